Context: an optimization exercise on an open-source flow, tuned for small area and a short achievable clock period. The choices shown serve that exercise and are no tape-out recipe.
In this exercise RTL edits were held to simulation tests only and were not proved equivalent to the original.
The runs stand in the order in which they began. Some may have run side by side, so a run need not build on the results above it, and the first need not be the original design.
Some runs may be left out. An edit can pass the tests and still lose a function that they never use.
Power figures rest on the tool's default switching activity, not on a simulated workload.

**design.v**
```verilog
module spfc_packer (
    input  wire        clk,
    input  wire        rst,
    input  wire        in_valid,
    input  wire [1:0]  in_op,
    input  wire [31:0] in_rg,
    input  wire [31:0] in_ba,
    input  wire [15:0] in_pk,
    output reg         out_valid,
    output reg  [15:0] out_pk,
    output reg  [31:0] out_rg,
    output reg  [31:0] out_ba
);
    localparam [1:0] OP_PACK565    = 2'd0;
    localparam [1:0] OP_UNPACK565  = 2'd1;
    localparam [1:0] OP_PACK1555   = 2'd2;
    localparam [1:0] OP_UNPACK1555 = 2'd3;
    function [5:0] scale_down;
        input [15:0] v;
        input [5:0]  m;
        reg   [23:0] num;
        reg   [23:0] quo;
        begin
            num = 2 * m * v + 24'd65535;
            quo = num / 24'd131070;
            scale_down = quo[5:0];
        end
    endfunction
    function [15:0] scale_up;
        input [5:0] q;
        input [5:0] m;
        reg   [23:0] num;
        reg   [23:0] quo;
        begin
            num = 24'd131070 * q + m;
            quo = num / (2 * m);
            scale_up = quo[15:0];
        end
    endfunction
    wire [15:0] ch_r = in_rg[15:0];
    wire [15:0] ch_g = in_rg[31:16];
    wire [15:0] ch_b = in_ba[15:0];
    wire [15:0] ch_a = in_ba[31:16];
    wire [4:0]  r5 = scale_down(ch_r, 6'd31);
    wire [5:0]  g6 = scale_down(ch_g, 6'd63);
    wire [4:0]  g5 = scale_down(ch_g, 6'd31);
    wire [4:0]  b5 = scale_down(ch_b, 6'd31);
    wire [15:0] w565  = {r5, g6, b5};
    wire [15:0] p565  = (ch_a == 16'd0) ? 16'h0000 :
                        (w565 == 16'h0000) ? 16'h0821 : w565;
    wire [15:0] w1555 = {1'b0, r5, g5, b5};
    wire [15:0] p1555 = (ch_a == 16'd0) ? 16'h0000 :
                        (w1555 == 16'h0000) ? 16'h0421 : w1555;
    wire        pk_zero = (in_pk == 16'h0000);
    wire [15:0] u565_r = pk_zero ? 16'd0 : scale_up({1'b0, in_pk[15:11]}, 6'd31);
    wire [15:0] u565_g = pk_zero ? 16'd0 : scale_up(in_pk[10:5], 6'd63);
    wire [15:0] u565_b = pk_zero ? 16'd0 : scale_up({1'b0, in_pk[4:0]}, 6'd31);
    wire [15:0] u1555_r = pk_zero ? 16'd0 : scale_up({1'b0, in_pk[14:10]}, 6'd31);
    wire [15:0] u1555_g = pk_zero ? 16'd0 : scale_up({1'b0, in_pk[9:5]}, 6'd31);
    wire [15:0] u1555_b = pk_zero ? 16'd0 : scale_up({1'b0, in_pk[4:0]}, 6'd31);
    wire [15:0] u_a = pk_zero ? 16'd0 : 16'hFFFF;
    always @(posedge clk) begin
        if (rst)
            out_valid <= 1'b0;
        else
            out_valid <= in_valid;
    end
    always @(posedge clk) begin
        if (in_valid) begin
            case (in_op)
                OP_PACK565: begin
                    out_pk <= p565;
                    out_rg <= 32'd0;
                    out_ba <= 32'd0;
                end
                OP_UNPACK565: begin
                    out_pk <= 16'd0;
                    out_rg <= {u565_g, u565_r};
                    out_ba <= {u_a, u565_b};
                end
                OP_PACK1555: begin
                    out_pk <= p1555;
                    out_rg <= 32'd0;
                    out_ba <= 32'd0;
                end
                default: begin
                    out_pk <= 16'd0;
                    out_rg <= {u1555_g, u1555_r};
                    out_ba <= {u_a, u1555_b};
                end
            endcase
        end
    end
endmodule
```
**run.sh**
```bash
#!/bin/bash
# synth_recipe.tcl (not shown) runs the flow's synth.tcl, then flattens the netlist and writes it again
# the make line also repeats each setting of config.mk as NAME=value (left out here)
make -C /OpenROAD-flow-scripts/flow DESIGN_CONFIG=/design/flow/config.mk WORK_HOME=/design/flow/orfs CLKGATE_MAP_FILE= SYNTH_SCRIPT=/design/flow/synth_recipe.tcl finish
```
**config.mk**
```make
export PLATFORM = sky130hd
export DESIGN_NAME = spfc_packer
export DESIGN_NICKNAME = spfc_packer
export VERILOG_FILES = /design/flow/design.v
export SDC_FILE = /design/flow/constraint.sdc
export NUM_CORES = 4
export LEC_CHECK = 0
export CAP_MARGIN = 20
export CORE_MARGIN = 2
export CORE_UTILIZATION = 40
export SLEW_MARGIN = 20
```
**constraint.sdc**
```tcl
create_clock -name core_clock -period 27.0 [get_ports {clk}]
set_input_delay 5.4000 -clock core_clock [delete_from_list [all_inputs] [get_ports {clk}]]
set_output_delay 5.4000 -clock core_clock [all_outputs]
set_load 0.01 [all_outputs]
```
==> metrics.log, run 1 <==
[metrics] total placed cells including tap cells: ~8500
[metrics] Die X-Extent: 356 µm
[metrics] CTS tree: built
[metrics] IO buf count: approximately 170
[metrics] longest individual stage delay on the worst path: 960 ps
[metrics] Post-Synthesis Cell Area: 0.0495 mm²
[metrics] Least-Margin Pin Slew: 1170 ps
[metrics] share of cells above drive strength 1: 6.14%
[metrics] capturing element type of the critical path: register
[metrics] GRT overflow: 0
[metrics] Filler cells: 12700
[metrics] Root Buffer Master: sky130_fd_sc_hd__clkbuf_16
[metrics] Clock Pin Slew Worst Setup and Hold Paths: 70 ps
[metrics] # diodes: 0
[metrics] filler-free cell count of the finished design: approximately 8500
[metrics] Post-synth EDFFs: 65
[metrics] class of the most critical hold timing path: input pin to register
[metrics] run status: finished clean
[metrics] detail-routed net length per standard cell: 19.2 µm
[metrics] startpoint type of the worst setup path: input pin
[metrics] CP max stage cell: sky130_fd_sc_hd__clkdlybuf4s50_1
[metrics] initial antenna violation count: 2
[metrics] number of vias in the routed layout: about 54000
[metrics] die height: 356 µm
[metrics] Post-synth ARST share: 0%
[metrics] Finish-stage setup viols: 0
[metrics] Worst Hold Slack: ~5400 ps
[metrics] TritonCTS Buffers: 9
[metrics] number of design rule violations left after detail routing: 0
[metrics] post-synth cell types: roughly 150
[metrics] final hold violation count: 0
[metrics] maximum fanout along the worst path: 17
[metrics] Crit path top cell by count: sky130_fd_sc_hd__fa_1
[metrics] critical path data required time: 27240 ps
[metrics] hold-fix buffers at CTS: 0
[metrics] Setup Crit Path Kind: input pin to register
[metrics] count of synthesis-stage warnings from yosys: 1
[metrics] commonest register cell after synthesis: sky130_fd_sc_hd__edfxtp_1
[metrics] utilization after layout: 43.0%
[metrics] multi-input logic area: roughly 0.046 mm²
[metrics] number of I/O pins: about 170
[metrics] tightest slew margin relative to the limit: 21.4%
[metrics] Avg Vias per Cell: 6.34
[metrics] synthesized area divided by synthesized cell count: 7.21 µm²
[metrics] arrival time of the worst setup path: 25980 ps
[metrics] sequential share of the synthesized area: 3.99%
[metrics] area growth from synthesis to layout: 7.15%
[metrics] leading cell types in the layout, fill and taps excluded: sky130_fd_sc_hd__nor2_1 (679), sky130_fd_sc_hd__nand2_1 (515), sky130_fd_sc_hd__xnor2_1 (411)
[metrics] synthesized netlist cell count: 6861
[metrics] post-route clock period utilization: 95.3%
[metrics] post-route ant nets: 0
[metrics] first-pass GRT wire length: 263 mm
[metrics] largest net degree at the start of global routing: 42
[metrics] Max Fclk: 0.0389 GHz
[metrics] cell type with the largest total area after synthesis: sky130_fd_sc_hd__fa_1
[metrics] GPL Wtd Cong: 0.974
[metrics] Initial DRT Pass Iterations: 8
[metrics] H-tree depth: 3
[metrics] HPWL after DPL: approximately 130 mm
[metrics] first element of the critical path: in_pk[5]
[metrics] floorplan row count: 129
[metrics] total nets after synthesis: ~7400
[metrics] Pins Over Slew Limit: 0
[metrics] Final nets: 7428
[metrics] Die ar.: 0.126 mm²
[metrics] effective utilization at floorplan: 40.2%
[metrics] worst-case setup margin in the final layout: about 1300 ps
[metrics] GRT Resource Usage Total: 24.8%
[metrics] Seq cells post-synth: 66
[metrics] standard cell core area: ~0.12 mm²
[metrics] worst setup timing slack at the placement stage: 915 ps
[metrics] final routed wirelength across all metal layers: about 160 mm
[metrics] detailed router's first-iteration violation count: 4490
[metrics] FF/Latch Area: between 0.0015 and 0.002 mm²
[metrics] vias in the first global route: 49900
[metrics] number of clock sinks: 66
[metrics] area share of the largest cell type after synthesis: 8.70%
[metrics] number of maximum-capacitance constraint violations: 0
[metrics] worst setup path endpoint: out_rg[17]
[metrics] Synth area leaders: sky130_fd_sc_hd__fa_1 (8.7%), sky130_fd_sc_hd__xnor2_1 (7.3%), sky130_fd_sc_hd__ha_1 (6.1%)
[metrics] most frequent standard cell in the layout excluding fill and tap cells: sky130_fd_sc_hd__nor2_1
[metrics] Period minus WS final: 25740 ps
[metrics] number of buffers between clock root and the deepest sink: 2
Yosys cell counts (34+ instances only):
| master | count |
|---|---|
| sky130_fd_sc_hd__o31ai_1 | 62 |
| sky130_fd_sc_hd__o21ai_1 | 62 |
| sky130_fd_sc_hd__o31a_1 | 37 |
| sky130_fd_sc_hd__nand4_1 | 102 |
| sky130_fd_sc_hd__o211a_1 | 34 |
| sky130_fd_sc_hd__o22ai_1 | 43 |
| sky130_fd_sc_hd__ha_1 | 240 |
| sky130_fd_sc_hd__a21o_1 | 113 |
| sky130_fd_sc_hd__a2111oi_0 | 34 |
| sky130_fd_sc_hd__clkbuf_1 | 125 |
| sky130_fd_sc_hd__nor4_1 | 88 |
| sky130_fd_sc_hd__o211ai_1 | 108 |
| sky130_fd_sc_hd__nand3_1 | 256 |
| sky130_fd_sc_hd__or3_1 | 112 |
| sky130_fd_sc_hd__a21oi_1 | 399 |
| sky130_fd_sc_hd__a211o_1 | 42 |
| sky130_fd_sc_hd__nand2b_1 | 91 |
| sky130_fd_sc_hd__mux2i_1 | 81 |
| sky130_fd_sc_hd__a21boi_0 | 53 |
| sky130_fd_sc_hd__nor2b_1 | 72 |
| sky130_fd_sc_hd__a211oi_1 | 125 |
| sky130_fd_sc_hd__and3_1 | 118 |
| sky130_fd_sc_hd__nand2_1 | 515 |
| sky130_fd_sc_hd__o21ai_0 | 362 |
| sky130_fd_sc_hd__o21a_1 | 83 |
| sky130_fd_sc_hd__or2_2 | 86 |
| sky130_fd_sc_hd__and2_1 | 122 |
| sky130_fd_sc_hd__nor2_1 | 682 |
| sky130_fd_sc_hd__and4_1 | 40 |
| sky130_fd_sc_hd__a31oi_1 | 121 |
| sky130_fd_sc_hd__nor3b_1 | 56 |
| sky130_fd_sc_hd__nor3_1 | 259 |
| sky130_fd_sc_hd__mux2_2 | 37 |
| sky130_fd_sc_hd__or4_1 | 39 |
| sky130_fd_sc_hd__edfxtp_1 | 65 |
| sky130_fd_sc_hd__inv_1 | 293 |
| sky130_fd_sc_hd__xnor2_1 | 412 |
| sky130_fd_sc_hd__o2111ai_1 | 48 |
| sky130_fd_sc_hd__fa_1 | 215 |
| sky130_fd_sc_hd__xor2_1 | 202 |
timing repair:
item,in CTS,in global routing
setup buffers,0,0
resized for setup,0,6
endpoints found under the setup margin,0,2
layout make-up:
cell class              instances  share of cell area (%)
well taps                    1637                    3.86
inverters                     294                    2.08
multi-input cells            6306                    86.0
repair buffers                211                    3.76
flip-flops and latches         66                    3.72
clock inverters                 7                   0.144
clock buffers                   9                   0.425
worst min-delay path by stage:
stage	depth (start not counted)	slack [ps]	start	to
4_1_cts	1	5430	in_valid	out_rg[20]
2_1_floorplan	1	5470	rst	out_valid
3_5_place_dp	1	5920	in_valid	out_rg[20]
5_1_grt	1	5450	in_valid	out_rg[21]
3_3_place_gp	1	5910	in_valid	out_rg[19]
6_report	1	5430	in_valid	out_rg[20]
cells by family (layout without fill, tap and decap cells):
kind of cell | after synthesis | after routing | synth area share (%)
buffers and inverters | 489 | 521 | 3.99
multiplexers | 121 | 121 | 2.56
adder cells (fa/ha/maj) | 472 | 472 | 15.1
flip-flops | 66 | 66 | 3.99
AO/OA/AOI/OAI | 2249 | 2249 | 32.6
XOR/XNOR | 623 | 623 | 11.2
AND/OR/NAND/NOR | 2841 | 2841 | 30.5
critical path: cells and delay by family:
| family | cells | cell delay [ps] |
|---|---|---|
| compound gates | 26 | 9200 |
| xor+xnor | 2 | 910 |
| fa+ha+maj | 5 | 2500 |
| buf+inv | 4 | 1310 |
| mux | 1 | 540 |
| simple gates | 18 | 6070 |
flip-flops by register name, summed over array words and instances, names as in the netlist:
signal and cells:
out_ba 17, out_pk 16, out_rg 32, out_valid 1
layer usage:
layer	vias up	global-route usage (%)	share of wire (%)
met5	-	0	0
met4	0	8.00	2.9
met3	244	2.31	5.5
met2	1793	40.8	46
met1	25800	34.0	46
li1	26200	-	-
through the flow:
stage	instance area (µm²)	TNS [ps]
6_report	53000	0
5_1_grt	53000	-12.7
4_1_cts	52900	0
3_5_place_dp	52600	0
3_3_place_gp	52600	0
2_1_floorplan	49500	0
Power of run 1 is left out: the tool's default activity adds up to more than one toggle a clock period on the data nets, which glitch-free logic cannot reach.
==> run 2, diff against run 1 <==
==> design.v (replaced) <==
module spfc_packer (
    input  wire        clk,
    input  wire        rst,
    input  wire        in_valid,
    input  wire [1:0]  in_op,
    input  wire [31:0] in_rg,
    input  wire [31:0] in_ba,
    input  wire [15:0] in_pk,
    output reg         out_valid,
    output wire [15:0] out_pk,
    output wire [31:0] out_rg,
    output wire [31:0] out_ba
);
    function [11:0] thr31;
        input [4:0] t;
        integer i, k;
        begin
            thr31 = 12'd2048;
            for (i = 0; i < 32; i = i + 1)
                if (t == i) begin
                    k = (i < 16) ? i + 1 : i;
                    thr31 = (131070 * k - 65535 + 61) / 62 - 2048 * i;
                end
        end
    endfunction
    function [4:0] sd31;
        input [15:0] v;
        reg ge;
        begin
            ge = ({1'b0, v[10:0]} >= thr31(v[15:11]));
            sd31 = v[15] ? (v[15:11] - 5'd1 + {4'd0, ge}) : (v[15:11] + {4'd0, ge});
        end
    endfunction
    function [10:0] thr63;
        input [5:0] t;
        integer i, k;
        begin
            thr63 = 11'd1024;
            for (i = 0; i < 64; i = i + 1)
                if (t == i) begin
                    k = (i < 32) ? i + 1 : i;
                    thr63 = (131070 * k - 65535 + 125) / 126 - 1024 * i;
                end
        end
    endfunction
    function [5:0] sd63;
        input [15:0] v;
        reg ge;
        begin
            ge = ({1'b0, v[9:0]} >= thr63(v[15:10]));
            sd63 = v[15] ? (v[15:10] - 6'd1 + {5'd0, ge}) : (v[15:10] + {5'd0, ge});
        end
    endfunction
    function [15:0] su63;
        input [5:0] q;
        integer i;
        begin
            su63 = 16'd0;
            for (i = 0; i < 64; i = i + 1)
                if (q == i)
                    su63 = (131070 * i + 63) / 126;
        end
    endfunction
    wire [15:0] ch_r = in_rg[15:0];
    wire [15:0] ch_g = in_rg[31:16];
    wire [15:0] ch_b = in_ba[15:0];
    wire [15:0] ch_a = in_ba[31:16];
    wire        is_pack = ~in_op[0];
    wire        is_565  = ~in_op[1];
    wire [4:0]  r5 = sd31(ch_r);
    wire [4:0]  b5 = sd31(ch_b);
    wire [5:0]  g6 = sd63(ch_g);
    wire [4:0]  g5 = sd31(ch_g);
    wire        a_zero = (ch_a == 16'd0);
    wire        blk565  = (ch_r < 16'd1058) && (ch_g < 16'd521)  && (ch_b < 16'd1058);
    wire        blk1555 = (ch_r < 16'd1058) && (ch_g < 16'd1058) && (ch_b < 16'd1058);
    wire [15:0] w565  = {r5, g6, b5} | (blk565 ? 16'h0821 : 16'h0000);
    wire [15:0] w1555 = {1'b0, r5, g5, b5} | (blk1555 ? 16'h0421 : 16'h0000);
    wire [15:0] pk_word = a_zero ? 16'h0000 : (is_565 ? w565 : w1555);
    wire [15:0] up_word = is_565 ? in_pk : {in_pk[14:10], in_pk[9:5], in_pk[15], in_pk[4:0]};
    wire        up_nz   = (in_pk != 16'd0);
    reg  [15:0] w_q;
    reg         m565_q;
    reg         nz_q;
    always @(posedge clk) begin
        if (rst)
            out_valid <= 1'b0;
        else
            out_valid <= in_valid;
    end
    always @(posedge clk) begin
        w_q    <= is_pack ? pk_word : up_word;
        m565_q <= is_565;
        nz_q   <= up_nz;
    end
    wire [4:0]  u_r  = w_q[15:11];
    wire [4:0]  u_b  = w_q[4:0];
    wire [15:0] u_g6 = su63(w_q[10:5]);
    wire [4:0]  u_g5 = w_q[10:6];
    wire [15:0] u_g  = m565_q ? u_g6 : {u_g5, u_g5, u_g5, u_g5[4]};
    assign out_pk = w_q;
    assign out_rg = {u_g, u_r, u_r, u_r, u_r[4]};
    assign out_ba = {{16{nz_q}}, u_b, u_b, u_b, u_b[4]};
endmodule
==> metrics.log, run 2 <==
[metrics] area growth from synthesis to layout: 35.2%
[metrics] standard cell core area: 0.00876 mm²
[metrics] Filler cells: 867
[metrics] class of the most critical hold timing path: input pin to register
[metrics] Worst Hold Slack: 5680 ps
[metrics] largest net degree at the start of global routing: 34
[metrics] number of I/O pins: about 170
[metrics] FF/Latch Area: 380 µm²
[metrics] cell area reported after detailed placement: 0.00487 mm²
[metrics] vias in the first global route: between 3000 and 4000
[metrics] Seq cells post-synth: 19
[metrics] number of design rule violations left after detail routing: 0
[metrics] Pins Over Slew Limit: 0
[metrics] worst setup timing slack at the placement stage: 17020 ps
[metrics] number of maximum-capacitance constraint violations: 0
[metrics] tightest slew margin relative to the limit: 35.1%
[metrics] largest reg by FF count: w_q
[metrics] multi-input logic area: about 0.0026 mm²
[metrics] H-tree depth: 1
[metrics] detailed router's first-iteration violation count: 156
[metrics] area share of the largest cell type after synthesis: 19.3%
[metrics] first element of the critical path: in_rg[30]
[metrics] synthesized area divided by synthesized cell count: 7.57 µm²
[metrics] number of buffers between clock root and the deepest sink: 2
[metrics] CP max stage cell: sky130_fd_sc_hd__clkdlybuf4s50_1
[metrics] number of vias in the routed layout: 3700
[metrics] Worst Hold Launch: rst
[metrics] cell type with the largest total area after synthesis: sky130_fd_sc_hd__ha_1
[metrics] Total Power Consumption: between 0.1 and 0.15 mW
[metrics] worst setup path endpoint: w_q[6]
[metrics] Root Buffer Master: sky130_fd_sc_hd__clkbuf_8
[metrics] Finish-stage setup viols: 0
[metrics] Max Fclk: 0.106 GHz
[metrics] static leakage power: slightly above 2 nW
[metrics] Total Negative Setup Slacks: 0 ps
[metrics] final hold violation count: 0
[metrics] run status: finished clean
[metrics] Post-Synthesis Cell Area: 0.00363 mm²
[metrics] sequential share of the synthesized area: a little over a tenth
[metrics] GPL Wtd Cong: 0.901
[metrics] Post CTS Setup Buffer Count: 0
[metrics] power per cell area: 30.0 mW/mm²
[metrics] CTS tree: built
[metrics] Clock Pin Slew Worst Setup and Hold Paths: 70 ps
[metrics] most frequent standard cell in the layout excluding fill and tap cells: sky130_fd_sc_hd__clkdlybuf4s50_1
[metrics] worst-case setup margin in the final layout: 17580 ps
[metrics] share of cells above drive strength 1: 4.39%
[metrics] commonest register cell after synthesis: sky130_fd_sc_hd__dfxtp_1
[metrics] Least-Margin Pin Slew: 970 ps
[metrics] Post-synth EDFFs: 0
[metrics] effective utilization at floorplan: 41.5%
[metrics] hold-fix buffers at CTS: 0
[metrics] GRT Resource Usage Total: ~22%
[metrics] initial antenna violation count: 0
[metrics] post-route clock period utilization: 34.9%
[metrics] Die ar.: 0.00987 mm²
[metrics] floorplan row count: 34
[metrics] Initial DRT Pass Iterations: 4
[metrics] post-route ant nets: 0
[metrics] capturing element type of the critical path: register
[metrics] longest individual stage delay on the worst path: 890 ps
[metrics] synthesized netlist cell count: between 400 and 500
[metrics] TritonCTS Buffers: 3
[metrics] final routed wirelength across all metal layers: 11.1 mm
[metrics] startpoint type of the worst setup path: input pin
[metrics] arrival time of the worst setup path: 9580 ps
[metrics] Setup Crit Path Kind: input pin to register
[metrics] IO buf count: 165
[metrics] commonest cells in the netlist: sky130_fd_sc_hd__nand2_1 (59), sky130_fd_sc_hd__ha_1 (56), sky130_fd_sc_hd__buf_4 (54), sky130_fd_sc_hd__o21ai_0 (33), sky130_fd_sc_hd__nor2_1 (24)
[metrics] Avg Vias per Cell: about 5.5
[metrics] filler-free cell count of the finished design: approximately 680
[metrics] Final nets: 711
[metrics] flip-flop count of the largest register after layout: 16
[metrics] first-pass GRT wire length: 17.7 mm
[metrics] detail-routed net length per standard cell: 16.4 µm
[metrics] count of synthesis-stage warnings from yosys: 1
[metrics] leading cell types in the layout, fill and taps excluded: sky130_fd_sc_hd__clkdlybuf4s50_1 (164), sky130_fd_sc_hd__nand2_1 (59), sky130_fd_sc_hd__ha_1 (56)
[metrics] die height: 99.3 µm
[metrics] utilization after layout: 56.1%
[metrics] post-synth cell types: 61
[metrics] RSZ-0062 raised after global routing: false
[metrics] # diodes: 0
[metrics] GRT overflow: 0
[metrics] top-count cell post-synth: sky130_fd_sc_hd__nand2_1
[metrics] peak ir drop on the vdd network: roughly 0.015 mV
[metrics] summed area of non-filler cells in the final layout: just under 0.005 mm²
[metrics] HPWL after DPL: between 9 and 10 mm
[metrics] Crit path top cell by count: sky130_fd_sc_hd__ha_1
[metrics] list of cells traversed by the critical path: clkdlybuf4s50_1 > nand2b_1 > nor2_1 > nand2_1 > nor2_1 > a21oi_1 > ha_1 > a21o_1 > a2111oi_0 > o21ai_1 > a31oi_1 > nor2b_1 > o22a_1 > ha_1 > ha_1 > mux4_2 > a22o_1
[metrics] Synth area leaders: sky130_fd_sc_hd__ha_1 (19%), sky130_fd_sc_hd__buf_4 (11%), sky130_fd_sc_hd__dfxtp_1 (10%)
[metrics] count of cells resized by post-cts repair: 0
[metrics] total placed cells including tap cells: 673
[metrics] Die X-Extent: 99.3 µm
[metrics] maximum fanout along the worst path: 16
[metrics] critical path data required time: 27150 ps
[metrics] Post-synth ARST share: 0%
[metrics] Period minus WS final: around 9400 ps
[metrics] number of clock sinks: 19
[metrics] total nets after synthesis: 621
## run 2: changes by cell type in the layout (fill, tap and decap cells not counted), moves of 194 or more
cell                      previous run  this run
sky130_fd_sc_hd__a21oi_1           399        17
sky130_fd_sc_hd__inv_1             292        20
sky130_fd_sc_hd__xor2_1            202         8
sky130_fd_sc_hd__nand3_1           256        12
sky130_fd_sc_hd__o21ai_0           362        33
sky130_fd_sc_hd__nand2_1           515        59
sky130_fd_sc_hd__fa_1              215         0
sky130_fd_sc_hd__nor2_1            679        24
sky130_fd_sc_hd__xnor2_1           411        17
sky130_fd_sc_hd__nor3_1            259         4
## run 2: cell type report
cell class | instances | area share [%]
clock inverters | 1 | 0.102
repair buffers | 165 | 33.5
clock buffers | 3 | 0.840
inverters | 21 | 1.60
multi-input cells | 360 | 53.5
flip-flops and latches | 19 | 7.74
well taps | 108 | 2.75
## run 2: worst min path at each step
stage                     cells after the start        end
after floorplan                               1  out_valid
after detailed placement                      2  out_valid
after global placement                        2  out_valid
after global routing                          2  out_valid
after CTS                                     2  out_valid
final                                         2  out_valid
## run 2: cells by family (layout without fill, tap and decap cells)
logic type / count (synthesis) / in the layout / share of synthesized area (%)
AND/OR/NAND/NOR: 133 / 133 / 17.2
multiplexers: 17 / 17 / 5.40
buffers and inverters: 101 / 190 / 17.2
XOR/XNOR: 25 / 25 / 6.02
AO/OA/AOI/OAI: 129 / 129 / 24.4
adder cells (fa/ha/maj): 56 / 56 / 19.3
flip-flops: 19 / 19 / 10.5
## run 2: layer usage
layer  GRT usage (%)  vias to the layer above  share of wire [%]
li1                -                     1862                  -
met1            28.0                     1712                 45
met2            38.9                      116                 49
met3            2.53                       10                5.0
met4            4.32                        0                1.3
met5               0                        -                  0
## run 2: power by group
group          leakage (nW)  total, mW  switching (mW)  internal [mW]
sequential            0.160     0.0358         0.00465         0.0311
clock                0.0255     0.0195         0.00923         0.0102
combinational          1.88     0.0920          0.0416         0.0504
total                  2.06      0.147          0.0555         0.0918
## run 2: worst max-delay path, delay by kind of cell
kind / cells / cell delay, ps
AO/OA/AOI/OAI: 7 / 1350
adder cells (fa/ha/maj): 3 / 820
buffers and inverters: 1 / 890
AND/OR/NAND/NOR: 5 / 670
multiplexers: 1 / 450
==> run 3, diff against run 2 <==
==> flow/run.sh (new file) <==
#!/bin/bash
# Standard layout with plain buf_1 port buffers, and the resizer's setup
# repair aimed at a margin so that it shortens the paths.
export BUFFER_PORTS_ARGS="-buffer_cell sky130_fd_sc_hd__buf_1"
bash standard.sh SETUP_SLACK_MARGIN=19 finish > standard.log 2>&1
==> standard.sh (new file) <==
#!/bin/bash
# synth_recipe.tcl (not shown) runs the flow's synth.tcl, then flattens the netlist and writes it again
# the make line also repeats each setting of config.mk as NAME=value (left out here)
make -C /OpenROAD-flow-scripts/flow DESIGN_CONFIG=/design/flow/config.mk WORK_HOME=/design/flow/orfs CLKGATE_MAP_FILE= SYNTH_SCRIPT=/design/flow/synth_recipe.tcl "${@:-finish}"
removed: run.sh
==> metrics.log, run 3 <==
[metrics] run status: finished clean
[metrics] GRT overflow: 0
[metrics] Total Negative Setup Slacks: 0 ps
[metrics] Finish-stage setup viols: 0
[metrics] worst-case setup margin in the final layout: around 19000 ps
[metrics] Initial DRT Pass Iterations: 4
[metrics] Post-synth EDFFs: 0
[metrics] RSZ-0062 raised after global routing: true
[metrics] Max Fclk: 0.120 GHz
[metrics] count of synthesis-stage warnings from yosys: 1
[metrics] H-tree depth: 1
[metrics] share of cells above drive strength 1: about an eighth
[metrics] commonest cells in the netlist: sky130_fd_sc_hd__nand2_1 (59), sky130_fd_sc_hd__ha_1 (56), sky130_fd_sc_hd__buf_4 (54), sky130_fd_sc_hd__o21ai_0 (33), sky130_fd_sc_hd__nor2_1 (24)
[metrics] Avg Vias per Cell: 5.38
[metrics] Die X-Extent: approximately 99 µm
[metrics] static leakage power: about 1.8 nW
[metrics] startpoint type of the worst setup path: input pin
[metrics] # diodes: 0
[metrics] detail-routed net length per standard cell: ~15 µm
[metrics] Period minus WS final: 8340 ps
[metrics] post-synth cell types: 61
[metrics] Root Buffer Master: sky130_fd_sc_hd__clkbuf_8
[metrics] capturing element type of the critical path: register
[metrics] GRT Resource Usage Total: 19.4%
[metrics] number of I/O pins: 166
[metrics] Clock Pin Slew Worst Setup and Hold Paths: 70 ps
[metrics] tightest slew margin relative to the limit: 46.8%
[metrics] leading cell types in the layout, fill and taps excluded: sky130_fd_sc_hd__buf_1 (152), sky130_fd_sc_hd__nand2_1 (55), sky130_fd_sc_hd__ha_1 (50)
[metrics] TritonCTS Buffers: 3
[metrics] peak ir drop on the vdd network: 0.0177 mV
[metrics] main combinational cell family by area after synthesis: compound AO/OA/AOI/OAI gates
[metrics] area share of and/or/nand/nor cells after synthesis: 17.2%
[metrics] Adder-Cell Fraction of Synth Area: 19.3%
[metrics] most frequent standard cell in the layout excluding fill and tap cells: sky130_fd_sc_hd__buf_1
[metrics] Pins Over Slew Limit: 0
[metrics] Total Power Consumption: 0.131 mW
[metrics] Final nets: roughly 730
[metrics] class of the most critical hold timing path: input pin to register
[metrics] number of design rule violations left after detail routing: 0
[metrics] power per cell area: 30.7 mW/mm²
[metrics] worst setup timing slack at the placement stage: approximately 18000 ps
[metrics] area growth from synthesis to layout: 17.2%
[metrics] HPWL after DPL: 8.18 mm
[metrics] Compound-Gate Fraction of Synth Area: between 20% and 30%
[metrics] final routed wirelength across all metal layers: around 10 mm
[metrics] number of maximum-capacitance constraint violations: 0
[metrics] detailed router's first-iteration violation count: 96
[metrics] initial antenna violation count: 0
[metrics] vias in the first global route: 3501
[metrics] fraction of synthesized area in multiplexers: under 10%
[metrics] flip-flop count of the largest register after layout: 16
[metrics] largest delay contributor family on the critical path: compound AO/OA/AOI/OAI gates
[metrics] floorplan row count: 34
[metrics] list of cells traversed by the critical path: buf_8 > buf_12 > nand2b_4 > nor2_4 > nand2_2 > nor2_4 > a21oi_2 > ha_1 > a21o_1 > a2111oi_4 > o21ai_1 > a31oi_1 > nor2b_1 > o22a_1 > ha_4 > ha_4 > mux4_2 > a22o_1
[metrics] commonest register cell after synthesis: sky130_fd_sc_hd__dfxtp_1
[metrics] largest reg by FF count: w_q
[metrics] CTS tree: built
[metrics] Die ar.: 0.00987 mm²
[metrics] synthesized-area fraction occupied by xor and xnor cells: 6.02%
[metrics] Seq cells post-synth: 19
[metrics] IO buf count: 165
[metrics] hold-fix buffers at CTS: 0
[metrics] Synth area leaders: sky130_fd_sc_hd__ha_1 (19%), sky130_fd_sc_hd__buf_4 (11%), sky130_fd_sc_hd__dfxtp_1 (10%)
[metrics] Least-Margin Pin Slew: 798 ps
[metrics] CP max stage cell: sky130_fd_sc_hd__mux4_2
[metrics] number of clock sinks: 19
[metrics] Post-Synthesis Cell Area: 0.00363 mm²
[metrics] number of buffers and inverters on the critical path: 2
[metrics] Setup Crit Path Kind: input pin to register
[metrics] final hold violation count: 0
[metrics] number of buffers between clock root and the deepest sink: 2
[metrics] die height: 99.3 µm
[metrics] sequential share of the synthesized area: 10.5%
[metrics] post-route ant nets: 0
[metrics] cell type with the largest total area after synthesis: sky130_fd_sc_hd__ha_1
[metrics] cell area reported after detailed placement: about 0.004 mm²
[metrics] number of vias in the routed layout: approximately 3700
[metrics] arrival time of the worst setup path: 8490 ps
[metrics] synthesized netlist cell count: 480
[metrics] standard cell core area: 0.00876 mm²
[metrics] post-route clock period utilization: 30.9%
[metrics] total nets after synthesis: 621
[metrics] longest individual stage delay on the worst path: 450 ps
[metrics] largest net degree at the start of global routing: 27
[metrics] area share of the largest cell type after synthesis: approximately 19%
[metrics] summed area of non-filler cells in the final layout: roughly 0.0043 mm²
[metrics] synthesized area divided by synthesized cell count: 7.57 µm²
[metrics] critical path data required time: 27150 ps
[metrics] first-pass GRT wire length: 16.1 mm
[metrics] effective utilization at floorplan: 41.5%
[metrics] GPL Wtd Cong: approximately 0.88
[metrics] top-count cell post-synth: sky130_fd_sc_hd__nand2_1
[metrics] Post-synth ARST share: 0%
[metrics] maximum fanout along the worst path: 4
## run 3: changes by cell type in the layout (fill, tap and decap cells not counted), sizes merged
cell           change
buf              +175
bufbuf             +1
clkbuf             +4
clkdlybuf4s50    -164
## run 3: final timing paths
| kind | start | slack, ps | endpoint | cells after the start |
|---|---|---|---|---|
| max | in_rg[31] | 18660 | w_q[6] | 18 |
| min | rst | 5290 | out_valid | 2 |
## run 3: where the power goes
group          internal [mW]  switching [mW]  total [mW]
Sequential            0.0311         0.00426      0.0354
Clock                 0.0102         0.00932      0.0196
Combinational         0.0332          0.0427      0.0759
## run 3: timing repair
| item | CTS | global route |
|---|---|---|
| gates cloned | 1 | 0 |
| gates resized for setup | 37 | 22 |
| setup endpoints to repair | 11 | 14 |
| setup buffers | 9 | 4 |
| hold endpoints to repair | 0 | 0 |
| pin swaps | 11 | 7 |
## run 3: kinds of logic after synthesis
| group | Yosys count |
|---|---|
| simple gates | 133 |
| compound gates | 129 |
| buf+inv | 101 |
| fa+ha+maj | 56 |
| xor+xnor | 25 |
| flops | 19 |
| mux | 17 |
## run 3: layout make-up
cell class / instances / area [µm²]
fillers: 911 / 4500
multi-input cells: 360 / 2790
repair buffers: 181 / 835
flip-flops and latches: 19 / 380
well taps: 108 / 135
inverters: 21 / 78.8
clock buffers: 3 / 41.3
clock inverters: 1 / 5.00
## run 3: metal layers
metal | share of wire (%) | up-vias | GRT usage [%]
met4 | 0.92 | 0 | 3.06
met1 | 43 | 1712 | 23.9
met3 | 5.3 | 10 | 1.05
met5 | 0 | - | 0
met2 | 51 | 120 | 37.6
li1 | - | 1888 | -
## run 3: through the flow
stage | utilization (%) | std cells | hold WS (ps)
after global routing | 48.6 | 693 | 5310
final | 48.6 | 693 | 5290
after CTS | 47.5 | 689 | 5280
after detailed placement | 44.6 | 675 | 5560
after floorplan | - | 480 | 5470
after global placement | 44.6 | 675 | 5560
==> run 4, diff against run 3 <==
==> design.v (replaced) <==
module spfc_packer (
    input  wire        clk,
    input  wire        rst,
    input  wire        in_valid,
    input  wire [1:0]  in_op,
    input  wire [31:0] in_rg,
    input  wire [31:0] in_ba,
    input  wire [15:0] in_pk,
    output reg         out_valid,
    output wire [15:0] out_pk,
    output wire [31:0] out_rg,
    output wire [31:0] out_ba
);
    function [11:0] thr31;
        input [4:0] t;
        integer i, k;
        begin
            thr31 = 12'd2048;
            for (i = 0; i < 32; i = i + 1)
                if (t == i) begin
                    k = (i < 16) ? i + 1 : i;
                    thr31 = (131070 * k - 65535 + 61) / 62 - 2048 * i;
                end
        end
    endfunction
    function [10:0] thr63;
        input [5:0] t;
        integer i, k;
        begin
            thr63 = 11'd1024;
            for (i = 0; i < 64; i = i + 1)
                if (t == i) begin
                    k = (i < 32) ? i + 1 : i;
                    thr63 = (131070 * k - 65535 + 125) / 126 - 1024 * i;
                end
        end
    endfunction
    function [15:0] su63;
        input [5:0] q;
        integer i;
        begin
            su63 = 16'd0;
            for (i = 0; i < 64; i = i + 1)
                if (q == i)
                    su63 = (131070 * i + 63) / 126;
        end
    endfunction
    wire [15:0] ch_r = in_rg[15:0];
    wire [15:0] ch_g = in_rg[31:16];
    wire [15:0] ch_b = in_ba[15:0];
    wire [15:0] ch_a = in_ba[31:16];
    wire        is_pack = ~in_op[0];
    wire        is_565  = ~in_op[1];
    wire        ge_r   = {1'b0, ch_r[10:0]} >= thr31(ch_r[15:11]);
    wire        ge_b   = {1'b0, ch_b[10:0]} >= thr31(ch_b[15:11]);
    wire        ge_g31 = {1'b0, ch_g[10:0]} >= thr31(ch_g[15:11]);
    wire        ge_g63 = {1'b0, ch_g[9:0]}  >= thr63(ch_g[15:10]);
    wire        ge_g   = is_565 ? ge_g63 : ge_g31;
    wire        a_zero = (ch_a == 16'd0);
    wire        r_blk  = (ch_r < 16'd1058);
    wire        b_blk  = (ch_b < 16'd1058);
    wire        g_blk  = is_565 ? (ch_g < 16'd521) : (ch_g < 16'd1058);
    wire        blk    = r_blk & g_blk & b_blk;
    reg  [5:0]  r_q;
    reg  [6:0]  g_q;
    reg  [5:0]  b_q;
    reg         m565_q;
    always @(posedge clk) begin
        if (rst)
            out_valid <= 1'b0;
        else
            out_valid <= in_valid;
    end
    always @(posedge clk) begin
        m565_q <= is_565;
        if (is_pack) begin
            r_q <= {~a_zero & (ge_r | blk), ch_r[15:11] & {5{~a_zero}}};
            g_q <= {~a_zero & (ge_g | blk),
                    (is_565 ? ch_g[15:10] : {1'b0, ch_g[15:11]}) & {6{~a_zero}}};
            b_q <= {~a_zero & (ge_b | blk), ch_b[15:11] & {5{~a_zero}}};
        end else begin
            r_q <= {in_pk != 16'd0, is_565 ? in_pk[15:11] : in_pk[14:10]};
            g_q <= {1'b0, is_565 ? in_pk[10:5] : {1'b0, in_pk[9:5]}};
            b_q <= {1'b0, in_pk[4:0]};
        end
    end
    wire [4:0]  q_r = r_q[4:0] - {4'd0, r_q[4]} + {4'd0, r_q[5]};
    wire [4:0]  q_b = b_q[4:0] - {4'd0, b_q[4]} + {4'd0, b_q[5]};
    wire [5:0]  q_g = g_q[5:0] - {5'd0, m565_q ? g_q[5] : g_q[4]} + {5'd0, g_q[6]};
    assign out_pk = m565_q ? {q_r, q_g, q_b} : {1'b0, q_r, q_g[4:0], q_b};
    wire [4:0]  u_r  = r_q[4:0];
    wire [4:0]  u_b  = b_q[4:0];
    wire [15:0] u_g6 = su63(g_q[5:0]);
    wire [4:0]  u_g5 = g_q[4:0];
    wire [15:0] u_g  = m565_q ? u_g6 : {u_g5, u_g5, u_g5, u_g5[4]};
    assign out_rg = {u_g, u_r, u_r, u_r, u_r[4]};
    assign out_ba = {{16{r_q[5]}}, u_b, u_b, u_b, u_b[4]};
endmodule
==> flow/run.sh (replaced) <==
#!/bin/bash
# The standard layout (standard.sh), with plain buf_1 cells as the port
# buffers instead of the resizer's default choice.
export BUFFER_PORTS_ARGS="-buffer_cell sky130_fd_sc_hd__buf_1"
bash standard.sh finish > standard.log 2>&1
==> metrics.log, run 4 <==
[metrics] run status: finished clean
[metrics] Min-Delay Path Depth: 2
[metrics] arrival time of the worst setup path: 3040 ps
[metrics] first-pass GRT wire length: 16.7 mm
[metrics] maximum fanout along the worst path: 13
[metrics] Period minus WS final: around 8400 ps
[metrics] commonest cells in the netlist: sky130_fd_sc_hd__nand2_1 (64), sky130_fd_sc_hd__ha_1 (63), sky130_fd_sc_hd__inv_1 (43), sky130_fd_sc_hd__buf_4 (42), sky130_fd_sc_hd__o21ai_0 (38)
[metrics] number of clock sinks: 21
[metrics] Logic pwr share: about three fifths
[metrics] Synth area leaders: sky130_fd_sc_hd__ha_1 (21%), sky130_fd_sc_hd__dfxtp_1 (11%), sky130_fd_sc_hd__buf_4 (8.5%)
[metrics] Least-Margin Pin Slew: 856 ps
[metrics] Max Fclk: 0.118 GHz
[metrics] worst-case setup margin in the final layout: 18560 ps
[metrics] cell-internal power: 0.0793 mW
[metrics] Initial DRT Pass Iterations: 4
[metrics] Post-synth EDFFs: 0
[metrics] net switching share of the total power: 45.1%
[metrics] Seq cells post-synth: 21
[metrics] number of maximum-capacitance constraint violations: 0
[metrics] detail-routed net length per standard cell: 14.4 µm
[metrics] initial antenna violation count: 0
[metrics] CTS tree: built
[metrics] number of buffers between clock root and the deepest sink: 2
[metrics] power per cell area: 35.0 mW/mm²
[metrics] Final nets: 765
[metrics] Root Buffer Master: sky130_fd_sc_hd__clkbuf_8
[metrics] routed metal-1 wirelength: about 4.7 mm
[metrics] Worst Hold Slack: 5310 ps
[metrics] largest net degree at the start of global routing: 20
[metrics] GRT overflow: 0
[metrics] area share of the largest cell type after synthesis: 21.2%
[metrics] detailed router's first-iteration violation count: between 100 and 150
[metrics] count of cells resized by post-cts repair: 0
[metrics] floorplan row count: 35
[metrics] TritonCTS Buffers: 3
[metrics] largest registers ranked by flip-flop count: g_q: 7 flops, b_q: 6 flops, r_q: 6 flops
[metrics] Die X-Extent: 100 µm
[metrics] most frequent standard cell in the layout excluding fill and tap cells: sky130_fd_sc_hd__buf_1
[metrics] largest reg by FF count: g_q
[metrics] critical path data required time: 21600 ps
[metrics] post-synth cell types: 48
[metrics] Post-synth ARST share: 0%
[metrics] Clock Pin Slew Worst Setup and Hold Paths: 70 ps
[metrics] worst setup timing slack at the placement stage: 18830 ps
[metrics] highest routed metal layer: met4
[metrics] hold-fix buffers at CTS: 0
[metrics] wire length on met2: 5.19 mm
[metrics] Setup Crit Path Kind: register to output pin
[metrics] synthesized area divided by synthesized cell count: between 7 and 8 µm²
[metrics] post-route ant nets: 0
[metrics] sequential group share of total power: approximately a quarter
[metrics] RSZ-0062 raised after global routing: false
[metrics] # diodes: 0
[metrics] effective utilization at floorplan: 40.7%
[metrics] die height: 100 µm
[metrics] final hold violation count: 0
[metrics] total placed cells including tap cells: a little over 700
[metrics] HPWL after DPL: 8.71 mm
[metrics] leading cell types in the layout, fill and taps excluded: sky130_fd_sc_hd__buf_1 (165), sky130_fd_sc_hd__nand2_1 (64), sky130_fd_sc_hd__ha_1 (63)
[metrics] flip-flop count of the largest register after layout: 7
[metrics] static leakage power: 1.79 nW
[metrics] IO buf count: approximately 170
[metrics] Total Power Consumption: around 0.14 mW
[metrics] H-tree depth: 1
[metrics] area growth from synthesis to layout: 10.8%
[metrics] amount of wire on met3 after detailed routing: 389 µm
[metrics] final routed wirelength across all metal layers: approximately 10 mm
[metrics] Avg Vias per Cell: 5.36
[metrics] capturing element type of the critical path: output pin
[metrics] sequential share of the synthesized area: 11.3%
[metrics] summed area of non-filler cells in the final layout: a little over 0.004 mm²
[metrics] Finish-stage setup viols: 0
[metrics] standard cell core area: 0.00915 mm²
[metrics] clock power share: approximately 13%
[metrics] GPL Wtd Cong: 0.926
[metrics] number of vias in the routed layout: 3881
[metrics] top-count cell post-synth: sky130_fd_sc_hd__nand2_1
[metrics] synthesized netlist cell count: 509
[metrics] startpoint type of the worst setup path: register
[metrics] number of I/O pins: 166
[metrics] peak ir drop on the vdd network: 0.0138 mV
[metrics] Filler cells: between 900 and 1000
[metrics] Net Switching: 0.0652 mW
[metrics] Total Negative Setup Slacks: 0 ps
[metrics] utilization after layout: 45.1%
[metrics] cell type with the largest total area after synthesis: sky130_fd_sc_hd__ha_1
[metrics] count of synthesis-stage warnings from yosys: 1
[metrics] number of design rule violations left after detail routing: 0
[metrics] commonest register cell after synthesis: sky130_fd_sc_hd__dfxtp_1
[metrics] GRT Resource Usage Total: 20.0%
[metrics] tightest slew margin relative to the limit: 42.2%
[metrics] class of the most critical hold timing path: input pin to register
[metrics] filler-free cell count of the finished design: 724
[metrics] Die ar.: 0.0101 mm²
[metrics] vias in the first global route: 3561
[metrics] cell area reported after detailed placement: 0.00408 mm²
[metrics] Post-Synthesis Cell Area: ~0.0037 mm²
[metrics] total nets after synthesis: between 600 and 700
[metrics] Pins Over Slew Limit: 0
[metrics] Post CTS Setup Buffer Count: 0
[metrics] share of cells above drive strength 1: approximately 1.6%
[metrics] post-route clock period utilization: 31.3%
==> run 4: cell types whose count changed after synthesis, sizes merged, moves of 5 or more <==
cell    delta
inv       +23
buf       -22
a21oi     +11
clkbuf     +8
ha         +7
nor2b      +7
mux2       -6
nor2       -6
nand2      +5
==> run 4: power by group through the flow <==
stage	Combinational (mW)	Clock (mW)	Sequential, mW
floorplan	0.0653	0	0.0375
global placement	0.0854	0	0.0388
detailed placement	0.0866	0	0.0391
CTS	0.0871	0.0201	0.0383
global route	0.0984	0.0219	0.0389
finish	0.0869	0.0194	0.0382
==> run 4: final timing paths <==
check  startpoint          to  slack, ps
min           rst   out_valid       5310
max        m565_q  out_pk[10]      18560
==> run 4: worst max-delay path, stage by stage (launching register included) <==
cell and delay [ps]:
sky130_fd_sc_hd__dfxtp_1 540, sky130_fd_sc_hd__inv_1 260, sky130_fd_sc_hd__nand2_1 220, sky130_fd_sc_hd__o21ai_0 120, sky130_fd_sc_hd__ha_1 280, sky130_fd_sc_hd__inv_1 40, sky130_fd_sc_hd__ha_1 180, sky130_fd_sc_hd__a21o_1 170
sky130_fd_sc_hd__a21oi_1 210, sky130_fd_sc_hd__o21ai_0 110, sky130_fd_sc_hd__a21oi_1 190, sky130_fd_sc_hd__xnor2_1 110, sky130_fd_sc_hd__a21oi_1 180, sky130_fd_sc_hd__buf_1 170
==> run 4: logic make-up (layout without fill, tap and decap cells) <==
family          Yosys count  after routing  share of synthesized area, %
flops                    21             21                          11.3
simple gates            143            143                          17.8
compound gates          135            135                          24.0
fa+ha+maj                66             66                          22.8
mux                      11             11                          3.12
buf+inv                 108            212                          15.1
xor+xnor                 25             25                          5.88
==> run 4: area by class of cell <==
cell class | count | area [µm²] | share of cell area, %
Multi-Input combinational cell | 380 | 2740 | 66.4
Timing Repair Buffer | 165 | 619 | 15.0
Sequential cell | 21 | 420 | 10.2
Inverter | 43 | 161 | 3.91
Tap cell | 111 | 139 | 3.37
Clock buffer | 4 | 45.0 | 1.09
==> run 4: layer usage <==
metal / track usage [%] / vias up
li1: - / 1978
met1: 26.2 / 1779
met2: 35.5 / 114
met3: 1.46 / 10
met4: 5.48 / 0
met5: 0 / -
==> run 5, diff against run 4 <==
--- a/design.v
+++ b/design.v
@@ -35,6 +35,29 @@
                 end
         end
     endfunction
+    function ge16;
+        input [15:0] a;
+        input [15:0] b;
+        reg   [15:0] g, p;
+        integer l, i, n;
+        begin
+            g = a & ~b;
+            p = a | ~b;
+            n = 16;
+            for (l = 0; l < 4; l = l + 1) begin
+                for (i = 0; i < 8; i = i + 1)
+                    if (2 * i + 1 < n) begin
+                        g[i] = g[2 * i + 1] | (p[2 * i + 1] & g[2 * i]);
+                        p[i] = p[2 * i + 1] & p[2 * i];
+                    end else if (2 * i < n) begin
+                        g[i] = g[2 * i];
+                        p[i] = p[2 * i];
+                    end
+                n = (n + 1) / 2;
+            end
+            ge16 = g[0] | p[0];
+        end
+    endfunction
     function [15:0] su63;
         input [5:0] q;
         integer i;
@@ -51,20 +74,21 @@
     wire [15:0] ch_a = in_ba[31:16];
     wire        is_pack = ~in_op[0];
     wire        is_565  = ~in_op[1];
-    wire        ge_r   = {1'b0, ch_r[10:0]} >= thr31(ch_r[15:11]);
-    wire        ge_b   = {1'b0, ch_b[10:0]} >= thr31(ch_b[15:11]);
-    wire        ge_g31 = {1'b0, ch_g[10:0]} >= thr31(ch_g[15:11]);
-    wire        ge_g63 = {1'b0, ch_g[9:0]}  >= thr63(ch_g[15:10]);
+    wire        ge_r   = ge16({5'b0, ch_r[10:0]}, {4'b0, thr31(ch_r[15:11])});
+    wire        ge_b   = ge16({5'b0, ch_b[10:0]}, {4'b0, thr31(ch_b[15:11])});
+    wire        ge_g31 = ge16({5'b0, ch_g[10:0]}, {4'b0, thr31(ch_g[15:11])});
+    wire        ge_g63 = ge16({6'b0, ch_g[9:0]}, {5'b0, thr63(ch_g[15:10])});
     wire        ge_g   = is_565 ? ge_g63 : ge_g31;
     wire        a_zero = (ch_a == 16'd0);
-    wire        r_blk  = (ch_r < 16'd1058);
-    wire        b_blk  = (ch_b < 16'd1058);
-    wire        g_blk  = is_565 ? (ch_g < 16'd521) : (ch_g < 16'd1058);
+    wire        r_blk  = ~ge16(ch_r, 16'd1058);
+    wire        b_blk  = ~ge16(ch_b, 16'd1058);
+    wire        g_blk  = is_565 ? ~ge16(ch_g, 16'd521) : ~ge16(ch_g, 16'd1058);
     wire        blk    = r_blk & g_blk & b_blk;
     reg  [5:0]  r_q;
     reg  [6:0]  g_q;
     reg  [5:0]  b_q;
     reg         m565_q;
+    reg         nz_q;
     always @(posedge clk) begin
         if (rst)
             out_valid <= 1'b0;
@@ -73,20 +97,39 @@
     end
     always @(posedge clk) begin
         m565_q <= is_565;
+        nz_q   <= in_pk != 16'd0;
         if (is_pack) begin
             r_q <= {~a_zero & (ge_r | blk), ch_r[15:11] & {5{~a_zero}}};
             g_q <= {~a_zero & (ge_g | blk),
-                    (is_565 ? ch_g[15:10] : {1'b0, ch_g[15:11]}) & {6{~a_zero}}};
+                    (is_565 ? ch_g[15:10] : {ch_g[15], ch_g[15:11]}) & {6{~a_zero}}};
             b_q <= {~a_zero & (ge_b | blk), ch_b[15:11] & {5{~a_zero}}};
         end else begin
-            r_q <= {in_pk != 16'd0, is_565 ? in_pk[15:11] : in_pk[14:10]};
+            r_q <= {1'b0, is_565 ? in_pk[15:11] : in_pk[14:10]};
             g_q <= {1'b0, is_565 ? in_pk[10:5] : {1'b0, in_pk[9:5]}};
             b_q <= {1'b0, in_pk[4:0]};
         end
     end
-    wire [4:0]  q_r = r_q[4:0] - {4'd0, r_q[4]} + {4'd0, r_q[5]};
-    wire [4:0]  q_b = b_q[4:0] - {4'd0, b_q[4]} + {4'd0, b_q[5]};
-    wire [5:0]  q_g = g_q[5:0] - {5'd0, m565_q ? g_q[5] : g_q[4]} + {5'd0, g_q[6]};
+    function [5:0] stepq;
+        input [5:0] t;
+        input       msb;
+        input       step;
+        reg   [5:0] x, all1;
+        reg         dec;
+        integer i;
+        begin
+            dec = ~step & msb;
+            x = t ^ {6{dec}};
+            all1[0] = step ^ msb;
+            for (i = 1; i < 6; i = i + 1)
+                all1[i] = all1[i - 1] & x[i - 1];
+            stepq = t ^ all1;
+        end
+    endfunction
+    wire [5:0]  q_r6 = stepq({1'b0, r_q[4:0]}, r_q[4], r_q[5]);
+    wire [5:0]  q_b6 = stepq({1'b0, b_q[4:0]}, b_q[4], b_q[5]);
+    wire [4:0]  q_r = q_r6[4:0];
+    wire [4:0]  q_b = q_b6[4:0];
+    wire [5:0]  q_g = stepq(g_q[5:0], g_q[5], g_q[6]);
     assign out_pk = m565_q ? {q_r, q_g, q_b} : {1'b0, q_r, q_g[4:0], q_b};
     wire [4:0]  u_r  = r_q[4:0];
     wire [4:0]  u_b  = b_q[4:0];
@@ -94,5 +137,5 @@
     wire [4:0]  u_g5 = g_q[4:0];
     wire [15:0] u_g  = m565_q ? u_g6 : {u_g5, u_g5, u_g5, u_g5[4]};
     assign out_rg = {u_g, u_r, u_r, u_r, u_r[4]};
-    assign out_ba = {{16{r_q[5]}}, u_b, u_b, u_b, u_b[4]};
+    assign out_ba = {{16{nz_q}}, u_b, u_b, u_b, u_b[4]};
 endmodule
==> metrics.log, run 5 <==
[metrics] run status: finished clean
[metrics] Max Fclk: approximately 0.12 GHz
[metrics] post-route ant nets: 0
[metrics] largest registers ranked by flip-flop count: g_q: 7 flops, b_q: 6 flops, r_q: 6 flops
[metrics] number of vias in the routed layout: about 4000
[metrics] hold-fix buffers at CTS: 0
[metrics] leading cell types in the layout, fill and taps excluded: sky130_fd_sc_hd__buf_1 (162), sky130_fd_sc_hd__nand2_1 (62), sky130_fd_sc_hd__nor2_1 (38)
[metrics] count of synthesis-stage warnings from yosys: 1
[metrics] power per cell area: approximately 34 mW/mm²
[metrics] tightest slew margin relative to the limit: between 40 and 50%
[metrics] Total Power Consumption: 0.130 mW
[metrics] Initial DRT Pass Iterations: 5
[metrics] GPL Wtd Cong: 0.921
[metrics] vias in the first global route: 3590
[metrics] Avg Vias per Cell: 5.58
[metrics] synthesized netlist cell count: 511
[metrics] Setup Crit Path Kind: register to output pin
[metrics] H-tree depth: 1
[metrics] peak ir drop on the vdd network: 0.0146 mV
[metrics] detailed router's first-iteration violation count: 175
[metrics] largest net degree at the start of global routing: 29
[metrics] Period minus WS final: 8210 ps
[metrics] number of maximum-capacitance constraint violations: 0
[metrics] Root Buffer Master: sky130_fd_sc_hd__clkbuf_8
[metrics] die height: roughly 98 µm
[metrics] post-synth cell types: 69
[metrics] FF/Latch Area: 440 µm²
[metrics] final hold violation count: 0
[metrics] Post CTS Setup Buffer Count: 0
[metrics] most frequent standard cell in the layout excluding fill and tap cells: sky130_fd_sc_hd__buf_1
[metrics] Pins Over Slew Limit: 0
[metrics] total nets after synthesis: 599
[metrics] Total Negative Setup Slacks: 0 ps
[metrics] count of cells resized by post-cts repair: 0
[metrics] multi-input logic area: 0.00246 mm²
[metrics] flip-flop count of the largest register after layout: 7
[metrics] largest reg by FF count: g_q
[metrics] GRT overflow: 0
[metrics] first-pass GRT wire length: 16.6 mm
[metrics] GRT Resource Usage Total: approximately 20%
[metrics] Final nets: 680
[metrics] Seq cells post-synth: 22
[metrics] effective utilization at floorplan: 40.8%
[metrics] RSZ-0062 raised after global routing: false
[metrics] routed metal-1 wirelength: 4.36 mm
[metrics] top-count cell post-synth: sky130_fd_sc_hd__nand2_1
[metrics] number of I/O pins: 166
[metrics] post-route clock period utilization: 30.4%
[metrics] detail-routed net length per standard cell: 14.1 µm
[metrics] highest routed metal layer: met4
[metrics] commonest cells in the netlist: sky130_fd_sc_hd__nand2_1 (62), sky130_fd_sc_hd__buf_4 (48), sky130_fd_sc_hd__nor2_1 (38), sky130_fd_sc_hd__a21oi_1 (32)
[metrics] amount of wire on met3 after detailed routing: 554 µm
[metrics] synthesized area divided by synthesized cell count: 6.86 µm²
[metrics] number of buffers between clock root and the deepest sink: 2
[metrics] Filler cells: 914
[metrics] share of cells above drive strength 1: 4.06%
[metrics] Post-synth ARST share: 0%
[metrics] Synth area leaders: sky130_fd_sc_hd__dfxtp_1 (13%), sky130_fd_sc_hd__buf_4 (10%), sky130_fd_sc_hd__nand2_1 (6.6%)
[metrics] static leakage power: 1.41 nW
[metrics] HPWL after DPL: 7.73 mm
[metrics] capturing element type of the critical path: output pin
[metrics] area share of the largest cell type after synthesis: 12.6%
[metrics] commonest register cell after synthesis: sky130_fd_sc_hd__dfxtp_1
[metrics] number of clock sinks: 22
[metrics] final routed wirelength across all metal layers: approximately 9.8 mm
[metrics] cell type with the largest total area after synthesis: sky130_fd_sc_hd__dfxtp_1
[metrics] Die X-Extent: 97.6 µm
[metrics] Die ar.: 0.00952 mm²
[metrics] # diodes: 0
[metrics] wire length on met2: 4.75 mm
[metrics] standard cell core area: around 0.0086 mm²
[metrics] sequential share of the synthesized area: 12.6%
[metrics] Post-Synthesis Cell Area: 0.00350 mm²
[metrics] class of the most critical hold timing path: input pin to register
[metrics] Finish-stage setup viols: 0
[metrics] area growth from synthesis to layout: 7.93%
[metrics] startpoint type of the worst setup path: register
[metrics] Least-Margin Pin Slew: 894 ps
[metrics] arrival time of the worst setup path: about 2800 ps
[metrics] maximum fanout along the worst path: 15
[metrics] initial antenna violation count: 0
[metrics] number of design rule violations left after detail routing: 0
[metrics] IO buf count: 163
[metrics] CTS tree: built
[metrics] Post-synth EDFFs: 0
[metrics] critical path data required time: 21600 ps
[metrics] TritonCTS Buffers: 3
[metrics] Clock Pin Slew Worst Setup and Hold Paths: 70 ps
[metrics] floorplan row count: 34
## run 5: cells by family after synthesis
group / after synthesis / synth area share, %
flops: 22 / 12.6
simple gates: 187 / 26.9
fa+ha+maj: 4 / 1.39
buf+inv: 107 / 17.4
xor+xnor: 25 / 6.25
compound gates: 155 / 32.1
mux: 11 / 3.39
## run 5: metal layers
layer  vias up  GRT usage [%]
li1       1963              -
met1      1779           26.1
met2       145           35.2
met3        16           1.58
met4         0           5.66
met5         -              0
## run 5: worst max-delay path, cell delays in order, from the launching register on
cell	delay, ps
sky130_fd_sc_hd__dfxtp_1	500
sky130_fd_sc_hd__ha_1	570
sky130_fd_sc_hd__xnor2_1	170
sky130_fd_sc_hd__nor3_1	460
sky130_fd_sc_hd__o21ai_0	170
sky130_fd_sc_hd__a221oi_1	310
sky130_fd_sc_hd__a21oi_1	60
sky130_fd_sc_hd__nor2_1	150
sky130_fd_sc_hd__buf_1	160
## run 5: layout make-up
type | count | share of cell area (%)
clock buffer | 4 | 1.46
inverter | 20 | 1.99
multi-input combinational | 382 | 65.1
sequential | 22 | 11.6
tap | 108 | 3.57
timing repair buffer | 163 | 16.2
## run 5: path summary, 6_finish.rpt
check | endpoint | slack (ps) | cells after the start | start
min | out_valid | 5290 | 2 | rst
max | out_pk[14] | 18790 | 8 | r_q[4]
## run 5: metrics by stage
step	cells	setup WS [ps]	utilization (%)	area (µm²)	hold slack, ps
floorplan	511	19640	-	3500	5470
global placement	695	19090	43.3	3720	5560
detailed placement	695	19030	43.3	3720	5570
CTS	699	18800	44.0	3780	5300
global route	699	18510	44.0	3780	5290
finish	699	18790	44.0	3780	5290
## run 5: power by group
group / switching (mW) / leakage (nW) / total (mW) / internal [mW]
registers: 0.00603 / 0.185 / 0.0412 / 0.0352
clock network: 0.00980 / 0.0288 / 0.0228 / 0.0130
logic: 0.0387 / 1.19 / 0.0657 / 0.0269
total: 0.0546 / 1.41 / 0.130 / 0.0751
==> run 6, diff against run 5 <==
==> flow/run.sh (replaced) <==
#!/bin/bash
# The standard layout (standard.sh), with plain buf_1 cells as the port
# buffers, and the resizer's setup repair aimed at a margin below the
# clock period so that it shortens the longest paths.
export BUFFER_PORTS_ARGS="-buffer_cell sky130_fd_sc_hd__buf_1"
bash standard.sh SETUP_SLACK_MARGIN=20 finish > standard.log 2>&1
==> metrics.log, run 6 <==
[metrics] GPL Wtd Cong: 0.915
[metrics] # diodes: 0
[metrics] maximum fanout along the worst path: 5
[metrics] post-synth cell types: 69
[metrics] HPWL after DPL: 7.59 mm
[metrics] Die ar.: 0.00952 mm²
[metrics] FF/Latch Area: roughly 480 µm²
[metrics] leading cell types in the layout, fill and taps excluded: sky130_fd_sc_hd__buf_1 (139), sky130_fd_sc_hd__nand2_1 (59), sky130_fd_sc_hd__nor2_1 (36)
[metrics] total nets after synthesis: approximately 600
[metrics] Total Power Consumption: 0.148 mW
[metrics] Avg Vias per Cell: between 5 and 6
[metrics] power per cell area: ~34 mW/mm²
[metrics] number of maximum-capacitance constraint violations: 0
[metrics] Total Negative Setup Slacks: 0 ps
[metrics] initial antenna violation count: 0
[metrics] GRT overflow: 0
[metrics] cell type with the largest total area after synthesis: sky130_fd_sc_hd__dfxtp_1
[metrics] number of vias in the routed layout: 3956
[metrics] area growth from synthesis to layout: 23.6%
[metrics] detail-routed net length per standard cell: between 10 and 15 µm
[metrics] post-route ant nets: 0
[metrics] CTS tree: built
[metrics] TritonCTS Buffers: 3
[metrics] floorplan row count: 34
[metrics] largest registers ranked by flip-flop count: g_q: 7 flops, b_q: 6 flops, r_q: 6 flops
[metrics] first-pass GRT wire length: 16.3 mm
[metrics] standard cell core area: 0.00859 mm²
[metrics] area share of the largest cell type after synthesis: 12.6%
[metrics] arrival time of the worst setup path: 1870 ps
[metrics] class of the most critical hold timing path: input pin to register
[metrics] number of design rule violations left after detail routing: 0
[metrics] Pins Over Slew Limit: 0
[metrics] number of I/O pins: 166
[metrics] Clock Pin Slew Worst Setup and Hold Paths: 80 ps
[metrics] IO buf count: 163
[metrics] RSZ-0062 raised after global routing: true
[metrics] Synth area leaders: sky130_fd_sc_hd__dfxtp_1 (13%), sky130_fd_sc_hd__buf_4 (10%), sky130_fd_sc_hd__nand2_1 (6.6%)
[metrics] H-tree depth: 1
[metrics] Filler cells: between 800 and 900
[metrics] flip-flop count of the largest register after layout: 7
[metrics] GRT Resource Usage Total: 19.8%
[metrics] synthesized netlist cell count: 511
[metrics] Post-synth EDFFs: 0
[metrics] tightest slew margin relative to the limit: 49.6%
[metrics] run status: finished clean
[metrics] startpoint type of the worst setup path: register
[metrics] summed area of non-filler cells in the final layout: 0.00433 mm²
[metrics] static leakage power: about 1.7 nW
[metrics] Die X-Extent: about 98 µm
[metrics] Initial DRT Pass Iterations: 5
[metrics] sequential share of the synthesized area: between 10 and 15%
[metrics] final routed wirelength across all metal layers: approximately 10 mm
[metrics] number of buffers between clock root and the deepest sink: 2
[metrics] commonest cells in the netlist: sky130_fd_sc_hd__nand2_1 (62), sky130_fd_sc_hd__buf_4 (48), sky130_fd_sc_hd__nor2_1 (38), sky130_fd_sc_hd__a21oi_1 (32)
[metrics] Seq cells post-synth: 22
[metrics] largest reg by FF count: g_q
[metrics] post-route clock period utilization: approximately 27%
[metrics] synthesized area divided by synthesized cell count: 6.86 µm²
[metrics] peak ir drop on the vdd network: 0.0183 mV
[metrics] capturing element type of the critical path: output pin
[metrics] effective utilization at floorplan: 40.8%
[metrics] multi-input logic area: 0.00270 mm²
[metrics] share of cells above drive strength 1: roughly a fifth
[metrics] Finish-stage setup viols: 0
[metrics] number of clock sinks: 22
[metrics] most frequent standard cell in the layout excluding fill and tap cells: sky130_fd_sc_hd__buf_1
[metrics] cell area reported after detailed placement: around 0.0038 mm²
[metrics] Final nets: 706
[metrics] count of synthesis-stage warnings from yosys: 1
[metrics] Least-Margin Pin Slew: 755 ps
[metrics] commonest register cell after synthesis: sky130_fd_sc_hd__dfxtp_1
[metrics] Root Buffer Master: sky130_fd_sc_hd__clkbuf_8
[metrics] vias in the first global route: between 3000 and 4000
[metrics] final hold violation count: 0
[metrics] Post-synth ARST share: 0%
[metrics] Max Fclk: 0.138 GHz
[metrics] critical path data required time: 21600 ps
[metrics] top-count cell post-synth: sky130_fd_sc_hd__nand2_1
[metrics] Post-Synthesis Cell Area: 0.00350 mm²
[metrics] die height: between 90 and 100 µm
[metrics] largest net degree at the start of global routing: 29
[metrics] Period minus WS final: 7270 ps
[metrics] Setup Crit Path Kind: register to output pin
[metrics] detailed router's first-iteration violation count: 170
## run 6: worst max-delay path, stage by stage, from the launching register on
cell and delay [ps]:
sky130_fd_sc_hd__dfxtp_2 330, sky130_fd_sc_hd__inv_2 40, sky130_fd_sc_hd__ha_4 190, sky130_fd_sc_hd__buf_4 140, sky130_fd_sc_hd__buf_6 110, sky130_fd_sc_hd__xor2_1 170, sky130_fd_sc_hd__a22o_1 190, sky130_fd_sc_hd__a32o_1 210
sky130_fd_sc_hd__a21oi_2 100, sky130_fd_sc_hd__buf_2 130
## run 6: report_power, final
group          internal [mW]  total [mW]  switching, mW
logic                 0.0370      0.0811         0.0441
clock network         0.0160      0.0259        0.00984
registers             0.0354      0.0409        0.00553
total                 0.0885       0.148         0.0594
## run 6: layout make-up
cell class                 instances  share of cell area, %
clock buffer                       4                   1.53
inverter                          20                   1.76
multi-input combinational        382                   62.3
sequential                        22                   11.0
tap                              108                   3.12
timing repair buffer             189                   20.3
## run 6: per-stage QoR
| stage | setup WS, ps | cells | hold slack [ps] | utilization [%] |
|---|---|---|---|---|
| after floorplan | 19900 | 511 | 5470 | - |
| after global placement | 19110 | 695 | 5560 | 43.7 |
| after detailed placement | 19100 | 695 | 5560 | 43.7 |
| after CTS | 19710 | 706 | 5290 | 46.4 |
| after global routing | 19550 | 725 | 5290 | 50.4 |
| final | 19730 | 725 | 5290 | 50.4 |
## run 6: worst paths after layout
path / startpoint / to / slack, ps / cells after the start
worst min-delay path: rst / out_valid / 5290 / 2
worst max-delay path: r_q[5] / out_pk[13] / 19730 / 9
## run 6: timing repair
action / in CTS / in global routing
resized for setup: 47 / 69
endpoints found under the setup margin: 18 / 15
pin swaps: 9 / 24
hold buffers: 0 / 0
setup buffers: 7 / 19
## run 6: layer usage
metal	up-vias	GRT usage [%]	routed length, µm
li1	2014	-	-
met1	1796	26.3	4370
met2	140	35.0	5070
met3	6	1.15	486
met4	0	4.38	79
met5	-	0	0
## run 6: cells by family after synthesis
| logic type | share of synthesized area [%] |
|---|---|
| AO/OA/AOI/OAI | 32.1 |
| AND/OR/NAND/NOR | 26.9 |
| adder cells (fa/ha/maj) | 1.39 |
| buffers and inverters | 17.4 |
| XOR/XNOR | 6.25 |
| multiplexers | 3.39 |
| flip-flops | 12.6 |
==> run 7, diff against run 6 <==
--- a/design.v
+++ b/design.v
@@ -84,6 +84,10 @@
     wire        b_blk  = ~ge16(ch_b, 16'd1058);
     wire        g_blk  = is_565 ? ~ge16(ch_g, 16'd521) : ~ge16(ch_g, 16'd1058);
     wire        blk    = r_blk & g_blk & b_blk;
+    wire [4:0]  dec_r = ch_r[15:11] - {4'd0, ch_r[15]};
+    wire [4:0]  dec_b = ch_b[15:11] - {4'd0, ch_b[15]};
+    wire [5:0]  dec_g = is_565 ? ch_g[15:10] - {5'd0, ch_g[15]}
+                               : {1'b0, ch_g[15:11] - {4'd0, ch_g[15]}};
     reg  [5:0]  r_q;
     reg  [6:0]  g_q;
     reg  [5:0]  b_q;
@@ -99,37 +103,19 @@
         m565_q <= is_565;
         nz_q   <= in_pk != 16'd0;
         if (is_pack) begin
-            r_q <= {~a_zero & (ge_r | blk), ch_r[15:11] & {5{~a_zero}}};
+            r_q <= {~a_zero & (ge_r | blk), dec_r & {5{~a_zero}}};
             g_q <= {~a_zero & (ge_g | blk),
-                    (is_565 ? ch_g[15:10] : {ch_g[15], ch_g[15:11]}) & {6{~a_zero}}};
-            b_q <= {~a_zero & (ge_b | blk), ch_b[15:11] & {5{~a_zero}}};
+                    dec_g & {6{~a_zero}}};
+            b_q <= {~a_zero & (ge_b | blk), dec_b & {5{~a_zero}}};
         end else begin
             r_q <= {1'b0, is_565 ? in_pk[15:11] : in_pk[14:10]};
             g_q <= {1'b0, is_565 ? in_pk[10:5] : {1'b0, in_pk[9:5]}};
             b_q <= {1'b0, in_pk[4:0]};
         end
     end
-    function [5:0] stepq;
-        input [5:0] t;
-        input       msb;
-        input       step;
-        reg   [5:0] x, all1;
-        reg         dec;
-        integer i;
-        begin
-            dec = ~step & msb;
-            x = t ^ {6{dec}};
-            all1[0] = step ^ msb;
-            for (i = 1; i < 6; i = i + 1)
-                all1[i] = all1[i - 1] & x[i - 1];
-            stepq = t ^ all1;
-        end
-    endfunction
-    wire [5:0]  q_r6 = stepq({1'b0, r_q[4:0]}, r_q[4], r_q[5]);
-    wire [5:0]  q_b6 = stepq({1'b0, b_q[4:0]}, b_q[4], b_q[5]);
-    wire [4:0]  q_r = q_r6[4:0];
-    wire [4:0]  q_b = q_b6[4:0];
-    wire [5:0]  q_g = stepq(g_q[5:0], g_q[5], g_q[6]);
+    wire [4:0]  q_r = r_q[4:0] + {4'd0, r_q[5]};
+    wire [4:0]  q_b = b_q[4:0] + {4'd0, b_q[5]};
+    wire [5:0]  q_g = g_q[5:0] + {5'd0, g_q[6]};
     assign out_pk = m565_q ? {q_r, q_g, q_b} : {1'b0, q_r, q_g[4:0], q_b};
     wire [4:0]  u_r  = r_q[4:0];
     wire [4:0]  u_b  = b_q[4:0];
==> flow/run.sh (replaced) <==
#!/bin/bash
# The standard layout (standard.sh), with plain buf_1 cells as the port
# buffers instead of the resizer's default choice.
export BUFFER_PORTS_ARGS="-buffer_cell sky130_fd_sc_hd__buf_1"
bash standard.sh finish > standard.log 2>&1
==> metrics.log, run 7 <==
[metrics] top-count cell post-synth: sky130_fd_sc_hd__nand2_1
[metrics] Period minus WS final: 7860 ps
[metrics] RSZ-0062 raised after global routing: false
[metrics] # diodes: 0
[metrics] run status: finished clean
[metrics] Seq cells post-synth: 22
[metrics] count of synthesis-stage warnings from yosys: 1
[metrics] final routed wirelength across all metal layers: 9.85 mm
[metrics] commonest register cell after synthesis: sky130_fd_sc_hd__dfxtp_1
[metrics] Clock Pin Slew Worst Setup and Hold Paths: 80 ps
[metrics] Initial DRT Pass Iterations: 5
[metrics] capturing element type of the critical path: register
[metrics] number of I/O pins: about 170
[metrics] post-route ant nets: 0
[metrics] post-synth cell types: 62
[metrics] Die X-Extent: 96.0 µm
[metrics] Final nets: 685
[metrics] class of the most critical hold timing path: input pin to register
[metrics] filler-free cell count of the finished design: approximately 700
[metrics] count of cells resized by post-cts repair: 0
[metrics] peak ir drop on the vdd network: 0.0158 mV
[metrics] Avg Vias per Cell: 5.54
[metrics] synthesized area divided by synthesized cell count: 6.83 µm²
[metrics] leading cell types in the layout, fill and taps excluded: sky130_fd_sc_hd__buf_1 (163), sky130_fd_sc_hd__nand2_1 (74), sky130_fd_sc_hd__o21ai_0 (37)
[metrics] HPWL after DPL: 7.98 mm
[metrics] Pins Over Slew Limit: 0
[metrics] largest net degree at the start of global routing: 27
[metrics] total placed cells including tap cells: 686
[metrics] arrival time of the worst setup path: 7980 ps
[metrics] summed area of non-filler cells in the final layout: approximately 0.0037 mm²
[metrics] GRT overflow: 0
[metrics] commonest cells in the netlist: sky130_fd_sc_hd__nand2_1 (74), sky130_fd_sc_hd__buf_4 (48), sky130_fd_sc_hd__o21ai_0 (37), sky130_fd_sc_hd__nor2_1 (29)
[metrics] TritonCTS Buffers: 3
[metrics] Post-Synthesis Cell Area: 0.00338 mm²
[metrics] cell area reported after detailed placement: between 0.003 and 0.004 mm²
[metrics] GRT Resource Usage Total: 19.8%
[metrics] share of cells above drive strength 1: under 10%
[metrics] detailed router's first-iteration violation count: between 150 and 200
[metrics] total nets after synthesis: 594
[metrics] CTS tree: built
[metrics] Post-synth EDFFs: 0
[metrics] Max Fclk: approximately 0.13 GHz
[metrics] first-pass GRT wire length: 14.7 mm
[metrics] Root Buffer Master: sky130_fd_sc_hd__clkbuf_8
[metrics] Post-synth ARST share: 0%
[metrics] static leakage power: 1.40 nW
[metrics] detail-routed net length per standard cell: 14.3 µm
[metrics] Die ar.: 0.00921 mm²
[metrics] H-tree depth: 1
[metrics] hold-fix buffers at CTS: 0
[metrics] largest registers ranked by flip-flop count: g_q: 7 flops, b_q: 6 flops, r_q: 6 flops
[metrics] area growth from synthesis to layout: 9.62%
[metrics] die height: 96.0 µm
[metrics] maximum fanout along the worst path: 15
[metrics] number of maximum-capacitance constraint violations: 0
[metrics] cell type with the largest total area after synthesis: sky130_fd_sc_hd__dfxtp_1
[metrics] sequential share of the synthesized area: 13.0%
[metrics] number of buffers between clock root and the deepest sink: 2
[metrics] Synth area leaders: sky130_fd_sc_hd__dfxtp_1 (13%), sky130_fd_sc_hd__buf_4 (11%), sky130_fd_sc_hd__nand2_1 (8.2%)
[metrics] Post CTS Setup Buffer Count: 0
[metrics] number of design rule violations left after detail routing: 0
[metrics] effective utilization at floorplan: between 40% and 50%
[metrics] startpoint type of the worst setup path: input pin
[metrics] number of vias in the routed layout: 3826
[metrics] standard cell core area: about 0.008 mm²
[metrics] power per cell area: 33.1 mW/mm²
[metrics] vias in the first global route: ~3200
[metrics] floorplan row count: 33
[metrics] Setup Crit Path Kind: input pin to register
[metrics] largest reg by FF count: g_q
[metrics] Total Negative Setup Slacks: 0 ps
[metrics] area share of the largest cell type after synthesis: 13.0%
[metrics] tightest slew margin relative to the limit: 35.2%
[metrics] synthesized netlist cell count: 495
[metrics] number of clock sinks: 22
[metrics] Finish-stage setup viols: 0
[metrics] initial antenna violation count: 0
[metrics] Least-Margin Pin Slew: 973 ps
[metrics] GPL Wtd Cong: 0.925
[metrics] flip-flop count of the largest register after layout: 7
[metrics] post-route clock period utilization: 29.1%
[metrics] most frequent standard cell in the layout excluding fill and tap cells: sky130_fd_sc_hd__buf_1
[metrics] final hold violation count: 0
[metrics] critical path data required time: 27110 ps
[metrics] IO buf count: ~160
[run 7: cell count changes after synthesis, moves of 11 or more]
| cell | change |
|---|---|
| sky130_fd_sc_hd__a22o_1 | -16 |
| sky130_fd_sc_hd__ha_1 | +11 |
| sky130_fd_sc_hd__o21ai_0 | +14 |
| sky130_fd_sc_hd__nand2_1 | +12 |
| sky130_fd_sc_hd__a21oi_1 | -12 |
| sky130_fd_sc_hd__nand3_1 | +11 |
[run 7: where the power goes]
part           internal [mW]  switching (mW)  total, mW
Clock                 0.0130          0.0105     0.0235
Sequential            0.0354         0.00469     0.0401
Combinational         0.0230          0.0361     0.0591
Total                 0.0715          0.0512      0.123
[run 7: path summary, 6_finish.rpt]
kind / end / slack, ps / from / cells past startpoint
setup / recovery: g_q[6] / 19140 / in_rg[27] / 9
hold / removal: out_valid / 5290 / rst / 2
[run 7: through the flow]
| step | utilization (%) | setup WS (ps) | hold WS, ps | power, mW |
|---|---|---|---|---|
| 6_report | 45.1 | 19140 | 5290 | 0.123 |
| 5_1_grt | 45.1 | 18990 | 5290 | 0.132 |
| 4_1_cts | 45.1 | 19170 | 5280 | 0.123 |
| 3_5_place_dp | 44.4 | 18890 | 5560 | 0.0996 |
| 3_3_place_gp | 44.4 | 18950 | 5560 | 0.0988 |
| 2_1_floorplan | - | 19600 | 5470 | 0.0847 |
[run 7: metal layers]
metal / global-route usage (%) / wire, µm
met3: 0.783 / 569
met5: 0 / 0
met4: 6.55 / 172
met2: 35.2 / 4820
met1: 25.5 / 4290
[run 7: critical path, stage by stage]
cell	delay, ps
sky130_fd_sc_hd__buf_1	550
sky130_fd_sc_hd__nand2_2	210
sky130_fd_sc_hd__a221o_1	400
sky130_fd_sc_hd__a21o_1	190
sky130_fd_sc_hd__maj3_2	310
sky130_fd_sc_hd__maj3_2	310
sky130_fd_sc_hd__maj3_2	300
sky130_fd_sc_hd__a211oi_1	200
sky130_fd_sc_hd__a211oi_1	100
[run 7: layout make-up]
type                       instances  area [µm²]
clock buffer                       4        55.1
fill                             889        4510
inverter                          20        75.1
multi-input combinational        375        2390
sequential                        22         440
tap                              105         131
timing repair buffer             164         619
[run 7: kinds of logic (layout without fill, tap and decap cells)]
group | count (synthesis) | count (layout) | synth area share [%]
fa+ha+maj | 21 | 21 | 7.36
xor+xnor | 24 | 24 | 6.22
mux | 10 | 10 | 3.22
compound gates | 138 | 138 | 28.0
buf+inv | 98 | 188 | 16.4
simple gates | 182 | 182 | 25.7
flops | 22 | 22 | 13.0
==> run 8, diff against run 7 <==
==> flow/run.sh (replaced) <==
#!/bin/bash
# The standard layout (standard.sh), with plain buf_1 cells as the port
# buffers, and the resizer's setup repair aimed at a margin below the
# clock period so that it shortens the longest paths.
export BUFFER_PORTS_ARGS="-buffer_cell sky130_fd_sc_hd__buf_1"
bash standard.sh SETUP_SLACK_MARGIN=19.5 finish > standard.log 2>&1
==> metrics.log, run 8 <==
[metrics] GPL Wtd Cong: about 0.92
[metrics] number of vias in the routed layout: 3852
[metrics] HPWL after DPL: between 7 and 8 mm
[metrics] Avg Vias per Cell: 5.58
[metrics] Post-synth ARST share: 0%
[metrics] Post-synth EDFFs: 0
[metrics] cell type with the largest total area after synthesis: sky130_fd_sc_hd__dfxtp_1
[metrics] Least-Margin Pin Slew: between 800 and 900 ps
[metrics] # diodes: 0
[metrics] vias in the first global route: 3176
[metrics] top-count cell post-synth: sky130_fd_sc_hd__nand2_1
[metrics] arrival time of the worst setup path: 7570 ps
[metrics] initial antenna violation count: 0
[metrics] Post CTS Setup Buffer Count: 0
[metrics] tightest slew margin relative to the limit: between 40% and 50%
[metrics] commonest cells in the netlist: sky130_fd_sc_hd__nand2_1 (74), sky130_fd_sc_hd__buf_4 (48), sky130_fd_sc_hd__o21ai_0 (37), sky130_fd_sc_hd__nor2_1 (29)
[metrics] leading cell types in the layout, fill and taps excluded: sky130_fd_sc_hd__buf_1 (155), sky130_fd_sc_hd__nand2_1 (74), sky130_fd_sc_hd__o21ai_0 (37)
[metrics] class of the most critical hold timing path: input pin to register
[metrics] Finish-stage setup viols: 0
[metrics] Final nets: 685
[metrics] Die ar.: 0.00921 mm²
[metrics] Clock Pin Slew Worst Setup and Hold Paths: approximately 80 ps
[metrics] final hold violation count: 0
[metrics] largest registers ranked by flip-flop count: g_q: 7 flops, b_q: 6 flops, r_q: 6 flops
[metrics] Die X-Extent: 96.0 µm
[metrics] post-route clock period utilization: about 28%
[metrics] post-route ant nets: 0
[metrics] number of I/O pins: between 150 and 200
[metrics] capturing element type of the critical path: register
[metrics] static leakage power: 1.43 nW
[metrics] number of design rule violations left after detail routing: 0
[metrics] Filler cells: 890
[metrics] maximum fanout along the worst path: 11
[metrics] power per cell area: 33.0 mW/mm²
[metrics] commonest register cell after synthesis: sky130_fd_sc_hd__dfxtp_1
[metrics] Synth area leaders: sky130_fd_sc_hd__dfxtp_1 (13%), sky130_fd_sc_hd__buf_4 (11%), sky130_fd_sc_hd__nand2_1 (8.2%)
[metrics] number of clock sinks: 22
[metrics] Max Fclk: 0.134 GHz
[metrics] peak ir drop on the vdd network: ~0.016 mV
[metrics] Setup Crit Path Kind: input pin to register
[metrics] Seq cells post-synth: 22
[metrics] area growth from synthesis to layout: 10.7%
[metrics] list of cells traversed by the critical path: clkbuf_2 > nand2_2 > a221o_1 > a21o_1 > maj3_2 > maj3_2 > maj3_2 > a211oi_1 > a211oi_1
[metrics] largest net degree at the start of global routing: 27
[metrics] GRT Resource Usage Total: 19.8%
[metrics] most frequent standard cell in the layout excluding fill and tap cells: sky130_fd_sc_hd__buf_1
[metrics] detailed router's first-iteration violation count: 174
[metrics] Period minus WS final: 7450 ps
[metrics] floorplan row count: 33
[metrics] CTS tree: built
[metrics] detail-routed net length per standard cell: approximately 14 µm
[metrics] worst setup timing slack at the placement stage: 18890 ps
[metrics] Total Negative Setup Slacks: 0 ps
[metrics] RSZ-0062 raised after global routing: true
[metrics] sequential share of the synthesized area: a little over an eighth
[metrics] synthesized area divided by synthesized cell count: 6.83 µm²
[metrics] flip-flop count of the largest register after layout: 7
[metrics] total nets after synthesis: 594
[metrics] standard cell core area: 0.00822 mm²
[metrics] number of maximum-capacitance constraint violations: 0
[metrics] startpoint type of the worst setup path: input pin
[metrics] H-tree depth: 1
[metrics] Crit path top cell by count: sky130_fd_sc_hd__maj3_2
[metrics] run status: finished clean
[metrics] largest reg by FF count: g_q
[metrics] GRT overflow: 0
[metrics] longest individual stage delay on the worst path: 360 ps
[metrics] share of cells above drive strength 1: 5.64%
[metrics] count of synthesis-stage warnings from yosys: 1
[metrics] Root Buffer Master: sky130_fd_sc_hd__clkbuf_8
[metrics] post-synth cell types: 62
[metrics] number of buffers between clock root and the deepest sink: 2
[metrics] synthesized netlist cell count: 495
[metrics] critical path data required time: 27120 ps
[metrics] hold-fix buffers at CTS: 0
[metrics] IO buf count: between 150 and 200
[metrics] Initial DRT Pass Iterations: 5
[metrics] Post-Synthesis Cell Area: 0.00338 mm²
[metrics] Worst Hold Slack: approximately 5300 ps
[metrics] die height: 96.0 µm
[metrics] worst-case setup margin in the final layout: 19550 ps
[metrics] TritonCTS Buffers: 3
[metrics] first-pass GRT wire length: between 10 and 15 mm
[metrics] Pins Over Slew Limit: 0
[metrics] effective utilization at floorplan: 41.2%
[metrics] final routed wirelength across all metal layers: 9.97 mm
[metrics] CP max stage cell: sky130_fd_sc_hd__a221o_1
[metrics] area share of the largest cell type after synthesis: 13.0%
-- run 8: layer usage --
metal	up-vias	track usage [%]	share of wire (%)
met5	-	0	0
met4	0	6.55	2.2
met3	16	0.783	5.7
met2	170	35.2	49
met1	1744	25.6	43
li1	1922	-	-
-- run 8: worst paths after layout --
kind / to / cells past startpoint / from
setup / recovery: g_q[6] / 9 / in_rg[26]
hold / removal: out_valid / 2 / rst
-- run 8: layout make-up --
cell class | count | area (µm²) | area share (%)
Timing Repair Buffer | 164 | 634 | 16.9
Tap cell | 105 | 131 | 3.51
Inverter | 20 | 75.1 | 2.01
Clock buffer | 4 | 55.1 | 1.47
Multi-Input combinational cell | 375 | 2400 | 64.2
Sequential cell | 22 | 443 | 11.8
-- run 8: cells by family (layout without fill, tap and decap cells) --
family	after synthesis	in the layout	share of synthesized area [%]
compound gates	138	138	28.0
simple gates	182	182	25.7
mux	10	10	3.22
fa+ha+maj	21	21	7.36
buf+inv	98	188	16.4
xor+xnor	24	24	6.22
flops	22	22	13.0
-- run 8: metrics by stage --
step           util, %  total power [mW]  cell area (µm²)  instances
6_report          45.6             0.123             3740        690
5_1_grt           45.6             0.133             3740        690
3_5_place_dp      44.4            0.0996             3650        686
2_1_floorplan        -            0.0847             3380        495
4_1_cts           45.2             0.123             3720        690
3_3_place_gp      44.4            0.0988             3650        686
-- run 8: repair_timing --
item                                    CTS  global route
gates resized for setup                   4            17
endpoints found under the setup margin    2             4
pin swaps                                 0             3
-- run 8: critical path, delay by kind of cell --
family	cells	cell delay, ps
buf+inv	1	240
compound gates	4	850
fa+ha+maj	3	920
simple gates	1	150
-- run 8: where the power goes --
part	internal, mW	leakage, nW	switching, mW
Clock	0.0130	0.0288	0.0105
Combinational	0.0234	1.22	0.0363
Sequential	0.0355	0.185	0.00468
==> run 9, diff against run 8 <==
==> flow/run.sh (replaced) <==
#!/bin/bash
# The standard layout (standard.sh), with plain buf_1 cells as the port
# buffers, and the resizer's setup repair aimed at a margin below the
# clock period so that it shortens the longest paths.
export BUFFER_PORTS_ARGS="-buffer_cell sky130_fd_sc_hd__buf_1"
bash standard.sh SETUP_SLACK_MARGIN=20.5 finish > standard.log 2>&1
==> metrics.log, run 9 <==
[metrics] IO buf count: 163
[metrics] summed area of non-filler cells in the final layout: 0.00479 mm²
[metrics] number of clock sinks: 22
[metrics] most frequent standard cell in the layout excluding fill and tap cells: sky130_fd_sc_hd__buf_1
[metrics] Root Buffer Master: sky130_fd_sc_hd__clkbuf_8
[metrics] static leakage power: 1.90 nW
[metrics] # diodes: 0
[metrics] GRT Max-Usage Layer: met2
[metrics] RSZ-0062 raised after global routing: true
[metrics] Die X-Extent: 96.0 µm
[metrics] detail-routed net length per standard cell: 15.9 µm
[metrics] standard cell core area: just over 0.008 mm²
[metrics] largest reg by FF count: g_q
[metrics] number of I/O pins: ~170
[metrics] cell area reported after detailed placement: between 0.003 and 0.004 mm²
[metrics] largest net degree at the start of global routing: 23
[metrics] GRT Resource Usage Total: around 22%
[metrics] Seq cells post-synth: 22
[metrics] share of cells above drive strength 1: 31.2%
[metrics] die height: about 96 µm
[metrics] Least-Margin Pin Slew: 447 ps
[metrics] area share of the largest cell type after synthesis: 13.0%
[metrics] first-pass GRT wire length: 16.6 mm
[metrics] Finish-stage setup viols: 0
[metrics] peak ir drop on the vdd network: about 0.017 mV
[metrics] power per cell area: 31.6 mW/mm²
[metrics] Min-Delay Path Depth: 2
[metrics] Clock Pin Slew Worst Setup and Hold Paths: 80 ps
[metrics] Worst Hold Launch: rst
[metrics] longest individual stage delay on the worst path: about 310 ps
[metrics] largest registers ranked by flip-flop count: g_q: 7 flops, b_q: 6 flops, r_q: 6 flops
[metrics] sequential share of the synthesized area: 13.0%
[metrics] met1 usage in global routing: 25.8%
[metrics] Initial DRT Pass Iterations: 4
[metrics] Max Fclk: 0.138 GHz
[metrics] Hold Path Sink: out_valid
[metrics] Crit path top cell by count: sky130_fd_sc_hd__maj3_2
[metrics] Final nets: 715
[metrics] effective utilization at floorplan: between 40% and 50%
[metrics] post-synth cell types: 62
[metrics] area growth from synthesis to layout: 41.7%
[metrics] Die ar.: approximately 0.0092 mm²
[metrics] Setup Crit Path Kind: input pin to register
[metrics] Pins Over Slew Limit: 0
[metrics] maximum fanout along the worst path: 20
[metrics] run status: finished clean
[metrics] flip-flop count of the largest register after layout: 7
[metrics] number of maximum-capacitance constraint violations: 0
[metrics] Post-Synthesis Cell Area: roughly 0.0034 mm²
[metrics] CP max stage cell: sky130_fd_sc_hd__maj3_2
[metrics] total nets after synthesis: 594
[metrics] Post-synth ARST share: 0%
[metrics] number of design rule violations left after detail routing: 0
[metrics] vias in the first global route: around 3600
[metrics] final hold violation count: 0
[metrics] commonest cells in the netlist: sky130_fd_sc_hd__nand2_1 (74), sky130_fd_sc_hd__buf_4 (48), sky130_fd_sc_hd__o21ai_0 (37), sky130_fd_sc_hd__nor2_1 (29)
[metrics] startpoint type of the worst setup path: input pin
[metrics] Total Negative Setup Slacks: 0 ps
[metrics] number of vias in the routed layout: 4128
[metrics] global routing usage on met2: 42.7%
[metrics] Period minus WS final: 7220 ps
[metrics] Synth area leaders: sky130_fd_sc_hd__dfxtp_1 (13%), sky130_fd_sc_hd__buf_4 (11%), sky130_fd_sc_hd__nand2_1 (8.2%)
[metrics] top-count cell post-synth: sky130_fd_sc_hd__nand2_1
[metrics] tightest slew margin relative to the limit: 69.8%
[metrics] GRT overflow: 0
[metrics] commonest register cell after synthesis: sky130_fd_sc_hd__dfxtp_1
[metrics] largest delay contributor family on the critical path: adder cells
[metrics] final routed wirelength across all metal layers: approximately 11 mm
[metrics] GPL Wtd Cong: 0.872
[metrics] capturing element type of the critical path: register
[metrics] count of synthesis-stage warnings from yosys: 1
[metrics] class of the most critical hold timing path: input pin to register
[metrics] initial antenna violation count: 0
[metrics] CTS tree: built
[metrics] detailed router's first-iteration violation count: 156
[metrics] H-tree depth: 1
[metrics] critical path data required time: 27140 ps
[metrics] synthesized netlist cell count: 495
[metrics] post-route ant nets: 0
[metrics] number of buffers and inverters on the critical path: 1
[metrics] Avg Vias per Cell: 5.73
[metrics] post-route clock period utilization: 26.8%
[metrics] hold-fix buffers at CTS: 0
[metrics] TritonCTS Buffers: 3
[metrics] list of cells traversed by the critical path: buf_6 > o2bb2ai_1 > a221o_1 > a21o_1 > maj3_2 > maj3_2 > maj3_2 > a211oi_2 > a211oi_1
[metrics] synthesized area divided by synthesized cell count: between 6 and 7 µm²
[metrics] Post-synth EDFFs: 0
[metrics] met3 usage in global routing: around 1.3%
[metrics] number of buffers between clock root and the deepest sink: 2
[metrics] HPWL after DPL: 8.19 mm
[metrics] cell type with the largest total area after synthesis: sky130_fd_sc_hd__dfxtp_1
[metrics] floorplan row count: 33
[metrics] leading cell types in the layout, fill and taps excluded: sky130_fd_sc_hd__buf_1 (114), sky130_fd_sc_hd__nand2_1 (56), sky130_fd_sc_hd__o21ai_0 (27), sky130_fd_sc_hd__buf_4 (27), sky130_fd_sc_hd__nor2_1 (26)
[metrics] arrival time of the worst setup path: 7360 ps
## run 9: cell families after synthesis
logic type	Yosys count	share of synthesized area, %
XOR/XNOR	24	6.22
buffers and inverters	98	16.4
AO/OA/AOI/OAI	138	28.0
AND/OR/NAND/NOR	182	25.7
multiplexers	10	3.22
adder cells (fa/ha/maj)	21	7.36
flip-flops	22	13.0
## run 9: power breakdown
part / switching (mW) / total, mW / internal, mW
logic: 0.0460 / 0.0867 / 0.0407
clock network: 0.0104 / 0.0234 / 0.0130
registers: 0.00559 / 0.0414 / 0.0358
total: 0.0620 / 0.151 / 0.0895
## run 9: how the worst max path moves through the flow
stage / to / from / slack (ps) / cells after the start
CTS: g_q[6] / in_rg[27] / 19760 / 9
detailed placement: g_q[6] / in_rg[27] / 18880 / 9
floorplan: g_q[6] / in_rg[31] / 19650 / 9
global placement: g_q[6] / in_rg[27] / 18930 / 9
finish: g_q[6] / in_rg[31] / 19780 / 9
global route: b_q[5] / in_ba[1] / 19680 / 9
## run 9: final cells by class
type	count	area, µm²
clock buffer	4	55.1
fill	758	3420
inverter	20	82.6
multi-input combinational	375	2910
sequential	22	472
tap	105	131
timing repair buffer	194	1150
## run 9: stage by stage
stage	total power [mW]	setup slack, ps	hold WS [ps]	std cells	utilization [%]
final	0.151	19780	5280	720	58.3
after global routing	0.161	19680	5280	720	58.3
after CTS	0.142	19760	5270	714	54.6
after detailed placement	0.102	18880	5560	686	45.3
after global placement	0.101	18930	5560	686	45.3
after floorplan	0.0872	19650	5470	495	-
## run 9: timing repair
action                     CTS  global route
setup buffers               23             6
setup endpoints to repair   46            62
pin swaps                   30            23
cloned                       1             0
resized for setup          160            67
## run 9: per-layer routing
layer | share of wire (%) | vias up | routed length, µm
li1 | - | 1995 | -
met1 | 40 | 1919 | 4550
met2 | 52 | 186 | 5980
met3 | 5.3 | 28 | 610
met4 | 2.7 | 0 | 304
met5 | 0 | - | 0
==> run 10, diff against run 9 <==
==> flow/run.sh (replaced) <==
#!/bin/bash
# The standard layout (standard.sh), with plain buf_1 cells as the port
# buffers, and the resizer's setup repair aimed at a margin below the
# clock period so that it shortens the longest paths.
export BUFFER_PORTS_ARGS="-buffer_cell sky130_fd_sc_hd__buf_1"
bash standard.sh SETUP_SLACK_MARGIN=20.5 SETUP_MOVE_SEQUENCE=sizeup,swap SKIP_GATE_CLONING=1 RECOVER_POWER=100 finish > standard.log 2>&1
==> metrics.log, run 10 <==
[metrics] run status: finished clean
[metrics] largest reg by FF count: g_q
[metrics] count of synthesis-stage warnings from yosys: 1
[metrics] static leakage power: 1.59 nW
[metrics] GRT overflow: 0
[metrics] number of vias in the routed layout: 3972
[metrics] Setup Crit Path Kind: input pin to register
[metrics] capturing element type of the critical path: register
[metrics] list of cells traversed by the critical path: clkbuf_1 > nand2_4 > a221o_1 > a21o_1 > maj3_2 > maj3_2 > maj3_2 > a211oi_2 > a211oi_1
[metrics] H-tree depth: 1
[metrics] number of buffers between clock root and the deepest sink: 2
[metrics] largest net degree at the start of global routing: 27
[metrics] synthesized netlist cell count: 495
[metrics] number of I/O pins: 166
[metrics] arrival time of the worst setup path: 7980 ps
[metrics] commonest register cell after synthesis: sky130_fd_sc_hd__dfxtp_1
[metrics] Root Buffer Master: sky130_fd_sc_hd__clkbuf_8
[metrics] RSZ-0062 raised after global routing: true
[metrics] number of clock sinks: 22
[metrics] Initial DRT Pass Iterations: 5
[metrics] cell type with the largest total area after synthesis: sky130_fd_sc_hd__dfxtp_1
[metrics] synthesized area divided by synthesized cell count: 6.83 µm²
[metrics] commonest cells in the netlist: sky130_fd_sc_hd__nand2_1 (74), sky130_fd_sc_hd__buf_4 (48), sky130_fd_sc_hd__o21ai_0 (37), sky130_fd_sc_hd__nor2_1 (29)
[metrics] Seq cells post-synth: 22
[metrics] Crit path top cell by count: sky130_fd_sc_hd__maj3_2
[metrics] area growth from synthesis to layout: 23.9%
[metrics] # diodes: 0
[metrics] Post CTS Setup Buffer Count: 0
[metrics] Die X-Extent: 96.0 µm
[metrics] largest registers ranked by flip-flop count: g_q: 7 flops, b_q: 6 flops, r_q: 6 flops
[metrics] critical path data required time: 27120 ps
[metrics] CTS tree: built
[metrics] Worst Hold Slack: between 5000 and 6000 ps
[metrics] area share of the largest cell type after synthesis: 13.0%
[metrics] Total Negative Setup Slacks: 0 ps
[metrics] IO buf count: 163
[metrics] total nets after synthesis: 594
[metrics] Die ar.: 0.00921 mm²
[metrics] longest individual stage delay on the worst path: 650 ps
[metrics] Avg Vias per Cell: 5.76
[metrics] Post-synth EDFFs: 0
[metrics] final hold violation count: 0
[metrics] detailed router's first-iteration violation count: 134
[metrics] vias in the first global route: 3286
[metrics] Logic pwr share: 51.9%
[metrics] Final nets: 685
[metrics] Post-Synthesis Cell Area: about 0.0034 mm²
[metrics] share of cells above drive strength 1: between 10% and 20%
[metrics] initial antenna violation count: 0
[metrics] class of the most critical hold timing path: input pin to register
[metrics] die height: 96.0 µm
[metrics] maximum fanout along the worst path: 15
[metrics] flip-flop count of the largest register after layout: 7
[metrics] floorplan row count: 33
[metrics] sequential group share of total power: between 30% and 40%
[metrics] effective utilization at floorplan: 41.2%
[metrics] sequential share of the synthesized area: 13.0%
[metrics] first-pass GRT wire length: 15.2 mm
[metrics] Clock Pin Slew Worst Setup and Hold Paths: 80 ps
[metrics] power per cell area: between 30 and 40 mW/mm²
[metrics] HPWL after DPL: 8.19 mm
[metrics] Max Fclk: 0.127 GHz
[metrics] number of design rule violations left after detail routing: 0
[metrics] detail-routed net length per standard cell: 15.5 µm
[metrics] Total Power Consumption: 0.136 mW
[metrics] Post-synth ARST share: 0%
[metrics] post-synth cell types: between 60 and 70
[metrics] TritonCTS Buffers: 3
[metrics] GPL Wtd Cong: 0.872
[metrics] Period minus WS final: ~7900 ps
[metrics] post-route ant nets: 0
[metrics] number of maximum-capacitance constraint violations: 0
[metrics] CP max stage cell: sky130_fd_sc_hd__clkbuf_1
[metrics] post-route clock period utilization: between 20% and 30%
[metrics] cell-internal power: ~0.079 mW
[metrics] startpoint type of the worst setup path: input pin
[metrics] number of buffers and inverters on the critical path: 1
[metrics] final routed wirelength across all metal layers: 10.7 mm
[metrics] Least-Margin Pin Slew: 951 ps
[metrics] clock power share: around 17%
[metrics] peak ir drop on the vdd network: 0.0170 mV
[metrics] Finish-stage setup viols: 0
[metrics] Net Switching: 0.0566 mW
[metrics] Synth area leaders: sky130_fd_sc_hd__dfxtp_1 (13%), sky130_fd_sc_hd__buf_4 (11%), sky130_fd_sc_hd__nand2_1 (8.2%)
[metrics] top-count cell post-synth: sky130_fd_sc_hd__nand2_1
[metrics] leading cell types in the layout, fill and taps excluded: sky130_fd_sc_hd__buf_1 (118), sky130_fd_sc_hd__nand2_1 (55), sky130_fd_sc_hd__o21ai_0 (32)
[metrics] Pins Over Slew Limit: 0
[metrics] largest delay contributor family on the critical path: adder cells
[metrics] most frequent standard cell in the layout excluding fill and tap cells: sky130_fd_sc_hd__buf_1
[metrics] net switching share of the total power: 41.8%
[metrics] standard cell core area: around 0.0082 mm²
[metrics] GRT Resource Usage Total: about a fifth
[metrics] tightest slew margin relative to the limit: a little over a third
## run 10: final timing paths
| check | startpoint | endpoint | slack [ps] | depth (start not counted) |
|---|---|---|---|---|
| worst max-delay path | in_rg[27] | g_q[6] | 19140 | 9 |
| worst min-delay path | rst | out_valid | 5280 | 2 |
## run 10: power by group through the flow
stage	combinational (mW)	sequential [mW]	clock (mW)
floorplan	0.0482	0.0390	0
CTS	0.0651	0.0410	0.0238
detailed placement	0.0605	0.0413	0
global route	0.0773	0.0428	0.0248
global placement	0.0596	0.0412	0
finish	0.0704	0.0420	0.0233
## run 10: cells by family after synthesis
kind of cell,share of synthesized area [%]
adder cells (fa/ha/maj),7.36
multiplexers,3.22
AO/OA/AOI/OAI,28.0
flip-flops,13.0
buffers and inverters,16.4
XOR/XNOR,6.22
AND/OR/NAND/NOR,25.7
## run 10: what timing repair did
action / CTS / global route
pin swaps: 16 / 27
hold buffers: 0 / 0
resized for setup: 83 / 118
endpoints found under the setup margin: 46 / 62
## run 10: final cells by class
type | count | area (µm²)
Fill cell | 854 | 4030
Multi-Input combinational cell | 375 | 2690
Timing Repair Buffer | 164 | 779
Sequential cell | 22 | 454
Tap cell | 105 | 131
Inverter | 20 | 82.6
Clock buffer | 4 | 55.1
## run 10: metrics by stage
stage | util (%) | std cells | instance area (µm²) | worst slack [ps]
2_1_floorplan | - | 495 | 3510 | 19650
3_3_place_gp | 45.3 | 686 | 3720 | 18930
3_5_place_dp | 45.3 | 686 | 3720 | 18880
4_1_cts | 48.6 | 690 | 3990 | 19700
5_1_grt | 51.0 | 690 | 4190 | 19040
6_report | 51.0 | 690 | 4190 | 19140
## run 10: metal layers
| metal | global-route usage [%] | share of wire [%] | up-vias |
|---|---|---|---|
| met5 | 0 | 0 | - |
| met4 | 6.07 | 1.8 | 0 |
| li1 | - | - | 1926 |
| met1 | 24.5 | 41 | 1847 |
| met2 | 38.8 | 52 | 181 |
| met3 | 1.17 | 6.0 | 18 |
==> run 11, diff against run 10 <==
--- a/design.v
+++ b/design.v
@@ -76,9 +76,10 @@
     wire        is_565  = ~in_op[1];
     wire        ge_r   = ge16({5'b0, ch_r[10:0]}, {4'b0, thr31(ch_r[15:11])});
     wire        ge_b   = ge16({5'b0, ch_b[10:0]}, {4'b0, thr31(ch_b[15:11])});
-    wire        ge_g31 = ge16({5'b0, ch_g[10:0]}, {4'b0, thr31(ch_g[15:11])});
-    wire        ge_g63 = ge16({6'b0, ch_g[9:0]}, {5'b0, thr63(ch_g[15:10])});
-    wire        ge_g   = is_565 ? ge_g63 : ge_g31;
+    wire [10:0] thr_g63 = thr63(ch_g[15:10]);
+    wire [11:0] thr_g   = is_565 ? {thr_g63[10], ch_g[10] & ~thr_g63[10], thr_g63[9:0]}
+                                 : thr31(ch_g[15:11]);
+    wire        ge_g    = ge16({5'b0, ch_g[10:0]}, {4'b0, thr_g});
     wire        a_zero = (ch_a == 16'd0);
     wire        r_blk  = ~ge16(ch_r, 16'd1058);
     wire        b_blk  = ~ge16(ch_b, 16'd1058);
==> flow/run.sh (replaced) <==
#!/bin/bash
# The standard layout (standard.sh), with plain buf_1 cells as the port
# buffers, and the resizer's setup repair aimed at a margin below the
# clock period so that it shortens the longest paths.
export BUFFER_PORTS_ARGS="-buffer_cell sky130_fd_sc_hd__buf_1"
bash standard.sh SETUP_SLACK_MARGIN=19.5 finish > standard.log 2>&1
==> metrics.log, run 11 <==
[metrics] power per cell area: 35.4 mW/mm²
[metrics] top-count cell post-synth: sky130_fd_sc_hd__nand2_1
[metrics] largest reg by FF count: g_q
[metrics] TritonCTS Buffers: 3
[metrics] die height: 94.1 µm
[metrics] post-route clock period utilization: 27.2%
[metrics] effective utilization at floorplan: 41.6%
[metrics] list of cells traversed by the critical path: buf_1 > nand2b_1 > a211oi_1 > a2bb2oi_1 > a221o_1 > a31oi_1 > o21ai_1 > a221oi_2 > nor2_1
[metrics] Post CTS Setup Buffer Count: 0
[metrics] Total Negative Setup Slacks: 0 ps
[metrics] first element of the critical path: in_rg[26]
[metrics] worst setup timing slack at the placement stage: 19050 ps
[metrics] Post-Synthesis Cell Area: 0.00325 mm²
[metrics] vias in the first global route: 3131
[metrics] Seq cells post-synth: 22
[metrics] static leakage power: 1.36 nW
[metrics] number of design rule violations left after detail routing: 0
[metrics] total placed cells including tap cells: about 660
[metrics] startpoint type of the worst setup path: input pin
[metrics] run status: finished clean
[metrics] GRT Resource Usage Total: 19.4%
[metrics] arrival time of the worst setup path: 7490 ps
[metrics] RSZ-0062 raised after global routing: true
[metrics] number of vias in the routed layout: roughly 3600
[metrics] total nets after synthesis: 569
[metrics] Final nets: around 660
[metrics] most frequent standard cell in the layout excluding fill and tap cells: sky130_fd_sc_hd__buf_1
[metrics] commonest cells in the netlist: sky130_fd_sc_hd__nand2_1 (75), sky130_fd_sc_hd__buf_4 (52), sky130_fd_sc_hd__o21ai_0 (39), sky130_fd_sc_hd__nor2_1 (31), sky130_fd_sc_hd__dfxtp_1 (22)
[metrics] count of synthesis-stage warnings from yosys: 1
[metrics] CP max stage cell: sky130_fd_sc_hd__buf_1
[metrics] # diodes: 0
[metrics] Post-synth EDFFs: 0
[metrics] Avg Vias per Cell: roughly 5.4
[metrics] flip-flop count of the largest register after layout: 7
[metrics] Max Fclk: 0.136 GHz
[metrics] utilization after layout: between 40% and 50%
[metrics] detail-routed net length per standard cell: 13.4 µm
[metrics] synthesized area divided by synthesized cell count: ~6.9 µm²
[metrics] class of the most critical hold timing path: input pin to register
[metrics] detailed router's first-iteration violation count: 131
[metrics] area growth from synthesis to layout: 10.3%
[metrics] longest individual stage delay on the worst path: between 400 and 500 ps
[metrics] Period minus WS final: around 7300 ps
[metrics] synthesized netlist cell count: 470
[metrics] CTS tree: built
[metrics] Finish-stage setup viols: 0
[metrics] final routed wirelength across all metal layers: 8.89 mm
[metrics] post-route ant nets: 0
[metrics] number of maximum-capacitance constraint violations: 0
[metrics] peak ir drop on the vdd network: 0.0147 mV
[metrics] HPWL after DPL: 7.26 mm
[metrics] capturing element type of the critical path: register
[metrics] floorplan row count: 32
[metrics] worst-case setup margin in the final layout: between 15000 and 20000 ps
[metrics] Die ar.: 0.00886 mm²
[metrics] largest registers ranked by flip-flop count: g_q: 7 flops, b_q: 6 flops, r_q: 6 flops
[metrics] sequential share of the synthesized area: 13.6%
[metrics] Least-Margin Pin Slew: about 720 ps
[metrics] Worst Hold Launch: rst
[metrics] maximum fanout along the worst path: 16
[metrics] GRT overflow: 0
[metrics] filler-free cell count of the finished design: approximately 670
[metrics] Clock Pin Slew Worst Setup and Hold Paths: 70 ps
[metrics] number of buffers and inverters on the critical path: 1
[metrics] IO buf count: approximately 160
[metrics] final hold violation count: 0
[metrics] Synth area leaders: sky130_fd_sc_hd__dfxtp_1 (14%), sky130_fd_sc_hd__buf_4 (12%), sky130_fd_sc_hd__nand2_1 (8.7%)
[metrics] largest delay contributor family on the critical path: compound AO/OA/AOI/OAI gates
[metrics] initial antenna violation count: 0
[metrics] area share of the largest cell type after synthesis: a little over an eighth
[metrics] number of clock sinks: 22
[metrics] number of I/O pins: between 150 and 200
[metrics] cell type with the largest total area after synthesis: sky130_fd_sc_hd__dfxtp_1
[metrics] GPL Wtd Cong: between 0.9 and 1
[metrics] standard cell core area: 0.00781 mm²
[metrics] hold-fix buffers at CTS: 0
[metrics] number of buffers between clock root and the deepest sink: 2
[metrics] Post-synth ARST share: 0%
[metrics] commonest register cell after synthesis: sky130_fd_sc_hd__dfxtp_1
[metrics] Pins Over Slew Limit: 0
[metrics] share of cells above drive strength 1: 5.50%
[metrics] critical path data required time: about 27000 ps
[metrics] Root Buffer Master: sky130_fd_sc_hd__clkbuf_8
[metrics] Die X-Extent: 94.1 µm
[metrics] Initial DRT Pass Iterations: 4
[metrics] tightest slew margin relative to the limit: 51.9%
[metrics] first-pass GRT wire length: 14.4 mm
[metrics] leading cell types in the layout, fill and taps excluded: sky130_fd_sc_hd__buf_1 (159), sky130_fd_sc_hd__nand2_1 (75), sky130_fd_sc_hd__o21ai_0 (39)
[metrics] Setup Crit Path Kind: input pin to register
[metrics] H-tree depth: 1
[metrics] post-synth cell types: 66
[metrics] largest net degree at the start of global routing: 32
[run 11: worst paths after layout]
check	cells after the start	endpoint	slack, ps
max	9	g_q[6]	19650
min	2	out_valid	5280
[run 11: repair_timing]
item	4_1_cts	5_1_grt
gates resized for setup	2	5
pin swaps	0	0
endpoints found under the setup margin	1	3
endpoints found under the hold margin	0	0
[run 11: metrics by stage]
step	power (mW)	hold slack [ps]	instance area, µm²
2_1_floorplan	0.0840	5470	3250
3_3_place_gp	0.0966	5550	3500
3_5_place_dp	0.0973	5560	3500
4_1_cts	0.127	5280	3580
5_1_grt	0.137	5280	3580
6_report	0.127	5280	3580
[run 11: kinds of logic after synthesis]
| group | count (synthesis) | synth area share (%) |
|---|---|---|
| adder cells (fa/ha/maj) | 18 | 6.74 |
| AO/OA/AOI/OAI | 121 | 24.8 |
| flip-flops | 22 | 13.6 |
| XOR/XNOR | 29 | 7.82 |
| buffers and inverters | 91 | 17.4 |
| multiplexers | 9 | 3.04 |
| AND/OR/NAND/NOR | 180 | 26.6 |
[run 11: area by class of cell]
class	count	area [µm²]
clock buffer	3	41.3
clock inverter	1	30.0
fill	846	4220
inverter	16	68.8
multi-input combinational	357	2240
sequential	22	443
tap	102	128
timing repair buffer	165	632
[run 11: where the power goes]
| part | internal, mW | total, mW | switching [mW] |
|---|---|---|---|
| Clock | 0.0198 | 0.0299 | 0.0101 |
| Combinational | 0.0228 | 0.0566 | 0.0339 |
| Sequential | 0.0356 | 0.0404 | 0.00476 |
[run 11: metal layers]
metal / vias up / track usage (%) / share of wire (%)
met1: 1622 / 26.9 / 46
met3: 12 / 0.482 / 5.1
met4: 0 / 5.07 / 1.7
met5: - / 0 / 0
met2: 142 / 33.0 / 47
li1: 1828 / - / -
==> run 12, diff against run 11 <==
==> flow/run.sh (replaced) <==
#!/bin/bash
# The standard layout (standard.sh), with plain buf_1 cells as the port
# buffers, and the resizer's setup repair aimed at a margin below the
# clock period so that it shortens the longest paths.
export BUFFER_PORTS_ARGS="-buffer_cell sky130_fd_sc_hd__buf_1"
bash standard.sh SETUP_SLACK_MARGIN=19 finish > standard.log 2>&1
==> metrics.log, run 12 <==
[metrics] arrival time of the worst setup path: 7860 ps
[metrics] number of vias in the routed layout: approximately 3600
[metrics] detailed router's first-iteration violation count: 123
[metrics] Die ar.: 0.00886 mm²
[metrics] utilization after layout: 45.8%
[metrics] cell type with the largest total area after synthesis: sky130_fd_sc_hd__dfxtp_1
[metrics] sequential share of the synthesized area: 13.6%
[metrics] floorplan row count: 32
[metrics] HPWL after DPL: ~7.3 mm
[metrics] post-synth cell types: 66
[metrics] Pins Over Slew Limit: 0
[metrics] final hold violation count: 0
[metrics] static leakage power: 1.35 nW
[metrics] count of synthesis-stage warnings from yosys: 1
[metrics] number of design rule violations left after detail routing: 0
[metrics] Period minus WS final: just under 8000 ps
[metrics] number of buffers between clock root and the deepest sink: 2
[metrics] Avg Vias per Cell: 5.45
[metrics] number of clock sinks: 22
[metrics] area share of the largest cell type after synthesis: 13.6%
[metrics] met1 usage in global routing: 26.9%
[metrics] most frequent standard cell in the layout excluding fill and tap cells: sky130_fd_sc_hd__buf_1
[metrics] Total Negative Setup Slacks: 0 ps
[metrics] critical path data required time: between 20000 and 30000 ps
[metrics] RSZ-0062 raised after global routing: false
[metrics] initial antenna violation count: 0
[metrics] synthesized netlist cell count: 470
[metrics] startpoint type of the worst setup path: input pin
[metrics] CTS tree: built
[metrics] Initial DRT Pass Iterations: 4
[metrics] final routed wirelength across all metal layers: 8.94 mm
[metrics] GRT Resource Usage Total: 19.4%
[metrics] flip-flop count of the largest register after layout: 7
[metrics] vias in the first global route: 3131
[metrics] maximum fanout along the worst path: 18
[metrics] Clock Pin Slew Worst Setup and Hold Paths: 70 ps
[metrics] peak ir drop on the vdd network: 0.0146 mV
[metrics] Least-Margin Pin Slew: 821 ps
[metrics] power per cell area: 35.5 mW/mm²
[metrics] GRT overflow: 0
[metrics] global routing usage on met2: 33.0%
[metrics] largest registers ranked by flip-flop count: g_q: 7 flops, b_q: 6 flops, r_q: 6 flops
[metrics] Final nets: 664
[metrics] hold-fix buffers at CTS: 0
[metrics] Seq cells post-synth: 22
[metrics] effective utilization at floorplan: between 40% and 50%
[metrics] capturing element type of the critical path: register
[metrics] detail-routed net length per standard cell: ~13 µm
[metrics] area growth from synthesis to layout: 9.97%
[metrics] worst-case setup margin in the final layout: between 15000 and 20000 ps
[metrics] Post CTS Setup Buffer Count: 0
[metrics] run status: finished clean
[metrics] post-route clock period utilization: 28.6%
[metrics] count of cells resized by post-cts repair: 0
[metrics] Post-synth EDFFs: 0
[metrics] GRT Max-Usage Layer: met2
[metrics] H-tree depth: 1
[metrics] Post-synth ARST share: 0%
[metrics] Post-Synthesis Cell Area: 0.00325 mm²
[metrics] Die X-Extent: between 90 and 100 µm
[metrics] met3 usage in global routing: 0.482%
[metrics] total nets after synthesis: 569
[metrics] share of cells above drive strength 1: 4.26%
[metrics] number of maximum-capacitance constraint violations: 0
[metrics] leading cell types in the layout, fill and taps excluded: sky130_fd_sc_hd__buf_1 (163), sky130_fd_sc_hd__nand2_1 (75), sky130_fd_sc_hd__o21ai_0 (39)
[metrics] class of the most critical hold timing path: input pin to register
[metrics] Max Fclk: 0.130 GHz
[metrics] GPL Wtd Cong: 0.942
[metrics] commonest cells in the netlist: sky130_fd_sc_hd__nand2_1 (75), sky130_fd_sc_hd__buf_4 (52), sky130_fd_sc_hd__o21ai_0 (39), sky130_fd_sc_hd__nor2_1 (31), sky130_fd_sc_hd__dfxtp_1 (22)
[metrics] Root Buffer Master: sky130_fd_sc_hd__clkbuf_8
[metrics] TritonCTS Buffers: 3
[metrics] tightest slew margin relative to the limit: a little under half
[metrics] number of I/O pins: 166
[metrics] commonest register cell after synthesis: sky130_fd_sc_hd__dfxtp_1
[metrics] die height: 94.1 µm
[metrics] first-pass GRT wire length: 14.4 mm
[metrics] # diodes: 0
[metrics] largest reg by FF count: g_q
[metrics] Setup Crit Path Kind: input pin to register
[metrics] standard cell core area: slightly below 0.008 mm²
[metrics] IO buf count: around 160
[metrics] Synth area leaders: sky130_fd_sc_hd__dfxtp_1 (14%), sky130_fd_sc_hd__buf_4 (12%), sky130_fd_sc_hd__nand2_1 (8.7%)
[metrics] Finish-stage setup viols: 0
[metrics] largest net degree at the start of global routing: 32
[metrics] synthesized area divided by synthesized cell count: 6.91 µm²
[metrics] top-count cell post-synth: sky130_fd_sc_hd__nand2_1
[metrics] post-route ant nets: 0
[metrics] worst setup timing slack at the placement stage: between 15000 and 20000 ps
-- run 12: cell families (layout without fill, tap and decap cells) --
logic type                 after synthesis  count (layout)  share of synthesized area, %
adders and majority gates               18              18                          6.74
DFF                                     22              22                          13.6
xor gates and xnor gates                29              29                          7.82
buffers and inverters                   91             185                          17.4
muxes                                    9               9                          3.04
AOI/OAI and AO/OA                      121             121                          24.8
and+or+nand+nor                        180             180                          26.6
-- run 12: final cells by class --
cell class                      instances  area, µm²
Timing Repair Buffer                  165        627
Clock inverter                          1       30.0
Multi-Input combinational cell        357       2240
Fill cell                             845       4230
Tap cell                              102        128
Sequential cell                        22        440
Inverter                               16       65.1
Clock buffer                            3       41.3
-- run 12: layer usage --
| metal | vias to the layer above | share of wire, % | wire [µm] |
|---|---|---|---|
| li1 | 1825 | - | - |
| met1 | 1645 | 46 | 4140 |
| met2 | 145 | 47 | 4190 |
| met3 | 13 | 5.1 | 455 |
| met4 | 0 | 1.8 | 164 |
| met5 | - | 0 | 0 |
-- run 12: worst paths after layout --
check	cells past startpoint	end	slack (ps)	startpoint
hold / removal	2	out_valid	5280	rst
setup / recovery	9	g_q[6]	19280	in_rg[29]
-- run 12: report_power, final --
group | total, mW | internal, mW | leakage [nW] | switching [mW]
Clock | 0.0300 | 0.0198 | 0.0357 | 0.0102
Sequential | 0.0403 | 0.0356 | 0.185 | 0.00475
Combinational | 0.0565 | 0.0227 | 1.13 | 0.0339
Total | 0.127 | 0.0780 | 1.35 | 0.0488
-- run 12: per-stage QoR --
stage,hold WS [ps],instance area [µm²],power (mW),std cells
after CTS,5280,3570,0.127,666
after floorplan,5470,3250,0.0840,470
after global routing,5280,3570,0.137,666
after global placement,5550,3500,0.0966,662
after detailed placement,5560,3500,0.0973,662
final,5280,3570,0.127,666
-- run 12: critical path, cell delays in order --
cell and delay (ps):
sky130_fd_sc_hd__buf_1 600, sky130_fd_sc_hd__nor2_1 260, sky130_fd_sc_hd__o21ba_1 240, sky130_fd_sc_hd__or4_1 400, sky130_fd_sc_hd__a221o_1 330, sky130_fd_sc_hd__a31oi_1 140, sky130_fd_sc_hd__o21ai_1 120, sky130_fd_sc_hd__a221oi_2 260
sky130_fd_sc_hd__nor2_1 110
==> run 13, diff against run 12 <==
--- a/design.v
+++ b/design.v
@@ -89,9 +89,8 @@
     wire [4:0]  dec_b = ch_b[15:11] - {4'd0, ch_b[15]};
     wire [5:0]  dec_g = is_565 ? ch_g[15:10] - {5'd0, ch_g[15]}
                                : {1'b0, ch_g[15:11] - {4'd0, ch_g[15]}};
-    reg  [5:0]  r_q;
-    reg  [6:0]  g_q;
-    reg  [5:0]  b_q;
+    reg  [15:0] w_q;
+    reg         st_r, st_g, st_b;
     reg         m565_q;
     reg         nz_q;
     always @(posedge clk) begin
@@ -103,25 +102,35 @@
     always @(posedge clk) begin
         m565_q <= is_565;
         nz_q   <= in_pk != 16'd0;
-        if (is_pack) begin
-            r_q <= {~a_zero & (ge_r | blk), dec_r & {5{~a_zero}}};
-            g_q <= {~a_zero & (ge_g | blk),
-                    dec_g & {6{~a_zero}}};
-            b_q <= {~a_zero & (ge_b | blk), dec_b & {5{~a_zero}}};
-        end else begin
-            r_q <= {1'b0, is_565 ? in_pk[15:11] : in_pk[14:10]};
-            g_q <= {1'b0, is_565 ? in_pk[10:5] : {1'b0, in_pk[9:5]}};
-            b_q <= {1'b0, in_pk[4:0]};
-        end
+        st_r   <= ~a_zero & (ge_r | blk);
+        st_g   <= ~a_zero & (ge_g | blk);
+        st_b   <= ~a_zero & (ge_b | blk);
+        if (is_pack)
+            w_q <= (is_565 ? {dec_r, dec_g, dec_b} : {1'b0, dec_r, dec_g[4:0], dec_b})
+                   & {16{~a_zero}};
+        else
+            w_q <= in_pk;
     end
-    wire [4:0]  q_r = r_q[4:0] + {4'd0, r_q[5]};
-    wire [4:0]  q_b = b_q[4:0] + {4'd0, b_q[5]};
-    wire [5:0]  q_g = g_q[5:0] + {5'd0, g_q[6]};
-    assign out_pk = m565_q ? {q_r, q_g, q_b} : {1'b0, q_r, q_g[4:0], q_b};
-    wire [4:0]  u_r  = r_q[4:0];
-    wire [4:0]  u_b  = b_q[4:0];
-    wire [15:0] u_g6 = su63(g_q[5:0]);
-    wire [4:0]  u_g5 = g_q[4:0];
+    reg  [15:0] cy;
+    integer i;
+    always @(*) begin
+        cy = 16'd0;
+        cy[0] = st_b;
+        for (i = 1; i < 5; i = i + 1)
+            cy[i] = cy[i - 1] & w_q[i - 1];
+        cy[5] = st_g;
+        for (i = 6; i < 10; i = i + 1)
+            cy[i] = cy[i - 1] & w_q[i - 1];
+        cy[10] = m565_q ? (cy[9] & w_q[9]) : st_r;
+        cy[11] = m565_q ? st_r : (st_r & w_q[10]);
+        for (i = 12; i < 16; i = i + 1)
+            cy[i] = cy[i - 1] & w_q[i - 1];
+    end
+    assign out_pk = w_q ^ cy;
+    wire [4:0]  u_r  = m565_q ? w_q[15:11] : w_q[14:10];
+    wire [4:0]  u_b  = w_q[4:0];
+    wire [15:0] u_g6 = su63(w_q[10:5]);
+    wire [4:0]  u_g5 = w_q[9:5];
     wire [15:0] u_g  = m565_q ? u_g6 : {u_g5, u_g5, u_g5, u_g5[4]};
     assign out_rg = {u_g, u_r, u_r, u_r, u_r[4]};
     assign out_ba = {{16{nz_q}}, u_b, u_b, u_b, u_b[4]};
==> flow/run.sh (replaced) <==
#!/bin/bash
# The standard layout (standard.sh), with plain buf_1 cells as the port
# buffers, and the resizer's setup repair aimed at a margin below the
# clock period so that it shortens the longest paths.
export BUFFER_PORTS_ARGS="-buffer_cell sky130_fd_sc_hd__buf_1"
bash standard.sh SETUP_SLACK_MARGIN=19.5 finish > standard.log 2>&1
==> metrics.log, run 13 <==
[metrics] Worst Hold Slack: around 5300 ps
[metrics] Root Buffer Master: sky130_fd_sc_hd__clkbuf_8
[metrics] Die ar.: 0.00908 mm²
[metrics] detailed router's first-iteration violation count: roughly 230
[metrics] Period minus WS final: 7390 ps
[metrics] number of clock sinks: 22
[metrics] final routed wirelength across all metal layers: 9.53 mm
[metrics] cell-internal power: 0.0791 mW
[metrics] GPL Wtd Cong: 0.877
[metrics] tightest slew margin relative to the limit: 58.8%
[metrics] count of synthesis-stage warnings from yosys: 1
[metrics] GRT overflow: 0
[metrics] leading cell types in the layout, fill and taps excluded: sky130_fd_sc_hd__buf_1 (157), sky130_fd_sc_hd__nand2_1 (75), sky130_fd_sc_hd__nor2_1 (31)
[metrics] capturing element type of the critical path: output pin
[metrics] number of vias in the routed layout: 3691
[metrics] Total Negative Setup Slacks: 0 ps
[metrics] total nets after synthesis: 578
[metrics] maximum fanout along the worst path: 11
[metrics] detail-routed net length per standard cell: 14.2 µm
[metrics] post-route ant nets: 0
[metrics] worst-case setup margin in the final layout: between 15000 and 20000 ps
[metrics] total placed cells including tap cells: approximately 670
[metrics] GRT Resource Usage Total: 20.0%
[metrics] Pins Over Slew Limit: 0
[metrics] final hold violation count: 0
[metrics] multi-input logic area: ~0.0023 mm²
[metrics] run status: finished clean
[metrics] Least-Margin Pin Slew: 617 ps
[metrics] sequential share of the synthesized area: 13.2%
[metrics] Initial DRT Pass Iterations: 4
[metrics] commonest register cell after synthesis: sky130_fd_sc_hd__dfxtp_1
[metrics] static leakage power: 1.46 nW
[metrics] vias in the first global route: 3226
[metrics] filler-free cell count of the finished design: 671
[metrics] commonest cells in the netlist: sky130_fd_sc_hd__nand2_1 (75), sky130_fd_sc_hd__buf_4 (45), sky130_fd_sc_hd__nor2_1 (31), sky130_fd_sc_hd__dfxtp_1 (22)
[metrics] most frequent standard cell in the layout excluding fill and tap cells: sky130_fd_sc_hd__buf_1
[metrics] hold-fix buffers at CTS: 0
[metrics] worst setup timing slack at the placement stage: 19210 ps
[metrics] utilization after layout: 45.2%
[metrics] Die X-Extent: 95.3 µm
[metrics] share of cells above drive strength 1: 5.83%
[metrics] HPWL after DPL: 7.79 mm
[metrics] floorplan row count: 33
[metrics] CP max stage cell: sky130_fd_sc_hd__dfxtp_4
[metrics] Total Power Consumption: 0.132 mW
[metrics] RSZ-0062 raised after global routing: true
[metrics] number of design rule violations left after detail routing: 0
[metrics] Clock Pin Slew Worst Setup and Hold Paths: 80 ps
[metrics] die height: 95.3 µm
[metrics] Seq cells post-synth: 22
[metrics] post-route clock period utilization: 27.4%
[metrics] startpoint type of the worst setup path: register
[metrics] Logic pwr share: 46.3%
[metrics] peak ir drop on the vdd network: 0.0237 mV
[metrics] longest individual stage delay on the worst path: 390 ps
[metrics] Filler cells: between 800 and 900
[metrics] effective utilization at floorplan: 41.0%
[metrics] FF/Latch Area: approximately 450 µm²
[metrics] synthesized netlist cell count: 472
[metrics] Avg Vias per Cell: around 5.5
[metrics] class of the most critical hold timing path: input pin to register
[metrics] Post-Synthesis Cell Area: 0.00333 mm²
[metrics] cell type with the largest total area after synthesis: sky130_fd_sc_hd__dfxtp_1
[metrics] IO buf count: 163
[metrics] Post-synth ARST share: 0%
[metrics] H-tree depth: 1
[metrics] number of buffers between clock root and the deepest sink: 2
[metrics] largest delay contributor family on the critical path: adder cells
[metrics] net switching share of the total power: 39.9%
[metrics] power per cell area: ~36 mW/mm²
[metrics] sequential group share of total power: between 30 and 40%
[metrics] CTS tree: built
[metrics] initial antenna violation count: 0
[metrics] post-synth cell types: 69
[metrics] Finish-stage setup viols: 0
[metrics] first-pass GRT wire length: 14.8 mm
[metrics] largest net degree at the start of global routing: 35
[metrics] area growth from synthesis to layout: 10.3%
[metrics] # diodes: 0
[metrics] list of cells traversed by the critical path: ha_1 > ha_1 > ha_1 > ha_1 > ha_1 > mux2i_1 > xnor2_1 > buf_2
[metrics] Crit path top cell by count: sky130_fd_sc_hd__ha_1
[metrics] flip-flop count of the largest register after layout: 16
[metrics] Net Switching: 0.0525 mW
[metrics] arrival time of the worst setup path: 1990 ps
[metrics] Final nets: 673
[metrics] standard cell core area: slightly above 0.008 mm²
[metrics] number of maximum-capacitance constraint violations: 0
[metrics] area share of the largest cell type after synthesis: 13.2%
[metrics] number of buffers and inverters on the critical path: 1
[metrics] cell area reported after detailed placement: 0.00359 mm²
[metrics] TritonCTS Buffers: 3
[metrics] Post-synth EDFFs: 0
[metrics] clock power share: between 20% and 30%
[metrics] synthesized area divided by synthesized cell count: 7.06 µm²
[metrics] top-count cell post-synth: sky130_fd_sc_hd__nand2_1
[metrics] Max Fclk: 0.135 GHz
[metrics] largest reg by FF count: w_q
[metrics] number of I/O pins: 166
[metrics] Setup Crit Path Kind: register to output pin
[metrics] critical path data required time: 21600 ps
[metrics] Synth area leaders: sky130_fd_sc_hd__dfxtp_1 (13%), sky130_fd_sc_hd__buf_4 (10%), sky130_fd_sc_hd__nand2_1 (8.4%)
[metrics] summed area of non-filler cells in the final layout: 0.00368 mm²
run 13: cell types whose count changed after synthesis, moves of 5 or more:
| cell | before | now |
|---|---|---|
| sky130_fd_sc_hd__clkbuf_1 | 12 | 21 |
| sky130_fd_sc_hd__ha_1 | 14 | 21 |
| sky130_fd_sc_hd__o21ai_0 | 39 | 20 |
| sky130_fd_sc_hd__buf_4 | 52 | 45 |
| sky130_fd_sc_hd__o21a_1 | 0 | 6 |
| sky130_fd_sc_hd__xnor2_1 | 19 | 9 |
| sky130_fd_sc_hd__buf_2 | 8 | 3 |
| sky130_fd_sc_hd__o31ai_1 | 2 | 11 |
run 13: final timing paths:
check  cells after the start    endpoint    from
max                        8  out_pk[10]  w_q[5]
min                        2   out_valid     rst
run 13: layer usage:
metal | GRT usage (%) | routed length, µm | vias up
li1 | - | - | 1853
met1 | 24.6 | 3960 | 1710
met2 | 38.4 | 5010 | 124
met3 | 0.791 | 484 | 4
met4 | 4.11 | 72 | 0
met5 | 0 | 0 | -
run 13: area by class of cell:
class	count	area share, %
clock inverters	1	0.817
flip-flops and latches	22	12.1
repair buffers	164	17.1
clock buffers	3	1.12
multi-input cells	359	63.5
well taps	105	3.57
inverters	17	1.77
run 13: what timing repair did:
action                     in CTS  in global routing
resized for setup               3                  7
setup endpoints to repair       3                  2
hold endpoints to repair        0                  0
setup buffers                   0                  0
run 13: cells by family (layout without fill, tap and decap cells):
family / count (synthesis) / after routing / share of synthesized area, %
AND/OR/NAND/NOR: 182 / 182 / 26.7
AO/OA/AOI/OAI: 124 / 124 / 26.3
buffers and inverters: 91 / 185 / 16.7
adder cells (fa/ha/maj): 24 / 24 / 8.86
flip-flops: 22 / 22 / 13.2
XOR/XNOR: 18 / 18 / 4.73
multiplexers: 11 / 11 / 3.49
run 13: power groups by stage:
| stage | registers [mW] | logic, mW | clock network [mW] |
|---|---|---|---|
| 5_1_grt | 0.0408 | 0.0687 | 0.0319 |
| 2_1_floorplan | 0.0384 | 0.0481 | 0 |
| 3_5_place_dp | 0.0409 | 0.0609 | 0 |
| 6_report | 0.0402 | 0.0609 | 0.0306 |
| 4_1_cts | 0.0402 | 0.0612 | 0.0310 |
| 3_3_place_gp | 0.0408 | 0.0597 | 0 |
==> run 14, diff against run 13 <==
==> flow/run.sh (replaced) <==
#!/bin/bash
# The standard layout (standard.sh), with plain buf_1 cells as the port
# buffers, and the resizer's setup repair aimed at a margin below the
# clock period so that it shortens the longest paths.
export BUFFER_PORTS_ARGS="-buffer_cell sky130_fd_sc_hd__buf_1"
bash standard.sh SETUP_SLACK_MARGIN=20 finish > standard.log 2>&1
==> metrics.log, run 14 <==
[metrics] run status: finished clean
[metrics] Period minus WS final: 7240 ps
[metrics] area share of the largest cell type after synthesis: 13.2%
[metrics] peak ir drop on the vdd network: 0.0246 mV
[metrics] cell area reported after detailed placement: 0.00359 mm²
[metrics] final routed wirelength across all metal layers: around 10 mm
[metrics] post-synth cell types: between 60 and 70
[metrics] total placed cells including tap cells: 667
[metrics] Net Switching: 0.0563 mW
[metrics] H-tree depth: 1
[metrics] sequential group share of total power: 28.2%
[metrics] critical path data required time: 21600 ps
[metrics] area growth from synthesis to layout: 25.7%
[metrics] total nets after synthesis: between 500 and 600
[metrics] Final nets: slightly below 700
[metrics] final hold violation count: 0
[metrics] longest individual stage delay on the worst path: 360 ps
[metrics] vias in the first global route: 3373
[metrics] GPL Wtd Cong: 0.877
[metrics] Finish-stage setup viols: 0
[metrics] flip-flop count of the largest register after layout: 16
[metrics] Initial DRT Pass Iterations: 7
[metrics] Pins Over Slew Limit: 0
[metrics] cell-internal power: 0.0866 mW
[metrics] cell type with the largest total area after synthesis: sky130_fd_sc_hd__dfxtp_1
[metrics] number of buffers between clock root and the deepest sink: 2
[metrics] sequential share of the synthesized area: a little over an eighth
[metrics] IO buf count: around 160
[metrics] worst-case setup margin in the final layout: 19760 ps
[metrics] Post-Synthesis Cell Area: 0.00333 mm²
[metrics] class of the most critical hold timing path: input pin to register
[metrics] Clock Pin Slew Worst Setup and Hold Paths: 80 ps
[metrics] floorplan row count: 33
[metrics] standard cell core area: between 0.008 and 0.009 mm²
[metrics] clock power share: a little over a fifth
[metrics] post-route clock period utilization: 26.8%
[metrics] Crit path top cell by count: sky130_fd_sc_hd__ha_4
[metrics] list of cells traversed by the critical path: ha_4 > ha_4 > ha_4 > ha_4 > ha_4 > mux2i_1 > xnor2_1 > buf_2
[metrics] Avg Vias per Cell: 5.56
[metrics] largest delay contributor family on the critical path: adder cells
[metrics] power per cell area: between 30 and 40 mW/mm²
[metrics] capturing element type of the critical path: output pin
[metrics] Synth area leaders: sky130_fd_sc_hd__dfxtp_1 (13%), sky130_fd_sc_hd__buf_4 (10%), sky130_fd_sc_hd__nand2_1 (8.4%)
[metrics] Root Buffer Master: sky130_fd_sc_hd__clkbuf_8
[metrics] worst setup timing slack at the placement stage: 19210 ps
[metrics] Least-Margin Pin Slew: around 550 ps
[metrics] filler-free cell count of the finished design: between 600 and 700
[metrics] multi-input logic area: 0.00253 mm²
[metrics] largest net degree at the start of global routing: 33
[metrics] startpoint type of the worst setup path: register
[metrics] detailed router's first-iteration violation count: about 220
[metrics] die height: between 90 and 100 µm
[metrics] most frequent standard cell in the layout excluding fill and tap cells: sky130_fd_sc_hd__buf_1
[metrics] TritonCTS Buffers: 3
[metrics] first-pass GRT wire length: roughly 16 mm
[metrics] net switching share of the total power: 39.4%
[metrics] number of clock sinks: 22
[metrics] utilization after layout: roughly half
[metrics] summed area of non-filler cells in the final layout: 0.00419 mm²
[metrics] arrival time of the worst setup path: 1840 ps
[metrics] stages on the worst setup path: 8
[metrics] Post-synth EDFFs: 0
[metrics] CTS tree: built
[metrics] # diodes: 0
[metrics] HPWL after DPL: 7.79 mm
[metrics] commonest cells in the netlist: sky130_fd_sc_hd__nand2_1 (75), sky130_fd_sc_hd__buf_4 (45), sky130_fd_sc_hd__nor2_1 (31), sky130_fd_sc_hd__dfxtp_1 (22)
[metrics] Filler cells: 863
[metrics] hold-fix buffers at CTS: 0
[metrics] RSZ-0062 raised after global routing: true
[metrics] first element of the critical path: w_q[5]
[metrics] static leakage power: ~1.7 nW
[metrics] post-route ant nets: 0
[metrics] number of I/O pins: 166
[metrics] synthesized netlist cell count: ~470
[metrics] largest reg by FF count: w_q
[metrics] synthesized area divided by synthesized cell count: 7.06 µm²
[metrics] effective utilization at floorplan: 41.0%
[metrics] tightest slew margin relative to the limit: 63.1%
[metrics] Die ar.: 0.00908 mm²
[metrics] number of maximum-capacitance constraint violations: 0
[metrics] commonest register cell after synthesis: sky130_fd_sc_hd__dfxtp_1
[metrics] number of vias in the routed layout: 3844
[metrics] FF/Latch Area: 459 µm²
[metrics] CP max stage cell: sky130_fd_sc_hd__dfxtp_4
[metrics] maximum fanout along the worst path: 2
[metrics] Logic pwr share: 50.5%
[metrics] Total Power Consumption: between 0.1 and 0.15 mW
[metrics] Post-synth ARST share: 0%
[metrics] leading cell types in the layout, fill and taps excluded: sky130_fd_sc_hd__buf_1 (141), sky130_fd_sc_hd__nand2_1 (73), sky130_fd_sc_hd__nor2_1 (29)
[metrics] count of synthesis-stage warnings from yosys: 1
[metrics] detail-routed net length per standard cell: 15.0 µm
[metrics] number of design rule violations left after detail routing: 0
[metrics] Setup Crit Path Kind: register to output pin
[metrics] GRT Resource Usage Total: 21.1%
[metrics] Max Fclk: 0.138 GHz
[metrics] initial antenna violation count: 0
[metrics] number of buffers and inverters on the critical path: 1
[metrics] GRT overflow: 0
[metrics] top-count cell post-synth: sky130_fd_sc_hd__nand2_1
[metrics] Worst Hold Slack: between 5000 and 6000 ps
[metrics] Worst Hold Launch: rst
[metrics] share of cells above drive strength 1: 17.1%
[metrics] worst setup path endpoint: out_pk[10]
[metrics] Seq cells post-synth: 22
[metrics] Die X-Extent: 95.3 µm
[metrics] Total Negative Setup Slacks: 0 ps
[run 14: cell count changes in the layout (fill, tap and decap cells not counted), sizes merged]
cell and delta:
buf +14, clkbuf +5, bufbuf +1
[run 14: worst min-delay path by stage]
stage | to | depth (start not counted) | slack [ps]
after global placement | out_valid | 2 | 5560
final | out_valid | 2 | 5280
after CTS | out_valid | 2 | 5280
after detailed placement | out_valid | 2 | 5560
after floorplan | out_valid | 1 | 5470
after global routing | out_valid | 2 | 5290
[run 14: final cells by class]
class                   instances  area share [%]
multi-input cells             359            60.4
repair buffers                184            22.2
flip-flops and latches         22            11.0
well taps                     105            3.14
inverters                      17            1.64
clock buffers                   3           0.986
clock inverters                 1           0.717
[run 14: cells by family (layout without fill, tap and decap cells)]
| kind of cell | Yosys count | in the layout | synth area share (%) |
|---|---|---|---|
| compound gates | 124 | 124 | 26.3 |
| xor+xnor | 18 | 18 | 4.73 |
| flops | 22 | 22 | 13.2 |
| fa+ha+maj | 24 | 24 | 8.86 |
| simple gates | 182 | 182 | 26.7 |
| buf+inv | 91 | 205 | 16.7 |
| mux | 11 | 11 | 3.49 |
[run 14: power groups by stage]
| stage | clock [mW] | sequential, mW | combinational (mW) |
|---|---|---|---|
| after floorplan | 0 | 0.0384 | 0.0481 |
| after global placement | 0 | 0.0408 | 0.0597 |
| after detailed placement | 0 | 0.0409 | 0.0609 |
| after CTS | 0.0310 | 0.0400 | 0.0679 |
| after global routing | 0.0319 | 0.0408 | 0.0805 |
| final | 0.0305 | 0.0403 | 0.0721 |
[run 14: timing repair]
| item | in CTS | in global routing |
|---|---|---|
| endpoints found under the setup margin | 22 | 12 |
| gates resized for setup | 63 | 40 |
| setup buffers | 6 | 12 |
| gates cloned | 1 | 1 |
| pin swaps | 6 | 15 |
[run 14: layer usage]
layer  global-route usage, %  share of wire (%)
met3                    1.11                5.3
met5                       0                  0
met4                    5.31               0.96
met1                    25.2                 40
met2                    40.7                 53
==> run 15, diff against run 14 <==
==> design.v: back to that of run 11 <==
==> flow/run.sh (replaced) <==
#!/bin/bash
# The standard layout (standard.sh), with plain buf_1 cells as the port
# buffers, and the resizer's setup repair aimed at a margin below the
# clock period so that it shortens the longest paths.
export BUFFER_PORTS_ARGS="-buffer_cell sky130_fd_sc_hd__buf_1"
bash standard.sh SETUP_SLACK_MARGIN=19.5 CTS_BUF_LIST=sky130_fd_sc_hd__clkbuf_4 CTS_CLUSTER_SIZE=30 CTS_CLUSTER_DIAMETER=200 finish > standard.log 2>&1
==> metrics.log, run 15 <==
[metrics] run status: finished clean
[metrics] first-pass GRT wire length: ~14 mm
[metrics] Root Buffer Master: sky130_fd_sc_hd__clkbuf_4
[metrics] GRT overflow: 0
[metrics] Post CTS Setup Buffer Count: 0
[metrics] hold-fix buffers at CTS: 0
[metrics] peak ir drop on the vdd network: 0.0147 mV
[metrics] post-synth cell types: 66
[metrics] Avg Vias per Cell: 5.40
[metrics] count of synthesis-stage warnings from yosys: 1
[metrics] share of cells above drive strength 1: 5.67%
[metrics] number of vias in the routed layout: 3595
[metrics] final hold violation count: 0
[metrics] number of I/O pins: about 170
[metrics] maximum fanout along the worst path: 11
[metrics] cell area reported after detailed placement: 0.00350 mm²
[metrics] vias in the first global route: 3123
[metrics] Max Fclk: between 0.1 and 0.15 GHz
[metrics] class of the most critical hold timing path: input pin to register
[metrics] post-route clock period utilization: 27.0%
[metrics] die height: roughly 94 µm
[metrics] cell type with the largest total area after synthesis: sky130_fd_sc_hd__dfxtp_1
[metrics] floorplan row count: 32
[metrics] RSZ-0062 raised after global routing: false
[metrics] final routed wirelength across all metal layers: 8.87 mm
[metrics] power per cell area: 34.0 mW/mm²
[metrics] effective utilization at floorplan: 41.6%
[metrics] total nets after synthesis: 569
[metrics] capturing element type of the critical path: output pin
[metrics] detailed router's first-iteration violation count: 122
[metrics] top-count cell post-synth: sky130_fd_sc_hd__nand2_1
[metrics] synthesized netlist cell count: 470
[metrics] Post-Synthesis Cell Area: roughly 0.0032 mm²
[metrics] Seq cells post-synth: 22
[metrics] Synth area leaders: sky130_fd_sc_hd__dfxtp_1 (14%), sky130_fd_sc_hd__buf_4 (12%), sky130_fd_sc_hd__nand2_1 (8.7%)
[metrics] summed area of non-filler cells in the final layout: approximately 0.0036 mm²
[metrics] critical path data required time: 21600 ps
[metrics] standard cell core area: 0.00781 mm²
[metrics] detail-routed net length per standard cell: roughly 13 µm
[metrics] post-route ant nets: 0
[metrics] number of maximum-capacitance constraint violations: 0
[metrics] initial antenna violation count: 0
[metrics] Total Negative Setup Slacks: 0 ps
[metrics] sequential share of the synthesized area: 13.6%
[metrics] Die ar.: 0.00886 mm²
[metrics] Finish-stage setup viols: 0
[metrics] Clock Pin Slew Worst Setup and Hold Paths: 120 ps
[metrics] Post-synth EDFFs: 0
[metrics] Total Power Consumption: 0.121 mW
[metrics] GPL Wtd Cong: 0.942
[metrics] leading cell types in the layout, fill and taps excluded: sky130_fd_sc_hd__buf_1 (158), sky130_fd_sc_hd__nand2_1 (75), sky130_fd_sc_hd__o21ai_0 (39)
[metrics] largest net degree at the start of global routing: 32
[metrics] number of buffers between clock root and the deepest sink: 2
[metrics] tightest slew margin relative to the limit: 52.8%
[metrics] Die X-Extent: 94.1 µm
[metrics] IO buf count: 163
[metrics] # diodes: 0
[metrics] area growth from synthesis to layout: 9.78%
[metrics] Period minus WS final: between 7000 and 8000 ps
[metrics] Final nets: 664
[metrics] flip-flop count of the largest register after layout: 7
[metrics] commonest cells in the netlist: sky130_fd_sc_hd__nand2_1 (75), sky130_fd_sc_hd__buf_4 (52), sky130_fd_sc_hd__o21ai_0 (39), sky130_fd_sc_hd__nor2_1 (31), sky130_fd_sc_hd__dfxtp_1 (22)
[metrics] Pins Over Slew Limit: 0
[metrics] largest reg by FF count: g_q
[metrics] area share of the largest cell type after synthesis: 13.6%
[metrics] arrival time of the worst setup path: 1900 ps
[metrics] Post-synth ARST share: 0%
[metrics] H-tree depth: 1
[metrics] HPWL after DPL: 7.26 mm
[metrics] startpoint type of the worst setup path: register
[metrics] Least-Margin Pin Slew: 709 ps
[metrics] TritonCTS Buffers: 3
[metrics] number of clock sinks: 22
[metrics] number of design rule violations left after detail routing: 0
[metrics] largest registers ranked by flip-flop count: g_q: 7 flops, b_q: 6 flops, r_q: 6 flops
[metrics] Setup Crit Path Kind: register to output pin
[metrics] GRT Resource Usage Total: about a fifth
[metrics] CTS tree: built
[metrics] commonest register cell after synthesis: sky130_fd_sc_hd__dfxtp_1
[metrics] Initial DRT Pass Iterations: 4
[metrics] static leakage power: 1.35 nW
[metrics] most frequent standard cell in the layout excluding fill and tap cells: sky130_fd_sc_hd__buf_1
[metrics] synthesized area divided by synthesized cell count: 6.91 µm²
[metrics] Worst Hold Slack: 5240 ps
run 15: layout make-up:
class	instances	area (µm²)
fill	849	4240
tap	102	128
sequential	22	443
inverter	16	68.8
clock inverter	1	30.0
multi-input combinational	357	2240
clock buffer	3	22.5
timing repair buffer	165	633
run 15: stage by stage:
| step | setup WS [ps] | cells | utilization, % |
|---|---|---|---|
| final | 19700 | 666 | 45.7 |
| after detailed placement | 19050 | 662 | 44.9 |
| after global placement | 19090 | 662 | 44.9 |
| after global routing | 19510 | 666 | 45.7 |
| after CTS | 19550 | 666 | 45.6 |
| after floorplan | 19880 | 470 | - |
run 15: path summary, 6_finish.rpt:
kind / start / cells past startpoint / end
max: g_q[2] / 7 / out_rg[17]
min: rst / 2 / out_valid
run 15: kinds of logic after synthesis:
kind of cell,share of synthesized area (%)
and+or+nand+nor,26.6
DFF,13.6
buffers and inverters,17.4
adders and majority gates,6.74
AOI/OAI and AO/OA,24.8
muxes,3.04
xor gates and xnor gates,7.82
run 15: timing repair:
item                       4_1_cts  5_1_grt
hold endpoints to repair         0        0
gates resized for setup          2        6
setup endpoints to repair        1        3
run 15: layer usage:
| metal | track usage (%) | share of wire [%] | up-vias |
|---|---|---|---|
| li1 | - | - | 1827 |
| met3 | 0.722 | 5.2 | 6 |
| met1 | 27.0 | 46 | 1629 |
| met4 | 4.59 | 0.88 | 0 |
| met5 | 0 | 0 | - |
| met2 | 33.6 | 48 | 133 |
run 15: report_power, final:
group / switching, mW / leakage [nW] / total [mW] / internal (mW)
Sequential: 0.00475 / 0.185 / 0.0404 / 0.0356
Clock: 0.00938 / 0.0279 / 0.0244 / 0.0150
Combinational: 0.0338 / 1.14 / 0.0565 / 0.0228
Total: 0.0479 / 1.35 / 0.121 / 0.0734
run 15: critical path, stage by stage (launching register included):
cell and delay [ps]:
sky130_fd_sc_hd__dfxtp_2 460, sky130_fd_sc_hd__inv_1 70, sky130_fd_sc_hd__or4_1 510, sky130_fd_sc_hd__o21ai_0 110, sky130_fd_sc_hd__xor2_1 160, sky130_fd_sc_hd__nand2_1 60
sky130_fd_sc_hd__nand2_1 80, sky130_fd_sc_hd__buf_1 150
==> run 16, diff against run 15 <==
--- a/design.v
+++ b/design.v
@@ -58,6 +58,28 @@
             ge16 = g[0] | p[0];
         end
     endfunction
+    function [4:0] dec5;
+        input [4:0] t;
+        reg   [4:0] bw;
+        integer i;
+        begin
+            bw[0] = t[4];
+            for (i = 1; i < 5; i = i + 1)
+                bw[i] = bw[i - 1] & ~t[i - 1];
+            dec5 = t ^ bw;
+        end
+    endfunction
+    function [5:0] dec6;
+        input [5:0] t;
+        reg   [5:0] bw;
+        integer i;
+        begin
+            bw[0] = t[5];
+            for (i = 1; i < 6; i = i + 1)
+                bw[i] = bw[i - 1] & ~t[i - 1];
+            dec6 = t ^ bw;
+        end
+    endfunction
     function [15:0] su63;
         input [5:0] q;
         integer i;
@@ -85,10 +107,10 @@
     wire        b_blk  = ~ge16(ch_b, 16'd1058);
     wire        g_blk  = is_565 ? ~ge16(ch_g, 16'd521) : ~ge16(ch_g, 16'd1058);
     wire        blk    = r_blk & g_blk & b_blk;
-    wire [4:0]  dec_r = ch_r[15:11] - {4'd0, ch_r[15]};
-    wire [4:0]  dec_b = ch_b[15:11] - {4'd0, ch_b[15]};
-    wire [5:0]  dec_g = is_565 ? ch_g[15:10] - {5'd0, ch_g[15]}
-                               : {1'b0, ch_g[15:11] - {4'd0, ch_g[15]}};
+    wire [4:0]  dec_r = dec5(ch_r[15:11]);
+    wire [4:0]  dec_b = dec5(ch_b[15:11]);
+    wire [5:0]  dec_g = is_565 ? dec6(ch_g[15:10])
+                               : {1'b0, dec5(ch_g[15:11])};
     reg  [5:0]  r_q;
     reg  [6:0]  g_q;
     reg  [5:0]  b_q;
==> flow/run.sh (replaced) <==
#!/bin/bash
# The standard layout (standard.sh), with plain buf_1 cells as the port
# buffers, and the resizer's setup repair aimed at a margin below the
# clock period so that it shortens the longest paths.
export BUFFER_PORTS_ARGS="-buffer_cell sky130_fd_sc_hd__buf_1"
bash standard.sh SETUP_SLACK_MARGIN=19.5 finish > standard.log 2>&1
==> metrics.log, run 16 <==
[metrics] run status: finished clean
[metrics] GPL Wtd Cong: 0.844
[metrics] CP max stage cell: sky130_fd_sc_hd__o311a_1
[metrics] largest net degree at the start of global routing: 33
[metrics] Post-synth EDFFs: 0
[metrics] initial antenna violation count: 0
[metrics] Synth area leaders: sky130_fd_sc_hd__dfxtp_1 (13%), sky130_fd_sc_hd__buf_4 (11%), sky130_fd_sc_hd__ha_1 (8.8%)
[metrics] effective utilization at floorplan: 41.9%
[metrics] flip-flop count of the largest register after layout: 7
[metrics] sequential share of the synthesized area: 13.5%
[metrics] number of I/O pins: about 170
[metrics] Root Buffer Master: sky130_fd_sc_hd__clkbuf_8
[metrics] clock power share: a little under a quarter
[metrics] most frequent standard cell in the layout excluding fill and tap cells: sky130_fd_sc_hd__buf_1
[metrics] Post-synth ARST share: 0%
[metrics] sequential group share of total power: a little under a third
[metrics] detail-routed net length per standard cell: 14.7 µm
[metrics] IO buf count: 163
[metrics] class of the most critical hold timing path: input pin to register
[metrics] leading cell types in the layout, fill and taps excluded: sky130_fd_sc_hd__buf_1 (161), sky130_fd_sc_hd__nand2_1 (66), sky130_fd_sc_hd__o21ai_0 (30)
[metrics] static leakage power: 1.41 nW
[metrics] Period minus WS final: between 7000 and 8000 ps
[metrics] largest registers ranked by flip-flop count: g_q: 7 flops, b_q: 6 flops, r_q: 6 flops
[metrics] number of clock sinks: 22
[metrics] vias in the first global route: 3097
[metrics] Die X-Extent: around 94 µm
[metrics] total nets after synthesis: 566
[metrics] summed area of non-filler cells in the final layout: 0.00362 mm²
[metrics] critical path data required time: 27180 ps
[metrics] cell area reported after detailed placement: ~0.0035 mm²
[metrics] arrival time of the worst setup path: 7600 ps
[metrics] FF/Latch Area: between 400 and 500 µm²
[metrics] hold-fix buffers at CTS: 0
[metrics] HPWL after DPL: 7.93 mm
[metrics] post-route ant nets: 0
[metrics] share of cells above drive strength 1: 6.50%
[metrics] maximum fanout along the worst path: 13
[metrics] list of cells traversed by the critical path: buf_1 > clkinv_1 > o311a_1 > a21oi_1 > a21oi_1 > o311a_2 > o22ai_1
[metrics] post-synth cell types: 68
[metrics] TritonCTS Buffers: 3
[metrics] commonest register cell after synthesis: sky130_fd_sc_hd__dfxtp_1
[metrics] detailed router's first-iteration violation count: 160
[metrics] GRT Resource Usage Total: slightly above 20%
[metrics] Die ar.: 0.00891 mm²
[metrics] area growth from synthesis to layout: 10.8%
[metrics] CTS tree: built
[metrics] number of buffers between clock root and the deepest sink: 2
[metrics] Pins Over Slew Limit: 0
[metrics] number of buffers and inverters on the critical path: 2
[metrics] top-count cell post-synth: sky130_fd_sc_hd__nand2_1
[metrics] # diodes: 0
[metrics] Total Negative Setup Slacks: 0 ps
[metrics] Initial DRT Pass Iterations: 5
[metrics] Setup Crit Path Kind: input pin to register
[metrics] GRT overflow: 0
[metrics] count of cells resized by post-cts repair: 0
[metrics] startpoint type of the worst setup path: input pin
[metrics] synthesized netlist cell count: 458
[metrics] Filler cells: between 800 and 900
[metrics] count of synthesis-stage warnings from yosys: 1
[metrics] cell type with the largest total area after synthesis: sky130_fd_sc_hd__dfxtp_1
[metrics] number of maximum-capacitance constraint violations: 0
[metrics] filler-free cell count of the finished design: roughly 660
[metrics] largest delay contributor family on the critical path: compound AO/OA/AOI/OAI gates
[metrics] Seq cells post-synth: 22
[metrics] first-pass GRT wire length: 14.9 mm
[metrics] number of vias in the routed layout: 3590
[metrics] Clock Pin Slew Worst Setup and Hold Paths: 80 ps
[metrics] power per cell area: between 30 and 40 mW/mm²
[metrics] longest individual stage delay on the worst path: 450 ps
[metrics] multi-input logic area: 0.00227 mm²
[metrics] Post-Synthesis Cell Area: 0.00327 mm²
[metrics] number of design rule violations left after detail routing: 0
[metrics] peak ir drop on the vdd network: 0.0160 mV
[metrics] final hold violation count: 0
[metrics] largest reg by FF count: g_q
[metrics] Max Fclk: 0.135 GHz
[metrics] commonest cells in the netlist: sky130_fd_sc_hd__nand2_1 (66), sky130_fd_sc_hd__buf_4 (48), sky130_fd_sc_hd__o21ai_0 (30), sky130_fd_sc_hd__a21oi_1 (24), sky130_fd_sc_hd__ha_1 (23)
[metrics] utilization after layout: 46.4%
[metrics] total placed cells including tap cells: 652
[metrics] cell-internal power: 0.0782 mW
[metrics] Logic pwr share: about 45%
[metrics] standard cell core area: 0.00781 mm²
[metrics] Post CTS Setup Buffer Count: 0
[metrics] RSZ-0062 raised after global routing: true
[metrics] capturing element type of the critical path: register
[metrics] synthesized area divided by synthesized cell count: 7.14 µm²
[metrics] tightest slew margin relative to the limit: 50.7%
[metrics] Crit path top cell by count: sky130_fd_sc_hd__a21oi_1
[metrics] area share of the largest cell type after synthesis: 13.5%
[metrics] Least-Margin Pin Slew: between 700 and 800 ps
[metrics] Finish-stage setup viols: 0
[metrics] H-tree depth: 1
[metrics] die height: 94.4 µm
[metrics] post-route clock period utilization: 27.5%
[metrics] final routed wirelength across all metal layers: between 9 and 10 mm
[metrics] floorplan row count: 32
[metrics] Final nets: 663
[metrics] Avg Vias per Cell: approximately 5.5
[metrics] Net Switching: roughly 0.05 mW
[metrics] net switching share of the total power: 39.2%
==> run 16: layout make-up <==
class	count	area share, %
multi-input cells	341	62.6
repair buffers	165	17.4
flip-flops and latches	22	12.2
well taps	102	3.52
inverters	22	2.28
clock buffers	3	1.14
clock inverters	1	0.829
==> run 16: power by group through the flow <==
| stage | Combinational [mW] | Sequential, mW | Clock, mW |
|---|---|---|---|
| 2_1_floorplan | 0.0449 | 0.0389 | 0 |
| 3_3_place_gp | 0.0573 | 0.0410 | 0 |
| 3_5_place_dp | 0.0578 | 0.0412 | 0 |
| 4_1_cts | 0.0582 | 0.0404 | 0.0306 |
| 5_1_grt | 0.0652 | 0.0412 | 0.0317 |
| 6_report | 0.0581 | 0.0405 | 0.0300 |
==> run 16: worst paths after layout <==
path	from	depth (start not counted)	slack (ps)	end
hold / removal	rst	2	5280	out_valid
setup / recovery	in_rg[29]	7	19580	g_q[6]
==> run 16: kinds of logic (layout without fill, tap and decap cells) <==
group,Yosys count,after routing,share of synthesized area (%)
simple gates,157,157,23.7
compound gates,124,124,25.9
buf+inv,95,191,17.1
fa+ha+maj,28,28,10.5
flops,22,22,13.5
xor+xnor,19,19,5.09
mux,13,13,4.29
==> run 16: stage by stage <==
step                hold WS, ps  total power, mW  setup slack, ps
global route               5280            0.138            19390
global placement           5560           0.0983            19270
finish                     5280            0.129            19580
CTS                        5270            0.129            19540
floorplan                  5470           0.0838            20000
detailed placement         5560           0.0990            19260
==> run 16: routing by layer <==
metal | up-vias | global-route usage [%] | part of all wire [%]
met5 | - | 0 | 0
met4 | 0 | 4.11 | 0.88
met3 | 10 | 1.12 | 7.3
met2 | 168 | 37.0 | 49
met1 | 1603 | 27.6 | 43
li1 | 1809 | - | -
==> run 17, diff against run 16 <==
==> flow/run.sh (replaced) <==
#!/bin/bash
# The standard layout (standard.sh), with plain buf_1 cells as the port
# buffers, and the resizer's setup repair aimed at a margin below the
# clock period so that it shortens the longest paths.
export BUFFER_PORTS_ARGS="-buffer_cell sky130_fd_sc_hd__buf_1"
bash standard.sh SETUP_SLACK_MARGIN=19.5 CORE_UTILIZATION=65 PLACE_DENSITY=0.75 finish > standard.log 2>&1
==> metrics.log, run 17 <==
[metrics] largest reg by FF count: g_q
[metrics] HPWL after DPL: 7.24 mm
[metrics] top-count cell post-synth: sky130_fd_sc_hd__nand2_1
[metrics] leading cell types in the layout, fill and taps excluded: sky130_fd_sc_hd__buf_1 (158), sky130_fd_sc_hd__nand2_1 (66), sky130_fd_sc_hd__o21ai_0 (30)
[metrics] first element of the critical path: m565_q
[metrics] Die ar.: 0.00561 mm²
[metrics] Least-Margin Pin Slew: roughly 800 ps
[metrics] Worst Hold Launch: rst
[metrics] first-pass GRT wire length: 13.7 mm
[metrics] Setup Crit Path Kind: register to output pin
[metrics] longest individual stage delay on the worst path: 510 ps
[metrics] power per cell area: 36.3 mW/mm²
[metrics] standard cell core area: between 0.004 and 0.005 mm²
[metrics] synthesized area divided by synthesized cell count: 7.14 µm²
[metrics] Period minus WS final: 7310 ps
[metrics] CTS tree: built
[metrics] floorplan row count: 25
[metrics] final hold violation count: 0
[metrics] Seq cells post-synth: 22
[metrics] post-route clock period utilization: 27.1%
[metrics] cell type with the largest total area after synthesis: sky130_fd_sc_hd__dfxtp_1
[metrics] list of cells traversed by the critical path: inv_1 > nor3_1 > a21oi_1 > a221o_1 > nand2_1 > buf_1
[metrics] RSZ-0062 raised after global routing: false
[metrics] largest net degree at the start of global routing: 33
[metrics] final routed wirelength across all metal layers: a little over 9 mm
[metrics] tightest slew margin relative to the limit: a little under half
[metrics] Max Fclk: roughly 0.14 GHz
[metrics] Finish-stage setup viols: 0
[metrics] static leakage power: 1.42 nW
[metrics] commonest register cell after synthesis: sky130_fd_sc_hd__dfxtp_1
[metrics] sequential share of the synthesized area: 13.5%
[metrics] largest delay contributor family on the critical path: flip-flops
[metrics] Final nets: 662
[metrics] post-route ant nets: 0
[metrics] most frequent standard cell in the layout excluding fill and tap cells: sky130_fd_sc_hd__buf_1
[metrics] Worst Hold Slack: 5270 ps
[metrics] commonest cells in the netlist: sky130_fd_sc_hd__nand2_1 (66), sky130_fd_sc_hd__buf_4 (48), sky130_fd_sc_hd__o21ai_0 (30), sky130_fd_sc_hd__a21oi_1 (24), sky130_fd_sc_hd__ha_1 (23)
[metrics] Filler cells: 414
[metrics] share of cells above drive strength 1: 7.23%
[metrics] Synth area leaders: sky130_fd_sc_hd__dfxtp_1 (13%), sky130_fd_sc_hd__buf_4 (11%), sky130_fd_sc_hd__ha_1 (8.8%)
[metrics] Clock Pin Slew Worst Setup and Hold Paths: 90 ps
[metrics] peak ir drop on the vdd network: approximately 0.021 mV
[metrics] Total Negative Setup Slacks: 0 ps
[metrics] IO buf count: 163
[metrics] number of vias in the routed layout: 3739
[metrics] Avg Vias per Cell: 6.03
[metrics] TritonCTS Buffers: 3
[metrics] post-synth cell types: 68
[metrics] area growth from synthesis to layout: 9.38%
[metrics] GRT overflow: 0
[metrics] run status: finished clean
[metrics] GRT Resource Usage Total: 30.6%
[metrics] # diodes: 0
[metrics] number of design rule violations left after detail routing: 0
[metrics] Pins Over Slew Limit: 0
[metrics] Post-synth EDFFs: 0
[metrics] Initial DRT Pass Iterations: 5
[metrics] CP max stage cell: sky130_fd_sc_hd__dfxtp_2
[metrics] H-tree depth: 1
[metrics] startpoint type of the worst setup path: register
[metrics] detailed router's first-iteration violation count: 207
[metrics] number of buffers and inverters on the critical path: 2
[metrics] critical path data required time: 21600 ps
[metrics] Root Buffer Master: sky130_fd_sc_hd__clkbuf_8
[metrics] area share of the largest cell type after synthesis: 13.5%
[metrics] capturing element type of the critical path: output pin
[metrics] largest registers ranked by flip-flop count: g_q: 7 flops, b_q: 6 flops, r_q: 6 flops
[metrics] Post-synth ARST share: 0%
[metrics] Post-Synthesis Cell Area: approximately 0.0033 mm²
[metrics] initial antenna violation count: 0
[metrics] number of buffers between clock root and the deepest sink: 2
[metrics] summed area of non-filler cells in the final layout: roughly 0.0036 mm²
[metrics] detail-routed net length per standard cell: roughly 15 µm
[metrics] Die X-Extent: between 70 and 80 µm
[metrics] synthesized netlist cell count: 458
[metrics] total nets after synthesis: 566
[metrics] die height: roughly 75 µm
[metrics] class of the most critical hold timing path: input pin to register
[metrics] cell area reported after detailed placement: between 0.003 and 0.004 mm²
[metrics] number of maximum-capacitance constraint violations: 0
[metrics] effective utilization at floorplan: 68.3%
[metrics] flip-flop count of the largest register after layout: 7
[metrics] GPL Wtd Cong: 0.950
[metrics] maximum fanout along the worst path: 16
[metrics] number of clock sinks: 22
[metrics] arrival time of the worst setup path: 1910 ps
[metrics] vias in the first global route: roughly 3100
[metrics] count of synthesis-stage warnings from yosys: 1
[metrics] number of I/O pins: 166
[run 17: cell counts after synthesis]
Identical to the previous run, type by type.
[run 17: stage by stage]
step / util (%) / worst slack [ps] / std cells / power [mW]
3_5_place_dp: 73.0 / 19180 / 616 / 0.0982
2_1_floorplan: - / 20000 / 458 / 0.0838
4_1_cts: 74.7 / 19520 / 620 / 0.129
6_report: 74.7 / 19690 / 620 / 0.130
5_1_grt: 74.7 / 19610 / 620 / 0.139
3_3_place_gp: 73.0 / 19220 / 616 / 0.0966
[run 17: cell type report]
class                           instances  area (µm²)  share of cell area [%]
Tap cell                               67        83.8                    2.35
Inverter                               22        82.6                    2.31
Sequential cell                        22         443                    12.4
Timing Repair Buffer                  164         626                    17.5
Clock inverter                          1        30.0                   0.840
Multi-Input combinational cell        341        2270                    63.5
Clock buffer                            3        41.3                    1.16
[run 17: final timing paths]
kind | endpoint | cells after the start
worst max-delay path | out_rg[16] | 6
worst min-delay path | out_valid | 2
[run 17: what timing repair did]
item	CTS	global route
setup buffers	0	0
endpoints found under the setup margin	1	5
gates resized for setup	2	9
pin swaps	0	0
hold buffers	0	0
[run 17: power by group]
group	switching, mW	internal, mW
Sequential	0.00499	0.0356
Clock	0.0114	0.0198
Combinational	0.0350	0.0227
[run 17: layer usage]
layer,vias to the layer above,track usage [%],share of wire [%]
li1,1820,-,-
met1,1715,38.4,39
met4,0,7.74,1.3
met3,11,2.95,8.4
met2,193,55.7,51
met5,-,0,0
[run 17: cell families (layout without fill, tap and decap cells)]
logic type | Yosys count | count (layout) | share of synthesized area [%]
fa+ha+maj | 28 | 28 | 10.5
flops | 22 | 22 | 13.5
simple gates | 157 | 157 | 23.7
mux | 13 | 13 | 4.29
compound gates | 124 | 124 | 25.9
xor+xnor | 19 | 19 | 5.09
buf+inv | 95 | 190 | 17.1
==> run 18, diff against run 17 <==
--- a/design.v
+++ b/design.v
@@ -58,28 +58,6 @@
             ge16 = g[0] | p[0];
         end
     endfunction
-    function [4:0] dec5;
-        input [4:0] t;
-        reg   [4:0] bw;
-        integer i;
-        begin
-            bw[0] = t[4];
-            for (i = 1; i < 5; i = i + 1)
-                bw[i] = bw[i - 1] & ~t[i - 1];
-            dec5 = t ^ bw;
-        end
-    endfunction
-    function [5:0] dec6;
-        input [5:0] t;
-        reg   [5:0] bw;
-        integer i;
-        begin
-            bw[0] = t[5];
-            for (i = 1; i < 6; i = i + 1)
-                bw[i] = bw[i - 1] & ~t[i - 1];
-            dec6 = t ^ bw;
-        end
-    endfunction
     function [15:0] su63;
         input [5:0] q;
         integer i;
@@ -107,10 +85,10 @@
     wire        b_blk  = ~ge16(ch_b, 16'd1058);
     wire        g_blk  = is_565 ? ~ge16(ch_g, 16'd521) : ~ge16(ch_g, 16'd1058);
     wire        blk    = r_blk & g_blk & b_blk;
-    wire [4:0]  dec_r = dec5(ch_r[15:11]);
-    wire [4:0]  dec_b = dec5(ch_b[15:11]);
-    wire [5:0]  dec_g = is_565 ? dec6(ch_g[15:10])
-                               : {1'b0, dec5(ch_g[15:11])};
+    wire [4:0]  dec_r = ch_r[15:11] - {4'd0, ch_r[15]};
+    wire [4:0]  dec_b = ch_b[15:11] - {4'd0, ch_b[15]};
+    wire [5:0]  dec_g = is_565 ? ch_g[15:10] - {5'd0, ch_g[15]}
+                               : {1'b0, ch_g[15:11] - {4'd0, ch_g[15]}};
     reg  [5:0]  r_q;
     reg  [6:0]  g_q;
     reg  [5:0]  b_q;
==> flow/run.sh (replaced) <==
#!/bin/bash
# The standard layout (standard.sh), with plain buf_1 cells as the port
# buffers, and the resizer's setup repair aimed at a margin below the
# clock period so that it shortens the longest paths.
export BUFFER_PORTS_ARGS="-buffer_cell sky130_fd_sc_hd__buf_1"
bash standard.sh SETUP_SLACK_MARGIN=19.8 finish > standard.log 2>&1
==> metrics.log, run 18 <==
[metrics] post-route ant nets: 0
[metrics] area growth from synthesis to layout: 13.7%
[metrics] GPL Wtd Cong: 0.942
[metrics] Initial DRT Pass Iterations: 4
[metrics] Max Fclk: 0.139 GHz
[metrics] final routed wirelength across all metal layers: roughly 9.0 mm
[metrics] cell type with the largest total area after synthesis: sky130_fd_sc_hd__dfxtp_1
[metrics] Pins Over Slew Limit: 0
[metrics] leading cell types in the layout, fill and taps excluded: sky130_fd_sc_hd__buf_1 (152), sky130_fd_sc_hd__nand2_1 (75), sky130_fd_sc_hd__o21ai_0 (38)
[metrics] Post-synth ARST share: 0%
[metrics] synthesized area divided by synthesized cell count: 6.91 µm²
[metrics] detail-routed net length per standard cell: 13.5 µm
[metrics] number of clock sinks: 22
[metrics] GRT Resource Usage Total: 19.4%
[metrics] Net Switching: 0.0494 mW
[metrics] largest registers ranked by flip-flop count: g_q: 7 flops, b_q: 6 flops, r_q: 6 flops
[metrics] net switching share of the total power: between 30% and 40%
[metrics] Die ar.: 0.00886 mm²
[metrics] count of synthesis-stage warnings from yosys: 1
[metrics] total nets after synthesis: around 570
[metrics] HPWL after DPL: 7.26 mm
[metrics] hold-fix buffers at CTS: 0
[metrics] Finish-stage setup viols: 0
[metrics] Root Buffer Master: sky130_fd_sc_hd__clkbuf_8
[metrics] Post-synth EDFFs: 0
[metrics] Worst Hold Launch: rst
[metrics] RSZ-0062 raised after global routing: true
[metrics] run status: finished clean
[metrics] Least-Margin Pin Slew: 697 ps
[metrics] first-pass GRT wire length: 14.4 mm
[metrics] Clock Pin Slew Worst Setup and Hold Paths: about 70 ps
[metrics] most frequent standard cell in the layout excluding fill and tap cells: sky130_fd_sc_hd__buf_1
[metrics] # diodes: 0
[metrics] first element of the critical path: in_rg[29]
[metrics] class of the most critical hold timing path: input pin to register
[metrics] number of I/O pins: ~170
[metrics] H-tree depth: 1
[metrics] peak ir drop on the vdd network: 0.0148 mV
[metrics] Logic pwr share: 45.7%
[metrics] IO buf count: 163
[metrics] CTS tree: built
[metrics] Total Power Consumption: 0.129 mW
[metrics] commonest cells in the netlist: sky130_fd_sc_hd__nand2_1 (75), sky130_fd_sc_hd__buf_4 (52), sky130_fd_sc_hd__o21ai_0 (39), sky130_fd_sc_hd__nor2_1 (31), sky130_fd_sc_hd__dfxtp_1 (22)
[metrics] number of maximum-capacitance constraint violations: 0
[metrics] sequential share of the synthesized area: 13.6%
[metrics] largest reg by FF count: g_q
[metrics] Die X-Extent: between 90 and 100 µm
[metrics] number of vias in the routed layout: 3645
[metrics] critical path data required time: 27140 ps
[metrics] utilization after layout: 47.3%
[metrics] post-route clock period utilization: 26.7%
[metrics] tightest slew margin relative to the limit: 53.6%
[metrics] power per cell area: 35.0 mW/mm²
[metrics] TritonCTS Buffers: 3
[metrics] Synth area leaders: sky130_fd_sc_hd__dfxtp_1 (14%), sky130_fd_sc_hd__buf_4 (12%), sky130_fd_sc_hd__nand2_1 (8.7%)
[metrics] Setup Crit Path Kind: input pin to register
[metrics] startpoint type of the worst setup path: input pin
[metrics] post-synth cell types: 66
[metrics] static leakage power: 1.44 nW
[metrics] share of cells above drive strength 1: 8.42%
[metrics] synthesized netlist cell count: 470
[metrics] effective utilization at floorplan: 41.6%
[metrics] final hold violation count: 0
[metrics] floorplan row count: 32
[metrics] number of design rule violations left after detail routing: 0
[metrics] standard cell core area: 0.00781 mm²
[metrics] GRT overflow: 0
[metrics] number of buffers between clock root and the deepest sink: 2
[metrics] capturing element type of the critical path: register
[metrics] Total Negative Setup Slacks: 0 ps
[metrics] worst setup timing slack at the placement stage: approximately 19000 ps
[metrics] Avg Vias per Cell: 5.42
[metrics] arrival time of the worst setup path: 7350 ps
[metrics] Final nets: 670
[metrics] maximum fanout along the worst path: 18
[metrics] sequential group share of total power: a little under a third
[metrics] initial antenna violation count: 0
[metrics] largest net degree at the start of global routing: 32
[metrics] commonest register cell after synthesis: sky130_fd_sc_hd__dfxtp_1
[metrics] vias in the first global route: between 3000 and 4000
[metrics] worst-case setup margin in the final layout: just under 20000 ps
[metrics] detailed router's first-iteration violation count: 109
[metrics] flip-flop count of the largest register after layout: 7
[metrics] clock power share: a little under a quarter
[metrics] Period minus WS final: slightly above 7000 ps
[metrics] Post-Synthesis Cell Area: 0.00325 mm²
[metrics] Seq cells post-synth: 22
[metrics] die height: 94.1 µm
[metrics] cell-internal power: 0.0799 mW
[metrics] area share of the largest cell type after synthesis: 13.6%
[metrics] top-count cell post-synth: sky130_fd_sc_hd__nand2_1
## run 18: cell types whose count changed after synthesis, moves of 4 or more
cell	delta
sky130_fd_sc_hd__nand2_1	+9
sky130_fd_sc_hd__inv_1	-8
sky130_fd_sc_hd__o21ai_0	+9
sky130_fd_sc_hd__a21o_1	+4
sky130_fd_sc_hd__nor3_1	-5
sky130_fd_sc_hd__nand3b_1	+4
sky130_fd_sc_hd__xnor2_1	+9
sky130_fd_sc_hd__buf_4	+4
sky130_fd_sc_hd__ha_1	-9
sky130_fd_sc_hd__nand2b_1	+4
sky130_fd_sc_hd__nor2_1	+9
## run 18: routing by layer
| metal | GRT usage (%) | vias to the layer above | part of all wire, % |
|---|---|---|---|
| met3 | 0.482 | 12 | 5.9 |
| met4 | 5.07 | 0 | 1.7 |
| met5 | 0 | - | 0 |
| met1 | 26.9 | 1640 | 45 |
| met2 | 33.2 | 151 | 47 |
| li1 | - | 1842 | - |
## run 18: kinds of logic (layout without fill, tap and decap cells)
group / count (synthesis) / count (layout) / synth area share [%]
AOI/OAI and AO/OA: 121 / 121 / 24.8
xor gates and xnor gates: 29 / 29 / 7.82
adders and majority gates: 18 / 18 / 6.74
buffers and inverters: 91 / 191 / 17.4
DFF: 22 / 22 / 13.6
muxes: 9 / 9 / 3.04
and+or+nand+nor: 180 / 180 / 26.6
## run 18: critical path, stage by stage
cell                       delay (ps)
sky130_fd_sc_hd__clkbuf_4         240
sky130_fd_sc_hd__nor2_1           150
sky130_fd_sc_hd__o21ba_1          200
sky130_fd_sc_hd__or4_1            400
sky130_fd_sc_hd__a221o_1          330
sky130_fd_sc_hd__a31oi_1          140
sky130_fd_sc_hd__o21ai_1          120
sky130_fd_sc_hd__a221oi_2         260
sky130_fd_sc_hd__nor2_1           110
## run 18: cell type report
type | count | area, µm²
multi-input combinational | 357 | 2260
fill | 846 | 4110
timing repair buffer | 171 | 722
clock inverter | 1 | 30.0
clock buffer | 3 | 41.3
sequential | 22 | 450
tap | 102 | 128
inverter | 16 | 66.3
## run 18: worst paths after layout
path	endpoint	slack [ps]	depth (start not counted)
max	g_q[6]	19780	9
min	out_valid	5280	2
## run 18: stage by stage
stage          area [µm²]  hold slack [ps]  cells
3_3_place_gp         3500             5550    662
3_5_place_dp         3500             5560    662
2_1_floorplan        3250             5470    470
6_report             3700             5280    672
5_1_grt              3700             5280    672
4_1_cts              3600             5280    666
## run 18: timing repair
action | CTS | global route
pin swaps | 0 | 1
resized for setup | 11 | 18
endpoints found under the hold margin | 0 | 0
gates cloned | 0 | 1
setup endpoints to repair | 4 | 6
setup buffers | 0 | 5
## run 18: power groups by stage
| stage | clock network, mW | logic, mW | registers [mW] |
|---|---|---|---|
| final | 0.0300 | 0.0591 | 0.0402 |
| after global routing | 0.0318 | 0.0663 | 0.0411 |
| after CTS | 0.0303 | 0.0567 | 0.0404 |
| after detailed placement | 0 | 0.0562 | 0.0411 |
| after global placement | 0 | 0.0556 | 0.0410 |
| after floorplan | 0 | 0.0451 | 0.0389 |
==> run 19, diff against run 18 <==
--- a/design.v
+++ b/design.v
@@ -58,6 +58,28 @@
             ge16 = g[0] | p[0];
         end
     endfunction
+    function [4:0] dec5;
+        input [4:0] t;
+        reg   [4:0] bw;
+        integer i;
+        begin
+            bw[0] = t[4];
+            for (i = 1; i < 5; i = i + 1)
+                bw[i] = bw[i - 1] & ~t[i - 1];
+            dec5 = t ^ bw;
+        end
+    endfunction
+    function [5:0] dec6;
+        input [5:0] t;
+        reg   [5:0] bw;
+        integer i;
+        begin
+            bw[0] = t[5];
+            for (i = 1; i < 6; i = i + 1)
+                bw[i] = bw[i - 1] & ~t[i - 1];
+            dec6 = t ^ bw;
+        end
+    endfunction
     function [15:0] su63;
         input [5:0] q;
         integer i;
@@ -85,10 +107,10 @@
     wire        b_blk  = ~ge16(ch_b, 16'd1058);
     wire        g_blk  = is_565 ? ~ge16(ch_g, 16'd521) : ~ge16(ch_g, 16'd1058);
     wire        blk    = r_blk & g_blk & b_blk;
-    wire [4:0]  dec_r = ch_r[15:11] - {4'd0, ch_r[15]};
-    wire [4:0]  dec_b = ch_b[15:11] - {4'd0, ch_b[15]};
-    wire [5:0]  dec_g = is_565 ? ch_g[15:10] - {5'd0, ch_g[15]}
-                               : {1'b0, ch_g[15:11] - {4'd0, ch_g[15]}};
+    wire [4:0]  dec_r = dec5(ch_r[15:11]);
+    wire [4:0]  dec_b = dec5(ch_b[15:11]);
+    wire [5:0]  dec_g = is_565 ? dec6(ch_g[15:10])
+                               : {1'b0, dec5(ch_g[15:11])};
     reg  [5:0]  r_q;
     reg  [6:0]  g_q;
     reg  [5:0]  b_q;
==> metrics.log, run 19 <==
[metrics] run status: finished clean
[metrics] cell type with the largest total area after synthesis: sky130_fd_sc_hd__dfxtp_1
[metrics] list of cells traversed by the critical path: nand2_1 > or4_1 > o21ai_0 > xnor2_1 > o21ai_0 > clkbuf_2
[metrics] die height: 94.4 µm
[metrics] post-route ant nets: 0
[metrics] number of buffers between clock root and the deepest sink: 2
[metrics] HPWL after DPL: just under 8 mm
[metrics] post-route clock period utilization: 26.4%
[metrics] RSZ-0062 raised after global routing: false
[metrics] final hold violation count: 0
[metrics] Adder-Cell Fraction of Synth Area: a little over a tenth
[metrics] Setup Crit Path Kind: register to output pin
[metrics] initial antenna violation count: 0
[metrics] Die X-Extent: 94.4 µm
[metrics] Post-synth EDFFs: 0
[metrics] Max Fclk: 0.140 GHz
[metrics] Final nets: 675
[metrics] Avg Vias per Cell: 5.46
[metrics] top-count cell post-synth: sky130_fd_sc_hd__nand2_1
[metrics] Pins Over Slew Limit: 0
[metrics] arrival time of the worst setup path: 1720 ps
[metrics] total nets after synthesis: 566
[metrics] Initial DRT Pass Iterations: 5
[metrics] first-pass GRT wire length: about 15 mm
[metrics] Die ar.: 0.00891 mm²
[metrics] capturing element type of the critical path: output pin
[metrics] # diodes: 0
[metrics] GRT Resource Usage Total: 20.7%
[metrics] CP max stage cell: sky130_fd_sc_hd__dfxtp_1
[metrics] area growth from synthesis to layout: 15.2%
[metrics] power per cell area: 34.8 mW/mm²
[metrics] Clock Pin Slew Worst Setup and Hold Paths: 80 ps
[metrics] detail-routed net length per standard cell: between 10 and 15 µm
[metrics] H-tree depth: 1
[metrics] Period minus WS final: 7120 ps
[metrics] fraction of synthesized area in multiplexers: 4.29%
[metrics] synthesized area divided by synthesized cell count: 7.14 µm²
[metrics] main combinational cell family by area after synthesis: compound AO/OA/AOI/OAI gates
[metrics] tightest slew margin relative to the limit: approximately 50%
[metrics] area share of the largest cell type after synthesis: 13.5%
[metrics] number of design rule violations left after detail routing: 0
[metrics] synthesized-area fraction occupied by xor and xnor cells: about 5.1%
[metrics] peak ir drop on the vdd network: 0.0161 mV
[metrics] GPL Wtd Cong: 0.844
[metrics] Total Power Consumption: around 0.13 mW
[metrics] count of synthesis-stage warnings from yosys: 1
[metrics] Root Buffer Master: sky130_fd_sc_hd__clkbuf_8
[metrics] commonest cells in the netlist: sky130_fd_sc_hd__nand2_1 (66), sky130_fd_sc_hd__buf_4 (48), sky130_fd_sc_hd__o21ai_0 (30), sky130_fd_sc_hd__a21oi_1 (24), sky130_fd_sc_hd__ha_1 (23)
[metrics] summed area of non-filler cells in the final layout: 0.00377 mm²
[metrics] class of the most critical hold timing path: input pin to register
[metrics] largest reg by FF count: g_q
[metrics] floorplan row count: 32
[metrics] CTS tree: built
[metrics] total placed cells including tap cells: ~650
[metrics] largest delay contributor family on the critical path: simple AND/OR/NAND/NOR gates
[metrics] commonest register cell after synthesis: sky130_fd_sc_hd__dfxtp_1
[metrics] Total Negative Setup Slacks: 0 ps
[metrics] number of I/O pins: 166
[metrics] number of vias in the routed layout: 3645
[metrics] Filler cells: 823
[metrics] worst setup timing slack at the placement stage: 19260 ps
[metrics] largest registers ranked by flip-flop count: g_q: 7 flops, b_q: 6 flops, r_q: 6 flops
[metrics] synthesized netlist cell count: 458
[metrics] final routed wirelength across all metal layers: 9.75 mm
[metrics] most frequent standard cell in the layout excluding fill and tap cells: sky130_fd_sc_hd__buf_1
[metrics] Worst Hold Slack: 5280 ps
[metrics] static leakage power: 1.50 nW
[metrics] worst-case setup margin in the final layout: 19880 ps
[metrics] utilization after layout: between 40% and 50%
[metrics] Compound-Gate Fraction of Synth Area: 25.9%
[metrics] number of clock sinks: 22
[metrics] Post-Synthesis Cell Area: 0.00327 mm²
[metrics] post-synth cell types: roughly 70
[metrics] Least-Margin Pin Slew: 754 ps
[metrics] number of buffers and inverters on the critical path: 1
[metrics] number of maximum-capacitance constraint violations: 0
[metrics] detailed router's first-iteration violation count: 149
[metrics] cell area reported after detailed placement: 0.00355 mm²
[metrics] Post-synth ARST share: 0%
[metrics] Finish-stage setup viols: 0
[metrics] IO buf count: 163
[metrics] vias in the first global route: 3097
[metrics] longest individual stage delay on the worst path: about 420 ps
[metrics] effective utilization at floorplan: 41.9%
[metrics] TritonCTS Buffers: 3
[metrics] Synth area leaders: sky130_fd_sc_hd__dfxtp_1 (13%), sky130_fd_sc_hd__buf_4 (11%), sky130_fd_sc_hd__ha_1 (8.8%)
[metrics] standard cell core area: 0.00781 mm²
[metrics] leading cell types in the layout, fill and taps excluded: sky130_fd_sc_hd__buf_1 (152), sky130_fd_sc_hd__nand2_1 (66), sky130_fd_sc_hd__o21ai_0 (30)
[metrics] flip-flop count of the largest register after layout: 7
[metrics] Crit path top cell by count: sky130_fd_sc_hd__o21ai_0
[metrics] sequential share of the synthesized area: 13.5%
[metrics] critical path data required time: ~22000 ps
[metrics] largest net degree at the start of global routing: 33
[metrics] Seq cells post-synth: 22
[metrics] GRT overflow: 0
[metrics] share of cells above drive strength 1: 11.5%
[metrics] startpoint type of the worst setup path: register
[metrics] filler-free cell count of the finished design: 668
[metrics] maximum fanout along the worst path: 6
[metrics] area share of and/or/nand/nor cells after synthesis: 23.7%
## run 19: cell types whose count changed after synthesis, moves of 4 or more
cell	delta
sky130_fd_sc_hd__a21o_1	-4
sky130_fd_sc_hd__buf_4	-4
sky130_fd_sc_hd__ha_1	+9
sky130_fd_sc_hd__inv_1	+8
sky130_fd_sc_hd__nand2_1	-9
sky130_fd_sc_hd__nand2b_1	-4
sky130_fd_sc_hd__nand3b_1	-4
sky130_fd_sc_hd__nor2_1	-9
sky130_fd_sc_hd__nor3_1	+5
sky130_fd_sc_hd__o21ai_0	-9
sky130_fd_sc_hd__xnor2_1	-9
## run 19: final timing paths
check / start / to / slack, ps / cells after the start
min: rst / out_valid / 5280 / 2
max: g_q[1] / out_rg[17] / 19880 / 6
## run 19: power breakdown
part	internal (mW)	total (mW)	leakage [nW]	switching [mW]
sequential	0.0357	0.0402	0.186	0.00457
combinational	0.0248	0.0609	1.28	0.0361
clock	0.0198	0.0300	0.0357	0.0102
total	0.0803	0.131	1.50	0.0509
## run 19: repair_timing
item	4_1_cts	5_1_grt
endpoints found under the setup margin	5	6
resized for setup	9	18
cloned	0	1
setup buffers	0	11
endpoints found under the hold margin	0	0
hold buffers	0	0
pin swaps	0	1
## run 19: area by class of cell
class / instances / area [µm²] / area share [%]
clock buffer: 3 / 41.3 / 1.10
clock inverter: 1 / 30.0 / 0.797
inverter: 22 / 87.6 / 2.33
multi-input combinational: 341 / 2280 / 60.6
sequential: 22 / 452 / 12.0
tap: 102 / 128 / 3.39
timing repair buffer: 177 / 747 / 19.8
## run 19: cell families after synthesis
group,count (synthesis)
xor gates and xnor gates,19
adders and majority gates,28
AOI/OAI and AO/OA,124
DFF,22
and+or+nand+nor,157
muxes,13
buffers and inverters,95
## run 19: layer usage
| metal | up-vias | global-route usage, % | share of wire (%) |
|---|---|---|---|
| li1 | 1836 | - | - |
| met1 | 1634 | 27.5 | 42 |
| met2 | 165 | 37.1 | 50 |
| met3 | 10 | 1.12 | 7.2 |
| met4 | 0 | 4.11 | 0.92 |
| met5 | - | 0 | 0 |
==> run 20, diff against run 19 <==
--- a/design.v
+++ b/design.v
@@ -58,28 +58,6 @@
             ge16 = g[0] | p[0];
         end
     endfunction
-    function [4:0] dec5;
-        input [4:0] t;
-        reg   [4:0] bw;
-        integer i;
-        begin
-            bw[0] = t[4];
-            for (i = 1; i < 5; i = i + 1)
-                bw[i] = bw[i - 1] & ~t[i - 1];
-            dec5 = t ^ bw;
-        end
-    endfunction
-    function [5:0] dec6;
-        input [5:0] t;
-        reg   [5:0] bw;
-        integer i;
-        begin
-            bw[0] = t[5];
-            for (i = 1; i < 6; i = i + 1)
-                bw[i] = bw[i - 1] & ~t[i - 1];
-            dec6 = t ^ bw;
-        end
-    endfunction
     function [15:0] su63;
         input [5:0] q;
         integer i;
@@ -107,10 +85,10 @@
     wire        b_blk  = ~ge16(ch_b, 16'd1058);
     wire        g_blk  = is_565 ? ~ge16(ch_g, 16'd521) : ~ge16(ch_g, 16'd1058);
     wire        blk    = r_blk & g_blk & b_blk;
-    wire [4:0]  dec_r = dec5(ch_r[15:11]);
-    wire [4:0]  dec_b = dec5(ch_b[15:11]);
-    wire [5:0]  dec_g = is_565 ? dec6(ch_g[15:10])
-                               : {1'b0, dec5(ch_g[15:11])};
+    wire [4:0]  dec_r = ch_r[15:11] - {4'd0, ch_r[15]};
+    wire [4:0]  dec_b = ch_b[15:11] - {4'd0, ch_b[15]};
+    wire [5:0]  dec_g = is_565 ? ch_g[15:10] - {5'd0, ch_g[15]}
+                               : {1'b0, ch_g[15:11] - {4'd0, ch_g[15]}};
     reg  [5:0]  r_q;
     reg  [6:0]  g_q;
     reg  [5:0]  b_q;
==> flow/run.sh (replaced) <==
#!/bin/bash
# The standard layout (standard.sh), with plain buf_1 cells as the port
# buffers, and the resizer's setup repair aimed at a margin below the
# clock period so that it shortens the longest paths.
export BUFFER_PORTS_ARGS="-buffer_cell sky130_fd_sc_hd__buf_1"
bash standard.sh SETUP_SLACK_MARGIN=19.5 CORE_UTILIZATION=65 PLACE_DENSITY=0.75 finish > standard.log 2>&1
==> metrics.log, run 20 <==
[metrics] tightest slew margin relative to the limit: 52.8%
[metrics] worst setup timing slack at the placement stage: 19000 ps
[metrics] most frequent standard cell in the layout excluding fill and tap cells: sky130_fd_sc_hd__buf_1
[metrics] arrival time of the worst setup path: 7510 ps
[metrics] post-synth cell types: 66
[metrics] maximum fanout along the worst path: 10
[metrics] Total Negative Setup Slacks: 0 ps
[metrics] flip-flop count of the largest register after layout: 7
[metrics] number of design rule violations left after detail routing: 0
[metrics] Root Buffer Master: sky130_fd_sc_hd__clkbuf_8
[metrics] HPWL after DPL: 6.66 mm
[metrics] # diodes: 0
[metrics] vias in the first global route: 2973
[metrics] Avg Vias per Cell: around 5.7
[metrics] Finish-stage setup viols: 0
[metrics] largest registers ranked by flip-flop count: g_q: 7 flops, b_q: 6 flops, r_q: 6 flops
[metrics] Setup Crit Path Kind: input pin to register
[metrics] initial antenna violation count: 0
[metrics] CTS tree: built
[metrics] Pins Over Slew Limit: 0
[metrics] effective utilization at floorplan: approximately two thirds
[metrics] Total Power Consumption: between 0.1 and 0.15 mW
[metrics] final routed wirelength across all metal layers: 8.23 mm
[metrics] clock power share: 19.0%
[metrics] Final nets: 663
[metrics] largest reg by FF count: g_q
[metrics] commonest cells in the netlist: sky130_fd_sc_hd__nand2_1 (75), sky130_fd_sc_hd__buf_4 (52), sky130_fd_sc_hd__o21ai_0 (39), sky130_fd_sc_hd__nor2_1 (31), sky130_fd_sc_hd__dfxtp_1 (22)
[metrics] number of vias in the routed layout: 3593
[metrics] sequential share of the synthesized area: between 10% and 20%
[metrics] GRT Resource Usage Total: 28.7%
[metrics] H-tree depth: 1
[metrics] share of cells above drive strength 1: between 4 and 5%
[metrics] synthesized area divided by synthesized cell count: 6.91 µm²
[metrics] cell type with the largest total area after synthesis: sky130_fd_sc_hd__dfxtp_1
[metrics] commonest register cell after synthesis: sky130_fd_sc_hd__dfxtp_1
[metrics] Net Switching: 0.0477 mW
[metrics] net switching share of the total power: 40.1%
[metrics] RSZ-0062 raised after global routing: false
[metrics] area growth from synthesis to layout: 8.09%
[metrics] die height: 74.7 µm
[metrics] standard cell core area: between 0.004 and 0.005 mm²
[metrics] number of buffers between clock root and the deepest sink: 2
[metrics] GRT overflow: 0
[metrics] post-route ant nets: 0
[metrics] cell-internal power: 0.0712 mW
[metrics] class of the most critical hold timing path: input pin to register
[metrics] Initial DRT Pass Iterations: 5
[metrics] worst setup path endpoint: g_q[6]
[metrics] hold-fix buffers at CTS: 0
[metrics] detailed router's first-iteration violation count: 157
[metrics] Clock Pin Slew Worst Setup and Hold Paths: 70 ps
[metrics] count of synthesis-stage warnings from yosys: 1
[metrics] Period minus WS final: 7370 ps
[metrics] total nets after synthesis: 569
[metrics] Logic pwr share: 47.2%
[metrics] Die ar.: 0.00558 mm²
[metrics] number of maximum-capacitance constraint violations: 0
[metrics] cell area reported after detailed placement: ~0.0035 mm²
[metrics] run status: finished clean
[metrics] post-route clock period utilization: 27.3%
[metrics] Post-synth ARST share: 0%
[metrics] utilization after layout: about 73%
[metrics] final hold violation count: 0
[metrics] summed area of non-filler cells in the final layout: 0.00351 mm²
[metrics] startpoint type of the worst setup path: input pin
[metrics] GPL Wtd Cong: 0.870
[metrics] detail-routed net length per standard cell: roughly 13 µm
[metrics] IO buf count: 163
[metrics] static leakage power: around 1.3 nW
[metrics] Die X-Extent: 74.7 µm
[metrics] sequential group share of total power: 33.8%
[metrics] area share of the largest cell type after synthesis: 13.6%
[metrics] leading cell types in the layout, fill and taps excluded: sky130_fd_sc_hd__buf_1 (159), sky130_fd_sc_hd__nand2_1 (75), sky130_fd_sc_hd__o21ai_0 (39)
[metrics] largest net degree at the start of global routing: 32
[metrics] TritonCTS Buffers: 3
[metrics] peak ir drop on the vdd network: ~0.018 mV
[metrics] Max Fclk: 0.136 GHz
[metrics] first-pass GRT wire length: between 10 and 15 mm
[metrics] Post-synth EDFFs: 0
[metrics] floorplan row count: 25
[metrics] Post-Synthesis Cell Area: 0.00325 mm²
[metrics] number of clock sinks: 22
[metrics] synthesized netlist cell count: 470
[metrics] Seq cells post-synth: 22
[metrics] worst-case setup margin in the final layout: 19630 ps
[metrics] first element of the critical path: in_rg[27]
[metrics] power per cell area: 33.8 mW/mm²
[metrics] top-count cell post-synth: sky130_fd_sc_hd__nand2_1
[metrics] capturing element type of the critical path: register
[metrics] number of I/O pins: 166
[metrics] critical path data required time: 27140 ps
[metrics] Least-Margin Pin Slew: around 710 ps
[metrics] Synth area leaders: sky130_fd_sc_hd__dfxtp_1 (14%), sky130_fd_sc_hd__buf_4 (12%), sky130_fd_sc_hd__nand2_1 (8.7%)
run 20: logic make-up after synthesis:
group | after synthesis | synth area share (%)
AOI/OAI and AO/OA | 121 | 24.8
xor gates and xnor gates | 29 | 7.82
adders and majority gates | 18 | 6.74
buffers and inverters | 91 | 17.4
DFF | 22 | 13.6
muxes | 9 | 3.04
and+or+nand+nor | 180 | 26.6
run 20: timing repair:
item	CTS	global route
resized for setup	6	2
endpoints found under the hold margin	0	0
endpoints found under the setup margin	1	2
setup buffers	0	0
run 20: how the worst min path moves through the flow:
stage	startpoint	slack, ps	cells after the start	endpoint
after global routing	rst	5280	2	out_valid
final	rst	5290	2	out_valid
after global placement	rst	5550	2	out_valid
after detailed placement	rst	5560	2	out_valid
after CTS	rst	5290	2	out_valid
after floorplan	rst	5470	1	out_valid
run 20: metal layers:
layer	vias up	global-route usage (%)	part of all wire [%]
li1	1820	-	-
met1	1606	37.0	43
met2	151	50.7	50
met3	16	1.87	5.5
met4	0	9.92	2.1
met5	-	0	0
run 20: power by group through the flow:
stage | logic, mW | clock network [mW] | registers, mW
floorplan | 0.0451 | 0 | 0.0389
finish | 0.0561 | 0.0226 | 0.0402
global placement | 0.0545 | 0 | 0.0408
global route | 0.0633 | 0.0244 | 0.0410
detailed placement | 0.0556 | 0 | 0.0410
CTS | 0.0560 | 0.0230 | 0.0402
run 20: metrics by stage:
stage                     cells  hold slack, ps
after floorplan             470            5470
after global placement      626            5550
after detailed placement    626            5560
after CTS                   630            5290
after global routing        630            5280
final                       630            5290
run 20: worst max-delay path, stage by stage:
cell	delay, ps
sky130_fd_sc_hd__buf_1	380
sky130_fd_sc_hd__nand3b_2	200
sky130_fd_sc_hd__xnor2_1	180
sky130_fd_sc_hd__a22oi_1	100
sky130_fd_sc_hd__or2_0	240
sky130_fd_sc_hd__maj3_2	320
sky130_fd_sc_hd__maj3_2	320
sky130_fd_sc_hd__a221oi_2	270
sky130_fd_sc_hd__nor2_1	90
run 20: cell type report:
class | instances | area [µm²]
fillers | 448 | 1270
repair buffers | 164 | 624
well taps | 67 | 83.8
clock buffers | 4 | 55.1
flip-flops and latches | 22 | 442
inverters | 16 | 65.1
multi-input cells | 357 | 2240
==> run 21, diff against run 20 <==
--- a/design.v
+++ b/design.v
@@ -58,6 +58,28 @@
             ge16 = g[0] | p[0];
         end
     endfunction
+    function [4:0] dec5;
+        input [4:0] t;
+        reg   [4:0] bw;
+        integer i;
+        begin
+            bw[0] = t[4];
+            for (i = 1; i < 5; i = i + 1)
+                bw[i] = bw[i - 1] & ~t[i - 1];
+            dec5 = t ^ bw;
+        end
+    endfunction
+    function [5:0] dec6;
+        input [5:0] t;
+        reg   [5:0] bw;
+        integer i;
+        begin
+            bw[0] = t[5];
+            for (i = 1; i < 6; i = i + 1)
+                bw[i] = bw[i - 1] & ~t[i - 1];
+            dec6 = t ^ bw;
+        end
+    endfunction
     function [15:0] su63;
         input [5:0] q;
         integer i;
@@ -85,10 +107,10 @@
     wire        b_blk  = ~ge16(ch_b, 16'd1058);
     wire        g_blk  = is_565 ? ~ge16(ch_g, 16'd521) : ~ge16(ch_g, 16'd1058);
     wire        blk    = r_blk & g_blk & b_blk;
-    wire [4:0]  dec_r = ch_r[15:11] - {4'd0, ch_r[15]};
-    wire [4:0]  dec_b = ch_b[15:11] - {4'd0, ch_b[15]};
-    wire [5:0]  dec_g = is_565 ? ch_g[15:10] - {5'd0, ch_g[15]}
-                               : {1'b0, ch_g[15:11] - {4'd0, ch_g[15]}};
+    wire [4:0]  dec_r = dec5(ch_r[15:11]);
+    wire [4:0]  dec_b = dec5(ch_b[15:11]);
+    wire [5:0]  dec_g = is_565 ? dec6(ch_g[15:10])
+                               : {1'b0, dec5(ch_g[15:11])};
     reg  [5:0]  r_q;
     reg  [6:0]  g_q;
     reg  [5:0]  b_q;
==> flow/run.sh (replaced) <==
#!/bin/bash
# The standard layout (standard.sh) with three changes:
#  - synthesis maps the logic with the ABC script in flow/abc_map.script
#    (structural rewriting and area-recovering mapping) instead of ORFS's
#    speed script; everything else in synthesis, including the flip-flops,
#    is ORFS's and the standard flow's own;
#  - plain buf_1 cells as the port buffers;
#  - the resizer's setup repair aims at a margin below the clock period.
set -e
rm -rf scripts_abc
cp -r "$FLOW_HOME/scripts" scripts_abc
cp flow/abc_map.script scripts_abc/abc_area.script
export BUFFER_PORTS_ARGS="-buffer_cell sky130_fd_sc_hd__buf_1"
bash standard.sh SCRIPTS_DIR="$PWD/scripts_abc" ABC_AREA=1 synth > synth.log 2>&1
bash standard.sh SETUP_SLACK_MARGIN=19.5 finish > standard.log 2>&1
==> flow/abc_map.script (new file) <==
&get -n
&st
&syn2
&dch -f
&nf -R 1000
&st
&dch -f
&nf -R 1000
&put
==> metrics.log, run 21 <==
[metrics] run status: finished clean
[metrics] arrival time of the worst setup path: 7420 ps
[metrics] top-count cell post-synth: sky130_fd_sc_hd__nand2_1
[metrics] Period minus WS final: 7320 ps
[metrics] Worst Hold Slack: 5280 ps
[metrics] TritonCTS Buffers: 3
[metrics] number of vias in the routed layout: 3284
[metrics] Finish-stage setup viols: 0
[metrics] GRT overflow: 0
[metrics] vias in the first global route: 2723
[metrics] Seq cells post-synth: 22
[metrics] flip-flop count of the largest register after layout: 7
[metrics] class of the most critical hold timing path: input pin to register
[metrics] longest individual stage delay on the worst path: 350 ps
[metrics] synthesized area divided by synthesized cell count: 7.08 µm²
[metrics] HPWL after DPL: roughly 6.6 mm
[metrics] die height: 87.2 µm
[metrics] largest registers ranked by flip-flop count: g_q: 7 flops, b_q: 6 flops, r_q: 6 flops
[metrics] static leakage power: 1.20 nW
[metrics] Initial DRT Pass Iterations: 5
[metrics] Least-Margin Pin Slew: a little under 700 ps
[metrics] largest delay contributor family on the critical path: compound AO/OA/AOI/OAI gates
[metrics] Worst Hold Launch: rst
[metrics] Die ar.: 0.00761 mm²
[metrics] number of clock sinks: 22
[metrics] Clock Pin Slew Worst Setup and Hold Paths: 90 ps
[metrics] Hold Path Sink: out_valid
[metrics] CP max stage cell: sky130_fd_sc_hd__maj3_1
[metrics] Post-Synthesis Cell Area: 0.00277 mm²
[metrics] CTS tree: built
[metrics] area share of the largest cell type after synthesis: 15.9%
[metrics] post-route ant nets: 0
[metrics] GRT Resource Usage Total: 20.0%
[metrics] effective utilization at floorplan: 41.0%
[metrics] Die X-Extent: 87.2 µm
[metrics] Final nets: 620
[metrics] commonest cells in the netlist: sky130_fd_sc_hd__nand2_1 (55), sky130_fd_sc_hd__buf_4 (48), sky130_fd_sc_hd__o21ai_0 (33), sky130_fd_sc_hd__nor2_1 (27), sky130_fd_sc_hd__a21oi_1 (25)
[metrics] commonest register cell after synthesis: sky130_fd_sc_hd__dfxtp_1
[metrics] power per cell area: ~38 mW/mm²
[metrics] post-route clock period utilization: about 27%
[metrics] tightest slew margin relative to the limit: 53.6%
[metrics] number of design rule violations left after detail routing: 0
[metrics] total placed cells including tap cells: 587
[metrics] Pins Over Slew Limit: 0
[metrics] largest reg by FF count: g_q
[metrics] IO buf count: 163
[metrics] Post-synth EDFFs: 0
[metrics] final hold violation count: 0
[metrics] H-tree depth: 1
[metrics] Setup Crit Path Kind: input pin to register
[metrics] filler-free cell count of the finished design: 591
[metrics] GPL Wtd Cong: approximately 0.87
[metrics] detail-routed net length per standard cell: 13.6 µm
[metrics] largest net degree at the start of global routing: 28
[metrics] Crit path top cell by count: sky130_fd_sc_hd__o21ai_0
[metrics] detailed router's first-iteration violation count: 171
[metrics] standard cell core area: 0.00676 mm²
[metrics] number of I/O pins: 166
[metrics] critical path data required time: 27100 ps
[metrics] total nets after synthesis: 499
[metrics] share of cells above drive strength 1: roughly 3.5%
[metrics] capturing element type of the critical path: register
[metrics] count of synthesis-stage warnings from yosys: 1
[metrics] number of buffers between clock root and the deepest sink: 2
[metrics] hold-fix buffers at CTS: 0
[metrics] peak ir drop on the vdd network: 0.0190 mV
[metrics] post-synth cell types: 41
[metrics] Post CTS Setup Buffer Count: 0
[metrics] Avg Vias per Cell: 5.56
[metrics] worst-case setup margin in the final layout: 19680 ps
[metrics] Total Negative Setup Slacks: 0 ps
[metrics] cell type with the largest total area after synthesis: sky130_fd_sc_hd__dfxtp_1
[metrics] summed area of non-filler cells in the final layout: roughly 0.0032 mm²
[metrics] leading cell types in the layout, fill and taps excluded: sky130_fd_sc_hd__buf_1 (158), sky130_fd_sc_hd__nand2_1 (55), sky130_fd_sc_hd__o21ai_0 (32)
[metrics] final routed wirelength across all metal layers: 8.05 mm
[metrics] cell area reported after detailed placement: between 0.003 and 0.004 mm²
[metrics] number of maximum-capacitance constraint violations: 0
[metrics] Synth area leaders: sky130_fd_sc_hd__dfxtp_1 (16%), sky130_fd_sc_hd__buf_4 (13%), sky130_fd_sc_hd__ha_1 (10%)
[metrics] area growth from synthesis to layout: 16.8%
[metrics] Max Fclk: ~0.14 GHz
[metrics] maximum fanout along the worst path: 6
[metrics] Root Buffer Master: sky130_fd_sc_hd__clkbuf_8
[metrics] number of buffers and inverters on the critical path: 1
[metrics] RSZ-0062 raised after global routing: true
[metrics] worst setup timing slack at the placement stage: 18970 ps
[metrics] Post-synth ARST share: 0%
[metrics] startpoint type of the worst setup path: input pin
[metrics] first-pass GRT wire length: 12.5 mm
[metrics] utilization after layout: a little under half
[metrics] # diodes: 0
[metrics] synthesized netlist cell count: 391
[metrics] Min-Delay Path Depth: 2
[metrics] list of cells traversed by the critical path: buf_1 > nand2_1 > a21oi_1 > a221oi_1 > nor3_1 > o21ai_0 > maj3_1 > o21ai_0 > a211oi_1 > o221ai_1 > a41oi_1
[metrics] floorplan row count: 30
[metrics] Total Power Consumption: 0.122 mW
[metrics] initial antenna violation count: 0
[metrics] sequential share of the synthesized area: 15.9%
[metrics] most frequent standard cell in the layout excluding fill and tap cells: sky130_fd_sc_hd__buf_1
[run 21: changes by cell type after synthesis, moves of 6 or more]
cell / previous run / this run
sky130_fd_sc_hd__nand2_1: 75 / 55
sky130_fd_sc_hd__clkinv_1: 1 / 20
sky130_fd_sc_hd__inv_1: 13 / 0
sky130_fd_sc_hd__clkbuf_1: 12 / 0
sky130_fd_sc_hd__ha_1: 14 / 23
sky130_fd_sc_hd__buf_2: 8 / 0
sky130_fd_sc_hd__mux2_2: 7 / 0
sky130_fd_sc_hd__o21ai_0: 39 / 33
sky130_fd_sc_hd__o22ai_1: 2 / 8
sky130_fd_sc_hd__o41ai_1: 3 / 9
sky130_fd_sc_hd__xnor2_1: 19 / 13
sky130_fd_sc_hd__xor2_1: 10 / 4
[run 21: per-layer routing]
metal	GRT usage, %	vias up	part of all wire [%]
met5	0	-	0
met4	5.87	0	1.2
met3	1.61	9	6.5
met2	34.1	166	47
met1	26.8	1450	45
li1	-	1659	-
[run 21: what timing repair did]
item | in CTS | in global routing
setup endpoints to repair | 1 | 3
gates cloned | 0 | 0
resized for setup | 4 | 11
pin swaps | 0 | 0
[run 21: worst max path at each step]
stage / from / endpoint / slack [ps] / cells past startpoint
2_1_floorplan: in_rg[28] / g_q[6] / 19850 / 9
3_3_place_gp: in_rg[28] / g_q[6] / 18960 / 10
3_5_place_dp: in_rg[28] / g_q[6] / 18970 / 10
4_1_cts: in_rg[26] / g_q[6] / 19530 / 11
5_1_grt: in_rg[27] / g_q[6] / 19470 / 11
6_report: in_rg[27] / g_q[6] / 19680 / 11
[run 21: layout make-up]
type | count | area (µm²)
Multi-Input combinational cell | 301 | 1920
Clock inverter | 1 | 30.0
Sequential cell | 22 | 442
Fill cell | 714 | 3520
Tap cell | 80 | 100
Clock buffer | 3 | 41.3
Inverter | 20 | 80.1
Timing Repair Buffer | 164 | 626
[run 21: cell families after synthesis]
| kind of cell | Yosys count | share of synthesized area (%) |
|---|---|---|
| and+or+nand+nor | 139 | 22.9 |
| muxes | 4 | 1.54 |
| buffers and inverters | 68 | 15.7 |
| AOI/OAI and AO/OA | 117 | 27.8 |
| DFF | 22 | 15.9 |
| adders and majority gates | 24 | 10.7 |
| xor gates and xnor gates | 17 | 5.37 |
[run 21: power by group]
group | total [mW] | switching, mW | leakage [nW] | internal (mW)
logic | 0.0519 | 0.0319 | 0.977 | 0.0200
clock network | 0.0304 | 0.0107 | 0.0357 | 0.0198
registers | 0.0398 | 0.00426 | 0.185 | 0.0355
==> run 22, diff against run 21 <==
--- a/flow/run.sh
+++ b/flow/run.sh
@@ -12,4 +12,4 @@
 cp flow/abc_map.script scripts_abc/abc_area.script
 export BUFFER_PORTS_ARGS="-buffer_cell sky130_fd_sc_hd__buf_1"
 bash standard.sh SCRIPTS_DIR="$PWD/scripts_abc" ABC_AREA=1 synth > synth.log 2>&1
-bash standard.sh SETUP_SLACK_MARGIN=19.5 finish > standard.log 2>&1
+bash standard.sh SETUP_SLACK_MARGIN=19.5 CORE_UTILIZATION=65 PLACE_DENSITY=0.75 finish > standard.log 2>&1
==> metrics.log, run 22 <==
[metrics] largest delay contributor family on the critical path: flip-flops
[metrics] utilization after layout: 79.0%
[metrics] Setup Crit Path Kind: register to output pin
[metrics] post-route clock period utilization: a little over a quarter
[metrics] Seq cells post-synth: 22
[metrics] worst-case setup margin in the final layout: 19660 ps
[metrics] floorplan row count: 23
[metrics] commonest register cell after synthesis: sky130_fd_sc_hd__dfxtp_1
[metrics] HPWL after DPL: 6.18 mm
[metrics] GPL Wtd Cong: around 0.93
[metrics] maximum fanout along the worst path: 22
[metrics] net switching share of the total power: 38.1%
[metrics] longest individual stage delay on the worst path: 750 ps
[metrics] largest registers ranked by flip-flop count: g_q: 7 flops, b_q: 6 flops, r_q: 6 flops
[metrics] Avg Vias per Cell: just under 6
[metrics] sequential group share of total power: 32.7%
[metrics] number of clock sinks: 22
[metrics] Least-Margin Pin Slew: 713 ps
[metrics] area growth from synthesis to layout: 15.7%
[metrics] number of buffers between clock root and the deepest sink: 2
[metrics] tightest slew margin relative to the limit: 52.5%
[metrics] flip-flop count of the largest register after layout: 7
[metrics] GRT overflow: 0
[metrics] clock power share: 24.6%
[metrics] Root Buffer Master: sky130_fd_sc_hd__clkbuf_8
[metrics] Die X-Extent: 69.3 µm
[metrics] post-route ant nets: 0
[metrics] number of design rule violations left after detail routing: 0
[metrics] hold-fix buffers at CTS: 0
[metrics] sequential share of the synthesized area: between 10% and 20%
[metrics] # diodes: 0
[metrics] RSZ-0062 raised after global routing: false
[metrics] first-pass GRT wire length: 12.8 mm
[metrics] arrival time of the worst setup path: 1940 ps
[metrics] initial antenna violation count: 0
[metrics] detailed router's first-iteration violation count: 201
[metrics] cell type with the largest total area after synthesis: sky130_fd_sc_hd__dfxtp_1
[metrics] Total Power Consumption: about 0.12 mW
[metrics] top-count cell post-synth: sky130_fd_sc_hd__nand2_1
[metrics] IO buf count: around 160
[metrics] total nets after synthesis: 499
[metrics] most frequent standard cell in the layout excluding fill and tap cells: sky130_fd_sc_hd__buf_1
[metrics] Synth area leaders: sky130_fd_sc_hd__dfxtp_1 (16%), sky130_fd_sc_hd__buf_4 (13%), sky130_fd_sc_hd__ha_1 (10%)
[metrics] standard cell core area: 0.00406 mm²
[metrics] number of buffers and inverters on the critical path: 1
[metrics] static leakage power: 1.20 nW
[metrics] power per cell area: around 38 mW/mm²
[metrics] worst setup timing slack at the placement stage: 19030 ps
[metrics] commonest cells in the netlist: sky130_fd_sc_hd__nand2_1 (55), sky130_fd_sc_hd__buf_4 (48), sky130_fd_sc_hd__o21ai_0 (33), sky130_fd_sc_hd__nor2_1 (27), sky130_fd_sc_hd__a21oi_1 (25)
[metrics] largest reg by FF count: g_q
[metrics] detail-routed net length per standard cell: ~14 µm
[metrics] summed area of non-filler cells in the final layout: between 0.003 and 0.004 mm²
[metrics] first element of the critical path: m565_q
[metrics] Pins Over Slew Limit: 0
[metrics] post-synth cell types: 41
[metrics] startpoint type of the worst setup path: register
[metrics] final routed wirelength across all metal layers: 7.77 mm
[metrics] Total Negative Setup Slacks: 0 ps
[metrics] cell-internal power: 0.0754 mW
[metrics] number of I/O pins: between 150 and 200
[metrics] number of maximum-capacitance constraint violations: 0
[metrics] total placed cells including tap cells: 557
[metrics] largest net degree at the start of global routing: 28
[metrics] Post-synth EDFFs: 0
[metrics] Period minus WS final: around 7300 ps
[metrics] CP max stage cell: sky130_fd_sc_hd__dfxtp_1
[metrics] leading cell types in the layout, fill and taps excluded: sky130_fd_sc_hd__buf_1 (158), sky130_fd_sc_hd__nand2_1 (55), sky130_fd_sc_hd__o21ai_0 (32)
[metrics] Finish-stage setup viols: 0
[metrics] count of synthesis-stage warnings from yosys: 1
[metrics] capturing element type of the critical path: output pin
[metrics] Post-Synthesis Cell Area: 0.00277 mm²
[metrics] Initial DRT Pass Iterations: 6
[metrics] number of vias in the routed layout: 3326
[metrics] class of the most critical hold timing path: input pin to register
[metrics] die height: 69.3 µm
[metrics] peak ir drop on the vdd network: 0.0214 mV
[metrics] run status: finished clean
[metrics] synthesized area divided by synthesized cell count: 7.08 µm²
[metrics] vias in the first global route: 2924
[metrics] Final nets: ~620
[metrics] Die ar.: 0.00480 mm²
[metrics] list of cells traversed by the critical path: nand2_1 > nor3_1 > mux2i_1 > buf_1
[metrics] effective utilization at floorplan: between 60% and 70%
[metrics] GRT Resource Usage Total: 31.0%
[metrics] area share of the largest cell type after synthesis: ~16%
[metrics] Post-synth ARST share: 0%
[metrics] Max Fclk: 0.136 GHz
[metrics] critical path data required time: 21600 ps
[metrics] cell area reported after detailed placement: 0.00309 mm²
[metrics] worst setup path endpoint: out_pk[10]
[metrics] TritonCTS Buffers: 3
[metrics] Clock Pin Slew Worst Setup and Hold Paths: around 80 ps
[metrics] share of cells above drive strength 1: 3.52%
[metrics] stages on the worst setup path: 4
[metrics] Net Switching: 0.0465 mW
[metrics] Worst Hold Slack: 5290 ps
[metrics] H-tree depth: 1
[metrics] final hold violation count: 0
[metrics] filler-free cell count of the finished design: 562
[metrics] CTS tree: built
[metrics] Min-Delay Path Depth: 2
[metrics] Logic pwr share: 42.7%
[metrics] synthesized netlist cell count: 391
[metrics] Filler cells: 359
-- run 22: cell type report --
class / count / area (µm²) / area share (%)
inverters: 20 / 82.6 / 2.58
repair buffers: 165 / 633 / 19.8
well taps: 50 / 62.6 / 1.95
flip-flops and latches: 22 / 440 / 13.7
clock inverters: 1 / 30.0 / 0.937
clock buffers: 3 / 41.3 / 1.29
multi-input cells: 301 / 1920 / 59.8
-- run 22: cells by family (layout without fill, tap and decap cells) --
logic type	Yosys count	in the layout	synth area share [%]
AOI/OAI and AO/OA	117	117	27.8
muxes	4	4	1.54
buffers and inverters	68	189	15.7
and+or+nand+nor	139	139	22.9
adders and majority gates	24	24	10.7
xor gates and xnor gates	17	17	5.37
DFF	22	22	15.9
-- run 22: worst min path at each step --
stage	start	end	slack [ps]
after detailed placement	rst	out_valid	5580
after global routing	rst	out_valid	5290
after global placement	rst	out_valid	5560
after CTS	rst	out_valid	5300
final	rst	out_valid	5290
after floorplan	rst	out_valid	5470
-- run 22: power groups by stage --
stage | combinational, mW | clock [mW] | sequential, mW
2_1_floorplan | 0.0361 | 0 | 0.0396
3_3_place_gp | 0.0497 | 0 | 0.0404
3_5_place_dp | 0.0505 | 0 | 0.0407
4_1_cts | 0.0512 | 0.0304 | 0.0399
5_1_grt | 0.0579 | 0.0319 | 0.0405
6_report | 0.0520 | 0.0300 | 0.0399
-- run 22: metal layers --
metal	track usage [%]	vias to the layer above	wire length (µm)
met5	0	-	0
met4	12.0	0	155
met1	37.0	1467	3140
met2	56.9	180	3890
li1	-	1664	-
met3	2.62	15	583
-- run 22: timing repair --
| item | 4_1_cts | 5_1_grt |
|---|---|---|
| pin swaps | 0 | 0 |
| setup buffers | 0 | 1 |
| endpoints found under the setup margin | 1 | 2 |
| resized for setup | 3 | 11 |
| cloned | 0 | 0 |
==> run 23, diff against run 22 <==
--- a/flow/run.sh
+++ b/flow/run.sh
@@ -12,4 +12,4 @@
 cp flow/abc_map.script scripts_abc/abc_area.script
 export BUFFER_PORTS_ARGS="-buffer_cell sky130_fd_sc_hd__buf_1"
 bash standard.sh SCRIPTS_DIR="$PWD/scripts_abc" ABC_AREA=1 synth > synth.log 2>&1
-bash standard.sh SETUP_SLACK_MARGIN=19.5 CORE_UTILIZATION=65 PLACE_DENSITY=0.75 finish > standard.log 2>&1
+bash standard.sh SETUP_SLACK_MARGIN=20 finish > standard.log 2>&1
==> metrics.log, run 23 <==
[metrics] Post-synth EDFFs: 0
[metrics] IO buf count: 163
[metrics] synthesized area divided by synthesized cell count: just over 7 µm²
[metrics] Post-Synthesis Cell Area: ~0.0028 mm²
[metrics] arrival time of the worst setup path: 1570 ps
[metrics] commonest register cell after synthesis: sky130_fd_sc_hd__dfxtp_1
[metrics] die height: 87.2 µm
[metrics] Least-Margin Pin Slew: between 700 and 800 ps
[metrics] Post-synth ARST share: 0%
[metrics] effective utilization at floorplan: 41.0%
[metrics] utilization after layout: 54.1%
[metrics] Total Negative Setup Slacks: 0 ps
[metrics] Setup Crit Path Kind: register to output pin
[metrics] commonest cells in the netlist: sky130_fd_sc_hd__nand2_1 (55), sky130_fd_sc_hd__buf_4 (48), sky130_fd_sc_hd__o21ai_0 (33), sky130_fd_sc_hd__nor2_1 (27), sky130_fd_sc_hd__a21oi_1 (25)
[metrics] first-pass GRT wire length: 12.7 mm
[metrics] critical path data required time: approximately 22000 ps
[metrics] run status: finished clean
[metrics] standard cell core area: 0.00676 mm²
[metrics] most frequent standard cell in the layout excluding fill and tap cells: sky130_fd_sc_hd__buf_1
[metrics] number of clock sinks: 22
[metrics] number of buffers and inverters on the critical path: 1
[metrics] global routing usage on met2: 34.0%
[metrics] post-route ant nets: 0
[metrics] flip-flop count of the largest register after layout: 7
[metrics] peak ir drop on the vdd network: between 0.015 and 0.02 mV
[metrics] cell type with the largest total area after synthesis: sky130_fd_sc_hd__dfxtp_1
[metrics] number of design rule violations left after detail routing: 0
[metrics] summed area of non-filler cells in the final layout: 0.00366 mm²
[metrics] maximum fanout along the worst path: 5
[metrics] number of I/O pins: 166
[metrics] GRT Resource Usage Total: between 10% and 20%
[metrics] area share of the largest cell type after synthesis: between 10% and 20%
[metrics] Period minus WS final: 6970 ps
[metrics] number of buffers between clock root and the deepest sink: 2
[metrics] synthesized netlist cell count: 391
[metrics] met1 usage in global routing: 27.6%
[metrics] Die ar.: 0.00761 mm²
[metrics] class of the most critical hold timing path: input pin to register
[metrics] hold-fix buffers at CTS: 0
[metrics] startpoint type of the worst setup path: register
[metrics] Die X-Extent: 87.2 µm
[metrics] Avg Vias per Cell: 5.67
[metrics] post-synth cell types: between 40 and 50
[metrics] total nets after synthesis: 499
[metrics] top-count cell post-synth: sky130_fd_sc_hd__nand2_1
[metrics] vias in the first global route: 2786
[metrics] met3 usage in global routing: 1.23%
[metrics] HPWL after DPL: about 6.5 mm
[metrics] Max Fclk: approximately 0.14 GHz
[metrics] number of maximum-capacitance constraint violations: 0
[metrics] static leakage power: roughly 1.4 nW
[metrics] final routed wirelength across all metal layers: roughly 8.5 mm
[metrics] detail-routed net length per standard cell: 14.1 µm
[metrics] Finish-stage setup viols: 0
[metrics] Clock Pin Slew Worst Setup and Hold Paths: around 80 ps
[metrics] Worst Hold Slack: 5280 ps
[metrics] largest net degree at the start of global routing: 28
[metrics] Pins Over Slew Limit: 0
[metrics] Synth area leaders: sky130_fd_sc_hd__dfxtp_1 (16%), sky130_fd_sc_hd__buf_4 (13%), sky130_fd_sc_hd__ha_1 (10%)
[metrics] GRT overflow: 0
[metrics] Initial DRT Pass Iterations: 5
[metrics] cell area reported after detailed placement: between 0.003 and 0.004 mm²
[metrics] number of vias in the routed layout: 3406
[metrics] count of synthesis-stage warnings from yosys: 1
[metrics] initial antenna violation count: 0
[metrics] GPL Wtd Cong: between 0.8 and 0.9
[metrics] power per cell area: approximately 36 mW/mm²
[metrics] Seq cells post-synth: 22
[metrics] tightest slew margin relative to the limit: 52.5%
[metrics] post-route clock period utilization: about a quarter
[metrics] H-tree depth: 1
[metrics] worst-case setup margin in the final layout: 20030 ps
[metrics] area growth from synthesis to layout: 32.1%
[metrics] CTS tree: built
[metrics] TritonCTS Buffers: 3
[metrics] Final nets: between 600 and 700
[metrics] largest delay contributor family on the critical path: flip-flops
[metrics] CP max stage cell: sky130_fd_sc_hd__dfxtp_4
[metrics] sequential share of the synthesized area: between 10% and 20%
[metrics] detailed router's first-iteration violation count: 195
[metrics] longest individual stage delay on the worst path: approximately 400 ps
[metrics] leading cell types in the layout, fill and taps excluded: sky130_fd_sc_hd__buf_1 (146), sky130_fd_sc_hd__nand2_1 (53), sky130_fd_sc_hd__o21ai_0 (27)
[metrics] Root Buffer Master: sky130_fd_sc_hd__clkbuf_8
[metrics] floorplan row count: 30
[metrics] capturing element type of the critical path: output pin
[metrics] largest reg by FF count: g_q
[metrics] GRT Max-Usage Layer: met2
[metrics] share of cells above drive strength 1: between 15 and 20%
[metrics] worst setup timing slack at the placement stage: 19200 ps
[metrics] final hold violation count: 0
[metrics] list of cells traversed by the critical path: ha_4 > nand3_4 > nor3_4 > mux2i_2 > buf_2
[metrics] # diodes: 0
[metrics] RSZ-0062 raised after global routing: true
[metrics] largest registers ranked by flip-flop count: g_q: 7 flops, b_q: 6 flops, r_q: 6 flops
run 23: cell counts after synthesis:
No cell type changed its count.
run 23: per-layer routing:
layer	wire length, µm	up-vias
met3	533	9
li1	-	1686
met1	3820	1545
met5	0	-
met4	89	0
met2	4060	166
run 23: power by group:
part	total, mW	switching [mW]	leakage, nW	internal (mW)
sequential	0.0406	0.00487	0.187	0.0357
combinational	0.0605	0.0358	1.16	0.0247
clock	0.0297	0.00996	0.0357	0.0198
run 23: cells by family (layout without fill, tap and decap cells):
logic type | Yosys count | after routing | synth area share, %
xor gates and xnor gates | 17 | 17 | 5.37
muxes | 4 | 4 | 1.54
AOI/OAI and AO/OA | 117 | 117 | 27.8
DFF | 22 | 22 | 15.9
buffers and inverters | 68 | 198 | 15.7
adders and majority gates | 24 | 24 | 10.7
and+or+nand+nor | 139 | 139 | 22.9
run 23: per-stage QoR:
stage	total power, mW	cells
2_1_floorplan	0.0758	391
3_3_place_gp	0.0915	587
3_5_place_dp	0.0919	587
4_1_cts	0.125	596
5_1_grt	0.140	601
6_report	0.131	601
run 23: path summary, 6_finish.rpt:
check                     to  cells past startpoint  startpoint  slack [ps]
setup / recovery  out_pk[10]                      5      g_q[0]       20030
hold / removal     out_valid                      2         rst        5280
run 23: timing repair:
action | CTS | global route
setup endpoints to repair | 12 | 11
gates resized for setup | 52 | 67
pin swaps | 3 | 16
setup buffers | 5 | 5
run 23: final cells by class:
class	instances	area [µm²]
Inverter	20	104
Clock inverter	1	30.0
Sequential cell	22	462
Clock buffer	3	41.3
Timing Repair Buffer	174	748
Tap cell	80	100
Multi-Input combinational cell	301	2170
Fill cell	712	3100
==> run 24, diff against run 23 <==
--- a/flow/run.sh
+++ b/flow/run.sh
@@ -12,4 +12,4 @@
 cp flow/abc_map.script scripts_abc/abc_area.script
 export BUFFER_PORTS_ARGS="-buffer_cell sky130_fd_sc_hd__buf_1"
 bash standard.sh SCRIPTS_DIR="$PWD/scripts_abc" ABC_AREA=1 synth > synth.log 2>&1
-bash standard.sh SETUP_SLACK_MARGIN=20 finish > standard.log 2>&1
+bash standard.sh SETUP_SLACK_MARGIN=19.5 finish > standard.log 2>&1
==> flow/abc_map.script (replaced) <==
&get -n
&st
&dc2
&syn2
&dch -f
&nf -R 1000
&st
&syn2
&dch -f
&nf -R 1000
&st
&dch -f
&nf -R 1000
&put
==> metrics.log, run 24 <==
[metrics] met1 usage in global routing: between 20% and 30%
[metrics] number of clock sinks: 22
[metrics] area growth from synthesis to layout: 20.7%
[metrics] peak ir drop on the vdd network: ~0.011 mV
[metrics] Least-Margin Pin Slew: 675 ps
[metrics] Die X-Extent: about 87 µm
[metrics] Min-Delay Path Depth: 2
[metrics] sequential group share of total power: 35.2%
[metrics] synthesized area divided by synthesized cell count: 6.96 µm²
[metrics] flip-flop count of the largest register after layout: 7
[metrics] synthesized netlist cell count: 397
[metrics] largest net degree at the start of global routing: 28
[metrics] sequential share of the synthesized area: 15.9%
[metrics] largest reg by FF count: g_q
[metrics] final routed wirelength across all metal layers: 8.22 mm
[metrics] HPWL after DPL: 6.57 mm
[metrics] CTS tree: built
[metrics] Max Fclk: approximately 0.14 GHz
[metrics] area share of the largest cell type after synthesis: 15.9%
[metrics] Avg Vias per Cell: between 5 and 6
[metrics] die height: 87.1 µm
[metrics] Finish-stage setup viols: 0
[metrics] floorplan row count: 30
[metrics] worst-case setup margin in the final layout: roughly 20000 ps
[metrics] cell-internal power: 0.0670 mW
[metrics] post-synth cell types: 44
[metrics] detail-routed net length per standard cell: 13.7 µm
[metrics] clock power share: between 10% and 20%
[metrics] GPL Wtd Cong: roughly 0.9
[metrics] Net Switching: 0.0459 mW
[metrics] power per cell area: 33.9 mW/mm²
[metrics] startpoint type of the worst setup path: input pin
[metrics] list of cells traversed by the critical path: buf_12 > nor2_4 > nor2_2 > a21o_1 > a211oi_2 > o21ai_1 > maj3_2 > o21ai_1 > a21oi_1 > a221oi_1 > nor2_1 > a221oi_2 > nor3_1 > nor3_1 > nor2_1
[metrics] cell area reported after detailed placement: 0.00312 mm²
[metrics] initial antenna violation count: 0
[metrics] commonest register cell after synthesis: sky130_fd_sc_hd__dfxtp_1
[metrics] vias in the first global route: 2808
[metrics] maximum fanout along the worst path: 11
[metrics] number of buffers and inverters on the critical path: 1
[metrics] commonest cells in the netlist: sky130_fd_sc_hd__nand2_1 (63), sky130_fd_sc_hd__buf_4 (48), sky130_fd_sc_hd__o21ai_0 (32), sky130_fd_sc_hd__a21oi_1 (28), sky130_fd_sc_hd__nor2_1 (25)
[metrics] Post-synth EDFFs: 0
[metrics] stages on the worst setup path: 15
[metrics] first-pass GRT wire length: 12.6 mm
[metrics] post-route clock period utilization: 27.3%
[metrics] static leakage power: 1.27 nW
[metrics] number of buffers between clock root and the deepest sink: 2
[metrics] global routing usage on met2: 36.4%
[metrics] summed area of non-filler cells in the final layout: 0.00333 mm²
[metrics] Die ar.: 0.00758 mm²
[metrics] count of synthesis-stage warnings from yosys: 1
[metrics] final hold violation count: 0
[metrics] capturing element type of the critical path: register
[metrics] GRT Max-Usage Layer: met2
[metrics] arrival time of the worst setup path: approximately 7500 ps
[metrics] number of maximum-capacitance constraint violations: 0
[metrics] TritonCTS Buffers: 3
[metrics] leading cell types in the layout, fill and taps excluded: sky130_fd_sc_hd__buf_1 (155), sky130_fd_sc_hd__nand2_1 (61), sky130_fd_sc_hd__a21oi_1 (27)
[metrics] Pins Over Slew Limit: 0
[metrics] most frequent standard cell in the layout excluding fill and tap cells: sky130_fd_sc_hd__buf_1
[metrics] Total Power Consumption: between 0.1 and 0.15 mW
[metrics] Seq cells post-synth: 22
[metrics] Clock Pin Slew Worst Setup and Hold Paths: around 70 ps
[metrics] effective utilization at floorplan: a little over 40%
[metrics] top-count cell post-synth: sky130_fd_sc_hd__nand2_1
[metrics] post-route ant nets: 0
[metrics] utilization after layout: 49.6%
[metrics] tightest slew margin relative to the limit: 54.9%
[metrics] run status: finished clean
[metrics] detailed router's first-iteration violation count: 231
[metrics] Final nets: 630
[metrics] worst setup timing slack at the placement stage: 18740 ps
[metrics] Setup Crit Path Kind: input pin to register
[metrics] critical path data required time: 27120 ps
[metrics] Post-Synthesis Cell Area: 0.00276 mm²
[metrics] hold-fix buffers at CTS: 0
[metrics] standard cell core area: 0.00672 mm²
[metrics] longest individual stage delay on the worst path: 290 ps
[metrics] IO buf count: 163
[metrics] cell type with the largest total area after synthesis: sky130_fd_sc_hd__dfxtp_1
[metrics] H-tree depth: 1
[metrics] number of I/O pins: between 150 and 200
[metrics] CP max stage cell: sky130_fd_sc_hd__maj3_2
[metrics] Root Buffer Master: sky130_fd_sc_hd__clkbuf_8
[metrics] class of the most critical hold timing path: input pin to register
[metrics] share of cells above drive strength 1: between 7 and 8%
[metrics] Period minus WS final: 7380 ps
[metrics] Initial DRT Pass Iterations: 4
[metrics] Post-synth ARST share: 0%
[metrics] GRT Resource Usage Total: 20.0%
[metrics] number of design rule violations left after detail routing: 0
[metrics] # diodes: 0
[metrics] Logic pwr share: 48.1%
[metrics] largest registers ranked by flip-flop count: g_q: 7 flops, b_q: 6 flops, r_q: 6 flops
[metrics] GRT overflow: 0
[metrics] RSZ-0062 raised after global routing: true
[metrics] total nets after synthesis: 505
[metrics] Total Negative Setup Slacks: 0 ps
[metrics] met3 usage in global routing: 0.758%
[metrics] number of vias in the routed layout: 3309
[metrics] largest delay contributor family on the critical path: compound AO/OA/AOI/OAI gates
[metrics] net switching share of the total power: 40.6%
[metrics] Synth area leaders: sky130_fd_sc_hd__dfxtp_1 (16%), sky130_fd_sc_hd__buf_4 (13%), sky130_fd_sc_hd__ha_1 (10%)
-- run 24: cell types whose count changed after synthesis, sizes merged, moves of 3 or more --
cell	delta
nand3	-7
o22ai	+7
nand2b	+3
a21oi	+3
nand2	+8
a21o	+3
a22o	-3
o41ai	-5
nor3	+3
o2bb2ai	-3
clkinv	-3
-- run 24: power groups by stage --
stage                     clock network (mW)  logic, mW  registers [mW]
after floorplan                            0     0.0356          0.0395
after global placement                     0     0.0502          0.0404
after detailed placement                   0     0.0505          0.0406
after CTS                             0.0196     0.0517          0.0398
after global routing                  0.0211     0.0605          0.0405
final                                 0.0189     0.0543          0.0397
-- run 24: logic make-up (layout without fill, tap and decap cells) --
logic type	after synthesis	after routing	share of synthesized area [%]
buf+inv	65	188	15.4
mux	1	1	0.408
fa+ha+maj	26	26	11.5
flops	22	22	15.9
xor+xnor	15	15	4.76
compound gates	119	119	27.1
simple gates	149	149	24.9
-- run 24: what timing repair did --
item	CTS	global route
setup buffers	0	4
endpoints found under the setup margin	2	2
resized for setup	20	38
hold endpoints to repair	0	0
pin swaps	1	11
-- run 24: metal layers --
layer  routed length [µm]  vias to the layer above  share of wire, %
met5                    0                        -                 0
met4                  166                        0               2.0
met3                  504                       14               6.1
met2                 4080                      157                50
met1                 3470                     1466                42
li1                     -                     1672                 -
-- run 24: stage by stage --
step	std cells	hold slack (ps)
4_1_cts	596	5280
6_report	600	5290
3_5_place_dp	593	5560
5_1_grt	600	5310
2_1_floorplan	397	5470
3_3_place_gp	593	5560
-- run 24: final timing paths --
path | start | to | slack, ps
setup / recovery | in_rg[26] | g_q[6] | 19620
hold / removal | rst | out_valid | 5290
-- run 24: layout make-up --
class / instances / area [µm²]
sequential: 22 / 440
tap: 80 / 100
timing repair buffer: 168 / 698
fill: 708 / 3390
multi-input combinational: 310 / 1980
inverter: 17 / 77.6
clock buffer: 3 / 41.3
==> run 25, diff against run 24 <==
==> flow/abc_map.script (replaced) <==
&get -n
&st
&syn2
&dch -f
&nf -R 1000
&put
mfs2
&get -n
&st
&dch -f
&nf -R 1000
&put
==> metrics.log, run 25 <==
[metrics] commonest cells in the netlist: sky130_fd_sc_hd__nand2_1 (56), sky130_fd_sc_hd__buf_4 (48), sky130_fd_sc_hd__nor2_1 (39), sky130_fd_sc_hd__o21ai_0 (26), sky130_fd_sc_hd__ha_1 (23)
[metrics] Die ar.: 0.00745 mm²
[metrics] Clock Pin Slew Worst Setup and Hold Paths: 80 ps
[metrics] summed area of non-filler cells in the final layout: around 0.0032 mm²
[metrics] Post-synth ARST share: 0%
[metrics] # diodes: 0
[metrics] first-pass GRT wire length: 11.6 mm
[metrics] run status: finished clean
[metrics] area growth from synthesis to layout: 16.9%
[metrics] capturing element type of the critical path: register
[metrics] commonest register cell after synthesis: sky130_fd_sc_hd__dfxtp_1
[metrics] Root Buffer Master: sky130_fd_sc_hd__clkbuf_8
[metrics] largest registers ranked by flip-flop count: g_q: 7 flops, b_q: 6 flops, r_q: 6 flops
[metrics] synthesized-area fraction occupied by xor and xnor cells: under 10%
[metrics] peak ir drop on the vdd network: 0.0134 mV
[metrics] largest reg by FF count: g_q
[metrics] Max Fclk: 0.138 GHz
[metrics] Initial DRT Pass Iterations: 4
[metrics] vias in the first global route: 2502
[metrics] power per cell area: 35.6 mW/mm²
[metrics] CP max stage cell: sky130_fd_sc_hd__a222oi_1
[metrics] Compound-Gate Fraction of Synth Area: 26.9%
[metrics] Worst Hold Launch: rst
[metrics] final routed wirelength across all metal layers: 7.54 mm
[metrics] tightest slew margin relative to the limit: 54.8%
[metrics] worst setup timing slack at the placement stage: 19150 ps
[metrics] list of cells traversed by the critical path: buf_2 > nand2b_1 > nor2_1 > nor2_1 > o31a_1 > a22oi_1 > o21ai_0 > a222oi_1 > nor3_1 > o21ai_0 > a31oi_1
[metrics] Filler cells: 730
[metrics] post-synth cell types: 40
[metrics] synthesized netlist cell count: 383
[metrics] GPL Wtd Cong: around 0.96
[metrics] leading cell types in the layout, fill and taps excluded: sky130_fd_sc_hd__buf_1 (157), sky130_fd_sc_hd__nand2_1 (56), sky130_fd_sc_hd__nor2_1 (39)
[metrics] detailed router's first-iteration violation count: 137
[metrics] sequential share of the synthesized area: approximately 16%
[metrics] number of buffers between clock root and the deepest sink: 2
[metrics] RSZ-0062 raised after global routing: false
[metrics] Synth area leaders: sky130_fd_sc_hd__dfxtp_1 (16%), sky130_fd_sc_hd__buf_4 (13%), sky130_fd_sc_hd__ha_1 (11%)
[metrics] number of vias in the routed layout: 3115
[metrics] startpoint type of the worst setup path: input pin
[metrics] maximum fanout along the worst path: 16
[metrics] class of the most critical hold timing path: input pin to register
[metrics] IO buf count: between 150 and 200
[metrics] cell area reported after detailed placement: approximately 0.0031 mm²
[metrics] GRT overflow: 0
[metrics] cell type with the largest total area after synthesis: sky130_fd_sc_hd__dfxtp_1
[metrics] hold-fix buffers at CTS: 0
[metrics] effective utilization at floorplan: 40.6%
[metrics] flip-flop count of the largest register after layout: 7
[metrics] Min-Delay Path Depth: 2
[metrics] final hold violation count: 0
[metrics] fraction of synthesized area in multiplexers: 1.25%
[metrics] worst-case setup margin in the final layout: 19740 ps
[metrics] multi-input logic area: 0.00189 mm²
[metrics] most frequent standard cell in the layout excluding fill and tap cells: sky130_fd_sc_hd__buf_1
[metrics] share of cells above drive strength 1: 3.58%
[metrics] GRT Resource Usage Total: 18.5%
[metrics] initial antenna violation count: 0
[metrics] Seq cells post-synth: 22
[metrics] number of I/O pins: 166
[metrics] area share of the largest cell type after synthesis: 16.2%
[metrics] Setup Crit Path Kind: input pin to register
[metrics] main combinational cell family by area after synthesis: compound AO/OA/AOI/OAI gates
[metrics] FF/Latch Area: 440 µm²
[metrics] Post-Synthesis Cell Area: 0.00271 mm²
[metrics] Finish-stage setup viols: 0
[metrics] Hold Path Sink: out_valid
[metrics] area share of and/or/nand/nor cells after synthesis: 24.2%
[metrics] TritonCTS Buffers: 3
[metrics] number of clock sinks: 22
[metrics] number of design rule violations left after detail routing: 0
[metrics] HPWL after DPL: roughly 6.3 mm
[metrics] longest individual stage delay on the worst path: 320 ps
[metrics] floorplan row count: 30
[metrics] synthesized area divided by synthesized cell count: 7.08 µm²
[metrics] standard cell core area: 0.00668 mm²
[metrics] Adder-Cell Fraction of Synth Area: 10.6%
[metrics] Avg Vias per Cell: approximately 5.3
[metrics] Total Power Consumption: 0.113 mW
[metrics] detail-routed net length per standard cell: between 10 and 15 µm
[metrics] total nets after synthesis: 491
[metrics] count of synthesis-stage warnings from yosys: 1
[metrics] largest net degree at the start of global routing: 28
[metrics] Die X-Extent: 86.3 µm
[metrics] arrival time of the worst setup path: 7360 ps
[metrics] critical path data required time: 27100 ps
[metrics] CTS tree: built
[metrics] H-tree depth: 1
[metrics] Least-Margin Pin Slew: 678 ps
[metrics] first element of the critical path: in_rg[31]
[metrics] post-route ant nets: 0
[metrics] Final nets: 612
[metrics] top-count cell post-synth: sky130_fd_sc_hd__nand2_1
[metrics] die height: 86.3 µm
[metrics] Total Negative Setup Slacks: 0 ps
[metrics] static leakage power: 1.22 nW
[metrics] Post-synth EDFFs: 0
[metrics] Period minus WS final: 7260 ps
[metrics] number of maximum-capacitance constraint violations: 0
[metrics] Pins Over Slew Limit: 0
[metrics] post-route clock period utilization: 26.9%
run 25: cell count changes in the layout (fill, tap and decap cells not counted), sizes merged, moves of 4 or more:
cell | before | now
nand4 | 5 | 0
o21ai | 32 | 26
nand2 | 63 | 56
a21oi | 28 | 22
clkbuf | 5 | 9
buf | 166 | 159
nor2 | 25 | 39
nor3 | 12 | 5
run 25: kinds of logic (layout without fill, tap and decap cells):
family / count (synthesis) / after routing
compound gates: 109 / 109
mux: 3 / 3
xor+xnor: 17 / 17
flops: 22 / 22
buf+inv: 63 / 183
simple gates: 146 / 146
fa+ha+maj: 23 / 23
run 25: metal layers:
layer | vias up | wire [µm] | track usage [%]
li1 | 1615 | - | -
met1 | 1372 | 3440 | 25.2
met2 | 122 | 3560 | 32.1
met3 | 6 | 456 | 1.33
met5 | - | 0 | 0
met4 | 0 | 82 | 4.12
run 25: worst max-delay path by stage:
stage | to | slack, ps
global placement | g_q[6] | 19160
CTS | g_q[6] | 19510
finish | g_q[6] | 19740
global route | b_q[5] | 19510
detailed placement | g_q[6] | 19150
floorplan | b_q[5] | 19850
run 25: timing repair:
| action | 4_1_cts | 5_1_grt |
|---|---|---|
| endpoints found under the setup margin | 1 | 3 |
| setup buffers | 0 | 0 |
| resized for setup | 2 | 13 |
run 25: layout make-up:
type | count | area share, %
Sequential cell | 22 | 13.9
Clock buffer | 4 | 1.74
Tap cell | 80 | 3.16
Inverter | 15 | 1.85
Timing Repair Buffer | 164 | 19.8
Multi-Input combinational cell | 298 | 59.6
run 25: through the flow:
step / std cells / hold WS, ps / util, %
4_1_cts: 583 / 5280 / 46.8
3_3_place_gp: 579 / 5560 / 46.0
2_1_floorplan: 383 / 5470 / -
3_5_place_dp: 579 / 5560 / 46.0
5_1_grt: 583 / 5290 / 47.5
6_report: 583 / 5290 / 47.5
run 25: critical path, delay by kind of cell:
kind / cells / cell delay (ps)
AO/OA/AOI/OAI: 6 / 1180
AND/OR/NAND/NOR: 4 / 580
buffers and inverters: 1 / 200
run 25: power by group:
part | internal [mW] | leakage [nW] | total [mW] | switching [mW]
combinational | 0.0200 | 1.01 | 0.0510 | 0.0310
clock | 0.0130 | 0.0288 | 0.0224 | 0.00940
sequential | 0.0355 | 0.185 | 0.0395 | 0.00402
==> run 26, diff against run 25 <==
==> design.v: back to that of run 5 <==
==> flow/abc_map.script (replaced) <==
&get -n
&st
&syn2
&dch -f
&nf -R 1000
&put
mfs2
&get -n
&st
&dch -f
&nf -R 1000
&put
mfs2
&get -n
&st
&dch -f
&nf -R 1000
&put
==> metrics.log, run 26 <==
[metrics] post-synth cell types: 45
[metrics] peak ir drop on the vdd network: 0.0184 mV
[metrics] number of design rule violations left after detail routing: 0
[metrics] Post-synth EDFFs: 0
[metrics] final routed wirelength across all metal layers: 7.84 mm
[metrics] synthesized netlist cell count: 383
[metrics] GRT overflow: 0
[metrics] Seq cells post-synth: 22
[metrics] Die X-Extent: around 85 µm
[metrics] H-tree depth: 1
[metrics] total placed cells including tap cells: 575
[metrics] critical path data required time: 21600 ps
[metrics] Min-Delay Path Depth: 2
[metrics] commonest register cell after synthesis: sky130_fd_sc_hd__dfxtp_1
[metrics] Worst Hold Launch: rst
[metrics] area share of the largest cell type after synthesis: 16.8%
[metrics] detailed router's first-iteration violation count: 116
[metrics] number of maximum-capacitance constraint violations: 0
[metrics] wire length on met2: 3.90 mm
[metrics] flip-flop count of the largest register after layout: 7
[metrics] hold-fix buffers at CTS: 0
[metrics] post-route ant nets: 0
[metrics] most frequent standard cell in the layout excluding fill and tap cells: sky130_fd_sc_hd__buf_1
[metrics] static leakage power: ~1.2 nW
[metrics] capturing element type of the critical path: output pin
[metrics] floorplan row count: 29
[metrics] number of vias in the routed layout: 3247
[metrics] amount of wire on met3 after detailed routing: 389 µm
[metrics] synthesized area divided by synthesized cell count: 6.83 µm²
[metrics] HPWL after DPL: 6.18 mm
[metrics] Clock Pin Slew Worst Setup and Hold Paths: 80 ps
[metrics] sequential share of the synthesized area: 16.8%
[metrics] Period minus WS final: 7430 ps
[metrics] standard cell core area: 0.00635 mm²
[metrics] Pins Over Slew Limit: 0
[metrics] first-pass GRT wire length: 12.7 mm
[metrics] power per cell area: about 38 mW/mm²
[metrics] final hold violation count: 0
[metrics] Least-Margin Pin Slew: approximately 740 ps
[metrics] Total Negative Setup Slacks: 0 ps
[metrics] list of cells traversed by the critical path: ha_4 > nand3b_1 > mux2_4 > nor2_4 > and2_4 > nand2_4 > xnor2_2 > nand2_1 > o21ai_2 > buf_2
[metrics] post-route clock period utilization: 27.5%
[metrics] longest individual stage delay on the worst path: around 380 ps
[metrics] count of synthesis-stage warnings from yosys: 1
[metrics] Post-Synthesis Cell Area: 0.00262 mm²
[metrics] Max Fclk: approximately 0.13 GHz
[metrics] worst setup timing slack at the placement stage: 18610 ps
[metrics] utilization after layout: 52.2%
[metrics] highest routed metal layer: met4
[metrics] worst-case setup margin in the final layout: 19570 ps
[metrics] GPL Wtd Cong: 0.861
[metrics] initial antenna violation count: 0
[metrics] tightest slew margin relative to the limit: approximately 50%
[metrics] vias in the first global route: 2801
[metrics] leading cell types in the layout, fill and taps excluded: sky130_fd_sc_hd__buf_1 (153), sky130_fd_sc_hd__nand2_1 (60), sky130_fd_sc_hd__o21ai_0 (29)
[metrics] filler-free cell count of the finished design: 589
[metrics] CP max stage cell: sky130_fd_sc_hd__dfxtp_4
[metrics] detail-routed net length per standard cell: 13.3 µm
[metrics] Filler cells: 679
[metrics] Setup Crit Path Kind: register to output pin
[metrics] RSZ-0062 raised after global routing: true
[metrics] Finish-stage setup viols: 0
[metrics] total nets after synthesis: roughly 470
[metrics] maximum fanout along the worst path: 6
[metrics] # diodes: 0
[metrics] top-count cell post-synth: sky130_fd_sc_hd__nand2_1
[metrics] largest registers ranked by flip-flop count: g_q: 7 flops, b_q: 6 flops, r_q: 6 flops
[metrics] Hold Path Sink: out_valid
[metrics] CTS tree: built
[metrics] arrival time of the worst setup path: 2030 ps
[metrics] multi-input logic area: 0.00193 mm²
[metrics] Avg Vias per Cell: about 5.5
[metrics] area growth from synthesis to layout: 26.7%
[metrics] Post-synth ARST share: 0%
[metrics] commonest cells in the netlist: sky130_fd_sc_hd__nand2_1 (62), sky130_fd_sc_hd__buf_4 (48), sky130_fd_sc_hd__o21ai_0 (32), sky130_fd_sc_hd__nor2_1 (26)
[metrics] Initial DRT Pass Iterations: 4
[metrics] IO buf count: between 150 and 200
[metrics] Final nets: 601
[metrics] number of clock sinks: 22
[metrics] Worst Hold Slack: 5290 ps
[metrics] share of cells above drive strength 1: 11.3%
[metrics] FF/Latch Area: 450 µm²
[metrics] die height: roughly 85 µm
[metrics] number of I/O pins: 166
[metrics] cell type with the largest total area after synthesis: sky130_fd_sc_hd__dfxtp_1
[metrics] Die ar.: a little over 0.007 mm²
[metrics] effective utilization at floorplan: around two fifths
[metrics] TritonCTS Buffers: 3
[metrics] class of the most critical hold timing path: input pin to register
[metrics] Synth area leaders: sky130_fd_sc_hd__dfxtp_1 (17%), sky130_fd_sc_hd__buf_4 (14%), sky130_fd_sc_hd__nand2_1 (8.9%)
[metrics] largest net degree at the start of global routing: 27
[metrics] run status: finished clean
[metrics] Root Buffer Master: sky130_fd_sc_hd__clkbuf_8
[metrics] number of buffers between clock root and the deepest sink: 2
[metrics] routed metal-1 wirelength: between 3 and 4 mm
[metrics] startpoint type of the worst setup path: register
[metrics] largest reg by FF count: g_q
[metrics] GRT Resource Usage Total: 20.7%
[run 26: changes by cell type after synthesis, moves of 8 or more]
cell	before	now
sky130_fd_sc_hd__nor2_1	39	26
sky130_fd_sc_hd__o22ai_1	13	22
sky130_fd_sc_hd__xor2_1	5	13
sky130_fd_sc_hd__ha_1	23	3
[run 26: what timing repair did]
| item | in CTS | in global routing |
|---|---|---|
| pin swaps | 4 | 8 |
| endpoints found under the setup margin | 9 | 9 |
| setup buffers | 2 | 8 |
| gates resized for setup | 33 | 37 |
| hold endpoints to repair | 0 | 0 |
[run 26: area by class of cell]
class | count | share of cell area (%)
Multi-Input combinational cell | 296 | 58.1
Timing Repair Buffer | 173 | 21.7
Sequential cell | 22 | 13.6
Tap cell | 77 | 2.91
Inverter | 17 | 2.00
Clock buffer | 4 | 1.66
[run 26: how the worst max path moves through the flow]
stage                 end       from  cells past startpoint  slack [ps]
5_1_grt            g_q[6]  in_rg[27]                     13       19440
3_3_place_gp       g_q[6]  in_rg[31]                     13       18610
4_1_cts            g_q[6]  in_rg[27]                     13       19500
2_1_floorplan      g_q[6]  in_rg[27]                     12       19580
6_report       out_pk[10]     g_q[5]                     10       19570
3_5_place_dp       g_q[6]  in_rg[31]                     13       18610
[run 26: worst max-delay path, delay by kind of cell, from the launching register on]
family / cells / cell delay, ps
muxes: 1 / 300
AOI/OAI and AO/OA: 1 / 90
and+or+nand+nor: 5 / 550
xor gates and xnor gates: 1 / 120
buffers and inverters: 1 / 150
adders and majority gates: 1 / 170
DFF: 1 / 380
[run 26: logic make-up after synthesis]
logic type      after synthesis  synth area share (%)
xor+xnor                     23                  7.70
compound gates              120                  29.5
flops                        22                  16.8
fa+ha+maj                     5                  2.20
mux                           7                  2.73
buf+inv                      65                  16.2
simple gates                141                  24.8
[run 26: power breakdown]
part           leakage [nW]  switching, mW  internal [mW]
Clock                0.0288         0.0101         0.0130
Combinational          1.01         0.0351         0.0264
Sequential            0.186        0.00516         0.0352
Total                  1.23         0.0503         0.0746
[run 26: stage by stage]
step | cell area [µm²] | total power [mW]
3_3_place_gp | 2960 | 0.0933
3_5_place_dp | 2960 | 0.0940
5_1_grt | 3310 | 0.134
2_1_floorplan | 2620 | 0.0771
4_1_cts | 3110 | 0.120
6_report | 3310 | 0.125
[run 26: layer usage]
layer  global-route usage (%)  vias to the layer above
met2                     35.9                      116
met3                     1.07                       15
met5                        0                        -
met1                     27.4                     1498
met4                     7.36                        0
li1                         -                     1618
==> run 27, diff against run 26 <==
==> design.v: back to that of run 16 <==
--- a/flow/run.sh
+++ b/flow/run.sh
@@ -12,4 +12,4 @@
 cp flow/abc_map.script scripts_abc/abc_area.script
 export BUFFER_PORTS_ARGS="-buffer_cell sky130_fd_sc_hd__buf_1"
 bash standard.sh SCRIPTS_DIR="$PWD/scripts_abc" ABC_AREA=1 synth > synth.log 2>&1
-bash standard.sh SETUP_SLACK_MARGIN=19.5 finish > standard.log 2>&1
+bash standard.sh SETUP_SLACK_MARGIN=19.5 CORE_UTILIZATION=50 finish > standard.log 2>&1
==> metrics.log, run 27 <==
[metrics] cell type with the largest total area after synthesis: sky130_fd_sc_hd__dfxtp_1
[metrics] GPL Wtd Cong: 0.934
[metrics] tightest slew margin relative to the limit: between 50 and 60%
[metrics] Post-synth EDFFs: 0
[metrics] peak ir drop on the vdd network: about 0.023 mV
[metrics] Post-synth ARST share: 0%
[metrics] effective utilization at floorplan: 52.1%
[metrics] Root Buffer Master: sky130_fd_sc_hd__clkbuf_8
[metrics] number of vias in the routed layout: 3243
[metrics] area share of the largest cell type after synthesis: 16.4%
[metrics] total nets after synthesis: 485
[metrics] Die X-Extent: 77.2 µm
[metrics] critical path data required time: 27110 ps
[metrics] final routed wirelength across all metal layers: 7.55 mm
[metrics] Pins Over Slew Limit: 0
[metrics] Total Negative Setup Slacks: 0 ps
[metrics] vias in the first global route: 2800
[metrics] maximum fanout along the worst path: 10
[metrics] Worst Hold Slack: 5280 ps
[metrics] number of design rule violations left after detail routing: 0
[metrics] Die ar.: around 0.006 mm²
[metrics] Seq cells post-synth: 22
[metrics] power per cell area: 37.3 mW/mm²
[metrics] largest registers ranked by flip-flop count: g_q: 7 flops, b_q: 6 flops, r_q: 6 flops
[metrics] TritonCTS Buffers: 3
[metrics] sequential share of the synthesized area: 16.4%
[metrics] HPWL after DPL: 6.00 mm
[metrics] Max Fclk: 0.135 GHz
[metrics] number of buffers and inverters on the critical path: 2
[metrics] detailed router's first-iteration violation count: 196
[metrics] filler-free cell count of the finished design: 575
[metrics] Initial DRT Pass Iterations: 5
[metrics] total placed cells including tap cells: 563
[metrics] arrival time of the worst setup path: 7520 ps
[metrics] post-synth cell types: 43
[metrics] die height: 77.2 µm
[metrics] capturing element type of the critical path: register
[metrics] startpoint type of the worst setup path: input pin
[metrics] leading cell types in the layout, fill and taps excluded: sky130_fd_sc_hd__buf_1 (157), sky130_fd_sc_hd__nand2_1 (56), sky130_fd_sc_hd__o21ai_0 (28), sky130_fd_sc_hd__nor2_1 (28), sky130_fd_sc_hd__a21oi_1 (24)
[metrics] area growth from synthesis to layout: 22.2%
[metrics] commonest cells in the netlist: sky130_fd_sc_hd__nand2_1 (57), sky130_fd_sc_hd__buf_4 (48), sky130_fd_sc_hd__nor2_1 (31), sky130_fd_sc_hd__o21ai_0 (29), sky130_fd_sc_hd__a21oi_1 (24)
[metrics] Synth area leaders: sky130_fd_sc_hd__dfxtp_1 (16%), sky130_fd_sc_hd__buf_4 (13%), sky130_fd_sc_hd__ha_1 (11%)
[metrics] largest reg by FF count: g_q
[metrics] number of buffers between clock root and the deepest sink: 2
[metrics] number of I/O pins: 166
[metrics] number of maximum-capacitance constraint violations: 0
[metrics] detail-routed net length per standard cell: ~13 µm
[metrics] Setup Crit Path Kind: input pin to register
[metrics] first-pass GRT wire length: 12.4 mm
[metrics] GRT overflow: 0
[metrics] largest net degree at the start of global routing: 28
[metrics] CTS tree: built
[metrics] run status: finished clean
[metrics] count of synthesis-stage warnings from yosys: 1
[metrics] RSZ-0062 raised after global routing: true
[metrics] Crit path top cell by count: sky130_fd_sc_hd__nor2_1
[metrics] final hold violation count: 0
[metrics] Post-Synthesis Cell Area: 0.00268 mm²
[metrics] synthesized area divided by synthesized cell count: 7.11 µm²
[metrics] Clock Pin Slew Worst Setup and Hold Paths: 80 ps
[metrics] synthesized netlist cell count: 377
[metrics] Finish-stage setup viols: 0
[metrics] post-route ant nets: 0
[metrics] longest individual stage delay on the worst path: roughly 360 ps
[metrics] H-tree depth: 1
[metrics] Least-Margin Pin Slew: ~700 ps
[metrics] floorplan row count: 26
[metrics] flip-flop count of the largest register after layout: 7
[metrics] commonest register cell after synthesis: sky130_fd_sc_hd__dfxtp_1
[metrics] largest delay contributor family on the critical path: compound AO/OA/AOI/OAI gates
[metrics] CP max stage cell: sky130_fd_sc_hd__a2111oi_2
[metrics] # diodes: 0
[metrics] Period minus WS final: 7420 ps
[metrics] share of cells above drive strength 1: slightly below 7%
[metrics] initial antenna violation count: 0
[metrics] post-route clock period utilization: 27.5%
[metrics] class of the most critical hold timing path: input pin to register
[metrics] IO buf count: approximately 160
[metrics] most frequent standard cell in the layout excluding fill and tap cells: sky130_fd_sc_hd__buf_1
[metrics] Avg Vias per Cell: 5.64
[metrics] static leakage power: 1.27 nW
[metrics] list of cells traversed by the critical path: buf_4 > clkinvlp_4 > a2111oi_2 > o21ai_0 > a21oi_1 > nor2_1 > o22ai_1 > nor2_1 > a221oi_2 > nor2_1 > a221oi_2 > nor3_2 > o221ai_1 > a41oi_1
[metrics] GRT Resource Usage Total: 24.3%
[metrics] Final nets: slightly above 600
[metrics] number of clock sinks: 22
[metrics] standard cell core area: 0.00514 mm²
[metrics] top-count cell post-synth: sky130_fd_sc_hd__nand2_1
==> run 27: cell types whose count changed after synthesis, moves of 5 or more <==
cell and delta:
sky130_fd_sc_hd__mux2i_1 -5, sky130_fd_sc_hd__nor2_1 +5, sky130_fd_sc_hd__o22ai_1 -6, sky130_fd_sc_hd__ha_1 +20, sky130_fd_sc_hd__xor2_1 -8, sky130_fd_sc_hd__nand2_1 -5
==> run 27: what timing repair did <==
action                                  CTS  global route
endpoints found under the setup margin    1             2
hold buffers                              0             0
cloned                                    0             0
gates resized for setup                  15            22
pin swaps                                 2             7
endpoints found under the hold margin     0             0
setup buffers                             2             6
==> run 27: through the flow <==
stage / setup WS [ps] / utilization (%) / cell area (µm²) / power, mW
floorplan: 19620 / - / 2680 / 0.0743
global placement: 18890 / 58.9 / 3030 / 0.0888
detailed placement: 18840 / 58.9 / 3030 / 0.0893
CTS: 19510 / 61.3 / 3150 / 0.120
global route: 19290 / 63.7 / 3280 / 0.131
finish: 19580 / 63.7 / 3280 / 0.122
==> run 27: final timing paths <==
path,start,endpoint,depth (start not counted),slack (ps)
setup / recovery,in_rg[29],g_q[6],14,19580
hold / removal,rst,out_valid,2,5280
==> run 27: logic make-up after synthesis <==
kind of cell    share of synthesized area, %
compound gates                          27.5
xor+xnor                                5.23
fa+ha+maj                               10.7
buf+inv                                 15.5
flops                                   16.4
mux                                     1.63
simple gates                            22.9
==> run 27: cell type report <==
| class | instances | area, µm² |
|---|---|---|
| Timing Repair Buffer | 172 | 708 |
| Clock inverter | 1 | 30.0 |
| Tap cell | 70 | 87.6 |
| Multi-Input combinational cell | 292 | 1900 |
| Sequential cell | 22 | 440 |
| Clock buffer | 3 | 41.3 |
| Inverter | 15 | 65.1 |
| Fill cell | 522 | 1860 |
==> run 27: per-layer routing <==
metal | GRT usage [%] | wire, µm | vias to the layer above
met3 | 1.29 | 478 | 17
met4 | 7.50 | 187 | 0
met1 | 32.3 | 3240 | 1421
met2 | 42.1 | 3650 | 177
met5 | 0 | 0 | -
li1 | - | - | 1628
==> run 27: report_power, final <==
group	leakage [nW]	switching, mW	internal [mW]
sequential	0.185	0.00398	0.0354
clock	0.0357	0.0103	0.0198
combinational	1.05	0.0316	0.0212
total	1.27	0.0459	0.0765
==> run 28, diff against run 27 <==
--- a/flow/run.sh
+++ b/flow/run.sh
@@ -12,4 +12,4 @@
 cp flow/abc_map.script scripts_abc/abc_area.script
 export BUFFER_PORTS_ARGS="-buffer_cell sky130_fd_sc_hd__buf_1"
 bash standard.sh SCRIPTS_DIR="$PWD/scripts_abc" ABC_AREA=1 synth > synth.log 2>&1
-bash standard.sh SETUP_SLACK_MARGIN=19.5 CORE_UTILIZATION=50 finish > standard.log 2>&1
+bash standard.sh SETUP_SLACK_MARGIN=19.7 finish > standard.log 2>&1
==> flow/abc_map.script (replaced) <==
&get -n
&st
&syn2
&dch -f
&nf -R 1000
&put
mfs2
&get -n
&st
&dch -f
&nf -R 1000
&put
==> metrics.log, run 28 <==
[metrics] detailed router's first-iteration violation count: 134
[metrics] standard cell core area: between 0.006 and 0.007 mm²
[metrics] static leakage power: 1.25 nW
[metrics] Post-synth EDFFs: 0
[metrics] Die X-Extent: about 86 µm
[metrics] capturing element type of the critical path: register
[metrics] Crit path top cell by count: sky130_fd_sc_hd__o21ai_1
[metrics] Least-Margin Pin Slew: 681 ps
[metrics] post-route ant nets: 0
[metrics] startpoint type of the worst setup path: input pin
[metrics] first element of the critical path: in_rg[31]
[metrics] hold-fix buffers at CTS: 0
[metrics] CTS tree: built
[metrics] Hold Path Sink: out_valid
[metrics] # diodes: 0
[metrics] cell area reported after detailed placement: roughly 0.0031 mm²
[metrics] number of maximum-capacitance constraint violations: 0
[metrics] area share of the largest cell type after synthesis: 16.2%
[metrics] total placed cells including tap cells: 579
[metrics] Filler cells: slightly above 700
[metrics] GRT overflow: 0
[metrics] largest net degree at the start of global routing: 28
[metrics] commonest cells in the netlist: sky130_fd_sc_hd__nand2_1 (56), sky130_fd_sc_hd__buf_4 (48), sky130_fd_sc_hd__nor2_1 (39), sky130_fd_sc_hd__o21ai_0 (26), sky130_fd_sc_hd__ha_1 (23)
[metrics] number of design rule violations left after detail routing: 0
[metrics] Finish-stage setup viols: 0
[metrics] GRT Resource Usage Total: 18.6%
[metrics] final routed wirelength across all metal layers: around 7.6 mm
[metrics] Worst Hold Launch: rst
[metrics] Initial DRT Pass Iterations: 5
[metrics] number of buffers between clock root and the deepest sink: 2
[metrics] sequential share of the synthesized area: 16.2%
[metrics] Total Negative Setup Slacks: 0 ps
[metrics] Setup Crit Path Kind: input pin to register
[metrics] Final nets: 613
[metrics] commonest register cell after synthesis: sky130_fd_sc_hd__dfxtp_1
[metrics] cell type with the largest total area after synthesis: sky130_fd_sc_hd__dfxtp_1
[metrics] critical path data required time: 27100 ps
[metrics] synthesized netlist cell count: 383
[metrics] Seq cells post-synth: 22
[metrics] RSZ-0062 raised after global routing: true
[metrics] first-pass GRT wire length: 11.6 mm
[metrics] number of buffers and inverters on the critical path: 1
[metrics] run status: finished clean
[metrics] TritonCTS Buffers: 3
[metrics] largest registers ranked by flip-flop count: g_q: 7 flops, b_q: 6 flops, r_q: 6 flops
[metrics] HPWL after DPL: between 6 and 7 mm
[metrics] Max Fclk: 0.139 GHz
[metrics] initial antenna violation count: 0
[metrics] share of cells above drive strength 1: about 5.8%
[metrics] area growth from synthesis to layout: 18.9%
[metrics] Clock Pin Slew Worst Setup and Hold Paths: 80 ps
[metrics] arrival time of the worst setup path: 7310 ps
[metrics] Min-Delay Path Depth: 2
[metrics] maximum fanout along the worst path: 16
[metrics] CP max stage cell: sky130_fd_sc_hd__or3_4
[metrics] Avg Vias per Cell: 5.35
[metrics] number of I/O pins: about 170
[metrics] Post-Synthesis Cell Area: 0.00271 mm²
[metrics] floorplan row count: 30
[metrics] detail-routed net length per standard cell: 13.0 µm
[metrics] IO buf count: about 160
[metrics] post-synth cell types: 40
[metrics] final hold violation count: 0
[metrics] number of clock sinks: 22
[metrics] largest delay contributor family on the critical path: compound AO/OA/AOI/OAI gates
[metrics] longest individual stage delay on the worst path: 420 ps
[metrics] synthesized area divided by synthesized cell count: 7.08 µm²
[metrics] Period minus WS final: 7210 ps
[metrics] Pins Over Slew Limit: 0
[metrics] Root Buffer Master: sky130_fd_sc_hd__clkbuf_8
[metrics] Die ar.: 0.00745 mm²
[metrics] filler-free cell count of the finished design: 584
[metrics] power per cell area: 35.3 mW/mm²
[metrics] Post-synth ARST share: 0%
[metrics] summed area of non-filler cells in the final layout: 0.00322 mm²
[metrics] H-tree depth: 1
[metrics] Synth area leaders: sky130_fd_sc_hd__dfxtp_1 (16%), sky130_fd_sc_hd__buf_4 (13%), sky130_fd_sc_hd__ha_1 (11%)
[metrics] leading cell types in the layout, fill and taps excluded: sky130_fd_sc_hd__buf_1 (156), sky130_fd_sc_hd__nand2_1 (55), sky130_fd_sc_hd__nor2_1 (37)
[metrics] peak ir drop on the vdd network: 0.0133 mV
[metrics] vias in the first global route: 2508
[metrics] count of synthesis-stage warnings from yosys: 1
[metrics] list of cells traversed by the critical path: buf_4 > or3_4 > a21oi_4 > nor2_1 > o32a_1 > o22ai_1 > o21ai_1 > a222oi_1 > nor3_1 > o21ai_1 > a31oi_1
[metrics] total nets after synthesis: 491
[metrics] number of vias in the routed layout: 3125
[metrics] die height: approximately 86 µm
[metrics] top-count cell post-synth: sky130_fd_sc_hd__nand2_1
[metrics] effective utilization at floorplan: 40.6%
[metrics] post-route clock period utilization: 26.7%
[metrics] GPL Wtd Cong: between 0.9 and 1
[metrics] most frequent standard cell in the layout excluding fill and tap cells: sky130_fd_sc_hd__buf_1
[metrics] largest reg by FF count: g_q
[metrics] class of the most critical hold timing path: input pin to register
[metrics] flip-flop count of the largest register after layout: 7
[metrics] tightest slew margin relative to the limit: 54.6%
-- run 28: changes by cell type in the layout (fill, tap and decap cells not counted), moves of 3 or more --
cell                       change
sky130_fd_sc_hd__a21oi_1       -4
sky130_fd_sc_hd__a22oi_1       +3
sky130_fd_sc_hd__inv_2         +5
sky130_fd_sc_hd__o21ai_0       -4
sky130_fd_sc_hd__nand3_1       +3
sky130_fd_sc_hd__clkinv_1      -3
sky130_fd_sc_hd__nor2_1        +9
sky130_fd_sc_hd__buf_4         -6
-- run 28: power by group --
group          total [mW]  leakage [nW]  internal (mW)  switching (mW)
Combinational      0.0520          1.04         0.0205          0.0314
Sequential         0.0395         0.185         0.0355         0.00403
Clock              0.0222        0.0288         0.0129         0.00926
Total               0.114          1.25         0.0689          0.0447
-- run 28: worst max path at each step --
stage,end,slack (ps),depth (start not counted)
after floorplan,b_q[5],19850,11
after global placement,g_q[6],19160,10
after detailed placement,g_q[6],19150,10
after CTS,g_q[6],19520,13
after global routing,g_q[6],19680,13
final,g_q[6],19790,11
-- run 28: cell type report --
type	instances	area, µm²	share of cell area (%)
Multi-Input combinational cell	298	1920	59.6
Timing Repair Buffer	165	647	20.1
Sequential cell	22	440	13.7
Tap cell	80	100	3.10
Inverter	15	58.8	1.82
Clock buffer	4	55.1	1.71
-- run 28: cells by family (layout without fill, tap and decap cells) --
| logic type | after synthesis | count (layout) | synth area share [%] |
|---|---|---|---|
| AOI/OAI and AO/OA | 109 | 109 | 26.9 |
| muxes | 3 | 3 | 1.25 |
| and+or+nand+nor | 146 | 146 | 24.2 |
| buffers and inverters | 63 | 184 | 15.4 |
| xor gates and xnor gates | 17 | 17 | 5.49 |
| adders and majority gates | 23 | 23 | 10.6 |
| DFF | 22 | 22 | 16.2 |
-- run 28: what timing repair did --
item,CTS,global route
pin swaps,0,5
setup buffers,0,1
resized for setup,4,36
setup endpoints to repair,2,3
-- run 28: metal layers --
metal  vias up  GRT usage [%]  wire, µm
li1       1617              -         -
met3         6           1.33       437
met5         -              0         0
met2       126           32.3      3600
met4         0           4.12        82
met1      1376           25.3      3460
-- run 28: per-stage QoR --
| step | worst slack, ps | hold slack, ps | power [mW] | util (%) |
|---|---|---|---|---|
| finish | 19790 | 5290 | 0.114 | 48.3 |
| floorplan | 19850 | 5470 | 0.0748 | - |
| detailed placement | 19150 | 5560 | 0.0904 | 46.0 |
| CTS | 19520 | 5280 | 0.113 | 46.9 |
| global placement | 19160 | 5560 | 0.0900 | 46.0 |
| global route | 19680 | 5290 | 0.122 | 48.3 |
==> run 29, diff against run 28 <==
--- a/flow/run.sh
+++ b/flow/run.sh
@@ -12,4 +12,4 @@
 cp flow/abc_map.script scripts_abc/abc_area.script
 export BUFFER_PORTS_ARGS="-buffer_cell sky130_fd_sc_hd__buf_1"
 bash standard.sh SCRIPTS_DIR="$PWD/scripts_abc" ABC_AREA=1 synth > synth.log 2>&1
-bash standard.sh SETUP_SLACK_MARGIN=19.7 finish > standard.log 2>&1
+bash standard.sh SETUP_SLACK_MARGIN=19.5 CORE_UTILIZATION=60 finish > standard.log 2>&1
==> metrics.log, run 29 <==
[metrics] standard cell core area: 0.00435 mm²
[metrics] IO buf count: about 160
[metrics] Final nets: 612
[metrics] tightest slew margin relative to the limit: 55.8%
[metrics] arrival time of the worst setup path: 7410 ps
[metrics] largest net degree at the start of global routing: 28
[metrics] commonest register cell after synthesis: sky130_fd_sc_hd__dfxtp_1
[metrics] Max Fclk: 0.137 GHz
[metrics] utilization after layout: 72.0%
[metrics] commonest cells in the netlist: sky130_fd_sc_hd__nand2_1 (56), sky130_fd_sc_hd__buf_4 (48), sky130_fd_sc_hd__nor2_1 (39), sky130_fd_sc_hd__o21ai_0 (26), sky130_fd_sc_hd__ha_1 (23)
[metrics] most frequent standard cell in the layout excluding fill and tap cells: sky130_fd_sc_hd__buf_1
[metrics] Avg Vias per Cell: 5.82
[metrics] synthesized netlist cell count: 383
[metrics] area growth from synthesis to layout: 15.6%
[metrics] Total Negative Setup Slacks: 0 ps
[metrics] sequential share of the synthesized area: between 15 and 20%
[metrics] top-count cell post-synth: sky130_fd_sc_hd__nand2_1
[metrics] cell type with the largest total area after synthesis: sky130_fd_sc_hd__dfxtp_1
[metrics] Seq cells post-synth: 22
[metrics] number of vias in the routed layout: 3231
[metrics] initial antenna violation count: 0
[metrics] Die X-Extent: 71.2 µm
[metrics] class of the most critical hold timing path: input pin to register
[metrics] synthesized area divided by synthesized cell count: 7.08 µm²
[metrics] maximum fanout along the worst path: 11
[metrics] Root Buffer Master: sky130_fd_sc_hd__clkbuf_8
[metrics] first-pass GRT wire length: 11.7 mm
[metrics] number of clock sinks: 22
[metrics] GPL Wtd Cong: 0.952
[metrics] total nets after synthesis: 491
[metrics] filler-free cell count of the finished design: between 500 and 600
[metrics] post-route clock period utilization: 27.0%
[metrics] largest reg by FF count: g_q
[metrics] count of synthesis-stage warnings from yosys: 1
[metrics] number of design rule violations left after detail routing: 0
[metrics] detailed router's first-iteration violation count: 97
[metrics] static leakage power: between 1 and 1.5 nW
[metrics] Clock Pin Slew Worst Setup and Hold Paths: 80 ps
[metrics] number of buffers between clock root and the deepest sink: 2
[metrics] Die ar.: 0.00507 mm²
[metrics] Finish-stage setup viols: 0
[metrics] HPWL after DPL: 5.92 mm
[metrics] Synth area leaders: sky130_fd_sc_hd__dfxtp_1 (16%), sky130_fd_sc_hd__buf_4 (13%), sky130_fd_sc_hd__ha_1 (11%)
[metrics] total placed cells including tap cells: 551
[metrics] detail-routed net length per standard cell: 13.1 µm
[metrics] TritonCTS Buffers: 3
[metrics] number of maximum-capacitance constraint violations: 0
[metrics] post-route ant nets: 0
[metrics] count of cells resized by post-cts repair: 1
[metrics] Pins Over Slew Limit: 0
[metrics] peak ir drop on the vdd network: 0.0216 mV
[metrics] # diodes: 0
[metrics] CTS tree: built
[metrics] run status: finished clean
[metrics] leading cell types in the layout, fill and taps excluded: sky130_fd_sc_hd__buf_1 (160), sky130_fd_sc_hd__nand2_1 (56), sky130_fd_sc_hd__nor2_1 (38)
[metrics] Post-synth EDFFs: 0
[metrics] share of cells above drive strength 1: 2.58%
[metrics] post-synth cell types: 40
[metrics] startpoint type of the worst setup path: input pin
[metrics] Post-synth ARST share: 0%
[metrics] capturing element type of the critical path: register
[metrics] power per cell area: 38.4 mW/mm²
[metrics] critical path data required time: 27120 ps
[metrics] largest registers ranked by flip-flop count: g_q: 7 flops, b_q: 6 flops, r_q: 6 flops
[metrics] Period minus WS final: 7290 ps
[metrics] Filler cells: ~380
[metrics] area share of the largest cell type after synthesis: 16.2%
[metrics] vias in the first global route: 2720
[metrics] floorplan row count: 24
[metrics] number of I/O pins: approximately 170
[metrics] Initial DRT Pass Iterations: 5
[metrics] Post-Synthesis Cell Area: between 0.002 and 0.003 mm²
[metrics] GRT Resource Usage Total: 27.6%
[metrics] final routed wirelength across all metal layers: between 7 and 8 mm
[metrics] die height: about 71 µm
[metrics] effective utilization at floorplan: 62.3%
[metrics] RSZ-0062 raised after global routing: true
[metrics] Setup Crit Path Kind: input pin to register
[metrics] GRT overflow: 0
[metrics] hold-fix buffers at CTS: 0
[metrics] Least-Margin Pin Slew: 664 ps
[metrics] H-tree depth: 1
[metrics] final hold violation count: 0
[metrics] Post CTS Setup Buffer Count: 0
[metrics] flip-flop count of the largest register after layout: 7
-- run 29: power breakdown --
part	internal [mW]	switching, mW
logic	0.0198	0.0307
clock network	0.0198	0.0104
registers	0.0354	0.00402
total	0.0751	0.0452
-- run 29: critical path: stages --
cell and delay (ps):
sky130_fd_sc_hd__buf_1 210, sky130_fd_sc_hd__or3_1 450, sky130_fd_sc_hd__a21oi_1 200, sky130_fd_sc_hd__nor2_1 60, sky130_fd_sc_hd__o32a_1 190, sky130_fd_sc_hd__a21oi_1 150, sky130_fd_sc_hd__o21ai_0 110, sky130_fd_sc_hd__a222oi_1 300
sky130_fd_sc_hd__nor3_1 80, sky130_fd_sc_hd__o21ai_0 170, sky130_fd_sc_hd__a31oi_1 100
-- run 29: cells by family (layout without fill, tap and decap cells) --
kind of cell	Yosys count	count (layout)	synth area share [%]
AND/OR/NAND/NOR	146	146	24.2
AO/OA/AOI/OAI	109	109	26.9
buffers and inverters	63	183	15.4
adder cells (fa/ha/maj)	23	23	10.6
flip-flops	22	22	16.2
XOR/XNOR	17	17	5.49
multiplexers	3	3	1.25
-- run 29: stage by stage --
step | hold WS, ps | setup slack (ps) | power, mW | instance area, µm²
floorplan | 5470 | 19850 | 0.0748 | 2710
global placement | 5560 | 19240 | 0.0890 | 3040
detailed placement | 5560 | 19200 | 0.0897 | 3040
CTS | 5280 | 19570 | 0.120 | 3110
global route | 5300 | 19490 | 0.129 | 3130
finish | 5280 | 19710 | 0.120 | 3130
-- run 29: layer usage --
metal  global-route usage (%)  vias to the layer above  share of wire [%]
met5                        0                        -                  0
met4                     12.8                        0                2.6
met3                     2.53                       17                7.4
met2                     48.1                      158                 48
met1                     34.3                     1436                 42
li1                         -                     1620                  -
-- run 29: path summary, 6_finish.rpt --
| check | slack, ps | depth (start not counted) | endpoint | start |
|---|---|---|---|---|
| max | 19710 | 11 | g_q[6] | in_rg[30] |
| min | 5280 | 2 | out_valid | rst |
-- run 29: final cells by class --
type	instances	area, µm²	area share, %
inverter	15	57.6	1.84
multi-input combinational	298	1880	59.9
timing repair buffer	164	623	19.9
tap	52	65.1	2.08
clock buffer	3	41.3	1.32
clock inverter	1	30.0	0.958
sequential	22	440	14.1

[port drivers added, routing unchanged]
The flow's constraints put no driver on any port. The routed layouts listed below were extracted and timed again, unchanged, in two steps.
Step 1 sets driving cells, clkbuf_16 on the clock port and buf_2 on the other inputs (assumed; they add their load-dependent delay and slew).
Step 2 times the ports against the registers' clock, not the clock port: input delays grow and output delays shrink by t, the midpoint of the rising clock arrivals with the driver on.
a / b / c = no drivers / after step 1 / after step 2; a / b = the first two.
run | shift t [ns] | setup WS [ns] | worst setup path after step 2 | clock arrival spread, ns
run 1 | 0.519 | 1.265 / 1.280 / 0.761 | input to register | 0.009 / 0.010
run 2 | 0.278 | 17.576 / 17.561 / 17.284 | input to register | 0.006 / 0.005
run 3 | 0.276 | 18.656 / 18.639 / 18.363 | input to register | 0.002 / 0.002
run 4 | 0.279 | 18.556 / 18.528 / 18.807 | register to output | 0.003 / 0.003
run 5 | 0.281 | 18.790 / 18.764 / 19.045 | register to output | 0.001 / 0.001
run 6 | 0.279 | 19.731 / 19.706 / 19.779 | input to register | 0.003 / 0.002
run 7 | 0.282 | 19.137 / 19.138 / 18.856 | input to register | 0.003 / 0.002
run 8 | 0.283 | 19.547 / 19.550 / 19.266 | input to register | 0.001 / 0.001
run 9 | 0.284 | 19.777 / 19.752 / 19.468 | input to register | 0.004 / 0.004
run 10 | 0.283 | 19.139 / 19.137 / 18.854 | input to register | 0.004 / 0.004
run 11 | 0.280 | 19.651 / 19.650 / 19.370 | input to register | 0.004 / 0.004
run 12 | 0.280 | 19.285 / 19.280 / 19.000 | input to register | 0.005 / 0.005
run 13 | 0.291 | 19.612 / 19.583 / 19.349 | input to register | 0.003 / 0.004
run 14 | 0.290 | 19.759 / 19.730 / 19.766 | input to register | 0.005 / 0.005
run 15 | 0.322 | 19.700 / 19.677 / 19.405 | input to register | 0.008 / 0.007
run 16 | 0.284 | 19.579 / 19.578 / 19.294 | input to register | 0.009 / 0.008
run 17 | 0.294 | 19.689 / 19.664 / 19.499 | input to register | 0.009 / 0.009
run 18 | 0.280 | 19.784 / 19.783 / 19.502 | input to register | 0.005 / 0.005
run 19 | 0.285 | 19.876 / 19.850 / 19.633 | input to register | 0.008 / 0.008
run 20 | 0.279 | 19.627 / 19.632 / 19.353 | input to register | 0.004 / 0.004
run 21 | 0.284 | 19.679 / 19.683 / 19.399 | input to register | 0.009 / 0.010
run 22 | 0.285 | 19.661 / 19.636 / 19.438 | input to register | 0.008 / 0.008
run 23 | 0.276 | 20.034 / 20.011 / 19.767 | input to register | 0.012 / 0.012
run 24 | 0.273 | 19.621 / 19.594 / 19.321 | input to register | 0.003 / 0.003
run 25 | 0.276 | 19.738 / 19.746 / 19.471 | input to register | 0.006 / 0.007
run 26 | 0.285 | 19.573 / 19.545 / 19.354 | input to register | 0.004 / 0.003
run 27 | 0.280 | 19.582 / 19.582 / 19.302 | input to register | 0.008 / 0.008
run 28 | 0.275 | 19.787 / 19.793 / 19.518 | input to register | 0.008 / 0.008
run 29 | 0.288 | 19.711 / 19.717 / 19.428 | input to register | 0.003 / 0.003
After both steps setup and hold are still met in every run listed. For run 1, which loses most, drivers alone change the setup slack by +0.015 ns; drivers and shift together by -0.504 ns.
